This is an optimization exercise on Yosys and OpenROAD, whose aim is small area, not a production implementation. In this exercise RTL edits were held to simulation tests only and were not proved equivalent to the original. Order is by start time. A run may have started before the one above it ended, and the first run may already hold edits. Not every run is shown, and edits may drop behaviour that the tests do not exercise. No activity file was given, so power comes from the tool's default toggle rates.

==> flow/design.v <==
module mms_sine_rom (
    input  wire [6:0]  i,
    output reg  [14:0] mag
);
    wire [6:0] j = i[6] ? (7'd64 - {1'b0, i[5:0]}) : {1'b0, i[5:0]};
    always @(*) begin
        case (j)
            7'd0: mag = 15'd0;
            7'd1: mag = 15'd804;
            7'd2: mag = 15'd1608;
            7'd3: mag = 15'd2410;
            7'd4: mag = 15'd3212;
            7'd5: mag = 15'd4011;
            7'd6: mag = 15'd4808;
            7'd7: mag = 15'd5602;
            7'd8: mag = 15'd6393;
            7'd9: mag = 15'd7179;
            7'd10: mag = 15'd7962;
            7'd11: mag = 15'd8739;
            7'd12: mag = 15'd9512;
            7'd13: mag = 15'd10278;
            7'd14: mag = 15'd11039;
            7'd15: mag = 15'd11793;
            7'd16: mag = 15'd12539;
            7'd17: mag = 15'd13279;
            7'd18: mag = 15'd14010;
            7'd19: mag = 15'd14732;
            7'd20: mag = 15'd15446;
            7'd21: mag = 15'd16151;
            7'd22: mag = 15'd16846;
            7'd23: mag = 15'd17530;
            7'd24: mag = 15'd18204;
            7'd25: mag = 15'd18868;
            7'd26: mag = 15'd19519;
            7'd27: mag = 15'd20159;
            7'd28: mag = 15'd20787;
            7'd29: mag = 15'd21403;
            7'd30: mag = 15'd22005;
            7'd31: mag = 15'd22594;
            7'd32: mag = 15'd23170;
            7'd33: mag = 15'd23731;
            7'd34: mag = 15'd24279;
            7'd35: mag = 15'd24811;
            7'd36: mag = 15'd25329;
            7'd37: mag = 15'd25832;
            7'd38: mag = 15'd26319;
            7'd39: mag = 15'd26790;
            7'd40: mag = 15'd27245;
            7'd41: mag = 15'd27683;
            7'd42: mag = 15'd28105;
            7'd43: mag = 15'd28510;
            7'd44: mag = 15'd28898;
            7'd45: mag = 15'd29268;
            7'd46: mag = 15'd29621;
            7'd47: mag = 15'd29956;
            7'd48: mag = 15'd30273;
            7'd49: mag = 15'd30571;
            7'd50: mag = 15'd30852;
            7'd51: mag = 15'd31113;
            7'd52: mag = 15'd31356;
            7'd53: mag = 15'd31580;
            7'd54: mag = 15'd31785;
            7'd55: mag = 15'd31971;
            7'd56: mag = 15'd32137;
            7'd57: mag = 15'd32285;
            7'd58: mag = 15'd32412;
            7'd59: mag = 15'd32521;
            7'd60: mag = 15'd32609;
            7'd61: mag = 15'd32678;
            7'd62: mag = 15'd32728;
            7'd63: mag = 15'd32757;
            7'd64: mag = 15'd32767;
            default: mag = 15'd0;
        endcase
    end
endmodule
module mms_div (
    input  wire [22:0] a,
    input  wire [22:0] b,
    input  wire        sub,
    input  wire        cin,
    output wire [22:0] sum
);
    assign sum = a + (sub ? ~b : b) + {22'd0, sub | cin};
endmodule
module mms_asc (
    input  wire        clk,
    input  wire        rst,
    input  wire        tick,
    input  wire        cmd_valid,
    input  wire [31:0] cmd_word,
    output wire        ready,
    output wire [31:0] rd_data,
    output wire [15:0] pwm_duty
);
    localparam [2:0] E_IDLE = 3'd0, E_ATTACK = 3'd1, E_DECAY = 3'd2,
                     E_SUSTAIN = 3'd3, E_RELEASE = 3'd4;
    localparam [5:0]
        S_INIT = 6'd0,  S_IDLE = 6'd1,  S_WR   = 6'd2,  S_ERR  = 6'd3,
        S_RDT  = 6'd4,  S_RD   = 6'd5,  S_NON  = 6'd6,  S_NOFF = 6'd7,
        S_FRST = 6'd8,  S_FQ0  = 6'd9,  S_FQALL= 6'd10, S_FQ1  = 6'd11,
        S_FQD1 = 6'd12, S_FQS1 = 6'd13, S_FQD2 = 6'd14, S_FQS2 = 6'd15,
        S_FQR  = 6'd16, S_GE0  = 6'd17, S_GE1  = 6'd18, S_GED  = 6'd19,
        S_GE2  = 6'd20, S_GEM  = 6'd21, S_GE3  = 6'd22, S_GEW  = 6'd23,
        S_TE0  = 6'd24, S_TE1  = 6'd25, S_T1   = 6'd26, S_TE2  = 6'd27,
        S_EV   = 6'd28, S_K1   = 6'd29, S_K2   = 6'd30, S_KL   = 6'd31,
        S_EM   = 6'd32, S_ED   = 6'd33, S_EQ1  = 6'd34, S_EQ2  = 6'd35,
        S_EL   = 6'd36, S_EZ   = 6'd37, S_SC   = 6'd38, S_SD   = 6'd39,
        S_LP0  = 6'd40, S_LP1  = 6'd41, S_LP2  = 6'd42, S_LPS  = 6'd43,
        S_LP3  = 6'd44, S_LP4  = 6'd45, S_LP5  = 6'd46, S_LPL  = 6'd47,
        S_GM   = 6'd48, S_SAT  = 6'd49, S_CL0  = 6'd50, S_CL1  = 6'd51,
        S_CL2  = 6'd52, S_CL3  = 6'd53, S_CL4  = 6'd54, S_PM   = 6'd55,
        S_PC   = 6'd56, S_PK1  = 6'd57, S_PK2  = 6'd58, S_PW   = 6'd59;
    localparam [4:0]
        B_ZERO = 5'd0,  B_E    = 5'd1,  B_T    = 5'd2,  B_RAW  = 5'd3,
        B_1000 = 5'd4,  B_L    = 5'd5,  B_H    = 5'd6,  B_S    = 5'd7,
        B_REL  = 5'd8,  B_125  = 5'd9,  B_GAIN = 5'd10, B_GE9  = 5'd11,
        B_SAT  = 5'd12, B_LPP  = 5'd13, B_THR  = 5'd14, B_PMAX = 5'd15,
        B_PCEN = 5'd16, B_20K  = 5'd17, B_NCMP = 5'd18, B_FREQ = 5'd19;
    localparam [1:0] A_H = 2'd0, A_ZERO = 2'd1, A_SHL = 2'd2;
    localparam [1:0] H_HOLD = 2'd0, H_SUM = 2'd1, H_SHR = 2'd2, H_DIV = 2'd3;
    localparam [1:0] L_HOLD = 2'd0, L_LDH = 2'd1, L_SHR = 2'd2;
    reg [31:0] phase_acc;
    reg [31:0] phase_inc;
    reg [23:0] freq_hz;
    reg [2:0]  wave_sel;
    reg [15:0] noise_lfsr;
    reg [9:0]  env_amp;
    reg [31:0] env_elapsed;
    reg [9:0]  env_rel_start;
    reg [15:0] attack_ms;
    reg [15:0] decay_ms;
    reg [9:0]  sustain_lvl;
    reg [15:0] release_ms;
    reg [15:0] a_ms;          
    reg [15:0] d_ms;          
    reg [15:0] r_ms;          
    reg [9:0]  env_s_lvl;
    reg [7:0]  gain;
    reg [15:0] sc_ctrl;
    reg [3:0]  lp_shift;
    reg [15:0] lp_prev;
    reg [15:0] pwm_max;
    reg [15:0] pwm_center;
    reg [15:0] pwm_duty_r;
    reg [15:0] sample_out;
    reg [31:0] err_word;
    reg [8:0]  ge;            
    reg [2:0]  env_state;
    reg        err;
    reg [2:0]  err_code;
    reg [5:0]  st;
    reg [5:0]  cnt;
    reg [4:0]  sel;           
    reg [31:0] cb;            
    reg        trans, all1, pc, ic, dneg, sticky, xneg, gt;
    reg [21:0] H;
    reg [15:0] L;
    assign ready    = (st == S_IDLE);
    assign rd_data  = cb;
    assign pwm_duty = pwm_duty_r;
    wire [7:0]  op  = cmd_word[31:24];
    wire [23:0] arg = cmd_word[23:0];
    reg        op_known;
    reg        resv_bad;
    reg        range_bad;
    always @(*) begin
        op_known  = 1'b1;
        resv_bad  = 1'b0;
        range_bad = 1'b0;
        case (op)
            8'h00: resv_bad = (arg != 24'd0);
            8'h01: range_bad = (arg == 24'd0);
            8'h02: begin resv_bad = (arg[23:3] != 0); range_bad = (arg[2:0] > 3'd4); end
            8'h03, 8'h04, 8'h06, 8'h08, 8'h0A, 8'h0B: resv_bad = (arg[23:16] != 0);
            8'h05: begin resv_bad = (arg[23:10] != 0); range_bad = (arg[9:0] > 10'd1000); end
            8'h07: resv_bad = (arg[23:8] != 0);
            8'h09: resv_bad = (arg[23:4] != 0);
            8'h10: resv_bad = (arg[23:1] != 0);
            8'h11, 8'h12: resv_bad = (arg != 24'd0);
            8'h20: begin resv_bad = (arg[23:5] != 0); range_bad = (arg[4:0] > 5'h1A); end
            default: op_known = 1'b0;
        endcase
    end
    wire [2:0] cmd_err_code = (op == 8'h80) ? 3'd2 :
                              !op_known     ? 3'd1 :
                              resv_bad      ? 3'd3 :
                              range_bad     ? 3'd4 : 3'd0;
    wire [7:0]  idx = phase_acc[31:24];
    wire [14:0] sine_mag;
    mms_sine_rom u_rom (.i(idx[6:0]), .mag(sine_mag));
    wire [6:0] tri_v = idx[7] ? ~idx[6:0] : idx[6:0];
    wire [1:0] tri_c = (tri_v == 7'd127) ? 2'd3 :
                       (tri_v >= 7'd85)  ? 2'd2 :
                       (tri_v >= 7'd43)  ? 2'd1 : 2'd0;
    reg [15:0] rv;        
    reg        rsub;      
    reg        rneg;      
    always @(*) begin
        case (wave_sel)
            3'd0:    rv = {1'b0, sine_mag};
            3'd1:    rv = idx[7] ? 16'h8000 : 16'h7FFF;
            3'd2:    rv = {idx, idx} ^ 16'h8000;
            3'd3:    rv = {tri_v, tri_v, tri_c} ^ 16'h8000;
            default: rv = noise_lfsr;
        endcase
        rsub = (wave_sel != 3'd0) & rv[15];
        rneg = (wave_sel == 3'd0) ? idx[7] : rv[15];
    end
    reg [15:0] ms_sel;
    always @(*) begin
        if (st == S_RDT)
            ms_sel = (sel == 5'h0E) ? a_ms : (sel == 5'h0F) ? d_ms : r_ms;
        else
            ms_sel = (env_state == E_ATTACK) ? a_ms : (env_state == E_DECAY) ? d_ms : r_ms;
    end
    wire [20:0] T = {1'b0, ms_sel, 4'd0} + {3'd0, ms_sel, 2'd0};
    wire [15:0] ncomp = (freq_hz > 24'd4000) ? 16'd64000 : {freq_hz[11:0], 4'd0};
    reg  [1:0]  a_sel;
    reg  [4:0]  b_sel;
    reg         bgate, sub, cin;
    reg  [1:0]  h_op, l_op;
    reg  [21:0] bv;
    always @(*) begin
        case (b_sel)
            B_E:    bv = {1'b0, env_elapsed[20:0]};
            B_T:    bv = {1'b0, T};
            B_RAW:  bv = {{6{rv[15]}}, rv};
            B_1000: bv = 22'd1000;
            B_L:    bv = {6'd0, L};
            B_H:    bv = H;
            B_S:    bv = {12'd0, env_s_lvl};
            B_REL:  bv = {12'd0, env_rel_start};
            B_125:  bv = 22'd125;
            B_GAIN: bv = {14'd0, gain};
            B_GE9:  bv = {4'd0, ge, 9'd0};
            B_SAT:  bv = H[21] ? 22'h3F8000 : 22'h007FFF;
            B_LPP:  bv = {{6{lp_prev[15]}}, lp_prev};
            B_THR:  bv = {7'd0, sc_ctrl[14:0]};
            B_PMAX: bv = {6'd0, pwm_max};
            B_PCEN: bv = {6'd0, pwm_center};
            B_20K:  bv = 22'd20000;
            B_NCMP: bv = {6'd0, ncomp};
            B_FREQ: bv = {7'd0, freq_hz[14:0]};
            default: bv = 22'd0;
        endcase
    end
    wire [21:0] bg  = (bgate & ~L[0]) ? 22'd0 : bv;
    wire [22:0] av  = (a_sel == A_ZERO) ? 23'd0 :
                      (a_sel == A_SHL)  ? {1'b0, H[20:0], L[15]} : {H[21], H};
    wire [22:0] sum;
    mms_div u_add (.a(av), .b({bg[21], bg}), .sub(sub), .cin(cin), .sum(sum));
    wire        fit   = ~sum[22];
    wire        sum_z = (sum == 23'd0);
    wire        H_z   = (H == 22'd0);
    function initbit(input [31:0] rv0, input [5:0] w, input [5:0] c);
        initbit = (c >= 6'd32 - w) ? rv0[c - (6'd32 - w)] : 1'b0;
    endfunction
    reg en_pa, en_pi, en_fq, en_ws, en_lf, en_amp, en_el, en_rs, en_at, en_dc,
        en_su, en_re, en_am, en_dm, en_rm, en_sl, en_gn, en_sc, en_ls, en_lp,
        en_pm, en_pce, en_pd, en_so, en_ew, en_ge;
    reg si_pa, si_pi, si_fq, si_ws, si_lf, si_amp, si_el, si_rs, si_at, si_dc,
        si_su, si_re, si_am, si_dm, si_rm, si_sl, si_gn, si_sc, si_ls, si_lp,
        si_pm, si_pce, si_pd, si_so, si_ew, si_ge;
    reg lf_step;
    reg cb_in;
    reg        rd_bit;
    reg [5:0]  rd_w;
    reg        rd_ext;
    wire [10:0] status_w = {err_code, 3'd0, err, 1'b0, env_state};
    always @(*) begin
        rd_w   = 6'd32;
        rd_ext = 1'b0;
        rd_bit = 1'b0;
        case (sel)
            5'h00: rd_bit = (cnt < 6'd11) ? status_w[cnt[3:0]] : 1'b0;
            5'h01: rd_bit = phase_acc[0];
            5'h02: rd_bit = phase_inc[0];
            5'h03: begin rd_bit = freq_hz[0];     rd_w = 6'd24; end
            5'h04: begin rd_bit = wave_sel[0];    rd_w = 6'd3;  end
            5'h05: begin rd_bit = noise_lfsr[0];  rd_w = 6'd16; end
            5'h06: rd_bit = (cnt < 6'd3) ? env_state[cnt[1:0]] : 1'b0;
            5'h07: begin rd_bit = env_amp[0];     rd_w = 6'd10; end
            5'h08: rd_bit = env_elapsed[0];
            5'h09: begin rd_bit = env_rel_start[0]; rd_w = 6'd10; end
            5'h0A: begin rd_bit = attack_ms[0];   rd_w = 6'd16; end
            5'h0B: begin rd_bit = decay_ms[0];    rd_w = 6'd16; end
            5'h0C: begin rd_bit = sustain_lvl[0]; rd_w = 6'd10; end
            5'h0D: begin rd_bit = release_ms[0];  rd_w = 6'd16; end
            5'h0E, 5'h0F, 5'h11: rd_bit = H[0];
            5'h10: begin rd_bit = env_s_lvl[0];   rd_w = 6'd10; end
            5'h12: begin rd_bit = gain[0];        rd_w = 6'd8;  end
            5'h13: begin rd_bit = sc_ctrl[0];     rd_w = 6'd16; end
            5'h14: begin rd_bit = lp_shift[0];    rd_w = 6'd4;  end
            5'h15: begin rd_bit = lp_prev[0];     rd_w = 6'd16; rd_ext = lp_prev[15]; end
            5'h16: begin rd_bit = pwm_max[0];     rd_w = 6'd16; end
            5'h17: begin rd_bit = pwm_center[0];  rd_w = 6'd16; end
            5'h18: begin rd_bit = pwm_duty_r[0];  rd_w = 6'd16; end
            5'h19: begin rd_bit = sample_out[0];  rd_w = 6'd16; rd_ext = sample_out[15]; end
            default: rd_bit = err_word[0];
        endcase
    end
    wire rd_on = (st == S_RD) && (cnt < rd_w);
    reg [5:0] st_n;
    reg       cnt_clr;
    wire      is_adr = (env_state == E_ATTACK) | (env_state == E_DECAY) |
                       (env_state == E_RELEASE);
    wire      h_ovf = ~((H[21:15] == 7'h00) | (H[21:15] == 7'h7F));
    wire      sym   = sc_ctrl[15];
    always @(*) begin
        st_n    = st;
        cnt_clr = 1'b0;
        a_sel   = A_H;
        b_sel   = B_ZERO;
        bgate   = 1'b0;
        sub     = 1'b0;
        cin     = 1'b0;
        h_op    = H_HOLD;
        l_op    = L_HOLD;
        cb_in   = 1'b0;
        lf_step = 1'b0;
        {en_pa, en_pi, en_fq, en_ws, en_lf, en_amp, en_el, en_rs, en_at, en_dc,
         en_su, en_re, en_am, en_dm, en_rm, en_sl, en_gn, en_sc, en_ls, en_lp,
         en_pm, en_pce, en_pd, en_so, en_ew, en_ge} = 26'd0;
        si_pa = phase_acc[0];   si_pi = phase_inc[0];   si_fq = freq_hz[0];
        si_ws = wave_sel[0];    si_lf = noise_lfsr[0];  si_amp = env_amp[0];
        si_el = env_elapsed[0]; si_rs = env_rel_start[0];
        si_at = attack_ms[0];   si_dc = decay_ms[0];    si_su = sustain_lvl[0];
        si_re = release_ms[0];  si_am = a_ms[0];        si_dm = d_ms[0];
        si_rm = r_ms[0];        si_sl = env_s_lvl[0];   si_gn = gain[0];
        si_sc = sc_ctrl[0];     si_ls = lp_shift[0];    si_lp = lp_prev[0];
        si_pm = pwm_max[0];     si_pce = pwm_center[0]; si_pd = pwm_duty_r[0];
        si_so = sample_out[0];  si_ew = err_word[0];    si_ge = ge[0];
        case (st)
            S_INIT: begin
                {en_pa, en_pi, en_fq, en_ws, en_lf, en_amp, en_el, en_rs, en_at, en_dc,
                 en_su, en_re, en_am, en_dm, en_rm, en_sl, en_gn, en_sc, en_ls, en_lp,
                 en_pm, en_pce, en_pd, en_so, en_ew, en_ge} = {26{1'b1}};
                si_pa  = 1'b0;  si_pi = 1'b0;  si_fq = 1'b0;  si_ws = 1'b0;
                si_lf  = initbit(32'hACE1, 6'd16, cnt);
                si_amp = 1'b0;  si_el = 1'b0;  si_rs = 1'b0;
                si_at  = initbit(32'd10,  6'd16, cnt);
                si_dc  = initbit(32'd50,  6'd16, cnt);
                si_su  = initbit(32'd700, 6'd10, cnt);
                si_re  = initbit(32'd200, 6'd16, cnt);
                si_am  = 1'b0;  si_dm = 1'b0;  si_rm = 1'b0;  si_sl = 1'b0;
                si_gn  = initbit(32'd128,    6'd8,  cnt);
                si_sc  = initbit(32'h6000,   6'd16, cnt);
                si_ls  = initbit(32'd1,      6'd4,  cnt);
                si_lp  = 1'b0;
                si_pm  = initbit(32'd1023,   6'd16, cnt);
                si_pce = initbit(32'd512,    6'd16, cnt);
                si_pd  = initbit(32'd512,    6'd16, cnt);
                si_so  = 1'b0;  si_ew = 1'b0;
                si_ge  = initbit(32'd128,    6'd9,  cnt);
                if (cnt == 6'd31) st_n = S_IDLE;
            end
            S_IDLE: begin
                cnt_clr = 1'b1;
                if (tick) begin
                    st_n = S_TE0;
                end else if (cmd_valid) begin
                    if (cmd_err_code != 3'd0)
                        st_n = S_ERR;
                    else case (op)
                        8'h01, 8'h02, 8'h03, 8'h04, 8'h05, 8'h06, 8'h07, 8'h08,
                        8'h09, 8'h0A, 8'h0B: st_n = S_WR;
                        8'h10: st_n = S_NON;
                        8'h11: st_n = (env_state == E_ATTACK || env_state == E_DECAY ||
                                       env_state == E_SUSTAIN) ? S_NOFF : S_IDLE;
                        8'h12: st_n = S_FRST;
                        8'h20: st_n = (arg[4:0] == 5'h0E || arg[4:0] == 5'h0F ||
                                       arg[4:0] == 5'h11) ? S_RDT : S_RD;
                        default: st_n = S_IDLE;
                    endcase
                end
            end
            S_WR: begin
                case (sel[3:0])
                    4'h1: begin en_fq = (cnt < 6'd24); si_fq = cb[0]; end
                    4'h2: begin en_ws = (cnt < 6'd3);  si_ws = cb[0]; end
                    4'h3: begin en_at = (cnt < 6'd16); si_at = cb[0]; end
                    4'h4: begin en_dc = (cnt < 6'd16); si_dc = cb[0]; end
                    4'h5: begin en_su = (cnt < 6'd10); si_su = cb[0]; end
                    4'h6: begin en_re = (cnt < 6'd16); si_re = cb[0]; end
                    4'h7: begin en_gn = (cnt < 6'd8);  si_gn = cb[0]; end
                    4'h8: begin en_sc = (cnt < 6'd16); si_sc = cb[0]; end
                    4'h9: begin en_ls = (cnt < 6'd4);  si_ls = cb[0]; end
                    4'hA: begin en_pm = (cnt < 6'd16); si_pm = cb[0]; end
                    default: begin en_pce = (cnt < 6'd16); si_pce = cb[0]; end
                endcase
                if (cnt == 6'd23) begin
                    cnt_clr = 1'b1;
                    st_n = (sel[3:0] == 4'h1) ? S_FQ0 :
                           (sel[3:0] == 4'h7) ? S_GE0 : S_IDLE;
                end
            end
            S_ERR: begin
                en_ew = sel[0];
                si_ew = cb[0];
                if (cnt == 6'd31) st_n = S_IDLE;
            end
            S_RDT: begin
                a_sel = A_ZERO; b_sel = B_T; h_op = H_SUM;
                cnt_clr = 1'b1;
                st_n = S_RD;
            end
            S_RD: begin
                cb_in = rd_on ? rd_bit : rd_ext;
                if (sel == 5'h0E || sel == 5'h0F || sel == 5'h11) begin
                    a_sel = A_H; b_sel = B_ZERO; h_op = H_SHR;
                end
                case (sel)
                    5'h01: en_pa  = rd_on;
                    5'h02: en_pi  = rd_on;
                    5'h03: en_fq  = rd_on;
                    5'h04: en_ws  = rd_on;
                    5'h05: en_lf  = rd_on;
                    5'h07: en_amp = rd_on;
                    5'h08: en_el  = rd_on;
                    5'h09: en_rs  = rd_on;
                    5'h0A: en_at  = rd_on;
                    5'h0B: en_dc  = rd_on;
                    5'h0C: en_su  = rd_on;
                    5'h0D: en_re  = rd_on;
                    5'h10: en_sl  = rd_on;
                    5'h12: en_gn  = rd_on;
                    5'h13: en_sc  = rd_on;
                    5'h14: en_ls  = rd_on;
                    5'h15: en_lp  = rd_on;
                    5'h16: en_pm  = rd_on;
                    5'h17: en_pce = rd_on;
                    5'h18: en_pd  = rd_on;
                    5'h19: en_so  = rd_on;
                    5'h1A: en_ew  = rd_on;
                    default: ;
                endcase
                if (cnt == 6'd31) st_n = S_IDLE;
            end
            S_NON: begin
                en_am = (cnt < 6'd16); si_am = attack_ms[0];   en_at = en_am;
                en_dm = (cnt < 6'd16); si_dm = decay_ms[0];    en_dc = en_dm;
                en_rm = (cnt < 6'd16); si_rm = release_ms[0];  en_re = en_rm;
                en_sl = (cnt < 6'd10); si_sl = sustain_lvl[0]; en_su = en_sl;
                en_el = 1'b1; si_el = 1'b0;
                en_amp = (cnt < 6'd10); si_amp = 1'b0;
                en_lp = (cnt < 6'd16) & sel[0]; si_lp = 1'b0;
                if (cnt == 6'd31) st_n = S_IDLE;
            end
            S_NOFF: begin
                en_rs = (cnt < 6'd10); si_rs = env_amp[0]; en_amp = en_rs;
                en_el = 1'b1; si_el = 1'b0;
                if (cnt == 6'd31) st_n = S_IDLE;
            end
            S_FRST: begin
                en_lp = 1'b1; si_lp = 1'b0;
                if (cnt == 6'd15) st_n = S_IDLE;
            end
            S_FQ0: begin
                a_sel = A_ZERO; h_op = H_SUM;           
                cnt_clr = 1'b1;
                st_n = (freq_hz >= 24'd20000) ? S_FQALL : S_FQ1;
            end
            S_FQALL: begin
                en_pi = 1'b1; si_pi = 1'b1;
                if (cnt == 6'd31) begin cnt_clr = 1'b1; st_n = S_GE0; end
            end
            S_FQ1: begin
                l_op = L_LDH;                           
                a_sel = A_ZERO; b_sel = B_FREQ; h_op = H_SUM;
                cnt_clr = 1'b1;
                st_n = S_FQD1;
            end
            S_FQD1, S_FQD2: begin
                a_sel = A_SHL; b_sel = B_20K; sub = 1'b1; h_op = H_DIV;
                if (cnt == 6'd15) begin
                    cnt_clr = 1'b1;
                    st_n = (st == S_FQD1) ? S_FQS1 : S_FQS2;
                end
            end
            S_FQS1, S_FQS2: begin
                en_pi = 1'b1; si_pi = L[0]; l_op = L_SHR;
                if (cnt == 6'd15) begin
                    cnt_clr = 1'b1;
                    st_n = (st == S_FQS1) ? S_FQD2 : S_FQR;
                end
            end
            S_FQR: begin
                en_pi = 1'b1;
                if (cnt == 6'd15) begin cnt_clr = 1'b1; st_n = S_GE0; end
            end
            S_GE0: begin
                a_sel = A_ZERO; b_sel = B_NCMP; h_op = H_SUM;
                st_n = S_GE1;
            end
            S_GE1: begin
                l_op = L_LDH; a_sel = A_ZERO; h_op = H_SUM;
                cnt_clr = 1'b1;
                st_n = S_GED;
            end
            S_GED: begin
                a_sel = A_SHL; b_sel = B_125; sub = 1'b1; h_op = H_DIV;
                if (cnt == 6'd12) st_n = S_GE2;
            end
            S_GE2: begin
                a_sel = A_ZERO; h_op = H_SUM;
                cnt_clr = 1'b1;
                st_n = S_GEM;
            end
            S_GEM: begin
                b_sel = B_GAIN; bgate = 1'b1; h_op = H_SHR;
                if (cnt == 6'd6) st_n = S_GE3;
            end
            S_GE3: begin
                b_sel = B_GAIN; h_op = H_SUM;
                cnt_clr = 1'b1;
                st_n = S_GEW;
            end
            S_GEW: begin
                en_ge = 1'b1; si_ge = H[0]; h_op = H_SHR;
                if (cnt == 6'd8) st_n = S_IDLE;
            end
            S_TE0: begin
                a_sel = A_ZERO; b_sel = B_E; h_op = H_SUM;
                st_n = S_TE1;
            end
            S_TE1: begin
                b_sel = B_T; sub = 1'b1;                
                cnt_clr = 1'b1;
                st_n = S_T1;
            end
            S_T1: begin
                en_pa = 1'b1; si_pa = phase_acc[0] ^ phase_inc[0] ^ pc;
                en_pi = 1'b1;
                en_lf = (cnt == 6'd0); lf_step = 1'b1;
                en_el = trans | ~all1;
                si_el = trans ? 1'b0 : (env_elapsed[0] ^ ic);
                if (cnt == 6'd31) st_n = S_TE2;
            end
            S_TE2: begin
                cnt_clr = 1'b1;
                st_n = (trans || !is_adr) ? S_EV : S_K1;
            end
            S_EV: begin
                a_sel = A_ZERO; h_op = H_SUM;
                b_sel = (env_state == E_SUSTAIN) ? B_S :
                        (env_state == E_DECAY)   ? B_1000 : B_ZERO;
                st_n = S_EL;
            end
            S_K1: begin
                a_sel = A_ZERO; h_op = H_SUM;
                case (env_state)
                    E_ATTACK: b_sel = B_1000;
                    E_DECAY:  begin b_sel = B_S; sub = 1'b1; end
                    default:  b_sel = B_REL;
                endcase
                st_n = (env_state == E_DECAY) ? S_K2 : S_KL;
            end
            S_K2: begin
                b_sel = B_1000; h_op = H_SUM;
                st_n = S_KL;
            end
            S_KL: begin
                l_op = L_LDH; a_sel = A_ZERO; h_op = H_SUM;
                cnt_clr = 1'b1;
                st_n = S_EM;
            end
            S_EM: begin
                b_sel = B_E; bgate = 1'b1; h_op = H_SHR;
                if (cnt == 6'd9) begin cnt_clr = 1'b1; st_n = S_ED; end
            end
            S_ED: begin
                a_sel = A_SHL; b_sel = B_T; sub = 1'b1; h_op = H_DIV;
                if (cnt == 6'd9) st_n = (env_state == E_ATTACK) ? S_EZ : S_EQ1;
            end
            S_EQ1: begin
                a_sel = A_ZERO; b_sel = B_L; sub = 1'b1; h_op = H_SUM;
                st_n = S_EQ2;
            end
            S_EQ2: begin
                b_sel = (env_state == E_DECAY) ? B_1000 : B_REL; h_op = H_SUM;
                st_n = S_EL;
            end
            S_EL: begin
                l_op = L_LDH; a_sel = A_ZERO; h_op = H_SUM;
                cnt_clr = 1'b1;
                st_n = S_SC;
            end
            S_EZ: begin
                a_sel = A_ZERO; h_op = H_SUM;
                cnt_clr = 1'b1;
                st_n = S_SC;
            end
            S_SC: begin
                b_sel = B_RAW; bgate = 1'b1; sub = rsub; h_op = H_SHR;
                en_amp = (cnt < 6'd10); si_amp = L[0];
                if (cnt == 6'd15) begin cnt_clr = 1'b1; st_n = S_SD; end
            end
            S_SD: begin
                a_sel = A_SHL; b_sel = B_1000; sub = 1'b1; h_op = H_DIV;
                if (cnt == 6'd15) st_n = S_LP0;
            end
            S_LP0: begin
                a_sel = A_ZERO; b_sel = B_L; sub = rneg; h_op = H_SUM;
                st_n = S_LP1;
            end
            S_LP1: begin
                b_sel = B_LPP; sub = 1'b1; h_op = H_SUM;
                st_n = S_LP2;
            end
            S_LP2: begin
                cnt_clr = 1'b1;
                if (H_z) begin
                    a_sel = A_ZERO; b_sel = B_LPP; h_op = H_SUM;
                    st_n = S_LPL;
                end else begin
                    if (H[21]) begin
                        a_sel = A_ZERO; b_sel = B_H; sub = 1'b1; h_op = H_SUM;
                    end
                    st_n = S_LPS;
                end
            end
            S_LPS: begin
                if (cnt[3:0] == lp_shift) begin
                    st_n = S_LP3;
                end else begin
                    h_op = H_SHR;
                end
            end
            S_LP3: begin
                cin = sticky; h_op = H_SUM;
                st_n = S_LP4;
            end
            S_LP4: begin
                if (dneg) begin
                    a_sel = A_ZERO; b_sel = B_H; sub = 1'b1; h_op = H_SUM;
                end
                st_n = S_LP5;
            end
            S_LP5: begin
                b_sel = B_LPP; h_op = H_SUM;
                st_n = S_LPL;
            end
            S_LPL: begin
                l_op = L_LDH; a_sel = A_ZERO; h_op = H_SUM;
                cnt_clr = 1'b1;
                st_n = S_GM;
            end
            S_GM: begin
                b_sel = B_GE9; bgate = 1'b1; sub = (cnt == 6'd15); h_op = H_SHR;
                en_lp = 1'b1; si_lp = L[0];
                if (cnt == 6'd15) st_n = S_SAT;
            end
            S_SAT: begin
                if (h_ovf) begin
                    a_sel = A_ZERO; b_sel = B_SAT; h_op = H_SUM;
                end
                st_n = S_CL0;
            end
            S_CL0: begin
                if (sym & H[21]) begin
                    a_sel = A_ZERO; b_sel = B_H; sub = 1'b1; h_op = H_SUM;
                end
                st_n = S_CL1;
            end
            S_CL1: begin
                b_sel = B_THR; sub = 1'b1;              
                st_n = S_CL2;
            end
            S_CL2: begin
                if (gt) begin
                    b_sel = B_THR; h_op = H_SHR;
                end
                st_n = S_CL3;
            end
            S_CL3: begin
                if (sym & xneg) begin
                    a_sel = A_ZERO; b_sel = B_H; sub = 1'b1; h_op = H_SUM;
                end
                st_n = S_CL4;
            end
            S_CL4: begin
                l_op = L_LDH; a_sel = A_ZERO; h_op = H_SUM;
                cnt_clr = 1'b1;
                st_n = S_PM;
            end
            S_PM: begin
                b_sel = B_PMAX; bgate = 1'b1; sub = (cnt == 6'd15); h_op = H_SHR;
                en_so = 1'b1; si_so = L[0];
                if (cnt == 6'd15) st_n = S_PC;
            end
            S_PC: begin
                b_sel = B_PCEN; h_op = H_SUM;
                st_n = S_PK1;
            end
            S_PK1: begin
                if (H[21]) begin
                    a_sel = A_ZERO; h_op = H_SUM;
                end else begin
                    b_sel = B_PMAX; sub = 1'b1;         
                end
                st_n = S_PK2;
            end
            S_PK2: begin
                if (gt) begin
                    a_sel = A_ZERO; b_sel = B_PMAX; h_op = H_SUM;
                end
                cnt_clr = 1'b1;
                st_n = S_PW;
            end
            S_PW: begin
                en_pd = 1'b1; si_pd = H[0]; h_op = H_SHR;
                if (cnt == 6'd15) st_n = S_IDLE;
            end
            default: st_n = S_IDLE;
        endcase
        if (st_n != st) cnt_clr = 1'b1;
    end
    always @(posedge clk) begin
        if (rst) begin
            st        <= S_INIT;
            cnt       <= 6'd0;
            env_state <= E_IDLE;
            err       <= 1'b0;
            err_code  <= 3'd0;
        end else begin
            st  <= st_n;
            cnt <= cnt_clr ? 6'd0 : cnt + 6'd1;
            if (st == S_IDLE && !tick && cmd_valid) begin
                sel <= (op == 8'h20 || op == 8'h10) ? arg[4:0] : {1'b0, op[3:0]};
                if (cmd_err_code != 3'd0) begin
                    sel <= {4'd0, ~err};
                    if (!err) begin
                        err      <= 1'b1;
                        err_code <= cmd_err_code;
                    end
                end
            end
            if (st == S_NON)  env_state <= E_ATTACK;
            if (st == S_NOFF) env_state <= E_RELEASE;
            if (st == S_TE2 && trans)
                env_state <= (env_state == E_ATTACK) ? E_DECAY :
                             (env_state == E_DECAY)  ? E_SUSTAIN : E_IDLE;
        end
    end
    always @(posedge clk) begin
        if (st == S_TE1) begin
            trans <= is_adr & ((|env_elapsed[31:21]) | fit | (&sum));
            all1  <= &env_elapsed;
            pc    <= 1'b0;
            ic    <= 1'b1;
        end
        if (st == S_T1) begin
            pc <= (phase_acc[0] & phase_inc[0]) | (pc & (phase_acc[0] ^ phase_inc[0]));
            ic <= ic & env_elapsed[0];
        end
        if (st == S_LP2) begin
            dneg   <= H[21];
            sticky <= 1'b0;
        end
        if (st == S_LPS && h_op == H_SHR) sticky <= sticky | H[0];
        if (st == S_CL0) xneg <= H[21];
        if (st == S_CL1) gt <= fit & ~sum_z;
        if (st == S_PK1) gt <= ~H[21] & fit & ~sum_z;
    end
    always @(posedge clk) begin
        if (st == S_IDLE && !tick && cmd_valid)
            cb <= cmd_word;
        else
            cb <= {cb_in, cb[31:1]};
    end
    always @(posedge clk) begin
        case (h_op)
            H_SUM: H <= sum[21:0];
            H_SHR: H <= sum[22:1];
            H_DIV: H <= fit ? sum[21:0] : av[21:0];
            default: ;
        endcase
        if (h_op == H_SHR)       L <= {sum[0], L[15:1]};
        else if (h_op == H_DIV)  L <= {L[14:0], fit};
        else if (l_op == L_LDH)  L <= H[15:0];
        else if (l_op == L_SHR)  L <= {1'b0, L[15:1]};
    end
    always @(posedge clk) begin
        if (en_pa)  phase_acc     <= {si_pa,  phase_acc[31:1]};
        if (en_pi)  phase_inc     <= {si_pi,  phase_inc[31:1]};
        if (en_fq)  freq_hz       <= {si_fq,  freq_hz[23:1]};
        if (en_ws)  wave_sel      <= {si_ws,  wave_sel[2:1]};
        if (en_lf)  noise_lfsr    <= {si_lf,  noise_lfsr[15:1]} ^
                                     ((lf_step & noise_lfsr[0]) ? 16'h3400 : 16'h0000);
        if (en_amp) env_amp       <= {si_amp, env_amp[9:1]};
        if (en_el)  env_elapsed   <= {si_el,  env_elapsed[31:1]};
        if (en_rs)  env_rel_start <= {si_rs,  env_rel_start[9:1]};
        if (en_at)  attack_ms     <= {si_at,  attack_ms[15:1]};
        if (en_dc)  decay_ms      <= {si_dc,  decay_ms[15:1]};
        if (en_su)  sustain_lvl   <= {si_su,  sustain_lvl[9:1]};
        if (en_re)  release_ms    <= {si_re,  release_ms[15:1]};
        if (en_am)  a_ms          <= {si_am,  a_ms[15:1]};
        if (en_dm)  d_ms          <= {si_dm,  d_ms[15:1]};
        if (en_rm)  r_ms          <= {si_rm,  r_ms[15:1]};
        if (en_sl)  env_s_lvl     <= {si_sl,  env_s_lvl[9:1]};
        if (en_gn)  gain          <= {si_gn,  gain[7:1]};
        if (en_sc)  sc_ctrl       <= {si_sc,  sc_ctrl[15:1]};
        if (en_ls)  lp_shift      <= {si_ls,  lp_shift[3:1]};
        if (en_lp)  lp_prev       <= {si_lp,  lp_prev[15:1]};
        if (en_pm)  pwm_max       <= {si_pm,  pwm_max[15:1]};
        if (en_pce) pwm_center    <= {si_pce, pwm_center[15:1]};
        if (en_pd)  pwm_duty_r    <= {si_pd,  pwm_duty_r[15:1]};
        if (en_so)  sample_out    <= {si_so,  sample_out[15:1]};
        if (en_ew)  err_word      <= {si_ew,  err_word[31:1]};
        if (en_ge)  ge            <= {si_ge,  ge[8:1]};
    end
endmodule
==> flow/run.sh <==
#!/bin/bash
# synth_recipe.tcl (not shown) runs the flow's synth.tcl, then flattens the netlist and writes it again
# the make line also repeats each setting of config.mk as NAME=value (left out here)
make -C /OpenROAD-flow-scripts/flow DESIGN_CONFIG=/design/flow/config.mk WORK_HOME=/design/flow/orfs CLKGATE_MAP_FILE= SYNTH_SCRIPT=/design/flow/synth_recipe.tcl finish
==> flow/config.mk <==
export PLATFORM = sky130hd
export DESIGN_NAME = mms_asc
export DESIGN_NICKNAME = mms_asc
export VERILOG_FILES = /design/flow/design.v
export SDC_FILE = /design/flow/constraint.sdc
export NUM_CORES = 4
export LEC_CHECK = 0
export CAP_MARGIN = 20
export CORE_MARGIN = 2
export CORE_UTILIZATION = 30
export PLACE_DENSITY = 0.5
export SLEW_MARGIN = 20
==> flow/constraint.sdc <==
create_clock -name core_clock -period 25.0 [get_ports {clk}]
set_input_delay 5.0000 -clock core_clock [delete_from_list [all_inputs] [get_ports {clk}]]
set_output_delay 5.0000 -clock core_clock [all_outputs]
set_load 0.01 [all_outputs]
==> flow_metrics.tcl, run 1 <==
set metrics [dict create \
    p_per_area_nw_per_um2 108 \
    vias 24600 \
    yosysWarnings 2 \
    grt_pass1_vias 23700 \
    r2r-start "st[5]" \
    ys_seq_elements 526 \
    clock_skew_ps 31.9 \
    ys_async_sr_fraction 0 \
    tightest_slew_ps 1240 \
    hold_depth 0 \
    max_cap_violations 0 \
    hp-start "attack_ms[15]" \
    drv_slew 0 \
    hold_class "reg2reg" \
    yosys-top-cells-count "edfxtp_1, nand2_1, nor2_1" \
    crit_arrival_ps 9710 \
    worst_hold_slack_ps 408 \
    die_area_um2 100000 \
    r2r-end "H[10]" \
    grt_pass1_wl_mm 158 \
    cts_root_buf "clkbuf_16" \
    ant_nets 0 \
    place_hpwl_mm 75.8 \
    clk_pin_slew_worst_paths_ps 70 \
    critPathKind "reg2reg" \
    ir_worst_vdd_mv 0.0629 \
    drt-wirelength-per-cell_um 25.6 \
    start_kind "flop" \
    final_area_um2 33800 \
    cp_max_fo 54 \
    grt_max_degree 61 \
    cts_buffers 59 \
    synthDistinctLibCells 101 \
    cts.sinks 526 \
    cts_htree_levels 2 \
    via_per_inst 5.87 \
    post_cts_buffers 0 \
    cts_tree "done" \
    final-hold-violation-count 0 \
    syn_area_per_cell_um2 10.3 \
    cts_resized 0 \
    fp.dieH_um 316 \
    holdPathEnd "attack_ms[14]" \
    drcViolationCount 0 \
    hold_buffers 0 \
    cts_buffer_depth 3 \
    syn_nets 2937 \
    gp_congestion 0.963 \
    reg2reg_slack_ps 15690 \
    synth_edf_count 475 \
    area_growth_syn_to_layout_pct 15.5 \
    rsz0062_at_grt "no" \
    slew-limit-headroom 0.172 \
    seq_area_frac_synth 0.523 \
    period_share 0.372 \
    ys_top_cells_by_area "edfxtp_1, nand2_1, dfxtp_1" \
    die_w_um 316 \
    grt_overflow_total 0 \
    total_power_mw 3.63 \
    grt_usage 0.209 \
    core_area_um2 96700 \
    synth_area_um2 29200 \
    drive_above_1_share 0.0848 \
    status "timing/DRC/antenna clean" \
    leakage_nw 12.2 \
    io_pins 85 \
    clk_latency_ps 680 \
    fmax_ghz 0.107 \
    nets 2962 \
    syn-instance-count 2826 \
    setup_tns_ps 0 \
    final_util 0.349 \
    antenna_found_initial 2 \
    rows 114 \
    start_util 0.302 \
    end_kind "flop" \
    dr.pass1.iters 7 \
    port_buffers 84 \
    worstPathRequired_ps 25400 \
    fin_crit_ps 9310 \
    drtIter0Drc 3265 \
    synth.most_common_cell "edfxtp_1" \
    yosysTopAreaCell "edfxtp_1" \
    wl_mm 107 \
    rr_worst_depth 27 \
    yosys.area.top_type_share 0.488 \
    placed_area_um2 31600 \
    finalSetupViolCount 0 \
    synth_top_flop_cell "edfxtp_1" \
]
-- routing by layer --
metal  up-vias  global-route usage  wire length [um]
met1     12000               0.295             46500
met5         -                   0                 0
met3       221              0.0436              9630
li1      11000                   -                 -
met2      1330               0.313             45900
met4         0              0.0832              4750
-- critical path, cell delays in order (launching register included) --
cell and delay (ps):
dfxtp_1 300, buf_4 310, nand2b_1 460, nor3_1 630, nand2_2 610, a21oi_1 640
ha_1 340, a21o_1 160, a21o_1 210, a2111oi_0 600, or3_1 260, nand3_1 130
nand2_1 140, xnor2_1 130, nand2_1 80, a41oi_1 290, xor2_1 230, ha_1 330
a21o_1 210, a21o_1 230, or3_1 370, a311oi_1 410, nor3b_1 180, o41ai_4 690
xnor2_2 300, buf_4 330, nor3_1 80, a311o_1 340
-- cell families (layout without fill, tap and decap cells) --
family                     after synthesis  after routing  synth area share
DFF                                    526            526             0.523
buffers and inverters                  261            337            0.0351
adders and majority gates               76             76            0.0335
other                                    0              1                 0
and+or+nand+nor                        959            959             0.159
xor gates and xnor gates                88             88            0.0264
AOI/OAI and AO/OA                      867            867             0.205
muxes                                   49             49            0.0185
-- worst max path at each step --
stage,from,endpoint,slack [ps],cells after the start
finish,st[5],H[10],15690,27
global route,st[5],H[10],15420,27
CTS,st[5],H[10],15810,27
detailed placement,st[5],H[10],15860,27
global placement,st[5],H[10],15470,27
floorplan,cmd_word[24],cnt[4],17440,11
-- stage by stage --
step | cells | setup slack (ps)
floorplan | 2826 | 17440
global placement | 4061 | 15470
detailed placement | 4062 | 15860
CTS | 4174 | 15810
global route | 4178 | 15420
finish | 4179 | 15690
-- where the power goes --
part / switching (mW) / leakage [nW] / internal, mW / total [mW]
clock: 0.384 / 0.948 / 0.520 / 0.904
sequential: 0.279 / 5.47 / 1.43 / 1.71
combinational: 0.642 / 5.81 / 0.376 / 1.02
total: 1.31 / 12.2 / 2.33 / 3.63
-- registers in the layout (all words and copies together) (netlist names), 22 cells and up --
signal	flops
cb	32
phase_acc	32
err_word	32
env_elapsed	32
phase_inc	32
freq_hz	24
H	22
-- layout make-up --
class	instances	area [um2]
inverters	63	236
diodes	1	2.50
repair buffers	162	1500
multi-input cells	2039	13100
well taps	1276	1600
clock inverters	44	490
clock buffers	68	1540
flip-flops and latches	526	15300
fillers	9701	62900
-- placed cells by master, fill, tap and decap left out, types with 34 or more instances in the layout --
master	n
buf_4	73
a31oi_1	41
nand2b_1	37
edfxtp_1	475
xnor2_1	40
nand2_1	318
ha_1	71
a22oi_1	50
o21ai_0	156
dfxtp_1	48
clkdlybuf4s50_1	84
nand3_1	84
a221oi_1	38
nand4_1	36
o211ai_1	34
nor2_1	206
a21oi_1	201
a22o_1	51
clkbuf_16	60
nor3_1	61
inv_1	57
mux2i_1	45
nor2b_1	50
xor2_1	43
==> run 2: changes to the inputs <==
--- a/flow/config.mk
+++ b/flow/config.mk
@@ -7,6 +7,8 @@
 export LEC_CHECK = 0
+export ABC_AREA = 1
 export CAP_MARGIN = 20
 export CORE_MARGIN = 2
-export CORE_UTILIZATION = 30
-export PLACE_DENSITY = 0.5
+export CORE_UTILIZATION = 65
+export HOLD_SLACK_MARGIN = 0
+export PLACE_DENSITY = 0.75
 export SLEW_MARGIN = 20
==> run 2 against run 1 <==
Effect of this change: total power is 40% higher; highest routed layer is now met5; sequential power increased by about 20%; clock power fell by 9.7%; die area is 54% lower; clock skew up 12 ps; largest power group is now combinational cells; critical path type unchanged; via count is 11% higher; still clean; global-route usage up 21 points.
==> flow_metrics.tcl, run 2 <==
set metrics [dict create \
    synthDistinctLibCells 59 \
    antenna_found_initial 3 \
    grt_overflow_total 0 \
    die_w_um 215 \
    clk_pin_slew_worst_paths_ps 70 \
    ir_worst_vdd_mv 0.0895 \
    seq_area_um2 15300 \
    max_cap_violations 0 \
    drcViolationCount 0 \
    clk_latency_ps 660 \
    start_util 0.657 \
    clock_skew_ps 43.7 \
    cts.sinks 526 \
    grt_usage 0.424 \
    ant_nets 0 \
    cp_slowest_stage_delay_ps 880 \
    hold_depth 0 \
    cts_htree_levels 2 \
    worstPathRequired_ps 25370 \
    status "timing/DRC/antenna clean" \
    cp_common_cell "nand2_1" \
    setup_tns_ps 0 \
    yosys.area.top_type_share 0.493 \
    end_kind "flop" \
    rsz0062_at_grt "no" \
    cts_resized 0 \
    ys_top_cells_by_area "edfxtp_1, nand2_1, inv_1" \
    cts_buffer_depth 3 \
    placed_area_um2 30400 \
    cts_root_buf "clkbuf_16" \
    hp-start "decay_ms[4]" \
    core_area_um2 44000 \
    drive_above_1_share 0.0521 \
    r2r-end "H[11]" \
    area_growth_syn_to_layout_pct 11.2 \
    holdPathEnd "decay_ms[3]" \
    hold_buffers 0 \
    final_area_um2 32200 \
    yosys-top-cells-count "nand2_1, edfxtp_1, inv_1" \
    final_common_cell "nand2_1" \
    drtIter0Drc 5397 \
    total_power_mw 5.07 \
    via_per_inst 6.82 \
    gp_congestion 1.07 \
    io_pins 85 \
    crit_family "simple AND/OR/NAND/NOR gates" \
    fp.dieH_um 215 \
    fin_crit_ps 7820 \
    rr_worst_depth 39 \
    grt_max_degree 64 \
    grt_pass1_vias 26000 \
    slowest_stage "nand2_1" \
    syn_area_per_cell_um2 8.83 \
    crit_start "sel[3]" \
    final-hold-violation-count 0 \
    vias 27200 \
    cts_tree "done" \
    post_cts_buffers 0 \
    cp_max_fo 18 \
    hold_class "reg2reg" \
    wl_mm 99.5 \
    multi_input_area_um2 11800 \
    synth_area_um2 28900 \
    period_share 0.313 \
    drv_slew 0 \
    synth_edf_count 475 \
    syn_nets 3385 \
    slew-limit-headroom 0.236 \
    leakage_nw 13.4 \
    drt-wirelength-per-cell_um 24.9 \
    dr.pass1.iters 11 \
    r2r-start "sel[3]" \
    final_util 0.730 \
    tightest_slew_ps 1140 \
    crit_arrival_ps 8190 \
    place_hpwl_mm 72.0 \
    seq_area_frac_synth 0.529 \
    fill_cells 3129 \
    synth_top_flop_cell "edfxtp_1" \
    syn-instance-count 3274 \
    crit_buf_inv 3 \
    grt_pass1_wl_mm 151 \
    ys_seq_elements 526 \
    finalSetupViolCount 0 \
    die_area_um2 46200 \
    p_per_area_nw_per_um2 158 \
    yosysTopAreaCell "edfxtp_1" \
    nets 3465 \
    start_kind "flop" \
    cts_buffers 53 \
    layout_common_cells "nand2_1, edfxtp_1, inv_1, nor2_1, nand3_1" \
    critPathKind "reg2reg" \
    port_buffers 84 \
    reg2reg_slack_ps 17180 \
    fmax_ghz 0.128 \
    ys_async_sr_fraction 0 \
    rows 77 \
    synth.most_common_cell "nand2_1" \
    yosysWarnings 2 \
]
==> run 2: report_power, final <==
part / total [mW] / internal [mW] / switching (mW)
Combinational: 2.20 / 0.611 / 1.59
Sequential: 2.05 / 1.74 / 0.311
Clock: 0.816 / 0.448 / 0.369
Total: 5.07 / 2.80 / 2.27
==> run 2: layer usage <==
layer / GRT usage / part of all wire / vias up
li1: - / - / 11600
met1: 0.552 / 0.35 / 12400
met2: 0.649 / 0.43 / 2531
met3: 0.112 / 0.15 / 580
met4: 0.238 / 0.069 / 4
met5: 0 / 0.00029 / -
==> run 2: worst reg2reg max path: cells and delay by family, from the launching register on <==
kind / cells / cell delay (ps)
xor gates and xnor gates: 1 / 170
AOI/OAI and AO/OA: 6 / 960
adders and majority gates: 3 / 1060
buffers and inverters: 3 / 830
and+or+nand+nor: 26 / 4050
DFF: 1 / 480
==> run 2: how the worst max path moves through the flow <==
stage,to,slack (ps),cells past startpoint
2_1_floorplan,cnt[0],17900,16
3_3_place_gp,cnt[4],16880,17
3_5_place_dp,cnt[0],16720,17
4_1_cts,cnt[0],17370,18
5_1_grt,H[15],16610,32
6_report,H[11],17180,39
==> run 2: cell families after synthesis <==
| logic type | Yosys count | share of synthesized area |
|---|---|---|
| compound gates | 611 | 0.130 |
| xor+xnor | 40 | 0.0121 |
| flops | 526 | 0.529 |
| fa+ha+maj | 75 | 0.0335 |
| buf+inv | 496 | 0.0653 |
| simple gates | 1526 | 0.230 |
==> run 2: area by class of cell <==
type | instances | area share
Clock buffer | 64 | 0.0425
Clock inverter | 33 | 0.0110
Tap cell | 592 | 0.0230
Sequential cell | 526 | 0.475
Antenna cell | 1 | 0.0000778
Multi-Input combinational cell | 2252 | 0.367
Timing Repair Buffer | 120 | 0.0347
Inverter | 401 | 0.0469
==> run 2: metrics by stage <==
| step | std cells | worst slack [ps] | hold WS, ps |
|---|---|---|---|
| final | 3989 | 17180 | 409 |
| after global routing | 3988 | 16610 | 417 |
| after CTS | 3986 | 17370 | 411 |
| after detailed placement | 3889 | 16720 | 405 |
| after global placement | 3889 | 16880 | 401 |
| after floorplan | 3274 | 17900 | 400 |
==> run 3: changes to the inputs <==
==> flow/design.v (replaced) <==
module mms_sine_rom (
    input  wire [6:0]  i,
    output reg  [14:0] mag
);
    wire [5:0] ni = ~i[5:0];
    wire [6:0] nj;
    assign nj[0] = ~ni[0];
    assign nj[1] = ni[1] ^ ni[0];
    assign nj[2] = ni[2] ^ (&ni[1:0]);
    assign nj[3] = ni[3] ^ (&ni[2:0]);
    assign nj[4] = ni[4] ^ (&ni[3:0]);
    assign nj[5] = ni[5] ^ (&ni[4:0]);
    assign nj[6] = &ni[5:0];
    wire [6:0] j = i[6] ? nj : {1'b0, i[5:0]};
    always @(*) begin
        case (j)
            7'd0: mag = 15'd0;
            7'd1: mag = 15'd804;
            7'd2: mag = 15'd1608;
            7'd3: mag = 15'd2410;
            7'd4: mag = 15'd3212;
            7'd5: mag = 15'd4011;
            7'd6: mag = 15'd4808;
            7'd7: mag = 15'd5602;
            7'd8: mag = 15'd6393;
            7'd9: mag = 15'd7179;
            7'd10: mag = 15'd7962;
            7'd11: mag = 15'd8739;
            7'd12: mag = 15'd9512;
            7'd13: mag = 15'd10278;
            7'd14: mag = 15'd11039;
            7'd15: mag = 15'd11793;
            7'd16: mag = 15'd12539;
            7'd17: mag = 15'd13279;
            7'd18: mag = 15'd14010;
            7'd19: mag = 15'd14732;
            7'd20: mag = 15'd15446;
            7'd21: mag = 15'd16151;
            7'd22: mag = 15'd16846;
            7'd23: mag = 15'd17530;
            7'd24: mag = 15'd18204;
            7'd25: mag = 15'd18868;
            7'd26: mag = 15'd19519;
            7'd27: mag = 15'd20159;
            7'd28: mag = 15'd20787;
            7'd29: mag = 15'd21403;
            7'd30: mag = 15'd22005;
            7'd31: mag = 15'd22594;
            7'd32: mag = 15'd23170;
            7'd33: mag = 15'd23731;
            7'd34: mag = 15'd24279;
            7'd35: mag = 15'd24811;
            7'd36: mag = 15'd25329;
            7'd37: mag = 15'd25832;
            7'd38: mag = 15'd26319;
            7'd39: mag = 15'd26790;
            7'd40: mag = 15'd27245;
            7'd41: mag = 15'd27683;
            7'd42: mag = 15'd28105;
            7'd43: mag = 15'd28510;
            7'd44: mag = 15'd28898;
            7'd45: mag = 15'd29268;
            7'd46: mag = 15'd29621;
            7'd47: mag = 15'd29956;
            7'd48: mag = 15'd30273;
            7'd49: mag = 15'd30571;
            7'd50: mag = 15'd30852;
            7'd51: mag = 15'd31113;
            7'd52: mag = 15'd31356;
            7'd53: mag = 15'd31580;
            7'd54: mag = 15'd31785;
            7'd55: mag = 15'd31971;
            7'd56: mag = 15'd32137;
            7'd57: mag = 15'd32285;
            7'd58: mag = 15'd32412;
            7'd59: mag = 15'd32521;
            7'd60: mag = 15'd32609;
            7'd61: mag = 15'd32678;
            7'd62: mag = 15'd32728;
            7'd63: mag = 15'd32757;
            7'd64: mag = 15'd32767;
            default: mag = 15'd0;
        endcase
    end
endmodule
module mms_div (
    input  wire [22:0] a,
    input  wire [22:0] b,
    input  wire        sub,
    input  wire        cin,
    output wire [22:0] sum
);
    wire [22:0] bx = b ^ {23{sub}};
    wire [23:0] c;
    assign c[0] = cin;
    genvar i;
    generate
        for (i = 0; i < 23; i = i + 1) begin : g_fa
            assign sum[i]   = a[i] ^ bx[i] ^ c[i];
            assign c[i + 1] = (a[i] & bx[i]) | (c[i] & (a[i] ^ bx[i]));
        end
    endgenerate
endmodule
module mms_asc (
    input  wire        clk,
    input  wire        rst,
    input  wire        tick,
    input  wire        cmd_valid,
    input  wire [31:0] cmd_word,
    output wire        ready,
    output wire [31:0] rd_data,
    output wire [15:0] pwm_duty
);
    localparam [2:0] E_IDLE = 3'd0, E_ATTACK = 3'd1, E_DECAY = 3'd2,
                     E_SUSTAIN = 3'd3, E_RELEASE = 3'd4;
    localparam [6:0]
        S_IDLE = 7'd0, S_INIT = 7'd1, S_WR = 7'd2, S_FQ0 = 7'd3,
        S_FQALL = 7'd4, S_FQD1 = 7'd5, W_FQS1 = 7'd6, S_FQS1 = 7'd7,
        S_FQD2 = 7'd8, W_FQS2 = 7'd9, S_FQS2 = 7'd10, S_GE0 = 7'd11,
        S_GE1 = 7'd12, S_GED = 7'd13, S_GE2 = 7'd14, S_GEM = 7'd15,
        S_GE3 = 7'd16, S_GEW = 7'd17, S_WL = 7'd18, W_WLS = 7'd19,
        S_WLS = 7'd20, S_ERR = 7'd21, W_EW = 7'd22, S_EW = 7'd23,
        W_RD = 7'd24, S_RD = 7'd25, W_NON = 7'd26, S_NON = 7'd27,
        S_NOFF = 7'd28, S_FRST = 7'd29, S_TE0 = 7'd30, S_TE1 = 7'd31,
        S_TE2 = 7'd32, S_TE3 = 7'd33, S_EV = 7'd34, S_K1 = 7'd35,
        S_K2 = 7'd36, S_KL = 7'd37, S_EM = 7'd38, S_ED = 7'd39,
        S_EQ1 = 7'd40, S_EQ2 = 7'd41, S_EL = 7'd42, S_EZ = 7'd43,
        S_T1W = 7'd44, S_SC = 7'd45, S_SD = 7'd46, W_LP0 = 7'd47,
        S_LP0 = 7'd48, S_LP1 = 7'd49, S_LPS = 7'd50, S_LP3 = 7'd51,
        S_LP5 = 7'd52, S_LPL = 7'd53, S_GM = 7'd54, S_SAT = 7'd55,
        W_CL1 = 7'd56, S_CL1 = 7'd57, S_CLP = 7'd58, S_CL2 = 7'd59,
        S_CL3 = 7'd60, S_CL4 = 7'd61, S_PM = 7'd62, S_PC = 7'd63,
        S_PK1 = 7'd64, S_PK2 = 7'd65, S_PW = 7'd66;
    localparam [4:0]
        B_ZERO = 5'd0,  B_E    = 5'd1,  B_M16  = 5'd2,  B_RAW  = 5'd3,
        B_1000 = 5'd4,  B_L    = 5'd5,  B_H    = 5'd6,  B_S    = 5'd7,
        B_REL  = 5'd8,  B_125  = 5'd9,  B_GAIN = 5'd10, B_GE9  = 5'd11,
        B_SAT  = 5'd12, B_LPP  = 5'd13, B_THR  = 5'd14, B_PMAX = 5'd15,
        B_PCEN = 5'd16, B_20K  = 5'd17, B_NCMP = 5'd18, B_FREQ = 5'd19,
        B_M4   = 5'd20;
    localparam [1:0] A_H = 2'd0, A_ZERO = 2'd1, A_SHL = 2'd2;
    localparam [1:0] H_HOLD = 2'd0, H_SUM = 2'd1, H_SHR = 2'd2, H_DIVQ = 2'd3;
    localparam [1:0] L_HOLD = 2'd0, L_LDH = 2'd1, L_SHR = 2'd2, L_LDC = 2'd3;
    localparam [3:0] P_LP1 = 4'd14;    
    localparam [3:0] P_THR = 4'd13;    
    reg [31:0] phase_acc;
    reg [23:0] freq_hz;
    reg [2:0]  wave_sel;
    reg [15:0] noise_lfsr;
    reg [9:0]  env_amp;
    reg [31:0] env_elapsed;
    reg [9:0]  env_rel_start;
    reg [9:0]  sustain_lvl;
    reg [15:0] tb0;
    reg [15:0] tb1;
    reg [15:0] tb2;
    reg [9:0]  env_s_lvl;
    reg [7:0]  gain;
    reg [3:0]  lp_shift;
    reg [15:0] pwm_max;
    reg [15:0] pwm_duty_r;
    reg [8:0]  ge;            
    reg [31:0] phase_inc;
    reg [31:0] err_word;
    reg [15:0] attack_ms;
    reg [15:0] decay_ms;
    reg [15:0] release_ms;
    reg [15:0] sample_out;
    reg [15:0] pwm_center;
    reg [15:0] sc_ctrl;
    reg [15:0] lp_prev;
    reg [2:0]  env_state;
    reg        err;
    reg [2:0]  err_code;
    reg [6:0]  st;
    reg [5:0]  cnt;
    reg [4:0]  ph;
    reg [4:0]  sel;           
    reg [31:0] cb;            
    reg        trans, all1, pc, ic, sticky, nm, gt, dsub;
    reg        t1p, t1r;      
    reg [21:0] H;
    reg [15:0] L;
    assign ready    = (st == S_IDLE);
    assign rd_data  = cb;
    assign pwm_duty = pwm_duty_r;
    function [15:0] ring16(input [15:0] r, input [3:0] p);
        ring16 = ({r, r} << p) >> 16;
    endfunction
    function ge24(input [23:0] x, input [23:0] k);
        integer i;
        reg g, e;
        begin
            g = 1'b0;
            e = 1'b1;
            for (i = 23; i >= 0; i = i - 1) begin
                g = g | (e & x[i] & ~k[i]);
                e = e & ~(x[i] ^ k[i]);
            end
            ge24 = g | e;
        end
    endfunction
    function [5:0] inc6(input [5:0] x);
        integer i;
        reg c;
        begin
            c = 1'b1;
            for (i = 0; i < 6; i = i + 1) begin
                inc6[i] = x[i] ^ c;
                c = c & x[i];
            end
        end
    endfunction
    wire [7:0]  op  = cmd_word[31:24];
    wire [23:0] arg = cmd_word[23:0];
    reg        op_known;
    reg        resv_bad;
    reg        range_bad;
    always @(*) begin
        op_known  = 1'b1;
        resv_bad  = 1'b0;
        range_bad = 1'b0;
        case (op)
            8'h00: resv_bad = (arg != 24'd0);
            8'h01: range_bad = (arg == 24'd0);
            8'h02: begin resv_bad = (arg[23:3] != 0); range_bad = arg[2] & (arg[1] | arg[0]); end
            8'h03, 8'h04, 8'h06, 8'h08, 8'h0A, 8'h0B: resv_bad = (arg[23:16] != 0);
            8'h05: begin resv_bad = (arg[23:10] != 0); range_bad = ge24({14'd0, arg[9:0]}, 24'd1001); end
            8'h07: resv_bad = (arg[23:8] != 0);
            8'h09: resv_bad = (arg[23:4] != 0);
            8'h10: resv_bad = (arg[23:1] != 0);
            8'h11, 8'h12: resv_bad = (arg != 24'd0);
            8'h20: begin resv_bad = (arg[23:5] != 0); range_bad = ge24({19'd0, arg[4:0]}, 24'd27); end
            default: op_known = 1'b0;
        endcase
    end
    wire [2:0] cmd_err_code = (op == 8'h80) ? 3'd2 :
                              !op_known     ? 3'd1 :
                              resv_bad      ? 3'd3 :
                              range_bad     ? 3'd4 : 3'd0;
    wire [7:0]  idx = phase_acc[31:24];
    wire [14:0] sine_mag;
    mms_sine_rom u_rom (.i(idx[6:0]), .mag(sine_mag));
    wire [6:0] tri_v = idx[7] ? ~idx[6:0] : idx[6:0];
    wire [1:0] tri_c = (tri_v == 7'd127) ? 2'd3 :
                       ge24({17'd0, tri_v}, 24'd85) ? 2'd2 :
                       ge24({17'd0, tri_v}, 24'd43) ? 2'd1 : 2'd0;
    reg [15:0] rv;        
    reg        rsub;      
    reg        rneg;      
    always @(*) begin
        case (wave_sel)
            3'd0:    rv = {1'b0, sine_mag};
            3'd1:    rv = idx[7] ? 16'h8000 : 16'h7FFF;
            3'd2:    rv = {idx, idx} ^ 16'h8000;
            3'd3:    rv = {tri_v, tri_v, tri_c} ^ 16'h8000;
            default: rv = noise_lfsr;
        endcase
        rsub = (wave_sel != 3'd0) & rv[15];
        rneg = (wave_sel == 3'd0) ? idx[7] : rv[15];
    end
    wire [15:0] ncomp = ge24(freq_hz, 24'd4001) ? 16'd64000 : {freq_hz[11:0], 4'd0};
    reg  [1:0]  a_sel;
    reg  [4:0]  b_sel;
    reg         bgate, sub, cin;
    reg  [1:0]  h_op, l_op;
    wire [15:0] lpp_v  = ring16(lp_prev, P_LP1);
    wire [15:0] thr_v  = ring16(sc_ctrl, P_THR);
    wire        sym_v  = sc_ctrl[4'd15 - P_THR];
    reg  [21:0] bv;
    always @(*) begin
        case (b_sel)
            B_E:    bv = {1'b0, env_elapsed[20:0]};
            B_M16:  bv = {2'd0, tb0, 4'd0};
            B_M4:   bv = {4'd0, tb0, 2'd0};
            B_RAW:  bv = {{6{rv[15]}}, rv};
            B_1000: bv = 22'd1000;
            B_L:    bv = {6'd0, L};
            B_S:    bv = {12'd0, env_s_lvl};
            B_REL:  bv = {12'd0, env_rel_start};
            B_125:  bv = 22'd125;
            B_GAIN: bv = {14'd0, gain};
            B_GE9:  bv = {4'd0, ge, 9'd0};
            B_SAT:  bv = H[21] ? 22'h3F8000 : 22'h007FFF;
            B_LPP:  bv = {{6{lpp_v[15]}}, lpp_v};
            B_THR:  bv = {7'd0, thr_v[14:0]};
            B_PMAX: bv = {6'd0, pwm_max};
            B_PCEN: bv = {6'd0, pwm_center};
            B_20K:  bv = 22'd20000;
            B_NCMP: bv = {6'd0, ncomp};
            default: bv = 22'd0;
        endcase
    end
    wire [21:0] bg  = (bgate & ~L[0]) ? 22'd0 : bv;
    wire [22:0] av  = (a_sel == A_ZERO) ? 23'd0 :
                      (a_sel == A_SHL)  ? {H, L[15]} : {H[21], H};
    wire [22:0] sum;
    mms_div u_add (.a(av), .b({bg[21], bg}), .sub(sub), .cin(cin), .sum(sum));
    wire        pos = ~sum[22];
    function initbit(input [31:0] rv0, input [5:0] w, input [4:0] c);
        reg [31:0] pat;
        begin
            pat = rv0 << (6'd32 - w);
            initbit = pat[c];
        end
    endfunction
    reg en_pa, en_fq, en_ws, en_lf, en_amp, en_el, en_rs,
        en_su, en_t0, en_t1, en_t2, en_sl, en_gn, en_ls,
        en_pm, en_pd, en_ge;
    reg si_pa, si_fq, si_ws, si_lf, si_amp, si_el, si_rs,
        si_su, si_t0, si_t1, si_t2, si_sl, si_gn, si_ls,
        si_pm, si_pd, si_ge;
    reg wr_pi, wr_ew, wr_at, wr_dc, wr_re, wr_so, wr_pce, wr_sc, wr_lp;
    reg wi_pi, wi_ew, wi_at, wi_dc, wi_re, wi_so, wi_pce, wi_sc, wi_lp;
    reg lf_step;
    reg cb_in;
    wire c_lt16 = ~cnt[5] & ~cnt[4];
    wire c_lt8  = c_lt16 & ~cnt[3];
    wire c_lt4  = c_lt8 & ~cnt[2];
    wire c_lt3  = c_lt4 & ~(cnt[1] & cnt[0]);
    wire c_lt10 = c_lt16 & ~(cnt[3] & (cnt[2] | cnt[1]));
    wire c_lt11 = c_lt16 & ~(cnt[3] & (cnt[2] | (cnt[1] & cnt[0])));
    wire c_lt24 = ~cnt[5] & ~(cnt[4] & cnt[3]);
    wire c_lt30 = ~cnt[5] & ~(&cnt[4:1]);
    wire       rd_tk = (sel == 5'h0E) | (sel == 5'h0F) | (sel == 5'h11);
    wire [1:0] tk_w  = (sel == 5'h0E) ? 2'd0 : (sel == 5'h0F) ? 2'd1 : 2'd2;
    wire [1:0] tk_r  = (env_state == E_ATTACK) ? 2'd0 :
                       (env_state == E_DECAY || env_state == E_SUSTAIN) ? 2'd1 : 2'd2;
    reg  [1:0] tk_slot;
    always @(*) begin
        case ({tk_w, tk_r})
            4'b00_00, 4'b01_01, 4'b10_10: tk_slot = 2'd0;
            4'b01_00, 4'b10_01, 4'b00_10: tk_slot = 2'd1;
            default:                      tk_slot = 2'd2;
        endcase
    end
    wire tk_t12 = (tk_slot == 2'd0) ? tb0[12] : (tk_slot == 2'd1) ? tb1[12] : tb2[12];
    wire tk_t14 = (tk_slot == 2'd0) ? tb0[14] : (tk_slot == 2'd1) ? tb1[14] : tb2[14];
    wire c_lt20 = ~cnt[5] & ~(cnt[4] & (cnt[3] | cnt[2]));
    wire c_lt18 = ~cnt[5] & ~(cnt[4] & (cnt[3] | cnt[2] | cnt[1]));
    wire tk_x4  = tk_t12 & ~c_lt4 & c_lt20;
    wire tk_x2  = tk_t14 & (|cnt[5:1]) & c_lt18;
    reg  tk_c;
    reg        rd_bit;
    reg        rd_lt;         
    reg        rd_sx;
    wire [10:0] status_w = {err_code, 3'd0, err, 1'b0, env_state};
    always @(*) begin
        rd_lt  = 1'b1;
        rd_sx  = 1'b0;
        rd_bit = 1'b0;
        case (sel)
            5'h00: rd_bit = c_lt11 & status_w[cnt[3:0]];
            5'h01: rd_bit = phase_acc[0];
            5'h02: rd_bit = phase_inc[0];
            5'h03: begin rd_bit = freq_hz[0];     rd_lt = c_lt24; end
            5'h04: begin rd_bit = wave_sel[0];    rd_lt = c_lt3;  end
            5'h05: begin rd_bit = noise_lfsr[0];  rd_lt = c_lt16; end
            5'h06: rd_bit = c_lt3 & env_state[cnt[1:0]];
            5'h07: begin rd_bit = env_amp[0];     rd_lt = c_lt10; end
            5'h08: rd_bit = env_elapsed[0];
            5'h09: begin rd_bit = env_rel_start[0]; rd_lt = c_lt10; end
            5'h0A: begin rd_bit = attack_ms[0];   rd_lt = c_lt16; end
            5'h0B: begin rd_bit = decay_ms[0];    rd_lt = c_lt16; end
            5'h0C: begin rd_bit = sustain_lvl[0]; rd_lt = c_lt10; end
            5'h0D: begin rd_bit = release_ms[0];  rd_lt = c_lt16; end
            5'h0E, 5'h0F, 5'h11: rd_bit = tk_x4 ^ tk_x2 ^ tk_c;
            5'h10: begin rd_bit = env_s_lvl[0];   rd_lt = c_lt10; end
            5'h12: begin rd_bit = gain[0];        rd_lt = c_lt8;  end
            5'h13: begin rd_bit = sc_ctrl[0];     rd_lt = c_lt16; end
            5'h14: begin rd_bit = lp_shift[0];    rd_lt = c_lt4;  end
            5'h15: begin rd_bit = lp_prev[0];     rd_lt = c_lt16; rd_sx = 1'b1; end
            5'h16: begin rd_bit = pwm_max[0];     rd_lt = c_lt16; end
            5'h17: begin rd_bit = pwm_center[0];  rd_lt = c_lt16; end
            5'h18: begin rd_bit = pwm_duty_r[0];  rd_lt = c_lt16; end
            5'h19: begin rd_bit = sample_out[0];  rd_lt = c_lt16; rd_sx = 1'b1; end
            default: rd_bit = err_word[0];
        endcase
    end
    wire rd_on = (st == S_RD) && rd_lt;
    reg [6:0] st_n;
    reg       cnt_clr;
    wire      is_adr = (env_state == E_ATTACK) | (env_state == E_DECAY) |
                       (env_state == E_RELEASE);
    wire      h_ovf = ~((H[21:15] == 7'h00) | (H[21:15] == 7'h7F));
    always @(*) begin
        st_n    = st;
        cnt_clr = 1'b0;
        a_sel   = A_H;
        b_sel   = B_ZERO;
        bgate   = 1'b0;
        sub     = 1'b0;
        cin     = 1'b0;
        h_op    = H_HOLD;
        l_op    = L_HOLD;
        cb_in   = 1'b0;
        lf_step = 1'b0;
        {en_pa, en_fq, en_ws, en_lf, en_amp, en_el, en_rs,
         en_su, en_t0, en_t1, en_t2, en_sl, en_gn, en_ls,
         en_pm, en_pd, en_ge} = 17'd0;
        {wr_pi, wr_ew, wr_at, wr_dc, wr_re, wr_so, wr_pce, wr_sc, wr_lp} = 9'd0;
        si_pa = phase_acc[0];   si_fq = freq_hz[0];
        si_ws = wave_sel[0];    si_lf = noise_lfsr[0];  si_amp = env_amp[0];
        si_el = env_elapsed[0]; si_rs = env_rel_start[0];
        si_su = sustain_lvl[0];
        si_t0 = tb0[0];        si_t1 = tb1[0];
        si_t2 = tb2[0];        si_sl = env_s_lvl[0];   si_gn = gain[0];
        si_ls = lp_shift[0];
        si_pm = pwm_max[0];     si_pd = pwm_duty_r[0];
        si_ge = ge[0];
        {wi_pi, wi_ew, wi_at, wi_dc, wi_re, wi_so, wi_pce, wi_sc, wi_lp} = 9'd0;
        if (t1r) begin
            si_pa = phase_acc[0] ^ phase_inc[0] ^ pc; en_pa = 1'b1;
            en_lf = (ph == 5'd0); lf_step = 1'b1;
        end
        case (st)
            S_INIT: begin
                {en_pa, en_fq, en_ws, en_lf, en_amp, en_el, en_rs,
                 en_su, en_t0, en_t1, en_t2, en_sl, en_gn, en_ls,
                 en_pm, en_pd, en_ge} = {17{1'b1}};
                {wr_pi, wr_ew, wr_at, wr_dc, wr_re, wr_so, wr_pce, wr_sc, wr_lp} = 9'h1FF;
                si_pa  = 1'b0;  si_fq = 1'b0;  si_ws = 1'b0;
                si_lf  = initbit(32'hACE1, 6'd16, cnt[4:0]);
                si_amp = 1'b0;  si_el = 1'b0;  si_rs = 1'b0;
                si_su  = initbit(32'd700, 6'd10, cnt[4:0]);
                si_t0  = 1'b0;  si_t1 = 1'b0;  si_t2 = 1'b0;  si_sl = 1'b0;
                si_gn  = initbit(32'd128, 6'd8, cnt[4:0]);
                si_ls  = initbit(32'd1, 6'd4, cnt[4:0]);
                si_pm  = initbit(32'd1023, 6'd16, cnt[4:0]);
                si_pd  = initbit(32'd512, 6'd16, cnt[4:0]);
                si_ge  = initbit(32'd128, 6'd9, cnt[4:0]);
                lf_step = 1'b0;
                wi_at  = (ph[3:0] == 4'd1) | (ph[3:0] == 4'd3);                      
                wi_dc  = (ph[3:0] == 4'd1) | (ph[3:0] == 4'd4) | (ph[3:0] == 4'd5);  
                wi_re  = (ph[3:0] == 4'd3) | (ph[3:0] == 4'd6) | (ph[3:0] == 4'd7);  
                wi_pce = (ph[3:0] == 4'd9);                                          
                wi_sc  = (ph[3:0] == 4'd13) | (ph[3:0] == 4'd14);                    
                if (cnt == 6'd31) st_n = S_IDLE;
            end
            S_IDLE: begin
                cnt_clr = 1'b1;
                if (tick) begin
                    st_n = S_TE0;
                end else if (cmd_valid) begin
                    if (cmd_err_code != 3'd0)
                        st_n = S_ERR;
                    else case (op)
                        8'h01, 8'h02, 8'h05, 8'h07,
                        8'h09, 8'h0A: st_n = S_WR;
                        8'h03, 8'h04, 8'h06, 8'h08, 8'h0B: st_n = S_WL;
                        8'h10: st_n = W_NON;
                        8'h11: st_n = (env_state == E_ATTACK || env_state == E_DECAY ||
                                       env_state == E_SUSTAIN) ? S_NOFF : S_IDLE;
                        8'h12: st_n = S_FRST;
                        8'h20: st_n = W_RD;
                        default: st_n = S_IDLE;
                    endcase
                end
            end
            W_NON:  if (ph[3:0] == 4'd15) st_n = S_NON;
            W_WLS:  if (ph[3:0] == 4'd15) st_n = S_WLS;
            W_EW:   if (ph == 5'd15) st_n = S_EW;
            W_RD:   if (ph == 5'd31) st_n = S_RD;
            W_FQS1: if (ph == 5'd15) st_n = S_FQS1;
            W_FQS2: if (ph == 5'd31) st_n = S_FQS2;
            W_LP0:  if (ph[3:0] == P_LP1 - 4'd2) st_n = S_LP0;
            W_CL1:  if (ph[3:0] == P_THR - 4'd1) st_n = S_CL1;
            S_WR: begin
                if (cnt == 6'd0) l_op = L_LDC;          
                case (sel[3:0])
                    4'h1: begin en_fq = c_lt24; si_fq = cb[0]; end
                    4'h2: begin en_ws = c_lt3;  si_ws = cb[0]; end
                    4'h5: begin en_su = c_lt10; si_su = cb[0]; end
                    4'h7: begin en_gn = c_lt8;  si_gn = cb[0]; end
                    4'h9: begin en_ls = c_lt4;  si_ls = cb[0]; end
                    default: begin en_pm = c_lt16; si_pm = cb[0]; end
                endcase
                if (cnt == 6'd23) begin
                    st_n = (sel[3:0] == 4'h1) ? S_FQ0 :
                           (sel[3:0] == 4'h7) ? S_GE0 : S_IDLE;
                end
            end
            S_WL: begin
                l_op = L_LDC;
                st_n = W_WLS;
            end
            S_WLS: begin
                l_op = L_SHR;
                case (sel[3:0])
                    4'h3:    begin wr_at  = 1'b1; wi_at  = L[0]; end
                    4'h4:    begin wr_dc  = 1'b1; wi_dc  = L[0]; end
                    4'h6:    begin wr_re  = 1'b1; wi_re  = L[0]; end
                    4'h8:    begin wr_sc  = 1'b1; wi_sc  = L[0]; end
                    default: begin wr_pce = 1'b1; wi_pce = L[0]; end
                endcase
                if (cnt == 6'd15) st_n = S_IDLE;
            end
            S_ERR: begin
                if (sel[0]) begin
                    if (cnt == 6'd0 || cnt == 6'd16) l_op = L_LDC;
                    if (cnt == 6'd1) begin a_sel = A_ZERO; b_sel = B_L; h_op = H_SUM; end
                    if (cnt == 6'd16) st_n = W_EW;
                end else if (cnt == 6'd31) begin
                    st_n = S_IDLE;
                end
            end
            S_EW: begin
                wr_ew = 1'b1; wi_ew = L[0];
                h_op = H_SHR;                           
                if (cnt == 6'd31) st_n = S_IDLE;
            end
            S_RD: begin
                cb_in = rd_on ? rd_bit : (rd_sx & cb[31]);
                en_pa = 1'b1; en_fq = c_lt24; en_ws = c_lt30; en_lf = 1'b1;
                en_amp = c_lt30; en_el = 1'b1; en_rs = c_lt30; en_su = c_lt30;
                en_t0 = 1'b1; en_t1 = 1'b1; en_t2 = 1'b1; en_sl = c_lt30;
                en_gn = 1'b1; en_ls = 1'b1; en_pm = 1'b1; en_pd = 1'b1;
                if (cnt == 6'd31) st_n = S_IDLE;
            end
            S_NON: begin
                en_t0 = 1'b1; si_t0 = attack_ms[0];
                en_t1 = 1'b1; si_t1 = decay_ms[0];
                en_t2 = 1'b1; si_t2 = release_ms[0];
                en_sl = c_lt30; si_sl = sustain_lvl[0]; en_su = en_sl;
                en_el = 1'b1; si_el = 1'b0;
                en_amp = c_lt30; si_amp = 1'b0;
                wr_lp = sel[0];
                if (cnt == 6'd31) st_n = S_IDLE;
            end
            S_NOFF: begin
                en_rs = c_lt30; si_rs = env_amp[0]; en_amp = en_rs;
                en_el = 1'b1; si_el = 1'b0;
                if (c_lt16 || env_state == E_ATTACK) begin
                    en_t0 = 1'b1; en_t1 = 1'b1; en_t2 = 1'b1;
                    si_t0 = tb1[0]; si_t1 = tb2[0]; si_t2 = tb0[0];
                end
                if (cnt == 6'd31) st_n = S_IDLE;
            end
            S_FRST: begin
                wr_lp = 1'b1;
                if (cnt == 6'd15) st_n = S_IDLE;
            end
            S_FQ0: begin
                a_sel = A_ZERO; h_op = H_SUM;           
                st_n = ge24(freq_hz, 24'd20000) ? S_FQALL : S_FQD1;
            end
            S_FQALL: begin
                wr_pi = 1'b1; wi_pi = 1'b1;
                if (cnt == 6'd31) st_n = S_GE0;
            end
            S_FQD1, S_FQD2: begin
                a_sel = A_SHL; b_sel = B_20K; sub = ~H[21]; cin = ~H[21]; h_op = H_DIVQ;
                if (cnt == ((st == S_FQD1) ? 6'd31 : 6'd15)) begin
                    st_n = (st == S_FQD1) ? W_FQS1 : W_FQS2;
                end
            end
            S_FQS1, S_FQS2: begin
                wr_pi = 1'b1; wi_pi = L[0]; l_op = L_SHR;
                if (cnt == 6'd15) st_n = (st == S_FQS1) ? S_FQD2 : S_GE0;
            end
            S_GE0: begin
                a_sel = A_ZERO; b_sel = B_NCMP; h_op = H_SUM;
                st_n = S_GE1;
            end
            S_GE1: begin
                l_op = L_LDH; a_sel = A_ZERO; h_op = H_SUM;
                st_n = S_GED;
            end
            S_GED: begin
                a_sel = A_SHL; b_sel = B_125; sub = ~H[21]; cin = ~H[21]; h_op = H_DIVQ;
                if (cnt == 6'd12) st_n = S_GE2;
            end
            S_GE2: begin
                a_sel = A_ZERO; h_op = H_SUM;
                st_n = S_GEM;
            end
            S_GEM: begin
                b_sel = B_GAIN; bgate = 1'b1; h_op = H_SHR;
                if (cnt == 6'd6) st_n = S_GE3;
            end
            S_GE3: begin
                b_sel = B_GAIN; h_op = H_SUM;
                st_n = S_GEW;
            end
            S_GEW: begin
                en_ge = 1'b1; si_ge = H[0]; h_op = H_SHR;
                if (cnt == 6'd8) st_n = S_IDLE;
            end
            S_TE0: begin
                a_sel = A_ZERO; b_sel = B_E; h_op = H_SUM;
                st_n = S_TE1;
            end
            S_TE1: begin
                b_sel = B_M16; sub = 1'b1; cin = 1'b1; h_op = H_SUM;
                st_n = S_TE2;
            end
            S_TE2: begin
                b_sel = B_M4; sub = 1'b1; cin = 1'b1;    
                st_n = S_TE3;
            end
            S_TE3: begin
                st_n = (trans || !is_adr) ? S_EV : S_K1;
            end
            S_EV: begin
                a_sel = A_ZERO; h_op = H_SUM;
                b_sel = (env_state == E_SUSTAIN) ? B_S :
                        (env_state == E_DECAY)   ? B_1000 : B_ZERO;
                st_n = S_EL;
            end
            S_K1: begin
                a_sel = A_ZERO; h_op = H_SUM;
                case (env_state)
                    E_ATTACK: b_sel = B_1000;
                    E_DECAY:  begin b_sel = B_S; sub = 1'b1; cin = 1'b1; end
                    default:  b_sel = B_REL;
                endcase
                st_n = (env_state == E_DECAY) ? S_K2 : S_KL;
            end
            S_K2: begin
                b_sel = B_1000; h_op = H_SUM;
                st_n = S_KL;
            end
            S_KL: begin
                l_op = L_LDH; a_sel = A_ZERO; h_op = H_SUM;
                st_n = S_EM;
            end
            S_EM: begin
                b_sel = B_E; bgate = 1'b1; cin = L[0]; h_op = H_SHR;
                if (cnt == 6'd9) st_n = S_ED;
            end
            S_ED: begin
                if (!cnt[0]) begin
                    a_sel = A_SHL; b_sel = B_M16; sub = ~H[21]; cin = ~H[21]; h_op = H_SUM;
                end else begin
                    b_sel = B_M4; sub = dsub; cin = dsub; h_op = H_DIVQ;
                end
                if (cnt == 6'd19) st_n = (env_state == E_ATTACK) ? S_EZ : S_EQ1;
            end
            S_EQ1: begin
                a_sel = A_ZERO; b_sel = B_L; sub = 1'b1; cin = 1'b1; h_op = H_SUM;
                st_n = S_EQ2;
            end
            S_EQ2: begin
                b_sel = (env_state == E_DECAY) ? B_1000 : B_REL; h_op = H_SUM;
                st_n = S_EL;
            end
            S_EL: begin
                l_op = L_LDH; a_sel = A_ZERO; h_op = H_SUM;
                st_n = S_T1W;
            end
            S_EZ: begin
                a_sel = A_ZERO; h_op = H_SUM;
                st_n = S_T1W;
            end
            S_T1W: begin
                if (!t1p && !t1r) st_n = S_SC;
            end
            S_SC: begin
                b_sel = B_RAW; bgate = 1'b1; sub = rsub; cin = rsub; h_op = H_SHR;
                if (trans && env_state == E_DECAY) begin    
                    en_t0 = 1'b1; en_t1 = 1'b1; en_t2 = 1'b1;
                    si_t0 = tb1[0]; si_t1 = tb2[0]; si_t2 = tb0[0];
                end
                en_amp = c_lt10; si_amp = L[0];
                en_el = trans | ~all1;
                si_el = trans ? 1'b0 : (env_elapsed[0] ^ ic);
                if (cnt == 6'd15) st_n = S_SD;
            end
            S_SD: begin
                a_sel = A_SHL; b_sel = B_1000; sub = ~H[21]; cin = ~H[21]; h_op = H_DIVQ;
                en_el = trans | ~all1;
                si_el = trans ? 1'b0 : (env_elapsed[0] ^ ic);
                if (cnt == 6'd15) begin st_n = W_LP0; end
            end
            S_LP0: begin
                a_sel = A_ZERO; b_sel = B_L; sub = rneg; cin = rneg; h_op = H_SUM;
                st_n = S_LP1;
            end
            S_LP1: begin
                b_sel = B_LPP; sub = 1'b1; cin = 1'b1; h_op = H_SUM;
                st_n = S_LPS;
            end
            S_LPS: begin
                if (!ge24({20'd0, cnt[3:0]}, {20'd0, lp_shift}) && !cnt[4]) h_op = H_SHR;
                if (cnt == 6'd29) st_n = S_LP3;
            end
            S_LP3: begin
                cin = sticky & ~H[21]; h_op = H_SUM;
                st_n = S_LP5;
            end
            S_LP5: begin
                b_sel = B_LPP; h_op = H_SUM;
                st_n = S_LPL;
            end
            S_LPL: begin
                l_op = L_LDH; a_sel = A_ZERO; h_op = H_SUM;
                st_n = S_GM;
            end
            S_GM: begin
                b_sel = B_GE9; bgate = 1'b1; sub = (cnt == 6'd15); cin = sub; h_op = H_SHR;
                wr_lp = 1'b1; wi_lp = L[0];
                if (cnt == 6'd15) st_n = S_SAT;
            end
            S_SAT: begin
                if (h_ovf) begin
                    a_sel = A_ZERO; b_sel = B_SAT; h_op = H_SUM;
                end
                st_n = W_CL1;
            end
            S_CL1: begin
                b_sel = B_THR; sub = ~(sym_v & H[21]);   
                st_n = S_CLP;
            end
            S_CLP: begin
                if (cnt == 6'd14) st_n = S_CL2;
            end
            S_CL2: begin
                if (gt) begin
                    b_sel = B_THR; sub = nm; h_op = H_SHR;
                end
                st_n = S_CL3;
            end
            S_CL3: begin
                if (gt & nm) begin
                    cin = 1'b1; h_op = H_SUM;
                end
                st_n = S_CL4;
            end
            S_CL4: begin
                l_op = L_LDH; a_sel = A_ZERO; h_op = H_SUM;
                st_n = S_PM;
            end
            S_PM: begin
                b_sel = B_PMAX; bgate = 1'b1; sub = (cnt == 6'd15); cin = sub; h_op = H_SHR;
                wr_so = 1'b1; wi_so = L[0];
                if (cnt == 6'd15) st_n = S_PC;
            end
            S_PC: begin
                b_sel = B_PCEN; h_op = H_SUM;
                st_n = S_PK1;
            end
            S_PK1: begin
                if (H[21]) begin
                    a_sel = A_ZERO; h_op = H_SUM;
                end else begin
                    b_sel = B_PMAX; sub = 1'b1;         
                end
                st_n = S_PK2;
            end
            S_PK2: begin
                if (gt) begin
                    a_sel = A_ZERO; b_sel = B_PMAX; h_op = H_SUM;
                end
                st_n = S_PW;
            end
            S_PW: begin
                en_pd = 1'b1; si_pd = H[0]; h_op = H_SHR;
                if (cnt == 6'd15) st_n = S_IDLE;
            end
            default: st_n = S_IDLE;
        endcase
        if (st_n != st) cnt_clr = 1'b1;
    end
    always @(posedge clk) begin
        if (rst) begin
            st        <= S_INIT;
            cnt       <= 6'd0;
            ph        <= 5'd0;
            env_state <= E_IDLE;
            err       <= 1'b0;
            err_code  <= 3'd0;
            t1p       <= 1'b0;
            t1r       <= 1'b0;
        end else begin
            st     <= st_n;
            cnt    <= cnt_clr ? 6'd0 : inc6(cnt);
            ph     <= inc6({1'b0, ph});
            if (st == S_IDLE && !tick && cmd_valid) begin
                sel <= (op == 8'h20 || op == 8'h10) ? arg[4:0] : {1'b0, op[3:0]};
                if (cmd_err_code != 3'd0) begin
                    sel <= {4'd0, ~err};
                    if (!err) begin
                        err      <= 1'b1;
                        err_code <= cmd_err_code;
                    end
                end
            end
            if (st == S_NON)  env_state <= E_ATTACK;
            if (st == S_NOFF && cnt == 6'd31) env_state <= E_RELEASE;
            if (st == S_TE3 && trans)
                env_state <= (env_state == E_ATTACK) ? E_DECAY :
                             (env_state == E_DECAY)  ? E_SUSTAIN : E_IDLE;
            if (st == S_TE2) t1p <= 1'b1;
            if (ph == 5'd31) begin
                if (t1p) begin t1p <= 1'b0; t1r <= 1'b1; end
                else           t1r <= 1'b0;
            end
        end
    end
    always @(posedge clk) begin
        if (st == S_TE2) begin
            trans <= is_adr & ((|env_elapsed[31:21]) | pos | (&sum));
            all1  <= &env_elapsed;
            ic    <= 1'b1;
        end
        if (st == S_SC || st == S_SD) ic <= ic & env_elapsed[0];
        if (ph == 5'd31) pc <= 1'b0;
        else if (t1r) pc <= (phase_acc[0] & phase_inc[0]) | (pc & (phase_acc[0] ^ phase_inc[0]));
        if (st == S_ED && !cnt[0]) dsub <= ~H[21];
        if (st == S_LP1) sticky <= 1'b0;
        tk_c <= (st == S_RD) & ((tk_x4 & tk_x2) | (tk_c & (tk_x4 ^ tk_x2)));
        if (st == S_LPS && h_op == H_SHR) sticky <= sticky | H[0];
        if (st == S_CL1) begin
            nm <= sym_v & H[21];
            gt <= pos ^ (sym_v & H[21]);
        end
        if (st == S_PK1) gt <= ~H[21] & pos;
    end
    always @(posedge clk) begin
        if (st == S_IDLE && !tick && cmd_valid)
            cb <= cmd_word;
        else
            cb <= {cb_in, cb[31:1]};
    end
    always @(posedge clk) begin
        case (h_op)
            H_SUM, H_DIVQ: H <= sum[21:0];
            H_SHR:         H <= sum[22:1];
            default: ;
        endcase
        if (h_op == H_SHR)       L <= {sum[0], L[15:1]};
        else if (h_op == H_DIVQ) L <= {L[14:0], pos};
        else if (l_op == L_LDH)  L <= H[15:0];
        else if (l_op == L_LDC)  L <= cb[15:0];
        else if (l_op == L_SHR)  L <= {1'b0, L[15:1]};
    end
    always @(posedge clk) begin
        if (en_pa)  phase_acc     <= {si_pa,  phase_acc[31:1]};
        if (en_fq)  freq_hz       <= {si_fq,  freq_hz[23:1]};
        if (en_ws)  wave_sel      <= {si_ws,  wave_sel[2:1]};
        if (en_lf)  noise_lfsr    <= {si_lf,  noise_lfsr[15:1]} ^
                                     ((lf_step & noise_lfsr[0]) ? 16'h3400 : 16'h0000);
        if (en_amp) env_amp       <= {si_amp, env_amp[9:1]};
        if (en_el)  env_elapsed   <= {si_el,  env_elapsed[31:1]};
        if (en_rs)  env_rel_start <= {si_rs,  env_rel_start[9:1]};
        if (en_su)  sustain_lvl   <= {si_su,  sustain_lvl[9:1]};
        if (en_t0)  tb0          <= {si_t0,  tb0[15:1]};
        if (en_t1)  tb1          <= {si_t1,  tb1[15:1]};
        if (en_t2)  tb2          <= {si_t2,  tb2[15:1]};
        if (en_sl)  env_s_lvl     <= {si_sl,  env_s_lvl[9:1]};
        if (en_gn)  gain          <= {si_gn,  gain[7:1]};
        if (en_ls)  lp_shift      <= {si_ls,  lp_shift[3:1]};
        if (en_pm)  pwm_max       <= {si_pm,  pwm_max[15:1]};
        if (en_pd)  pwm_duty_r    <= {si_pd,  pwm_duty_r[15:1]};
        if (en_ge)  ge            <= {si_ge,  ge[8:1]};
    end
    always @(posedge clk) begin
        phase_inc  <= {wr_pi  ? wi_pi  : phase_inc[0],  phase_inc[31:1]};
        err_word   <= {wr_ew  ? wi_ew  : err_word[0],   err_word[31:1]};
        attack_ms  <= {wr_at  ? wi_at  : attack_ms[0],  attack_ms[15:1]};
        decay_ms   <= {wr_dc  ? wi_dc  : decay_ms[0],   decay_ms[15:1]};
        release_ms <= {wr_re  ? wi_re  : release_ms[0], release_ms[15:1]};
        sample_out <= {wr_so  ? wi_so  : sample_out[0], sample_out[15:1]};
        pwm_center <= {wr_pce ? wi_pce : pwm_center[0], pwm_center[15:1]};
        sc_ctrl    <= {wr_sc  ? wi_sc  : sc_ctrl[0],    sc_ctrl[15:1]};
        lp_prev    <= {wr_lp  ? wi_lp  : lp_prev[0],    lp_prev[15:1]};
    end
endmodule
--- a/flow/config.mk
+++ b/flow/config.mk
@@ -7,8 +7,7 @@
 export LEC_CHECK = 0
-export ABC_AREA = 1
 export CAP_MARGIN = 20
 export CORE_MARGIN = 2
-export CORE_UTILIZATION = 65
+export CORE_UTILIZATION = 45
 export HOLD_SLACK_MARGIN = 0
-export PLACE_DENSITY = 0.75
+export PLACE_DENSITY = 0.6
 export SLEW_MARGIN = 20
==> run 3 against run 2 <==
Effect of this change: clock power increased by 7.1%; first-iteration DRC count decreased by 43%; wire length decreased by 11%; still clean on timing, DRC and antenna; synthesized area decreased by 12%; hold slack got worse by 83 ps; setup slack got worse by 6300 ps; critical path type unchanged; sequential share of layout area decreased by 0.15 points; largest power group is now registers.
==> flow_metrics.tcl, run 3 <==
set metrics [dict create \
    final_util 0.523 \
    syn_area_per_cell_um2 10.3 \
    reg2reg_slack_ps 10860 \
    post_cts_buffers 0 \
    syn_nets 2544 \
    leakage_nw 10.4 \
    final_area_um2 28900 \
    rsz0062_at_grt "no" \
    cts_root_buf "clkbuf_16" \
    end_kind "flop" \
    cts.sinks 535 \
    ant_nets 0 \
    tightest_slew_ps 1190 \
    cp_common_cell "fa_1" \
    ys_seq_elements 535 \
    hold_class "reg2reg" \
    cts_resized 0 \
    cts_buffer_depth 3 \
    synth_adder_area_share 0.0351 \
    synth.most_common_cell "nand2_1" \
    p_sw_frac 0.409 \
    grt_max_degree 59 \
    port_buffers 84 \
    nets 2571 \
    placed_area_um2 26900 \
    via_per_inst 6.45 \
    synth_compound_area_frac 0.184 \
    worst_hold_slack_ps 326 \
    cts_tree "done" \
    setup_tns_ps 0 \
    dp_slack_ps 11120 \
    cp_slowest_stage_delay_ps 530 \
    setup_slack_ps 10860 \
    ys_top_cells_by_area "edfxtp_1, dfxtp_1, nand2_1" \
    slowest_stage "mux2_2" \
    critPathKind "reg2reg" \
    p_clk_frac 0.208 \
    ir_worst_vdd_mv 0.0902 \
    drt-wirelength-per-cell_um 27.1 \
    ys_async_sr_fraction 0 \
    clock_skew_ps 44.2 \
    drtIter0Drc 3068 \
    yosysTopAreaCell "edfxtp_1" \
    p_per_area_nw_per_um2 145 \
    yosys-top-cells-count "nand2_1, edfxtp_1, dfxtp_1" \
    pwr-share-comb 0.382 \
    synth_mux_area_frac 0.0172 \
    seq_area_frac_synth 0.541 \
    status "timing/DRC/antenna clean" \
    synth_top_flop_cell "edfxtp_1" \
    grt_usage 0.302 \
    antenna_found_initial 2 \
    yosys.area.top_type_share 0.354 \
    fin_crit_ps 14140 \
    final_common_cell "nand2_1" \
    grt_overflow_total 0 \
    num_antenna_cells 0 \
    rows 86 \
    hold_buffers 0 \
    cp_max_fo 32 \
    worstPathRequired_ps 25460 \
    wl_mm 88.7 \
    intPower_mw 2.48 \
    synth_xor_area_frac 0.0159 \
    drv_slew 0 \
    start_util 0.458 \
    layout_common_cells "nand2_1, edfxtp_1, dfxtp_1, nor2_1, a21oi_1" \
    clk_latency_ps 650 \
    core_area_um2 55300 \
    synth_area_um2 25300 \
    grt_pass1_vias 19900 \
    syn-instance-count 2453 \
    yosysWarnings 2 \
    io_pins 85 \
    fp.dieH_um 241 \
    die_w_um 241 \
    synth_comb_area_leader "compound AO/OA/AOI/OAI gates" \
    grt_pass1_wl_mm 131 \
    cts_buffers 55 \
    place_hpwl_mm 64.2 \
    drcViolationCount 0 \
    clk_pin_slew_worst_paths_ps 60 \
    cts_htree_levels 2 \
    crit_arrival_ps 14600 \
    synthDistinctLibCells 104 \
    fmax_ghz 0.0707 \
    final-hold-violation-count 0 \
    drive_above_1_share 0.0910 \
    vias 21100 \
    synth_edf_count 298 \
    die_area_um2 58200 \
    dr.pass1.iters 9 \
    slew-limit-headroom 0.207 \
    period_share 0.566 \
    max_cap_violations 0 \
    synthSimpleGateAreaFrac 0.171 \
    switching_power_mw 1.72 \
    seqPwrFrac 0.410 \
    area_growth_syn_to_layout_pct 14.2 \
    finalSetupViolCount 0 \
    gp_congestion 0.975 \
    start_kind "flop" \
]
-- run 3: stage by stage --
stage,std cells,total power [mW]
after global routing,3275,4.41
after detailed placement,3169,3.28
after floorplan,2453,2.63
final,3275,4.20
after global placement,3169,3.29
after CTS,3273,4.17
-- run 3: final cells by class --
class                           count  area, um2
Clock buffer                       74       1570
Clock inverter                     30        402
Tap cell                          748        936
Multi-Input combinational cell   1694      10800
Sequential cell                   535      13700
Fill cell                        5020      26400
Inverter                           51        191
Timing Repair Buffer              143       1290
-- run 3: logic make-up (layout without fill, tap and decap cells) --
| group | after synthesis | count (layout) |
|---|---|---|
| AND/OR/NAND/NOR | 888 | 888 |
| AO/OA/AOI/OAI | 664 | 664 |
| flip-flops | 535 | 535 |
| buffers and inverters | 224 | 298 |
| adder cells (fa/ha/maj) | 57 | 57 |
| XOR/XNOR | 46 | 46 |
| multiplexers | 39 | 39 |
-- run 3: power by group through the flow --
| stage | Clock (mW) | Sequential (mW) | Combinational [mW] |
|---|---|---|---|
| floorplan | 0 | 1.60 | 1.02 |
| global placement | 0 | 1.72 | 1.57 |
| detailed placement | 0 | 1.72 | 1.56 |
| CTS | 0.891 | 1.72 | 1.56 |
| global route | 0.924 | 1.75 | 1.73 |
| finish | 0.874 | 1.72 | 1.60 |
-- run 3: layer usage --
metal / vias up / track usage / share of wire
li1: 9339 / - / -
met1: 10300 / 0.431 / 0.42
met2: 1260 / 0.445 / 0.43
met3: 203 / 0.0707 / 0.10
met4: 2 / 0.117 / 0.041
met5: - / 0 / 0.00015
-- run 3: final timing paths --
| kind | to | start | cells after the start |
|---|---|---|---|
| max reg2reg | trans | phase_acc[24] | 44 |
| max | trans | phase_acc[24] | 44 |
| min reg2reg | err_word[8] | err_word[9] | 0 |
| min | err_word[8] | err_word[9] | 0 |
-- run 3: critical path, delay by kind of cell, from the launching register on --
kind / cells / cell delay (ps)
and+or+nand+nor: 3 / 630
DFF: 1 / 350
buffers and inverters: 7 / 1440
muxes: 1 / 530
adders and majority gates: 24 / 9000
xor gates and xnor gates: 1 / 160
AOI/OAI and AO/OA: 8 / 1830
==> run 4: changes to the inputs <==
--- a/flow/design.v
+++ b/flow/design.v
@@ -132,3 +132,3 @@
         S_CL3 = 7'd60, S_CL4 = 7'd61, S_PM = 7'd62, S_PC = 7'd63,
-        S_PK1 = 7'd64, S_PK2 = 7'd65, S_PW = 7'd66;
+        S_PK1 = 7'd64, S_PK2 = 7'd65, S_PW = 7'd66, W_NOFF = 7'd67;
     localparam [4:0]
@@ -154,4 +154,4 @@
     reg [15:0] tb0;
-    reg [15:0] tb1;
-    reg [15:0] tb2;
+    reg [15:0] tb1;           
+    reg [15:0] tb2;           
     reg [9:0]  env_s_lvl;
@@ -452,3 +452,3 @@
                         8'h11: st_n = (env_state == E_ATTACK || env_state == E_DECAY ||
-                                       env_state == E_SUSTAIN) ? S_NOFF : S_IDLE;
+                                       env_state == E_SUSTAIN) ? W_NOFF : S_IDLE;
                         8'h12: st_n = S_FRST;
@@ -460,2 +460,3 @@
             W_NON:  if (ph[3:0] == 4'd15) st_n = S_NON;
+            W_NOFF: if (ph[3:0] == 4'd15) st_n = S_NOFF;
             W_WLS:  if (ph[3:0] == 4'd15) st_n = S_WLS;
@@ -659,6 +660,2 @@
                 b_sel = B_RAW; bgate = 1'b1; sub = rsub; cin = rsub; h_op = H_SHR;
-                if (trans && env_state == E_DECAY) begin    
-                    en_t0 = 1'b1; en_t1 = 1'b1; en_t2 = 1'b1;
-                    si_t0 = tb1[0]; si_t1 = tb2[0]; si_t2 = tb0[0];
-                end
                 en_amp = c_lt10; si_amp = L[0];
@@ -701,2 +698,6 @@
                 wr_lp = 1'b1; wi_lp = L[0];
+                if (trans && env_state == E_DECAY) begin    
+                    en_t0 = 1'b1; en_t1 = 1'b1; en_t2 = 1'b1;
+                    si_t0 = tb1[0]; si_t1 = tb2[0]; si_t2 = tb0[0];
+                end
                 if (cnt == 6'd15) st_n = S_SAT;
@@ -847,4 +848,2 @@
         if (en_t0)  tb0          <= {si_t0,  tb0[15:1]};
-        if (en_t1)  tb1          <= {si_t1,  tb1[15:1]};
-        if (en_t2)  tb2          <= {si_t2,  tb2[15:1]};
         if (en_sl)  env_s_lvl     <= {si_sl,  env_s_lvl[9:1]};
@@ -866,2 +865,4 @@
         lp_prev    <= {wr_lp  ? wi_lp  : lp_prev[0],    lp_prev[15:1]};
+        tb1        <= {en_t1  ? si_t1  : tb1[0],        tb1[15:1]};
+        tb2        <= {en_t2  ? si_t2  : tb2[0],        tb2[15:1]};
     end
--- a/flow/config.mk
+++ b/flow/config.mk
@@ -10,2 +10,4 @@
 export CORE_UTILIZATION = 45
+export CTS_CLUSTER_DIAMETER = 50
+export CTS_CLUSTER_SIZE = 24
 export HOLD_SLACK_MARGIN = 0
==> run 4 against run 3 <==
Effect of this change: clock power down 1%; clock skew fell by 1.4 ps; cell area decreased by 0.34%; synthesized cell count shrank 0.69%; final cell count fell by 0.64%; sequential share of layout area shrank 0.95 points; clock-buffer cell count shrank 16; first-iteration DRC count rose by 13%; sequential power about the same; sequential cell count unchanged; total power increased by 2.4%; hold slack got worse by 12 ps; critical endpoint unchanged; largest cell class unchanged.
==> flow_metrics.tcl, run 4 <==
set metrics [dict create \
    status "timing/DRC/antenna clean" \
    cts_tree "done" \
    ant_nets 0 \
    crit_family "adder cells" \
    switching_power_mw 1.86 \
    dp_slack_ps 10760 \
    syn_area_per_cell_um2 10.4 \
    synth_edf_count 266 \
    antenna_found_initial 1 \
    die_area_um2 58300 \
    synth.most_common_cell "nand2_1" \
    end_kind "flop" \
    worstPathRequired_ps 25500 \
    final_common_cell "nand2_1" \
    leakage_nw 10.4 \
    fill_cells 5017 \
    max_cap_violations 0 \
    worst_hold_slack_ps 314 \
    synthDistinctLibCells 109 \
    p_sw_frac 0.432 \
    clk_latency_ps 640 \
    critPathKind "reg2reg" \
    yosysTopAreaCell "edfxtp_1" \
    via_per_inst 6.55 \
    cp_slowest_stage_delay_ps 830 \
    ys_seq_elements 535 \
    synth_area_um2 25400 \
    drcViolationCount 0 \
    finalSetupViolCount 0 \
    slew-limit-headroom 0.0793 \
    dr.pass1.iters 9 \
    rsz0062_at_grt "no" \
    clk_pin_slew_worst_paths_ps 90 \
    seq_area_frac_synth 0.527 \
    rows 87 \
    drive_above_1_share 0.0965 \
    fin_crit_ps 14290 \
    start_util 0.452 \
    seqPwrFrac 0.399 \
    cts_buffer_depth 3 \
    synth_top_flop_cell "dfxtp_1" \
    crit_buf_inv 5 \
    fp.dieH_um 241 \
    drtIter0Drc 3463 \
    place_hpwl_mm 67.0 \
    ir_worst_vdd_mv 0.0934 \
    wl_mm 91.3 \
    core_area_um2 56100 \
    hold_class "reg2reg" \
    crit_arrival_ps 14790 \
    setup_slack_ps 10710 \
    final-hold-violation-count 0 \
    cts_buffers 53 \
    num_antenna_cells 0 \
    tightest_slew_ps 1350 \
    pwr-share-comb 0.401 \
    yosys-top-cells-count "nand2_1, dfxtp_1, edfxtp_1" \
    start_kind "flop" \
    grt_pass1_wl_mm 134 \
    grt_overflow_total 0 \
    p_per_area_nw_per_um2 149 \
    setup_tns_ps 0 \
    clock_skew_ps 42.9 \
    ys_async_sr_fraction 0 \
    seq_area_um2 13400 \
    ys_top_cells_by_area "edfxtp_1, dfxtp_1, nand2_1" \
    area_growth_syn_to_layout_pct 13.6 \
    cts_root_buf "clkbuf_16" \
    die_w_um 241 \
    post_cts_buffers 0 \
    io_pins 85 \
    port_buffers 84 \
    hold_buffers 0 \
    nets 2546 \
    cts_resized 0 \
    layout_common_cells "nand2_1, dfxtp_1, edfxtp_1, nor2_1, a21oi_1" \
    yosysWarnings 2 \
    vias 21300 \
    gp_congestion 0.964 \
    cts_htree_levels 2 \
    yosys.area.top_type_share 0.315 \
    intPower_mw 2.44 \
    drv_slew 0 \
    period_share 0.571 \
    cts.sinks 535 \
    cp_common_cell "fa_1" \
    grt_max_degree 65 \
    drt-wirelength-per-cell_um 28.1 \
    multi_input_area_um2 11100 \
    grt_pass1_vias 19900 \
    fmax_ghz 0.0700 \
    slowest_stage "edfxtp_1" \
    syn_nets 2529 \
    p_clk_frac 0.200 \
    syn-instance-count 2436 \
    grt_usage 0.312 \
    cp_max_fo 20 \
]
-- run 4: cell types whose count changed in the layout (fill, tap and decap cells not counted), moves of 15 or more --
| cell | delta |
|---|---|
| a221oi_1 | -16 |
| o22ai_1 | -15 |
| mux2i_1 | +33 |
| dfxtp_1 | +31 |
| edfxtp_1 | -32 |
| nand2_1 | -70 |
| a21oi_1 | -39 |
-- run 4: layer usage --
metal,vias up,wire [um],GRT usage
met5,-,11,0
met4,2,3150,0.103
met3,192,9840,0.0605
met2,1280,38500,0.455
met1,10500,39800,0.463
li1,9312,-,-
-- run 4: area by class of cell --
class	count	area share
Sequential cell	535	0.464
Clock inverter	42	0.0189
Multi-Input combinational cell	1673	0.386
Inverter	49	0.00639
Clock buffer	58	0.0478
Timing Repair Buffer	141	0.0440
Tap cell	756	0.0328
-- run 4: logic make-up (layout without fill, tap and decap cells) --
logic type,after synthesis,after routing,synth area share
and+or+nand+nor,893,893,0.184
AOI/OAI and AO/OA,606,606,0.171
DFF,535,535,0.527
buffers and inverters,228,290,0.0371
muxes,68,68,0.0283
adders and majority gates,59,59,0.0360
xor gates and xnor gates,47,47,0.0165
-- run 4: final timing paths --
path	endpoint	start	slack [ps]	cells past startpoint
setup / recovery	trans	phase_acc[24]	10710	41
hold / removal	attack_ms[12]	attack_ms[13]	310	0
setup reg to reg	trans	phase_acc[24]	10710	41
hold reg to reg	attack_ms[12]	attack_ms[13]	310	0
-- run 4: worst register-to-register path, delay by kind of cell, from the launching register on --
family / cells / cell delay, ps
and+or+nand+nor: 7 / 1590
buffers and inverters: 5 / 920
adders and majority gates: 24 / 9540
DFF: 1 / 830
AOI/OAI and AO/OA: 4 / 850
muxes: 1 / 420
-- run 4: power groups by stage --
| stage | logic (mW) | clock network [mW] | registers (mW) |
|---|---|---|---|
| floorplan | 1.10 | 0 | 1.57 |
| global placement | 1.68 | 0 | 1.72 |
| detailed placement | 1.68 | 0 | 1.72 |
| CTS | 1.69 | 0.876 | 1.71 |
| global route | 1.85 | 0.910 | 1.74 |
| finish | 1.72 | 0.861 | 1.71 |
-- run 4: stage by stage --
step | util | total power, mW | std cells | area (um2)
global placement | 0.479 | 3.40 | 3153 | 26900
floorplan | - | 2.67 | 2436 | 25400
detailed placement | 0.479 | 3.40 | 3153 | 26900
CTS | 0.513 | 4.28 | 3253 | 28800
global route | 0.514 | 4.50 | 3254 | 28800
finish | 0.514 | 4.30 | 3254 | 28800
==> run 5: changes to the inputs <==
--- a/flow/config.mk
+++ b/flow/config.mk
@@ -7,9 +7,8 @@
 export LEC_CHECK = 0
-export CAP_MARGIN = 20
+export CAP_MARGIN = 5
 export CORE_MARGIN = 2
 export CORE_UTILIZATION = 45
-export CTS_CLUSTER_DIAMETER = 50
-export CTS_CLUSTER_SIZE = 24
+export GPL_TIMING_DRIVEN = 0
 export HOLD_SLACK_MARGIN = 0
 export PLACE_DENSITY = 0.6
-export SLEW_MARGIN = 20
+export SLEW_MARGIN = 5
==> run 5 against run 4 <==
Effect of this change: sequential power about the same; critical path type unchanged; sequential cell count unchanged; utilization increased by 0.66 points; clock power is essentially flat; still clean on timing, DRC and antenna; largest cell class unchanged.
==> flow_metrics.tcl, run 5 <==
set metrics [dict create \
    start_kind "flop" \
    cts_tree "done" \
    drive_above_1_share 0.0849 \
    clk_latency_ps 640 \
    synth_adder_area_share 0.0360 \
    reg2reg_slack_ps 10180 \
    vias 22300 \
    ir_worst_vdd_mv 0.0795 \
    wl_mm 99.7 \
    start_util 0.452 \
    cts_htree_levels 2 \
    yosys-top-cells-count "nand2_1, dfxtp_1, edfxtp_1" \
    synthSimpleGateAreaFrac 0.184 \
    core_area_um2 56100 \
    hold_class "reg2reg" \
    crit_arrival_ps 15320 \
    grt_pass1_wl_mm 144 \
    io_pins 85 \
    synth_top_flop_cell "dfxtp_1" \
    synth_xor_area_frac 0.0165 \
    antenna_found_initial 4 \
    finalSetupViolCount 0 \
    cts.sinks 535 \
    slowest_stage "nor4_2" \
    seq_area_frac_synth 0.527 \
    clk_pin_slew_worst_paths_ps 60 \
    synth_edf_count 266 \
    final_common_cell "nand2_1" \
    yosysWarnings 2 \
    ant_nets 0 \
    fmax_ghz 0.0675 \
    syn_area_per_cell_um2 10.4 \
    synthDistinctLibCells 109 \
    syn_nets 2529 \
    end_kind "flop" \
    tightest_slew_ps 1260 \
    place_inst 3278 \
    synth.most_common_cell "nand2_1" \
    leakage_nw 10.5 \
    yosys.area.top_type_share 0.315 \
    die_area_um2 58300 \
    grt_overflow_total 0 \
    gp_congestion 1.01 \
    p_per_area_nw_per_um2 149 \
    cts_buffer_depth 3 \
    cp_common_cell "fa_1" \
    max_cap_violations 0 \
    worstPathRequired_ps 25500 \
    die_w_um 241 \
    drcViolationCount 0 \
    synth_compound_area_frac 0.171 \
    post_cts_buffers 0 \
    cts_root_buf "clkbuf_16" \
    grt_pass1_vias 21200 \
    via_per_inst 6.60 \
    ys_top_cells_by_area "edfxtp_1, dfxtp_1, nand2_1" \
    cp_slowest_stage_delay_ps 730 \
    grt_max_degree 33 \
    synth_comb_area_leader "simple AND/OR/NAND/NOR gates" \
    drtIter0Drc 3001 \
    fin_crit_ps 14820 \
    layout.cells.non_filler 3383 \
    fp.dieH_um 241 \
    rsz0062_at_grt "no" \
    critPathKind "reg2reg" \
    hold_buffers 0 \
    slew-limit-headroom 0.139 \
    drv_slew 0 \
    synth_area_um2 25400 \
    ys_async_sr_fraction 0 \
    setup_tns_ps 0 \
    area_growth_syn_to_layout_pct 15.1 \
    rows 87 \
    period_share 0.593 \
    ys_seq_elements 535 \
    final-hold-violation-count 0 \
    cp_max_fo 11 \
    nets 2673 \
    yosysTopAreaCell "edfxtp_1" \
    cts_buffers 55 \
    syn-instance-count 2436 \
    place_hpwl_mm 75.0 \
    layout_common_cells "nand2_1, dfxtp_1, edfxtp_1, nor2_1, clkbuf_1" \
    cts_resized 0 \
    port_buffers 81 \
    synth_mux_area_frac 0.0283 \
    drt-wirelength-per-cell_um 29.5 \
    dr.pass1.iters 9 \
    grt_usage 0.339 \
    clock_skew_ps 38.2 \
    num_antenna_cells 0 \
    status "timing/DRC/antenna clean" \
]
## run 5: changes by cell type in the layout (fill, tap and decap cells not counted), sizes merged
cell	previous run	this run
buf	57	62
inv	71	50
clkinv	17	19
clkdlybuf4s50	84	81
clkinvlp	0	3
clkbuf	58	201
## run 5: cells by family after synthesis
group	after synthesis
and+or+nand+nor	893
AOI/OAI and AO/OA	606
DFF	535
buffers and inverters	228
muxes	68
adders and majority gates	59
xor gates and xnor gates	47
## run 5: cell type report
type	instances	area (um2)
Inverter	49	184
Fill cell	5090	26900
Multi-Input combinational cell	1673	11100
Tap cell	756	946
Buffer	179	756
Sequential cell	535	13400
Clock inverter	26	288
Clock buffer	78	1660
Timing Repair Buffer	87	880
## run 5: worst max-delay path: cells and delay by family, from the launching register on
family,cells,cell delay [ps]
adders and majority gates,24,9230
and+or+nand+nor,9,2410
AOI/OAI and AO/OA,4,1130
xor gates and xnor gates,1,650
DFF,1,640
buffers and inverters,4,630
## run 5: per-layer routing
metal	global-route usage	vias to the layer above	share of wire
li1	-	9564	-
met1	0.451	11000	0.40
met5	0	-	0.00013
met3	0.0798	335	0.11
met2	0.528	1437	0.44
met4	0.152	2	0.053
## run 5: path summary, 6_finish.rpt
check | from | end | cells past startpoint
worst max-delay path | phase_acc[24] | trans | 42
worst min-delay path | tb1[15] | tb1[14] | 0
worst max register to register | phase_acc[24] | trans | 42
worst min register to register | tb1[15] | tb1[14] | 0
## run 5: report_power, final
part           leakage (nW)  switching, mW  internal (mW)
registers              4.76          0.259           1.42
clock network         0.950          0.361          0.498
logic                  4.80           1.24          0.569
total                  10.5           1.86           2.49
## run 5: per-stage QoR
step | worst slack (ps) | instance area [um2] | power, mW | hold WS (ps) | utilization
after floorplan | 12300 | 25400 | 2.67 | 310 | -
after global placement | 10280 | 27100 | 3.41 | 310 | 0.484
after detailed placement | 10350 | 27200 | 3.44 | 312 | 0.486
after CTS | 10300 | 29200 | 4.31 | 314 | 0.520
after global routing | 9570 | 29200 | 4.54 | 320 | 0.520
final | 10180 | 29200 | 4.35 | 314 | 0.520
==> run 6: changes to the inputs <==
--- a/flow/config.mk
+++ b/flow/config.mk
@@ -7,8 +7,9 @@
 export LEC_CHECK = 0
-export CAP_MARGIN = 5
+export CAP_MARGIN = 20
 export CORE_MARGIN = 2
 export CORE_UTILIZATION = 45
-export GPL_TIMING_DRIVEN = 0
+export CTS_CLUSTER_DIAMETER = 80
+export CTS_CLUSTER_SIZE = 28
 export HOLD_SLACK_MARGIN = 0
 export PLACE_DENSITY = 0.6
-export SLEW_MARGIN = 5
+export SLEW_MARGIN = 20
==> run 6 against run 5 <==
Effect of this change: still clean; hold slack improved by 10 ps; non-clock buffer count decreased by 125; wire length is 9.1% lower; sequential power about the same; register-to-register slack better by 570 ps; sequential share of layout area up 1.9 points; die area is the same; first-iteration DRC count rose by 13%; cell area fell by 4.0%; clock skew is 3.9 ps higher.
==> flow_metrics.tcl, run 6 <==
set metrics [dict create \
    status "timing/DRC/antenna clean" \
    ys_top_cells_by_area "edfxtp_1, dfxtp_1, nand2_1" \
    post_cts_buffers 0 \
    slowest_stage "edfxtp_1" \
    fmax_ghz 0.0702 \
    setup_tns_ps 0 \
    cts_root_buf "clkbuf_16" \
    grtUsageMet3 0.0552 \
    cts_buffer_depth 3 \
    drtIter0Drc 3388 \
    cts_resized 0 \
    grt_pass1_wl_mm 133 \
    fill_cells 5073 \
    nets 2524 \
    seq_area_frac_synth 0.527 \
    reg2reg_slack_ps 10750 \
    num_antenna_cells 0 \
    cts.sinks 535 \
    rr_worst_depth 41 \
    yosys.area.top_type_share 0.315 \
    r2r-end "trans" \
    grt_util_met2 0.454 \
    final_util 0.500 \
    drive_above_1_share 0.0786 \
    gr-usage-met1 0.460 \
    rows 87 \
    dr.pass1.iters 8 \
    antenna_found_initial 1 \
    fp.dieH_um 241 \
    area_growth_syn_to_layout_pct 10.5 \
    synth_top_flop_cell "dfxtp_1" \
    start_kind "flop" \
    worstPathRequired_ps 25490 \
    hold_depth 0 \
    die_area_um2 58300 \
    layout_common_cells "nand2_1, dfxtp_1, edfxtp_1, nor2_1, a21oi_1" \
    syn-instance-count 2436 \
    r2r-start "phase_acc[24]" \
    drt-wirelength-per-cell_um 28.2 \
    max_cap_violations 0 \
    final_common_cell "nand2_1" \
    drcViolationCount 0 \
    gr-max-usage-layer "met1" \
    leakage_nw 10.0 \
    gp_congestion 0.964 \
    die_w_um 241 \
    critPathKind "reg2reg" \
    finalSetupViolCount 0 \
    synth_edf_count 266 \
    synthDistinctLibCells 109 \
    yosysWarnings 2 \
    grt_pass1_vias 19600 \
    rsz0062_at_grt "no" \
    place_hpwl_mm 67.0 \
    clock_skew_ps 42.0 \
    slew-limit-headroom 0.113 \
    port_buffers 84 \
    tightest_slew_ps 1300 \
    drv_slew 0 \
    hold_buffers 0 \
    yosys-top-cells-count "nand2_1, dfxtp_1, edfxtp_1" \
    ant_nets 0 \
    holdPathEnd "phase_inc[19]" \
    grt_usage 0.308 \
    io_pins 85 \
    ys_async_sr_fraction 0 \
    clk_latency_ps 640 \
    end_kind "flop" \
    crit_arrival_ps 14750 \
    core_area_um2 56100 \
    syn_nets 2529 \
    vias 21100 \
    syn_area_per_cell_um2 10.4 \
    via_per_inst 6.58 \
    cp_slowest_stage_delay_ps 820 \
    cts_tree "done" \
    cp_common_cell "fa_1" \
    hp-start "phase_inc[20]" \
    grt_max_degree 65 \
    p_per_area_nw_per_um2 144 \
    cp_max_fo 20 \
    hold_class "reg2reg" \
    clk_pin_slew_worst_paths_ps 110 \
    period_share 0.570 \
    synth_area_um2 25400 \
    fin_crit_ps 14250 \
    yosysTopAreaCell "edfxtp_1" \
    cts_buffers 31 \
    cts_htree_levels 1 \
    wl_mm 90.7 \
    synth.most_common_cell "nand2_1" \
    final-hold-violation-count 0 \
    ys_seq_elements 535 \
    grt_overflow_total 0 \
    start_util 0.452 \
    ir_worst_vdd_mv 0.0958 \
]
run 6: cell counts after synthesis:
Identical to the previous run, type by type.
run 6: worst max-delay path by stage:
stage	startpoint	endpoint	slack, ps	cells after the start
after floorplan	phase_acc[24]	trans	12300	42
after global placement	phase_acc[24]	trans	11040	42
after detailed placement	phase_acc[24]	trans	10760	42
after CTS	phase_acc[24]	trans	10730	42
after global routing	phase_acc[24]	trans	10140	42
final	phase_acc[24]	trans	10750	41
run 6: cells by family after synthesis:
| family | after synthesis | share of synthesized area |
|---|---|---|
| xor+xnor | 47 | 0.0165 |
| flops | 535 | 0.527 |
| buf+inv | 228 | 0.0371 |
| mux | 68 | 0.0283 |
| simple gates | 893 | 0.184 |
| fa+ha+maj | 59 | 0.0360 |
| compound gates | 606 | 0.171 |
run 6: layout make-up:
| type | count | area, um2 | area share |
|---|---|---|---|
| Timing Repair Buffer | 141 | 1270 | 0.0453 |
| Tap cell | 756 | 946 | 0.0338 |
| Multi-Input combinational cell | 1673 | 11100 | 0.397 |
| Clock inverter | 17 | 327 | 0.0117 |
| Clock buffer | 39 | 806 | 0.0288 |
| Sequential cell | 535 | 13400 | 0.477 |
| Inverter | 49 | 184 | 0.00657 |
run 6: stage by stage:
step	setup WS, ps	total power, mW	hold slack (ps)	cell area [um2]	std cells
2_1_floorplan	12300	2.67	310	25400	2436
3_3_place_gp	11040	3.40	310	26900	3153
3_5_place_dp	10760	3.40	312	26900	3153
4_1_cts	10730	4.00	327	28000	3209
5_1_grt	10140	4.22	326	28000	3210
6_report	10750	4.02	324	28000	3210
run 6: critical path, delay by kind of cell, from the launching register on:
family,cells,cell delay (ps)
multiplexers,1,420
AND/OR/NAND/NOR,7,1600
flip-flops,1,820
AO/OA/AOI/OAI,4,840
buffers and inverters,5,910
adder cells (fa/ha/maj),24,9530
run 6: where the power goes:
part	total [mW]	leakage (nW)	switching, mW	internal, mW
sequential	1.71	4.76	0.292	1.42
clock	0.591	0.535	0.332	0.259
combinational	1.72	4.73	1.16	0.562
total	4.02	10.0	1.78	2.24
run 6: metal layers:
layer,routed length (um),up-vias
met2,38600,1250
li1,-,9217
met5,11,-
met4,2930,2
met3,9550,169
met1,39500,10500
==> run 7: changes to the inputs <==
==> flow/flow/run.sh (new file) <==
#!/bin/bash
# Standard layout, with buf_1 as the port buffer cell.
set -e
cat standard.sh > standard_sh_copy.log 2>&1 || true
export BUFFER_PORTS_ARGS="-buffer_cell sky130_fd_sc_hd__buf_1"
bash standard.sh > standard.log 2>&1
==> flow/standard.sh (new file) <==
#!/bin/bash
# synth_recipe.tcl (not shown) runs the flow's synth.tcl, then flattens the netlist and writes it again
# the make line also repeats each setting of config.mk as NAME=value (left out here)
make -C /OpenROAD-flow-scripts/flow DESIGN_CONFIG=/design/flow/config.mk WORK_HOME=/design/flow/orfs CLKGATE_MAP_FILE= SYNTH_SCRIPT=/design/flow/synth_recipe.tcl "${@:-finish}"
--- a/flow/config.mk
+++ b/flow/config.mk
@@ -10,4 +10,2 @@
 export CORE_UTILIZATION = 45
-export CTS_CLUSTER_DIAMETER = 80
-export CTS_CLUSTER_SIZE = 28
 export HOLD_SLACK_MARGIN = 0
removed: flow/run.sh
==> run 7 against run 6 <==
Effect of this change: first-iteration DRC count shrank 12%; sequential power barely moved; total power grew 3.5%; setup slack worse by 230 ps; critical endpoint unchanged.
==> flow_metrics.tcl, run 7 <==
set metrics [dict create \
    drt-wirelength-per-cell_um 27.7 \
    start_kind "flop" \
    syn_area_per_cell_um2 10.4 \
    leakage_nw 10.1 \
    dr.pass1.iters 9 \
    cp_max_fo 35 \
    grt_usage 0.308 \
    synth_area_um2 25400 \
    fmax_ghz 0.0690 \
    yosys.area.top_type_share 0.315 \
    final-hold-violation-count 0 \
    end_kind "flop" \
    finalSetupViolCount 0 \
    yosys-top-cells-count "nand2_1, dfxtp_1, edfxtp_1" \
    critPathKind "reg2reg" \
    rsz0062_at_grt "no" \
    setup_tns_ps 0 \
    clk_pin_slew_worst_paths_ps 60 \
    ys_seq_elements 535 \
    syn-instance-count 2436 \
    p_sw_frac 0.430 \
    cts.sinks 535 \
    reg2reg_slack_ps 10510 \
    ant_nets 0 \
    cp_slowest_stage_delay_ps 770 \
    status "timing/DRC/antenna clean" \
    synth.most_common_cell "nand2_1" \
    switching_power_mw 1.79 \
    cts_buffers 54 \
    die_w_um 241 \
    fin_crit_ps 14490 \
    ir_worst_vdd_mv 0.0828 \
    hold_class "reg2reg" \
    cts_resized 0 \
    area_growth_syn_to_layout_pct 10.8 \
    start_util 0.452 \
    io_pins 85 \
    drive_above_1_share 0.0900 \
    cp_common_cell "fa_1" \
    port_buffers 84 \
    seqPwrFrac 0.412 \
    yosysTopAreaCell "edfxtp_1" \
    drcViolationCount 0 \
    clk_latency_ps 640 \
    tightest_slew_ps 1100 \
    grt_pass1_vias 20000 \
    post_cts_buffers 0 \
    max_cap_violations 0 \
    cts_buffer_depth 3 \
    grt_pass1_wl_mm 133 \
    ys_top_cells_by_area "edfxtp_1, dfxtp_1, nand2_1" \
    worst_hold_slack_ps 321 \
    die_area_um2 58300 \
    intPower_mw 2.38 \
    nets 2547 \
    fp.dieH_um 241 \
    drv_slew 0 \
    slew-limit-headroom 0.263 \
    via_per_inst 6.53 \
    seq_area_frac_synth 0.527 \
    clock_skew_ps 48.2 \
    gp_congestion 0.977 \
    synth_top_flop_cell "dfxtp_1" \
    syn_nets 2529 \
    pwr-share-comb 0.401 \
    crit_arrival_ps 14970 \
    drtIter0Drc 2992 \
    grt_max_degree 65 \
    hold_buffers 0 \
    antenna_found_initial 0 \
    cts_tree "done" \
    ys_async_sr_fraction 0 \
    layout_common_cells "nand2_1, dfxtp_1, edfxtp_1, nor2_1, a21oi_1" \
    grt_overflow_total 0 \
    yosysWarnings 2 \
    slowest_stage "edfxtp_1" \
    synthDistinctLibCells 109 \
    vias 21300 \
    core_area_um2 56100 \
    p_per_area_nw_per_um2 148 \
    period_share 0.580 \
    cts_root_buf "clkbuf_16" \
    place_hpwl_mm 65.8 \
    synth_edf_count 266 \
    worstPathRequired_ps 25480 \
    wl_mm 90.3 \
    p_clk_frac 0.187 \
    cts_htree_levels 2 \
    final_common_cell "nand2_1" \
    rows 87 \
]
-- run 7: final timing paths --
kind                       from          end  cells after the start
setup reg to reg  phase_acc[24]        trans                     44
hold reg to reg     decay_ms[7]  decay_ms[6]                      0
setup / recovery  phase_acc[24]        trans                     44
hold / removal      decay_ms[7]  decay_ms[6]                      0
-- run 7: logic make-up (layout without fill, tap and decap cells) --
| group | after synthesis | after routing | synth area share |
|---|---|---|---|
| buffers and inverters | 228 | 292 | 0.0371 |
| adder cells (fa/ha/maj) | 59 | 59 | 0.0360 |
| other | 0 | 1 | 0 |
| AND/OR/NAND/NOR | 893 | 893 | 0.184 |
| XOR/XNOR | 47 | 47 | 0.0165 |
| AO/OA/AOI/OAI | 606 | 606 | 0.171 |
| flip-flops | 535 | 535 | 0.527 |
| multiplexers | 68 | 68 | 0.0283 |
-- run 7: routing by layer --
layer / routed length (um) / vias to the layer above / GRT usage
met1: 39600 / 10500 / 0.447
met3: 9590 / 204 / 0.0716
met2: 37700 / 1227 / 0.447
met5: 0 / - / 0
li1: - / 9320 / -
met4: 3400 / 0 / 0.110
-- run 7: final cells by class --
class                      count  area, um2
inverter                      49        184
clock buffer                  83       1560
multi-input combinational   1673      11100
clock inverter                19        169
antenna                        1       2.50
fill                        5137      28000
tap                          756        946
sequential                   535      13400
timing repair buffer         141        743
-- run 7: power by group through the flow --
stage / Combinational [mW] / Clock [mW] / Sequential [mW]
finish: 1.67 / 0.781 / 1.72
global route: 1.79 / 0.832 / 1.75
CTS: 1.63 / 0.798 / 1.71
detailed placement: 1.62 / 0 / 1.72
global placement: 1.62 / 0 / 1.72
floorplan: 1.10 / 0 / 1.57
-- run 7: worst max-delay path, delay by kind of cell, from the launching register on --
kind / cells / cell delay, ps
simple gates: 8 / 1200
compound gates: 4 / 870
buf+inv: 7 / 1950
flops: 1 / 770
fa+ha+maj: 24 / 9380
mux: 1 / 140
-- run 7: stage by stage --
step,total power [mW],util,instance area (um2),setup WS [ps],cells
floorplan,2.67,-,25400,12300,2436
global placement,3.33,0.470,26300,10830,3153
detailed placement,3.34,0.470,26300,10660,3153
CTS,4.14,0.501,28100,10630,3255
global route,4.37,0.501,28100,9850,3256
finish,4.17,0.501,28100,10510,3257
==> run 8: changes to the inputs <==
==> flow/flow/run.sh (replaced) <==
#!/bin/bash
# Standard layout, with buf_1 as the port buffer cell.
set -e
export BUFFER_PORTS_ARGS="-buffer_cell sky130_fd_sc_hd__buf_1"
bash standard.sh > standard.log 2>&1
--- a/flow/config.mk
+++ b/flow/config.mk
@@ -10,2 +10,4 @@
 export CORE_UTILIZATION = 45
+export CTS_CLUSTER_DIAMETER = 80
+export CTS_CLUSTER_SIZE = 28
 export HOLD_SLACK_MARGIN = 0
==> run 8 against run 7 <==
Effect of this change: still clean on timing, DRC and antenna; sequential share of layout area grew 1.3 points; die area is the same; cell area fell by 2.6%; utilization decreased by 1.3 points; critical endpoint unchanged.
==> flow_metrics.tcl, run 8 <==
set metrics [dict create \
    place_hpwl_mm 65.8 \
    end_kind "flop" \
    cts.sinks 535 \
    num_antenna_cells 0 \
    cp_slowest_stage_delay_ps 800 \
    fmax_ghz 0.0689 \
    final_area_um2 27400 \
    status "timing/DRC/antenna clean" \
    seq_area_frac_synth 0.527 \
    grt_usage 0.303 \
    cp_max_fo 35 \
    layout_common_cells "nand2_1, dfxtp_1, edfxtp_1, nor2_1, a21oi_1" \
    worstPathRequired_ps 25510 \
    p_sw_frac 0.449 \
    placed_area_um2 26300 \
    period_share 0.581 \
    reg2reg_slack_ps 10480 \
    area_growth_syn_to_layout_pct 7.92 \
    drcViolationCount 0 \
    die_area_um2 58300 \
    syn-instance-count 2436 \
    drtIter0Drc 2897 \
    post_cts_buffers 0 \
    yosysWarnings 2 \
    critPathKind "reg2reg" \
    ir_worst_vdd_mv 0.0825 \
    via_per_inst 6.56 \
    p_per_area_nw_per_um2 144 \
    gp_congestion 0.977 \
    slowest_stage "edfxtp_1" \
    dr.pass1.iters 8 \
    max_cap_violations 0 \
    p_clk_frac 0.140 \
    switching_power_mw 1.77 \
    crit_arrival_ps 15030 \
    pwr-share-comb 0.425 \
    grt_overflow_total 0 \
    ys_seq_elements 535 \
    crit_buf_inv 7 \
    tightest_slew_ps 1060 \
    syn_nets 2529 \
    grt_pass1_wl_mm 132 \
    clk_pin_slew_worst_paths_ps 110 \
    start_util 0.452 \
    clock_skew_ps 33.8 \
    fin_crit_ps 14520 \
    ys_async_sr_fraction 0 \
    leakage_nw 9.75 \
    synth_edf_count 266 \
    rows 87 \
    slew-limit-headroom 0.288 \
    cp_common_cell "fa_1" \
    total_power_mw 3.93 \
    antenna_found_initial 3 \
    cts_root_buf "clkbuf_16" \
    synth_area_um2 25400 \
    cts_resized 0 \
    cts_buffer_depth 3 \
    final_common_cell "nand2_1" \
    finalSetupViolCount 0 \
    synth_top_flop_cell "dfxtp_1" \
    rsz0062_at_grt "no" \
    drt-wirelength-per-cell_um 27.8 \
    die_w_um 241 \
    vias 21000 \
    cts_htree_levels 1 \
    crit_family "adder cells" \
    hold_class "reg2reg" \
    drive_above_1_share 0.0775 \
    yosys.area.top_type_share 0.315 \
    synth.most_common_cell "nand2_1" \
    clk_latency_ps 630 \
    synthDistinctLibCells 109 \
    port_buffers 84 \
    core_area_um2 56100 \
    io_pins 85 \
    syn_area_per_cell_um2 10.4 \
    wl_mm 89.3 \
    setup_tns_ps 0 \
    grt_max_degree 65 \
    yosysTopAreaCell "edfxtp_1" \
    intPower_mw 2.17 \
    ant_nets 0 \
    cts_buffers 29 \
    start_kind "flop" \
    seqPwrFrac 0.435 \
    final-hold-violation-count 0 \
    hold_buffers 0 \
    fp.dieH_um 241 \
    drv_slew 0 \
    place_inst 3153 \
    nets 2522 \
    yosys-top-cells-count "nand2_1, dfxtp_1, edfxtp_1" \
    cts_tree "done" \
    ys_top_cells_by_area "edfxtp_1, dfxtp_1, nand2_1" \
    layout.cells.non_filler 3208 \
    grt_pass1_vias 19700 \
]
run 8: cell count changes in the layout (fill, tap and decap cells not counted), moves of 2 or more:
cell and change:
clkbuf_8 -7, inv_16 +3, inv_8 +3, clkinv_4 +2
clkbuf_1 -12, clkbuf_16 -26, inv_12 +3, clkinv_2 -13
inv_6 +2
run 8: cells by family after synthesis:
kind of cell               after synthesis  synth area share
AOI/OAI and AO/OA                      606             0.171
xor gates and xnor gates                47            0.0165
adders and majority gates               59            0.0360
buffers and inverters                  228            0.0371
DFF                                    535             0.527
muxes                                   68            0.0283
and+or+nand+nor                        893             0.184
run 8: final timing paths:
| kind | start | to | cells past startpoint |
|---|---|---|---|
| max | phase_acc[24] | trans | 44 |
| min | phase_inc[7] | phase_inc[6] | 0 |
| max reg2reg | phase_acc[24] | trans | 44 |
| min reg2reg | phase_inc[7] | phase_inc[6] | 0 |
run 8: metal layers:
metal,share of wire,global-route usage
met3,0.099,0.0671
met4,0.035,0.0887
met2,0.42,0.446
met1,0.44,0.445
met5,0.00025,0
run 8: final cells by class:
type,count,area (um2)
fill,5222,28700
clock inverter,17,248
sequential,535,13400
multi-input combinational,1673,11100
tap,756,946
timing repair buffer,141,743
inverter,49,184
clock buffer,37,756
run 8: through the flow:
stage	hold WS, ps	setup slack [ps]	utilization
floorplan	310	12300	-
global placement	311	10830	0.470
detailed placement	312	10660	0.470
CTS	333	10630	0.488
global route	330	9850	0.488
finish	333	10480	0.488
run 8: power by group through the flow:
| stage | registers [mW] | clock network (mW) | logic [mW] |
|---|---|---|---|
| floorplan | 1.57 | 0 | 1.10 |
| global placement | 1.72 | 0 | 1.62 |
| detailed placement | 1.72 | 0 | 1.62 |
| CTS | 1.71 | 0.564 | 1.63 |
| global route | 1.74 | 0.594 | 1.79 |
| finish | 1.71 | 0.551 | 1.67 |
==> run 9: changes to the inputs <==
--- a/flow/config.mk
+++ b/flow/config.mk
@@ -9,3 +9,3 @@
 export CORE_MARGIN = 2
-export CORE_UTILIZATION = 45
+export CORE_UTILIZATION = 55
 export CTS_CLUSTER_DIAMETER = 80
@@ -13,3 +13,3 @@
 export HOLD_SLACK_MARGIN = 0
-export PLACE_DENSITY = 0.6
+export PLACE_DENSITY = 0.65
 export SLEW_MARGIN = 20
==> run 9 against run 8 <==
Effect of this change: synthesized cell count unchanged; total power down 1.6%; setup slack better by 140 ps; final cell count fell by 5.3%; die area shrank 18%; fmax increased by 0.96%; utilization grew 10 points; wire length down 1.1%; synthesized area unchanged; largest power group unchanged; highest routed layer unchanged.
==> flow_metrics.tcl, run 9 <==
set metrics [dict create \
    die_w_um 219 \
    cts_buffer_depth 3 \
    rsz0062_at_grt "no" \
    synth_area_um2 25400 \
    start_util 0.557 \
    port_buffers 84 \
    grtUsageMet3 0.0887 \
    grt_pass1_wl_mm 129 \
    drcViolationCount 0 \
    layout.cells.non_filler 3038 \
    io_pins 85 \
    end_kind "flop" \
    cp_max_fo 35 \
    tightest_slew_ps 1170 \
    p_per_area_nw_per_um2 144 \
    rr_worst_depth 43 \
    multi_input_area_um2 11100 \
    cts_resized 0 \
    antenna_found_initial 3 \
    cts_buffers 25 \
    max_cap_violations 0 \
    fp.dieH_um 219 \
    cts_root_buf "clkbuf_16" \
    hold_class "reg2reg" \
    place_inst 2990 \
    critPathKind "reg2reg" \
    leakage_nw 9.64 \
    yosys-top-cells-count "nand2_1, dfxtp_1, edfxtp_1" \
    gr-max-usage-layer "met2" \
    cts_tree "done" \
    synthDistinctLibCells 109 \
    crit_arrival_ps 14880 \
    fmax_ghz 0.0695 \
    setup_tns_ps 0 \
    syn-instance-count 2436 \
    placed_area_um2 26100 \
    yosysWarnings 2 \
    ys_seq_elements 535 \
    slew-limit-headroom 0.215 \
    status "timing/DRC/antenna clean" \
    hold_depth 0 \
    grt_pass1_vias 19400 \
    worstSetupPathDepth 43 \
    crit_buf_inv 6 \
    total_power_mw 3.87 \
    finalSetupViolCount 0 \
    period_share 0.575 \
    drive_above_1_share 0.0706 \
    cts_htree_levels 1 \
    hold_buffers 0 \
    nets 2510 \
    layout_common_cells "nand2_1, dfxtp_1, edfxtp_1, nor2_1, a21oi_1" \
    rows 78 \
    crit_family "adder cells" \
    ant_nets 0 \
    start_kind "flop" \
    post_cts_buffers 0 \
    synth.most_common_cell "nand2_1" \
    grt_overflow_total 0 \
    die_area_um2 47800 \
    clock_skew_ps 25.3 \
    area_growth_syn_to_layout_pct 6.35 \
    drv_slew 0 \
    drtIter0Drc 3497 \
    synth_edf_count 266 \
    ys_top_cells_by_area "edfxtp_1, dfxtp_1, nand2_1" \
    cts.sinks 535 \
    seq_area_frac_synth 0.527 \
    wl_mm 88.3 \
    drt-wirelength-per-cell_um 29.1 \
    worstPathRequired_ps 25500 \
    syn_area_per_cell_um2 10.4 \
    grt_max_degree 65 \
    yosysTopAreaCell "edfxtp_1" \
    synth_top_flop_cell "dfxtp_1" \
    fill_cells 3878 \
    grt_usage 0.362 \
    ys_async_sr_fraction 0 \
    syn_nets 2529 \
    final_common_cell "nand2_1" \
    clk_latency_ps 620 \
    gp_congestion 1.06 \
    dr.pass1.iters 16 \
    via_per_inst 6.99 \
    core_area_um2 45500 \
    seq_area_um2 13400 \
    final_area_um2 27000 \
    fin_crit_ps 14380 \
    cp_slowest_stage_delay_ps 800 \
    gr-usage-met1 0.523 \
    clk_pin_slew_worst_paths_ps 110 \
    yosys.area.top_type_share 0.315 \
    cp_common_cell "fa_1" \
    grt_util_met2 0.528 \
    ir_worst_vdd_mv 0.0924 \
    place_hpwl_mm 63.7 \
    vias 21200 \
    final-hold-violation-count 0 \
    slowest_stage "edfxtp_1" \
]
[run 9: layout make-up]
cell class,instances,area share
tap,600,0.0278
clock inverter,7,0.00497
clock buffer,39,0.0259
multi-input combinational,1673,0.413
timing repair buffer,133,0.0256
inverter,49,0.00682
antenna,2,0.000186
sequential,535,0.496
[run 9: per-stage QoR]
| stage | worst slack (ps) | hold WS, ps | utilization |
|---|---|---|---|
| floorplan | 12300 | 310 | - |
| global placement | 11020 | 310 | 0.574 |
| detailed placement | 10680 | 312 | 0.574 |
| CTS | 10660 | 331 | 0.593 |
| global route | 9870 | 336 | 0.593 |
| finish | 10620 | 329 | 0.593 |
[run 9: cells by family after synthesis]
| logic type | count (synthesis) | share of synthesized area |
|---|---|---|
| fa+ha+maj | 59 | 0.0360 |
| mux | 68 | 0.0283 |
| xor+xnor | 47 | 0.0165 |
| simple gates | 893 | 0.184 |
| flops | 535 | 0.527 |
| compound gates | 606 | 0.171 |
| buf+inv | 228 | 0.0371 |
[run 9: power breakdown]
group          internal, mW  total, mW  switching [mW]
clock                 0.210      0.497           0.287
combinational         0.507       1.66            1.15
sequential             1.42       1.71           0.293
total                  2.14       3.87            1.73
[run 9: final timing paths]
path / end / slack (ps) / startpoint
setup / recovery: trans / 10620 / phase_acc[24]
hold reg to reg: phase_inc[26] / 330 / phase_inc[27]
hold / removal: phase_inc[26] / 330 / phase_inc[27]
setup reg to reg: trans / 10620 / phase_acc[24]
[run 9: routing by layer]
layer | vias up | wire [um] | share of wire
met5 | - | 13 | 0.00015
met4 | 2 | 3820 | 0.043
met3 | 241 | 10600 | 0.12
met2 | 1442 | 37800 | 0.43
met1 | 10300 | 36100 | 0.41
li1 | 9209 | - | -
==> run 10: changes to the inputs <==
==> flow/run.sh (new file) <==
#!/bin/bash
# synth_recipe.tcl (not shown) runs the flow's synth.tcl, then flattens the netlist and writes it again
# the make line also repeats each setting of config.mk as NAME=value (left out here)
make -C /OpenROAD-flow-scripts/flow DESIGN_CONFIG=/design/flow/config.mk WORK_HOME=/design/flow/orfs CLKGATE_MAP_FILE= SYNTH_SCRIPT=/design/flow/synth_recipe.tcl finish
removed: flow/flow/run.sh
removed: flow/standard.sh
==> run 10 against run 9 <==
Effect of this change: still clean on timing, DRC and antenna; largest power group unchanged; synthesized area did not move; largest cell class unchanged; final cell count up 0.26%; via count increased by 1.2%; critical path depth is 2 lower; wire length increased by 0.33%.
==> flow_metrics.tcl, run 10 <==
set metrics [dict create \
    status "timing/DRC/antenna clean" \
    nets 2516 \
    yosys.area.top_type_share 0.315 \
    die_w_um 219 \
    grt_pass1_vias 19900 \
    cts_root_buf "clkbuf_16" \
    end_kind "flop" \
    slew-limit-headroom 0.246 \
    start_kind "flop" \
    vias 21500 \
    fin_crit_ps 14450 \
    crit_family "adder cells" \
    core_area_um2 45500 \
    cts.sinks 535 \
    clk_latency_ps 650 \
    dr.pass1.iters 13 \
    seq_area_frac_synth 0.527 \
    fmax_ghz 0.0692 \
    holdPathEnd "tb1[10]" \
    grt_max_degree 65 \
    fill_cells 3830 \
    port_buffers 84 \
    fp.dieH_um 219 \
    p_per_area_nw_per_um2 144 \
    cp_slowest_stage_delay_ps 810 \
    leakage_nw 9.95 \
    yosysWarnings 2 \
    r2r-end "trans" \
    crit_arrival_ps 14950 \
    place_hpwl_mm 64.2 \
    gp_congestion 1.01 \
    multi_input_area_um2 11100 \
    cts_htree_levels 1 \
    area_growth_syn_to_layout_pct 9.17 \
    ys_seq_elements 535 \
    ant_nets 0 \
    period_share 0.578 \
    drtIter0Drc 3498 \
    post_cts_buffers 0 \
    grt_usage 0.366 \
    finalSetupViolCount 0 \
    hold_buffers 0 \
    max_cap_violations 0 \
    hold_depth 0 \
    rr_worst_depth 41 \
    cp_max_fo 20 \
    synth_compound_area_frac 0.171 \
    wl_mm 88.6 \
    r2r-start "phase_acc[24]" \
    final_common_cell "nand2_1" \
    syn_area_per_cell_um2 10.4 \
    cts_buffer_depth 3 \
    rows 78 \
    layout_common_cells "nand2_1, dfxtp_1, edfxtp_1, nor2_1, a21oi_1" \
    seq_area_um2 13400 \
    grt_pass1_wl_mm 131 \
    synth_area_um2 25400 \
    cts_tree "done" \
    ys_top_cells_by_area "edfxtp_1, dfxtp_1, nand2_1" \
    start_util 0.557 \
    reg2reg_slack_ps 10550 \
    antenna_found_initial 6 \
    cts_resized 0 \
    crit_buf_inv 5 \
    final-hold-violation-count 0 \
    setup_slack_ps 10550 \
    io_pins 85 \
    via_per_inst 7.05 \
    synth_adder_area_share 0.0360 \
    synthSimpleGateAreaFrac 0.184 \
    clk_pin_slew_worst_paths_ps 100 \
    synth_top_flop_cell "dfxtp_1" \
    yosysTopAreaCell "edfxtp_1" \
    drcViolationCount 0 \
    synth.most_common_cell "nand2_1" \
    ys_async_sr_fraction 0 \
    setup_tns_ps 0 \
    synth_xor_area_frac 0.0165 \
    ir_worst_vdd_mv 0.106 \
    yosys-top-cells-count "nand2_1, dfxtp_1, edfxtp_1" \
    slowest_stage "edfxtp_1" \
    die_area_um2 47800 \
    syn_nets 2529 \
    synth_mux_area_frac 0.0283 \
    cts_buffers 29 \
    syn-instance-count 2436 \
    synth_comb_area_leader "simple AND/OR/NAND/NOR gates" \
    drive_above_1_share 0.0753 \
    hp-start "tb1[11]" \
    synthDistinctLibCells 109 \
    drv_slew 0 \
    hold_class "reg2reg" \
    rsz0062_at_grt "no" \
    critPathKind "reg2reg" \
    dp_slack_ps 10780 \
    tightest_slew_ps 1120 \
    worstPathRequired_ps 25500 \
    synth_edf_count 266 \
    drt-wirelength-per-cell_um 29.1 \
    cp_common_cell "fa_1" \
    clock_skew_ps 50.9 \
    grt_overflow_total 0 \
]
## run 10: cell counts after synthesis
Identical to the previous run, type by type.
## run 10: where the power goes
part / switching, mW / total [mW] / leakage, nW / internal (mW)
logic: 1.16 / 1.71 / 4.70 / 0.557
registers: 0.293 / 1.71 / 4.76 / 1.42
clock network: 0.322 / 0.559 / 0.479 / 0.237
total: 1.77 / 3.99 / 9.95 / 2.21
## run 10: cells by family after synthesis
family | after synthesis
flip-flops | 535
adder cells (fa/ha/maj) | 59
AO/OA/AOI/OAI | 606
AND/OR/NAND/NOR | 893
XOR/XNOR | 47
buffers and inverters | 228
multiplexers | 68
## run 10: final cells by class
type	count	area share
diodes	1	0.0000904
clock buffers	40	0.0277
clock inverters	13	0.00882
inverters	49	0.00665
multi-input cells	1673	0.402
flip-flops and latches	535	0.483
well taps	600	0.0271
repair buffers	135	0.0443
## run 10: worst max path at each step
stage,startpoint,endpoint,slack (ps),cells past startpoint
final,phase_acc[24],trans,10550,41
after global routing,phase_acc[24],trans,9970,41
after CTS,phase_acc[24],trans,10670,41
after detailed placement,phase_acc[24],trans,10780,41
after global placement,phase_acc[24],trans,11180,41
after floorplan,phase_acc[24],trans,12300,42
## run 10: metal layers
metal / up-vias / GRT usage / wire [um]
li1: 9233 / - / -
met1: 10300 / 0.520 / 35700
met2: 1623 / 0.540 / 37900
met3: 283 / 0.0852 / 10800
met4: 2 / 0.146 / 4220
met5: - / 0 / 18
## run 10: worst reg2reg max path, delay by kind of cell (launching register included)
kind	cells	cell delay, ps
AOI/OAI and AO/OA	4	880
muxes	1	410
and+or+nand+nor	7	1670
DFF	1	810
buffers and inverters	5	950
adders and majority gates	24	9590
## run 10: stage by stage
stage	hold WS, ps	instances	power [mW]	area (um2)	util
2_1_floorplan	310	2436	2.67	25400	-
3_3_place_gp	311	2991	3.35	26600	0.586
3_5_place_dp	312	2991	3.37	26600	0.586
4_1_cts	325	3044	3.93	27700	0.608
5_1_grt	333	3045	4.15	27700	0.609
6_report	324	3046	3.99	27700	0.609
==> run 11: changes to the inputs <==
--- a/flow/design.v
+++ b/flow/design.v
@@ -178,3 +178,2 @@
     reg [4:0]  sel;           
-    reg [31:0] cb;            
     reg        trans, all1, pc, ic, sticky, nm, gt, dsub;
@@ -184,3 +183,3 @@
     assign ready    = (st == S_IDLE);
-    assign rd_data  = cb;
+    assign rd_data  = {H[15:0], L};
     assign pwm_duty = pwm_duty_r;
@@ -295,3 +294,3 @@
     wire [22:0] av  = (a_sel == A_ZERO) ? 23'd0 :
-                      (a_sel == A_SHL)  ? {H, L[15]} : {H[21], H};
+                      (a_sel == A_SHL)  ? {H, L[15]} : {shin ? inb : H[21], H};
     wire [22:0] sum;
@@ -315,3 +314,3 @@
     reg lf_step;
-    reg cb_in;
+    reg shin, inb;            
     wire c_lt16 = ~cnt[5] & ~cnt[4];
@@ -395,3 +394,4 @@
         l_op    = L_HOLD;
-        cb_in   = 1'b0;
+        shin    = 1'b0;
+        inb     = 1'b0;
         lf_step = 1'b0;
@@ -449,3 +449,3 @@
                         8'h09, 8'h0A: st_n = S_WR;
-                        8'h03, 8'h04, 8'h06, 8'h08, 8'h0B: st_n = S_WL;
+                        8'h03, 8'h04, 8'h06, 8'h08, 8'h0B: st_n = W_WLS;
                         8'h10: st_n = W_NON;
@@ -462,3 +462,3 @@
             W_WLS:  if (ph[3:0] == 4'd15) st_n = S_WLS;
-            W_EW:   if (ph == 5'd15) st_n = S_EW;
+            W_EW:   if (ph == 5'd31) st_n = S_EW;
             W_RD:   if (ph == 5'd31) st_n = S_RD;
@@ -469,12 +469,12 @@
             S_WR: begin
-                if (cnt == 6'd0) l_op = L_LDC;          
+                h_op = H_SHR; shin = 1'b1; inb = L[0];
                 case (sel[3:0])
-                    4'h1: begin en_fq = c_lt24; si_fq = cb[0]; end
-                    4'h2: begin en_ws = c_lt3;  si_ws = cb[0]; end
-                    4'h5: begin en_su = c_lt10; si_su = cb[0]; end
-                    4'h7: begin en_gn = c_lt8;  si_gn = cb[0]; end
-                    4'h9: begin en_ls = c_lt4;  si_ls = cb[0]; end
-                    default: begin en_pm = c_lt16; si_pm = cb[0]; end
+                    4'h1: begin en_fq = c_lt24; si_fq = L[0]; end
+                    4'h2: begin en_ws = c_lt3;  si_ws = L[0]; end
+                    4'h5: begin en_su = c_lt10; si_su = L[0]; end
+                    4'h7: begin en_gn = c_lt8;  si_gn = L[0]; end
+                    4'h9: begin en_ls = c_lt4;  si_ls = L[0]; end
+                    default: begin en_pm = c_lt16; si_pm = L[0]; end
                 endcase
-                if (cnt == 6'd23) begin
+                if (cnt == 6'd37) begin
                     st_n = (sel[3:0] == 4'h1) ? S_FQ0 :
@@ -483,6 +483,2 @@
             end
-            S_WL: begin
-                l_op = L_LDC;
-                st_n = W_WLS;
-            end
             S_WLS: begin
@@ -499,13 +495,7 @@
             S_ERR: begin
-                if (sel[0]) begin
-                    if (cnt == 6'd0 || cnt == 6'd16) l_op = L_LDC;
-                    if (cnt == 6'd1) begin a_sel = A_ZERO; b_sel = B_L; h_op = H_SUM; end
-                    if (cnt == 6'd16) st_n = W_EW;
-                end else if (cnt == 6'd31) begin
-                    st_n = S_IDLE;
-                end
+                st_n = sel[0] ? W_EW : S_EW;
             end
             S_EW: begin
-                wr_ew = 1'b1; wi_ew = L[0];
-                h_op = H_SHR;                           
+                wr_ew = sel[0]; wi_ew = L[0];
+                h_op = H_SHR; shin = 1'b1;               
                 if (cnt == 6'd31) st_n = S_IDLE;
@@ -513,8 +503,9 @@
             S_RD: begin
-                cb_in = rd_on ? rd_bit : (rd_sx & cb[31]);
-                en_pa = 1'b1; en_fq = c_lt24; en_ws = c_lt30; en_lf = 1'b1;
-                en_amp = c_lt30; en_el = 1'b1; en_rs = c_lt30; en_su = c_lt30;
-                en_t0 = 1'b1; en_t1 = 1'b1; en_t2 = 1'b1; en_sl = c_lt30;
-                en_gn = 1'b1; en_ls = 1'b1; en_pm = 1'b1; en_pd = 1'b1;
-                if (cnt == 6'd31) st_n = S_IDLE;
+                h_op = H_SHR; shin = 1'b1;
+                inb = ~cnt[5] & (rd_on ? rd_bit : (rd_sx & H[21]));
+                en_pa = ~cnt[5]; en_fq = c_lt24; en_ws = c_lt30; en_lf = ~cnt[5];
+                en_amp = c_lt30; en_el = ~cnt[5]; en_rs = c_lt30; en_su = c_lt30;
+                en_t0 = ~cnt[5]; en_t1 = 1'b1; en_t2 = 1'b1; en_sl = c_lt30;
+                en_gn = ~cnt[5]; en_ls = ~cnt[5]; en_pm = ~cnt[5]; en_pd = ~cnt[5];
+                if (cnt == 6'd37) st_n = S_IDLE;
             end
@@ -819,19 +810,18 @@
     end
+    wire cmd_acc = (st == S_IDLE) && !tick && cmd_valid;
     always @(posedge clk) begin
-        if (st == S_IDLE && !tick && cmd_valid)
-            cb <= cmd_word;
-        else
-            cb <= {cb_in, cb[31:1]};
-    end
-    always @(posedge clk) begin
-        case (h_op)
-            H_SUM, H_DIVQ: H <= sum[21:0];
-            H_SHR:         H <= sum[22:1];
-            default: ;
-        endcase
-        if (h_op == H_SHR)       L <= {sum[0], L[15:1]};
-        else if (h_op == H_DIVQ) L <= {L[14:0], pos};
-        else if (l_op == L_LDH)  L <= H[15:0];
-        else if (l_op == L_LDC)  L <= cb[15:0];
-        else if (l_op == L_SHR)  L <= {1'b0, L[15:1]};
+        if (cmd_acc) begin
+            H <= {6'd0, cmd_word[31:16]};
+            L <= cmd_word[15:0];
+        end else begin
+            case (h_op)
+                H_SUM, H_DIVQ: H <= sum[21:0];
+                H_SHR:         H <= sum[22:1];
+                default: ;
+            endcase
+            if (h_op == H_SHR)       L <= {sum[0], L[15:1]};
+            else if (h_op == H_DIVQ) L <= {L[14:0], pos};
+            else if (l_op == L_LDH)  L <= H[15:0];
+            else if (l_op == L_SHR)  L <= {1'b0, L[15:1]};
+        end
     end
==> flow/flow/run.sh (new file) <==
#!/bin/bash
# Standard layout, with buf_1 as the port buffer cell.
set -e
export BUFFER_PORTS_ARGS="-buffer_cell sky130_fd_sc_hd__buf_1"
bash standard.sh > standard.log 2>&1
==> flow/standard.sh (new file) <==
#!/bin/bash
# synth_recipe.tcl (not shown) runs the flow's synth.tcl, then flattens the netlist and writes it again
# the make line also repeats each setting of config.mk as NAME=value (left out here)
make -C /OpenROAD-flow-scripts/flow DESIGN_CONFIG=/design/flow/config.mk WORK_HOME=/design/flow/orfs CLKGATE_MAP_FILE= SYNTH_SCRIPT=/design/flow/synth_recipe.tcl "${@:-finish}"
--- a/flow/config.mk
+++ b/flow/config.mk
@@ -10,4 +10,5 @@
 export CORE_UTILIZATION = 55
-export CTS_CLUSTER_DIAMETER = 80
-export CTS_CLUSTER_SIZE = 28
+export CTS_BUF_LIST = sky130_fd_sc_hd__clkbuf_8 sky130_fd_sc_hd__clkbuf_16
+export CTS_CLUSTER_DIAMETER = 60
+export CTS_CLUSTER_SIZE = 20
 export HOLD_SLACK_MARGIN = 0
removed: flow/run.sh
==> run 11 against run 10 <==
Effect of this change: global-route usage fell by 0.61 points; clock-buffer cell count stayed put; utilization down 1.4 points; total power is 2.7% lower; largest power group is now combinational cells.
==> flow_metrics.tcl, run 11 <==
set metrics [dict create \
    synth_xor_area_frac 0.0180 \
    synth_adder_area_share 0.0370 \
    yosysTopAreaCell "edfxtp_1" \
    max_cap_violations 0 \
    io_pins 85 \
    total_power_mw 3.88 \
    ys_top_cells_by_area "edfxtp_1, dfxtp_1, nand2_1" \
    clock_skew_ps 31.9 \
    clk_pin_slew_worst_paths_ps 80 \
    yosysWarnings 2 \
    setup_tns_ps 0 \
    final-hold-violation-count 0 \
    cts_buffers 39 \
    synth_comb_area_leader "compound AO/OA/AOI/OAI gates" \
    place_hpwl_mm 61.4 \
    cts_tree "done" \
    synth.most_common_cell "edfxtp_1" \
    die_w_um 217 \
    grt_max_degree 73 \
    slew-limit-headroom 0.222 \
    multi_input_area_um2 11100 \
    cts_buffer_depth 3 \
    status "timing/DRC/antenna clean" \
    final_area_um2 26800 \
    period_share 0.562 \
    wl_mm 86.2 \
    fin_crit_ps 14040 \
    fmax_ghz 0.0712 \
    hold_class "reg2reg" \
    syn_area_per_cell_um2 10.2 \
    cts_resized 0 \
    syn-instance-count 2445 \
    rows 78 \
    synth_edf_count 260 \
    grt_pass1_vias 19800 \
    critPathKind "reg2reg" \
    fp.dieH_um 217 \
    antenna_found_initial 2 \
    p_per_area_nw_per_um2 145 \
    synthSimpleGateAreaFrac 0.182 \
    vias 21300 \
    drt-wirelength-per-cell_um 28.2 \
    final_util 0.594 \
    cts.sinks 503 \
    slowest_stage "edfxtp_1" \
    drtIter0Drc 3451 \
    post_cts_buffers 0 \
    grt_pass1_wl_mm 128 \
    drive_above_1_share 0.0844 \
    gp_congestion 0.998 \
    seq_area_um2 12700 \
    ys_async_sr_fraction 0 \
    die_area_um2 47100 \
    yosys.area.top_type_share 0.312 \
    ys_seq_elements 503 \
    synth_top_flop_cell "edfxtp_1" \
    tightest_slew_ps 1160 \
    drcViolationCount 0 \
    cts_root_buf "clkbuf_16" \
    cts_htree_levels 2 \
    synth_compound_area_frac 0.188 \
    synth_mux_area_frac 0.0171 \
    fill_cells 3837 \
    num_antenna_cells 0 \
    ir_worst_vdd_mv 0.0999 \
    start_util 0.554 \
    via_per_inst 6.96 \
    start_kind "flop" \
    leakage_nw 9.37 \
    worst_hold_slack_ps 324 \
    crit_arrival_ps 14370 \
    worstPathRequired_ps 25330 \
    reg2reg_slack_ps 10960 \
    syn_nets 2538 \
    rsz0062_at_grt "no" \
    layout_common_cells "edfxtp_1, dfxtp_1, nand2_1, nor2_1, a21oi_1" \
    yosys-top-cells-count "edfxtp_1, dfxtp_1, nand2_1" \
    dr.pass1.iters 7 \
    placed_area_um2 25500 \
    ant_nets 0 \
    cp_slowest_stage_delay_ps 840 \
    port_buffers 84 \
    end_kind "flop" \
    hold_buffers 0 \
    nets 2518 \
    cp_max_fo 19 \
    area_growth_syn_to_layout_pct 7.28 \
    finalSetupViolCount 0 \
    cp_common_cell "fa_1" \
    clk_latency_ps 590 \
    drv_slew 0 \
    grt_usage 0.360 \
    final_common_cell "edfxtp_1" \
    synthDistinctLibCells 111 \
    core_area_um2 45100 \
    synth_area_um2 25000 \
    grt_overflow_total 0 \
    seq_area_frac_synth 0.507 \
]
[run 11: cell types whose count changed after synthesis, sizes merged, moves of 11 or more]
cell / previous run / this run
xor2: 31 / 20
nand2: 283 / 237
mux2i: 47 / 28
buf: 57 / 72
inv: 46 / 59
nand3: 79 / 59
dfxtp: 269 / 243
mux2: 20 / 9
a21oi: 118 / 152
nor2: 158 / 178
o21ai: 107 / 153
xnor2: 16 / 28
[run 11: cell type report]
class,count,area share
repair buffers,142,0.0279
clock inverters,30,0.0110
multi-input cells,1680,0.415
well taps,600,0.0280
inverters,59,0.00826
clock buffers,40,0.0373
flip-flops and latches,503,0.473
[run 11: routing by layer]
layer,track usage,share of wire,vias to the layer above
met5,0,0.00015,-
met4,0.134,0.043,2
met3,0.0674,0.11,272
met2,0.553,0.44,1509
met1,0.508,0.40,10200
li1,-,-,9238
[run 11: worst paths after layout]
path / depth (start not counted) / from / endpoint
worst min register to register: 0 / release_ms[9] / release_ms[8]
worst max register to register: 43 / phase_acc[24] / L[0]
worst min-delay path: 0 / release_ms[9] / release_ms[8]
worst max-delay path: 43 / phase_acc[24] / L[0]
[run 11: through the flow]
step,setup WS [ps],instances
2_1_floorplan,12680,2445
3_3_place_gp,11330,2983
3_5_place_dp,11230,2983
4_1_cts,11150,3053
5_1_grt,10310,3054
6_report,10960,3054
[run 11: logic make-up (layout without fill, tap and decap cells)]
kind of cell | Yosys count | after routing
AND/OR/NAND/NOR | 848 | 848
AO/OA/AOI/OAI | 684 | 684
flip-flops | 503 | 503
buffers and inverters | 262 | 271
adder cells (fa/ha/maj) | 60 | 60
XOR/XNOR | 49 | 49
multiplexers | 39 | 39
[run 11: worst max-delay path, delay by kind of cell (launching register included)]
family	cells	cell delay, ps
AOI/OAI and AO/OA	6	1210
xor gates and xnor gates	3	830
adders and majority gates	24	8280
buffers and inverters	7	1330
DFF	1	840
muxes	1	380
and+or+nand+nor	2	870
[run 11: power by group]
part	leakage (nW)	internal, mW	switching, mW
logic	4.20	0.509	1.14
registers	4.50	1.33	0.277
clock network	0.664	0.309	0.320
total	9.37	2.14	1.74
==> run 12: changes to the inputs <==
--- a/flow/config.mk
+++ b/flow/config.mk
@@ -7,2 +7,3 @@
 export LEC_CHECK = 0
+export ABC_AREA = 1
 export CAP_MARGIN = 20
@@ -10,5 +11,4 @@
 export CORE_UTILIZATION = 55
-export CTS_BUF_LIST = sky130_fd_sc_hd__clkbuf_8 sky130_fd_sc_hd__clkbuf_16
-export CTS_CLUSTER_DIAMETER = 60
-export CTS_CLUSTER_SIZE = 20
+export CTS_CLUSTER_DIAMETER = 80
+export CTS_CLUSTER_SIZE = 28
 export HOLD_SLACK_MARGIN = 0
==> run 12 against run 11 <==
Effect of this change: clock skew shrank 2.6 ps; critical endpoint is now trans; total power rose by 0.31%; die area fell by 0.76%; global-route usage up 0.93 points; register-to-register slack gained 960 ps; clock power down 13%; setup slack gained 960 ps; non-clock buffer count is 41 lower.
==> flow_metrics.tcl, run 12 <==
set metrics [dict create \
    drt-wirelength-per-cell_um 24.4 \
    ir_worst_vdd_mv 0.0756 \
    grt_max_degree 48 \
    setup_tns_ps 0 \
    hold_depth 0 \
    synthDistinctLibCells 64 \
    synth_area_um2 24800 \
    rows 77 \
    grt_overflow_total 0 \
    clock_skew_ps 29.3 \
    io_pins 85 \
    crit_buf_inv 7 \
    vias 22500 \
    fp.dieH_um 216 \
    cp_max_fo 22 \
    synth_top_flop_cell "edfxtp_1" \
    hold_class "reg2reg" \
    drtIter0Drc 3152 \
    ant_nets 0 \
    yosysTopAreaCell "edfxtp_1" \
    placed_area_um2 25500 \
    drv_slew 0 \
    cts_root_buf "clkbuf_16" \
    rsz0062_at_grt "no" \
    seq_area_frac_synth 0.511 \
    p_per_area_nw_per_um2 147 \
    end_kind "flop" \
    via_per_inst 6.23 \
    holdPathEnd "phase_inc[27]" \
    grt_pass1_vias 21100 \
    start_kind "flop" \
    nets 3087 \
    cts.sinks 503 \
    critPathKind "reg2reg" \
    cts_htree_levels 1 \
    area_growth_syn_to_layout_pct 7.02 \
    yosysWarnings 2 \
    rr_worst_depth 49 \
    start_util 0.559 \
    final_area_um2 26500 \
    crit_arrival_ps 13560 \
    dr.pass1.iters 7 \
    port_buffers 84 \
    fmax_ghz 0.0765 \
    synth.most_common_cell "nand2_1" \
    syn-instance-count 2963 \
    status "timing/DRC/antenna clean" \
    cp_common_cell "fa_1" \
    period_share 0.523 \
    clk_pin_slew_worst_paths_ps 100 \
    tightest_slew_ps 1130 \
    syn_nets 3056 \
    clk_latency_ps 610 \
    cts_buffer_depth 3 \
    finalSetupViolCount 0 \
    r2r-start "phase_acc[24]" \
    slowest_stage "nor2_1" \
    gp_congestion 1.10 \
    wl_mm 88.2 \
    ys_async_sr_fraction 0 \
    layout_common_cells "nand2_1, nor2_1, edfxtp_1, inv_1, dfxtp_1" \
    final_common_cell "nand2_1" \
    slew-limit-headroom 0.237 \
    cts_buffers 28 \
    hold_buffers 0 \
    drcViolationCount 0 \
    worstPathRequired_ps 25490 \
    cp_slowest_stage_delay_ps 650 \
    yosys.area.top_type_share 0.315 \
    synth_edf_count 260 \
    ys_top_cells_by_area "edfxtp_1, dfxtp_1, nand2_1" \
    r2r-end "trans" \
    die_w_um 216 \
    fill_cells 3934 \
    ys_seq_elements 503 \
    multi_input_area_um2 10500 \
    antenna_found_initial 3 \
    grt_usage 0.369 \
    hp-start "phase_inc[28]" \
    seq_area_um2 12700 \
    fin_crit_ps 13070 \
    leakage_nw 11.2 \
    max_cap_violations 0 \
    final-hold-violation-count 0 \
    grt_pass1_wl_mm 130 \
    cts_resized 0 \
    post_cts_buffers 0 \
    place_hpwl_mm 68.2 \
    yosys-top-cells-count "nand2_1, nor2_1, edfxtp_1" \
    reg2reg_slack_ps 11930 \
    drive_above_1_share 0.0630 \
    cts_tree "done" \
    crit_family "adder cells" \
    core_area_um2 44300 \
    die_area_um2 46800 \
    syn_area_per_cell_um2 8.37 \
]
-- run 12: through the flow --
stage                util  power [mW]  std cells  setup slack [ps]  hold WS (ps)
floorplan               -        2.62       2963             13300           310
global placement    0.574        3.25       3555             12350           310
detailed placement  0.575        3.27       3555             12010           312
CTS                 0.598        3.82       3607             12040           324
global route        0.599        4.07       3608             11200           322
finish              0.599        3.89       3610             11930           323
-- run 12: how the worst max path moves through the flow --
stage | start | end | slack, ps | cells past startpoint
final | phase_acc[24] | trans | 11930 | 49
after global placement | phase_acc[24] | trans | 12350 | 52
after detailed placement | phase_acc[24] | trans | 12010 | 52
after global routing | phase_acc[24] | trans | 11200 | 52
after floorplan | phase_acc[24] | trans | 13300 | 50
after CTS | phase_acc[24] | trans | 12040 | 52
-- run 12: cell type report --
type,count,share of cell area
clock inverters,13,0.00953
clock buffers,39,0.0297
flip-flops and latches,503,0.478
inverters,300,0.0427
diodes,2,0.000189
multi-input cells,2060,0.395
repair buffers,101,0.0170
well taps,592,0.0279
-- run 12: report_power, final --
part	switching [mW]	internal [mW]
Sequential	0.275	1.38
Clock	0.305	0.242
Combinational	1.23	0.459
Total	1.81	2.08
-- run 12: cell families (layout without fill, tap and decap cells) --
group | after synthesis | in the layout | share of synthesized area
buf+inv | 400 | 453 | 0.0673
xor+xnor | 17 | 17 | 0.00601
fa+ha+maj | 57 | 57 | 0.0360
other cells | 0 | 2 | 0
simple gates | 1545 | 1545 | 0.274
flops | 503 | 503 | 0.511
compound gates | 441 | 441 | 0.106
-- run 12: layer usage --
layer	GRT usage	share of wire	vias up
met5	0	0	-
met4	0.179	0.062	0
met3	0.0866	0.12	321
met2	0.564	0.43	1624
met1	0.496	0.38	10500
li1	-	-	10000
==> run 13: changes to the inputs <==
--- a/flow/config.mk
+++ b/flow/config.mk
@@ -10,3 +10,3 @@
 export CORE_MARGIN = 2
-export CORE_UTILIZATION = 55
+export CORE_UTILIZATION = 62
 export CTS_CLUSTER_DIAMETER = 80
@@ -14,3 +14,3 @@
 export HOLD_SLACK_MARGIN = 0
-export PLACE_DENSITY = 0.65
+export PLACE_DENSITY = 0.7
 export SLEW_MARGIN = 20
==> run 13 against run 12 <==
Effect of this change: register-to-register slack lost 240 ps; clock power is 4.8% lower; highest routed layer is now met5; fmax fell by 1.8%; clock-buffer cell count is 4 lower; critical endpoint unchanged.
==> flow_metrics.tcl, run 13 <==
set metrics [dict create \
    cp_common_cell "fa_1" \
    crit_buf_inv 10 \
    cp_slowest_stage_delay_ps 580 \
    setup_tns_ps 0 \
    tightest_slew_ps 1280 \
    cts.sinks 503 \
    wl_mm 89.4 \
    hold_buffers 0 \
    yosys.area.top_type_share 0.315 \
    antenna_found_initial 4 \
    syn_area_per_cell_um2 8.37 \
    r2r-end "trans" \
    r2r-start "phase_acc[24]" \
    io_pins 85 \
    start_util 0.625 \
    layout_common_cells "nand2_1, nor2_1, edfxtp_1, inv_1, dfxtp_1" \
    critPathKind "reg2reg" \
    final_area_um2 26300 \
    syn_nets 3056 \
    grt_overflow_total 0 \
    cts_root_buf "clkbuf_16" \
    crit_arrival_ps 13790 \
    hold_class "reg2reg" \
    yosys-top-cells-count "nand2_1, nor2_1, edfxtp_1" \
    p_sw_frac 0.471 \
    ys_seq_elements 503 \
    fp.dieH_um 204 \
    post_cts_buffers 0 \
    die_w_um 204 \
    final_util 0.663 \
    p_clk_frac 0.134 \
    seq_area_frac_synth 0.511 \
    grt_max_degree 48 \
    clock_skew_ps 39.9 \
    setup_slack_ps 11680 \
    cts_tree "done" \
    drt-wirelength-per-cell_um 25.3 \
    cts_buffer_depth 3 \
    place_hpwl_mm 68.2 \
    final-hold-violation-count 0 \
    clk_latency_ps 630 \
    synth_area_um2 24800 \
    dr.pass1.iters 12 \
    cts_htree_levels 1 \
    drcViolationCount 0 \
    intPower_mw 2.05 \
    reg2reg_slack_ps 11680 \
    cts_buffers 27 \
    worstPathRequired_ps 25480 \
    placed_area_um2 25400 \
    slowest_stage "edfxtp_1" \
    endpoint "trans" \
    synthDistinctLibCells 64 \
    final_common_cell "nand2_1" \
    ant_nets 0 \
    nets 3084 \
    yosysWarnings 2 \
    rr_worst_depth 54 \
    ys_top_cells_by_area "edfxtp_1, dfxtp_1, nand2_1" \
    fin_crit_ps 13320 \
    seqPwrFrac 0.429 \
    core_area_um2 39600 \
    period_share 0.533 \
    status "timing/DRC/antenna clean" \
    cp_max_fo 27 \
    syn-instance-count 2963 \
    drv_slew 0 \
    switching_power_mw 1.82 \
    leakage_nw 11.1 \
    port_buffers 84 \
    pwr-share-comb 0.437 \
    yosysTopAreaCell "edfxtp_1" \
    slew-limit-headroom 0.139 \
    rsz0062_at_grt "no" \
    clk_pin_slew_worst_paths_ps 100 \
    fmax_ghz 0.0751 \
    worstSetupPathDepth 54 \
    synth.most_common_cell "nand2_1" \
    crit_start "phase_acc[24]" \
    grt_usage 0.426 \
    max_cap_violations 0 \
    start_kind "flop" \
    p_per_area_nw_per_um2 147 \
    area_growth_syn_to_layout_pct 6.03 \
    finalSetupViolCount 0 \
    grt_pass1_wl_mm 133 \
    end_kind "flop" \
    drive_above_1_share 0.0614 \
    ys_async_sr_fraction 0 \
    drtIter0Drc 3946 \
    ir_worst_vdd_mv 0.0851 \
    gp_congestion 1.07 \
    dp_slack_ps 12050 \
    crit_family "adder cells" \
    die_area_um2 41600 \
    synth_top_flop_cell "edfxtp_1" \
    synth_edf_count 260 \
    via_per_inst 6.56 \
    rows 73 \
    vias 23200 \
    cts_resized 0 \
    grt_pass1_vias 22000 \
]
[run 13: cell counts after synthesis]
No cell type changed its count.
[run 13: power groups by stage]
stage          logic, mW  registers, mW  clock network (mW)
2_1_floorplan       1.11           1.52                   0
3_3_place_gp        1.60           1.62                   0
3_5_place_dp        1.61           1.65                   0
4_1_cts             1.63           1.64               0.519
5_1_grt             1.81           1.67               0.544
6_report            1.69           1.66               0.521
[run 13: per-stage QoR]
step / hold slack (ps) / instances / total power, mW
floorplan: 310 / 2963 / 2.62
global placement: 310 / 3487 / 3.22
detailed placement: 312 / 3487 / 3.26
CTS: 328 / 3537 / 3.78
global route: 332 / 3537 / 4.03
finish: 327 / 3538 / 3.87
[run 13: layout make-up]
cell class / count / area [um2]
Fill cell: 3224 / 13400
Sequential cell: 503 / 12700
Multi-Input combinational cell: 2060 / 10500
Inverter: 300 / 1130
Clock buffer: 35 / 706
Tap cell: 525 / 657
Timing Repair Buffer: 99 / 428
Clock inverter: 15 / 214
Antenna cell: 1 / 2.50
[run 13: cells by family (layout without fill, tap and decap cells)]
| group | Yosys count | count (layout) | synth area share |
|---|---|---|---|
| AND/OR/NAND/NOR | 1545 | 1545 | 0.274 |
| flip-flops | 503 | 503 | 0.511 |
| AO/OA/AOI/OAI | 441 | 441 | 0.106 |
| buffers and inverters | 400 | 449 | 0.0673 |
| adder cells (fa/ha/maj) | 57 | 57 | 0.0360 |
| XOR/XNOR | 17 | 17 | 0.00601 |
| other | 0 | 1 | 0 |
[run 13: routing by layer]
layer	up-vias	part of all wire	global-route usage
li1	10000	-	-
met1	10800	0.35	0.553
met2	1951	0.43	0.646
met3	453	0.14	0.115
met4	6	0.075	0.243
met5	-	0.00044	0
[run 13: worst min-delay path by stage]
stage               slack [ps]            end  depth (start not counted)     startpoint
finish                     330         tb2[3]                          0         tb2[4]
global route               330         tb2[3]                          0         tb2[4]
CTS                        330         tb2[3]                          0         tb2[4]
detailed placement         310  phase_inc[22]                          0  phase_inc[23]
global placement           310   attack_ms[1]                          0   attack_ms[2]
floorplan                  310   attack_ms[0]                          0   attack_ms[1]
==> run 14: changes to the inputs <==
--- a/flow/design.v
+++ b/flow/design.v
@@ -145,3 +145,3 @@
     localparam [3:0] P_THR = 4'd13;    
-    reg [31:0] phase_acc;
+    reg [7:0]  idx_r;         
     reg [23:0] freq_hz;
@@ -162,2 +162,3 @@
     reg [8:0]  ge;            
+    reg [31:0] phase_acc;     
     reg [31:0] phase_inc;
@@ -239,3 +240,3 @@
                               range_bad     ? 3'd4 : 3'd0;
-    wire [7:0]  idx = phase_acc[31:24];
+    wire [7:0]  idx = idx_r;
     wire [14:0] sine_mag;
@@ -828,3 +829,3 @@
     always @(posedge clk) begin
-        if (en_pa)  phase_acc     <= {si_pa,  phase_acc[31:1]};
+        if (t1r && ph[4:3] == 2'b11) idx_r <= {si_pa, idx_r[7:1]};
         if (en_fq)  freq_hz       <= {si_fq,  freq_hz[23:1]};
@@ -846,2 +847,3 @@
     always @(posedge clk) begin
+        phase_acc  <= {en_pa  ? si_pa  : phase_acc[0],  phase_acc[31:1]};
         phase_inc  <= {wr_pi  ? wi_pi  : phase_inc[0],  phase_inc[31:1]};
--- a/flow/config.mk
+++ b/flow/config.mk
@@ -10,3 +10,3 @@
 export CORE_MARGIN = 2
-export CORE_UTILIZATION = 62
+export CORE_UTILIZATION = 55
 export CTS_CLUSTER_DIAMETER = 80
@@ -14,3 +14,3 @@
 export HOLD_SLACK_MARGIN = 0
-export PLACE_DENSITY = 0.7
+export PLACE_DENSITY = 0.65
 export SLEW_MARGIN = 20
==> run 14 against run 13 <==
Effect of this change: still clean on timing, DRC and antenna; hold slack is essentially flat; sequential cell count up 8; clock-buffer cell count grew 9; clock skew increased by 8.7 ps; wire length shrank 1.0%; sequential share of layout area shrank 0.65 points; cell area up 0.73%; synthesized area shrank 0.88%; register-to-register slack better by 140 ps; first-iteration DRC count shrank 14%; largest power group is now registers.
==> flow_metrics.tcl, run 14 <==
set metrics [dict create \
    clk_pin_slew_worst_paths_ps 100 \
    final_util 0.600 \
    core_area_um2 44100 \
    critPathKind "reg2reg" \
    die_area_um2 46400 \
    holdPathEnd "sample_out[0]" \
    cts_buffers 30 \
    cts_root_buf "clkbuf_16" \
    num_antenna_cells 0 \
    synth_edf_count 236 \
    r2r-end "trans" \
    dr.pass1.iters 7 \
    die_w_um 215 \
    rr_worst_depth 50 \
    switching_power_mw 1.47 \
    cts_htree_levels 1 \
    place_hpwl_mm 68.0 \
    drcViolationCount 0 \
    synth_area_um2 24600 \
    rows 77 \
    drt-wirelength-per-cell_um 24.1 \
    rsz0062_at_grt "no" \
    ys_async_sr_fraction 0 \
    grt_usage 0.374 \
    cts_buffer_depth 3 \
    p_sw_frac 0.428 \
    start_util 0.557 \
    start_kind "flop" \
    clk_latency_ps 650 \
    yosys-top-cells-count "nand2_1, nor2_1, dfxtp_1" \
    hold_buffers 0 \
    grt_max_degree 44 \
    worstPathRequired_ps 25510 \
    gp_congestion 1.03 \
    reg2reg_slack_ps 11830 \
    end_kind "flop" \
    status "timing/DRC/antenna clean" \
    cp_slowest_stage_delay_ps 680 \
    drv_slew 0 \
    fin_crit_ps 13170 \
    antenna_found_initial 5 \
    port_buffers 84 \
    cp_common_cell "fa_1" \
    drtIter0Drc 3403 \
    fp.dieH_um 215 \
    grt_overflow_total 0 \
    yosys.area.top_type_share 0.288 \
    hold_depth 0 \
    syn_area_per_cell_um2 8.16 \
    seqPwrFrac 0.477 \
    synth.most_common_cell "nand2_1" \
    crit_arrival_ps 13680 \
    syn_nets 3105 \
    final-hold-violation-count 0 \
    clock_skew_ps 48.5 \
    drive_above_1_share 0.0468 \
    finalSetupViolCount 0 \
    dp_slack_ps 11950 \
    synthDistinctLibCells 55 \
    hold_class "reg2reg" \
    grt_pass1_wl_mm 132 \
    vias 22800 \
    grt_pass1_vias 21500 \
    fmax_ghz 0.0759 \
    cts_resized 0 \
    io_pins 85 \
    ant_nets 0 \
    yosysTopAreaCell "edfxtp_1" \
    seq_area_frac_synth 0.512 \
    worst_hold_slack_ps 327 \
    nets 3147 \
    total_power_mw 3.44 \
    cp_max_fo 25 \
    max_cap_violations 0 \
    intPower_mw 1.97 \
    slowest_stage "a21boi_1" \
    p_clk_frac 0.169 \
    pwr-share-comb 0.354 \
    tightest_slew_ps 1230 \
    wl_mm 88.5 \
    ir_worst_vdd_mv 0.106 \
    p_per_area_nw_per_um2 130 \
    cts_tree "done" \
    layout_common_cells "nand2_1, nor2_1, dfxtp_1, inv_1, edfxtp_1" \
    post_cts_buffers 0 \
    final_common_cell "nand2_1" \
    area_growth_syn_to_layout_pct 7.76 \
    r2r-start "idx_r[0]" \
    leakage_nw 11.3 \
    crit_buf_inv 8 \
    slew-limit-headroom 0.174 \
    synth_top_flop_cell "dfxtp_1" \
    setup_tns_ps 0 \
    hp-start "sample_out[1]" \
    ys_seq_elements 511 \
    yosysWarnings 2 \
    via_per_inst 6.22 \
    ys_top_cells_by_area "edfxtp_1, dfxtp_1, nand2_1" \
    cts.sinks 511 \
    setup_slack_ps 11830 \
    crit_family "adder cells" \
    syn-instance-count 3012 \
    period_share 0.527 \
]
[run 14: cell count changes after synthesis, moves of 7 or more]
cell | before | now
a21oi_1 | 110 | 102
dfxtp_1 | 243 | 275
edfxtp_1 | 260 | 236
inv_2 | 37 | 16
nand2_1 | 720 | 824
nand2_4 | 8 | 1
nand3_1 | 240 | 224
nand4_1 | 61 | 74
nor2_1 | 358 | 380
nor2_4 | 14 | 6
nor3_1 | 57 | 46
nor4_1 | 19 | 11
o21ai_0 | 177 | 184
[run 14: power by group through the flow]
stage          clock [mW]  combinational, mW  sequential, mW
2_1_floorplan           0              0.767            1.51
3_5_place_dp            0               1.16            1.64
6_report            0.581               1.21            1.64
3_3_place_gp            0               1.13            1.62
5_1_grt             0.615               1.30            1.66
4_1_cts             0.586               1.17            1.63
[run 14: layer usage]
metal  wire [um]  part of all wire  vias to the layer above  global-route usage
met5          39           0.00044                        -                   0
met4        5860             0.066                        6               0.191
met3       10200              0.12                      384              0.0754
met2       38700              0.44                     1700               0.579
met1       33700              0.38                    10600               0.500
li1            -                 -                    10100                   -
[run 14: how the worst max path moves through the flow]
stage / from / to / slack, ps / depth (start not counted)
global placement: idx_r[0] / trans / 12360 / 50
detailed placement: idx_r[0] / trans / 11950 / 50
CTS: idx_r[0] / trans / 11940 / 50
global route: idx_r[0] / trans / 11040 / 50
finish: idx_r[0] / trans / 11830 / 50
floorplan: idx_r[0] / trans / 13540 / 50
[run 14: kinds of logic after synthesis]
group           share of synthesized area
flops                               0.512
fa+ha+maj                          0.0364
mux                              0.000458
xor+xnor                          0.00642
compound gates                      0.101
simple gates                        0.282
buf+inv                            0.0614
[run 14: layout make-up]
class                   instances  area (um2)
fillers                      4025       17600
multi-input cells            2131       10500
flip-flops and latches        511       12600
well taps                     592         741
repair buffers                103         458
clock buffers                  44         856
inverters                     277        1040
clock inverters                12         293
[run 14: stage by stage]
step | instances | cell area (um2)
3_5_place_dp | 3614 | 25300
5_1_grt | 3670 | 26500
3_3_place_gp | 3614 | 25300
2_1_floorplan | 3012 | 24600
6_report | 3670 | 26500
4_1_cts | 3670 | 26500
==> run 15: changes to the inputs <==
--- a/flow/config.mk
+++ b/flow/config.mk
@@ -10,7 +10,7 @@
 export CORE_MARGIN = 2
-export CORE_UTILIZATION = 55
-export CTS_CLUSTER_DIAMETER = 80
-export CTS_CLUSTER_SIZE = 28
+export CORE_UTILIZATION = 60
+export CTS_CLUSTER_DIAMETER = 76
+export CTS_CLUSTER_SIZE = 26
 export HOLD_SLACK_MARGIN = 0
-export PLACE_DENSITY = 0.65
+export PLACE_DENSITY = 0.68
 export SLEW_MARGIN = 20
==> run 15 against run 14 <==
Effect of this change: combinational power barely moved; final cell count fell by 1.7%; die area fell by 8.2%; synthesized area did not move; synthesized cell count did not move; global-route usage rose by 3.7 points; utilization rose by 4.5 points; setup slack got worse by 150 ps; fmax fell by 1.1%; clock power fell by 6.2%.
==> flow_metrics.tcl, run 15 <==
set metrics [dict create \
    syn_area_per_cell_um2 8.16 \
    gp_congestion 1.08 \
    place_inst 3552 \
    slew-limit-headroom 0.204 \
    final_common_cell "nand2_1" \
    hold_class "reg2reg" \
    max_cap_violations 0 \
    grt_overflow_total 0 \
    area_growth_syn_to_layout_pct 6.77 \
    nets 3144 \
    ir_worst_vdd_mv 0.0948 \
    r2r-end "trans" \
    finalSetupViolCount 0 \
    total_power_mw 3.41 \
    die_w_um 206 \
    fin_crit_ps 13320 \
    drv_slew 0 \
    port_buffers 84 \
    clk_latency_ps 620 \
    drtIter0Drc 3702 \
    p_clk_frac 0.160 \
    fill_cells 3311 \
    final-hold-violation-count 0 \
    seqPwrFrac 0.481 \
    io_pins 85 \
    post_cts_buffers 0 \
    antenna_found_initial 3 \
    grt_max_degree 44 \
    yosysTopAreaCell "edfxtp_1" \
    seq_area_frac_synth 0.512 \
    layout.cells.non_filler 3608 \
    die_area_um2 42600 \
    critPathKind "reg2reg" \
    drive_above_1_share 0.0452 \
    crit_arrival_ps 13810 \
    reg2reg_slack_ps 11680 \
    final_area_um2 26200 \
    yosys-top-cells-count "nand2_1, nor2_1, dfxtp_1" \
    cts_buffer_depth 3 \
    placed_area_um2 25200 \
    tightest_slew_ps 1190 \
    dr.pass1.iters 8 \
    drcViolationCount 0 \
    synth_area_um2 24600 \
    syn_nets 3105 \
    period_share 0.533 \
    synth.most_common_cell "nand2_1" \
    synth_edf_count 236 \
    hold_buffers 0 \
    hp-start "tb2[6]" \
    yosys.area.top_type_share 0.288 \
    place_hpwl_mm 67.8 \
    clock_skew_ps 34.3 \
    cp_max_fo 15 \
    syn-instance-count 3012 \
    intPower_mw 1.95 \
    fp.dieH_um 206 \
    r2r-start "idx_r[0]" \
    rsz0062_at_grt "no" \
    leakage_nw 11.3 \
    hold_depth 0 \
    rows 74 \
    cp_slowest_stage_delay_ps 750 \
    setup_tns_ps 0 \
    clk_pin_slew_worst_paths_ps 100 \
    grt_usage 0.411 \
    worstPathRequired_ps 25490 \
    slowest_stage "a21boi_1" \
    end_kind "flop" \
    ys_async_sr_fraction 0 \
    cts_resized 0 \
    layout_common_cells "nand2_1, nor2_1, dfxtp_1, inv_1, edfxtp_1" \
    cts_root_buf "clkbuf_16" \
    holdPathEnd "tb2[5]" \
    fmax_ghz 0.0751 \
    switching_power_mw 1.46 \
    grt_pass1_wl_mm 130 \
    synth_top_flop_cell "dfxtp_1" \
    grt_pass1_vias 21800 \
    via_per_inst 6.41 \
    cts_buffers 29 \
    cts.sinks 511 \
    p_sw_frac 0.428 \
    ant_nets 0 \
    pwr-share-comb 0.359 \
    status "timing/DRC/antenna clean" \
    core_area_um2 40600 \
    wl_mm 88.9 \
    ys_top_cells_by_area "edfxtp_1, dfxtp_1, nand2_1" \
    drt-wirelength-per-cell_um 24.7 \
    p_per_area_nw_per_um2 130 \
    rr_worst_depth 49 \
    cp_common_cell "fa_1" \
    ys_seq_elements 511 \
    cts_tree "done" \
    yosysWarnings 2 \
    vias 23100 \
    start_kind "flop" \
    start_util 0.605 \
    cts_htree_levels 1 \
    synthDistinctLibCells 55 \
]
run 15: cell counts after synthesis:
Identical to the previous run, type by type.
run 15: stage by stage:
step / utilization / setup WS [ps] / hold slack, ps
global placement: 0.621 / 12290 / 310
global route: 0.645 / 10990 / 333
finish: 0.645 / 11680 / 328
detailed placement: 0.621 / 11850 / 312
CTS: 0.645 / 11820 / 331
floorplan: - / 13540 / 310
run 15: cell type report:
| type | count | area, um2 | share of cell area |
|---|---|---|---|
| inverter | 277 | 1040 | 0.0397 |
| multi-input combinational | 2131 | 10500 | 0.399 |
| clock buffer | 41 | 813 | 0.0310 |
| timing repair buffer | 101 | 443 | 0.0169 |
| clock inverter | 12 | 191 | 0.00730 |
| tap | 532 | 666 | 0.0254 |
| antenna | 3 | 7.51 | 0.000286 |
| sequential | 511 | 12600 | 0.480 |
run 15: power groups by stage:
stage               Combinational (mW)  Clock [mW]  Sequential (mW)
finish                            1.22       0.545             1.64
global route                      1.30       0.571             1.65
CTS                               1.15       0.542             1.62
detailed placement                1.14           0             1.63
global placement                  1.11           0             1.60
floorplan                        0.767           0             1.51
run 15: worst max-delay path by stage:
stage,from,endpoint,slack (ps)
final,idx_r[0],trans,11680
after global routing,idx_r[0],trans,10990
after CTS,idx_r[0],trans,11820
after detailed placement,idx_r[0],trans,11850
after global placement,idx_r[0],trans,12290
after floorplan,idx_r[0],trans,13540
run 15: worst max-delay path: cells and delay by family (launching register included):
family | cells | cell delay [ps]
flops | 1 | 510
buf+inv | 8 | 1240
simple gates | 13 | 1550
fa+ha+maj | 24 | 8580
compound gates | 4 | 1320
run 15: cell families after synthesis:
group	after synthesis	share of synthesized area
XOR/XNOR	18	0.00642
adder cells (fa/ha/maj)	57	0.0364
buffers and inverters	370	0.0614
AND/OR/NAND/NOR	1631	0.282
flip-flops	511	0.512
AO/OA/AOI/OAI	424	0.101
multiplexers	1	0.000458
run 15: per-layer routing:
metal	routed length [um]	share of wire	global-route usage	vias to the layer above
li1	-	-	-	10100
met1	32500	0.37	0.535	10700
met2	37900	0.43	0.614	1893
met3	13000	0.15	0.129	362
met4	5510	0.062	0.217	4
met5	23	0.00026	0	-
==> run 16: changes to the inputs <==
==> flow/flow/run.sh (replaced) <==
#!/bin/bash
# Standard layout, with buf_1 as the port buffer cell and CTS without dummy loads.
set -e
export BUFFER_PORTS_ARGS="-buffer_cell sky130_fd_sc_hd__buf_1"
export CTS_ARGS="-sink_clustering_enable -repair_clock_nets -sink_clustering_size 26 -sink_clustering_max_diameter 76 -dont_use_dummy_load"
bash standard.sh > standard.log 2>&1
==> run 16 against run 15 <==
Effect of this change: clock power shrank 15%; critical path depth is the same; clock-buffer cell count shrank 12; highest routed layer unchanged; global-route usage is essentially flat; critical endpoint unchanged; largest cell class unchanged; sequential share of layout area grew 0.53 points; synthesized area is the same; first-iteration DRC count shrank 1.5%.
==> flow_metrics.tcl, run 16 <==
set metrics [dict create \
    synth_comb_area_leader "simple AND/OR/NAND/NOR gates" \
    layout_common_cells "nand2_1, nor2_1, dfxtp_1, inv_1, edfxtp_1" \
    endpoint "trans" \
    fp.dieH_um 206 \
    antenna_found_initial 1 \
    final-hold-violation-count 0 \
    yosys.area.top_type_share 0.288 \
    crit_start "idx_r[0]" \
    finalSetupViolCount 0 \
    ys_async_sr_fraction 0 \
    syn_nets 3105 \
    wl_mm 88.6 \
    fin_crit_ps 13330 \
    port_buffers 84 \
    seq_area_frac_synth 0.512 \
    r2r-start "idx_r[0]" \
    vias 23000 \
    grt_overflow_total 0 \
    final_util 0.638 \
    grt_usage 0.411 \
    synth_mux_area_frac 0.000458 \
    rows 74 \
    tightest_slew_ps 1160 \
    clk_latency_ps 620 \
    end_kind "flop" \
    fill_cells 3346 \
    start_util 0.605 \
    synth_xor_area_frac 0.00642 \
    ir_worst_vdd_mv 0.0921 \
    synth_edf_count 236 \
    area_growth_syn_to_layout_pct 5.62 \
    clock_skew_ps 71.0 \
    synth_area_um2 24600 \
    ant_nets 0 \
    synth_compound_area_frac 0.101 \
    clk_pin_slew_worst_paths_ps 90 \
    p_per_area_nw_per_um2 128 \
    grt_max_degree 44 \
    cp_slowest_stage_delay_ps 760 \
    drive_above_1_share 0.0410 \
    drv_slew 0 \
    nets 3144 \
    status "timing/DRC/antenna clean" \
    cts_htree_levels 1 \
    synth_adder_area_share 0.0364 \
    cts_tree "done" \
    setup_tns_ps 0 \
    worstPathRequired_ps 25480 \
    yosys-top-cells-count "nand2_1, nor2_1, dfxtp_1" \
    io_pins 85 \
    post_cts_buffers 0 \
    grt_pass1_vias 21700 \
    grt_pass1_wl_mm 130 \
    cts_root_buf "clkbuf_16" \
    cts_buffers 29 \
    total_power_mw 3.32 \
    r2r-end "trans" \
    rr_worst_depth 49 \
    gp_congestion 1.08 \
    reg2reg_slack_ps 11670 \
    core_area_um2 40600 \
    rsz0062_at_grt "no" \
    cts_resized 0 \
    start_kind "flop" \
    crit_arrival_ps 13810 \
    syn-instance-count 3012 \
    final_common_cell "nand2_1" \
    ys_seq_elements 511 \
    cp_common_cell "fa_1" \
    drt-wirelength-per-cell_um 24.7 \
    fmax_ghz 0.0750 \
    synthDistinctLibCells 55 \
    period_share 0.533 \
    via_per_inst 6.43 \
    cts_buffer_depth 3 \
    slowest_stage "a21boi_1" \
    drtIter0Drc 3647 \
    hold_buffers 0 \
    critPathKind "reg2reg" \
    dr.pass1.iters 10 \
    place_hpwl_mm 67.8 \
    slew-limit-headroom 0.227 \
    syn_area_per_cell_um2 8.16 \
    synth_top_flop_cell "dfxtp_1" \
    leakage_nw 11.1 \
    max_cap_violations 0 \
    yosysWarnings 2 \
    cp_max_fo 15 \
    drcViolationCount 0 \
    synthSimpleGateAreaFrac 0.282 \
    hold_class "reg2reg" \
    yosysTopAreaCell "edfxtp_1" \
    ys_top_cells_by_area "edfxtp_1, dfxtp_1, nand2_1" \
    synth.most_common_cell "nand2_1" \
    die_w_um 206 \
    cts.sinks 511 \
    die_area_um2 42600 \
]
==> run 16: metrics by stage <==
step                std cells  instance area [um2]  worst slack [ps]  hold WS, ps
floorplan                3012                24600             13540          310
global route             3581                25900             10980          293
global placement         3552                25200             12290          310
CTS                      3581                25900             11820          299
finish                   3582                26000             11670          301
detailed placement       3552                25200             11850          312
==> run 16: per-layer routing <==
metal,vias up,part of all wire,track usage
met2,1918,0.42,0.611
met5,-,0.00015,0
met4,2,0.060,0.209
met1,10700,0.37,0.541
met3,350,0.15,0.128
li1,10100,-,-
==> run 16: how the worst min path moves through the flow <==
| stage | startpoint | endpoint | slack (ps) | depth (start not counted) |
|---|---|---|---|---|
| after global routing | phase_inc[15] | phase_inc[14] | 290 | 0 |
| after CTS | sc_ctrl[14] | sc_ctrl[13] | 300 | 0 |
| after global placement | phase_acc[17] | phase_acc[16] | 310 | 0 |
| after detailed placement | err_word[6] | err_word[5] | 310 | 0 |
| final | phase_inc[15] | phase_inc[14] | 300 | 0 |
| after floorplan | attack_ms[1] | attack_ms[0] | 310 | 0 |
==> run 16: cell type report <==
type                            count  area (um2)  share of cell area
Sequential cell                   511       12600               0.485
Timing Repair Buffer              101         443              0.0171
Clock buffer                       29         726              0.0280
Tap cell                          532         666              0.0256
Antenna cell                        1        2.50           0.0000964
Multi-Input combinational cell   2131       10500               0.404
Inverter                          277        1040              0.0402
==> run 16: cell families after synthesis <==
family | count (synthesis)
AO/OA/AOI/OAI | 424
adder cells (fa/ha/maj) | 57
AND/OR/NAND/NOR | 1631
multiplexers | 1
buffers and inverters | 370
XOR/XNOR | 18
flip-flops | 511
==> run 16: power breakdown <==
part	internal [mW]	total (mW)	switching [mW]
sequential	1.38	1.64	0.261
combinational	0.330	1.22	0.893
clock	0.205	0.462	0.257
==> run 16: worst max-delay path, delay by kind of cell (launching register included) <==
| kind | cells | cell delay [ps] |
|---|---|---|
| adders and majority gates | 24 | 8560 |
| AOI/OAI and AO/OA | 4 | 1340 |
| and+or+nand+nor | 13 | 1540 |
| buffers and inverters | 8 | 1250 |
| DFF | 1 | 510 |
==> run 17: changes to the inputs <==
==> flow/flow/run.sh (replaced) <==
#!/bin/bash
# Standard layout, with buf_1 as the port buffer cell, clkbuf_8 leaf clock buffers, no dummy loads.
set -e
export BUFFER_PORTS_ARGS="-buffer_cell sky130_fd_sc_hd__buf_1"
export CTS_ARGS="-sink_clustering_enable -repair_clock_nets -sink_clustering_size 16 -sink_clustering_max_diameter 60 -sink_clustering_buffer sky130_fd_sc_hd__clkbuf_8 -dont_use_dummy_load"
bash standard.sh > standard.log 2>&1
==> run 17 against run 16 <==
Effect of this change: clock power decreased by 6.3%; sequential share of layout area rose by 0.15 points; die area unchanged; wire length is 0.73% lower; sequential power about the same; sequential cell count unchanged; clock skew is 12 ps higher; largest power group unchanged.
==> flow_metrics.tcl, run 17 <==
set metrics [dict create \
    clk_latency_ps 560 \
    critPathKind "reg2reg" \
    place_hpwl_mm 67.8 \
    start_kind "flop" \
    grt_usage 0.409 \
    cp_common_cell "fa_1" \
    end_kind "flop" \
    synth_top_flop_cell "dfxtp_1" \
    io_pins 85 \
    rows 74 \
    post_cts_buffers 0 \
    cts_buffers 43 \
    cp_slowest_stage_delay_ps 750 \
    cp_max_fo 15 \
    grt_pass1_wl_mm 129 \
    synthDistinctLibCells 55 \
    cts_buffer_depth 3 \
    crit_arrival_ps 13720 \
    ys_async_sr_fraction 0 \
    via_per_inst 6.41 \
    final_common_cell "nand2_1" \
    slowest_stage "a21boi_1" \
    worstPathRequired_ps 25430 \
    yosys.area.top_type_share 0.288 \
    period_share 0.532 \
    p_per_area_nw_per_um2 127 \
    yosysWarnings 2 \
    rsz0062_at_grt "no" \
    final-hold-violation-count 0 \
    final_util 0.637 \
    nets 3158 \
    crit_start "idx_r[0]" \
    ant_nets 0 \
    fmax_ghz 0.0752 \
    clk_pin_slew_worst_paths_ps 100 \
    ys_top_cells_by_area "edfxtp_1, dfxtp_1, nand2_1" \
    fp.dieH_um 206 \
    seq_area_um2 12600 \
    vias 23100 \
    hold_class "reg2reg" \
    leakage_nw 11.1 \
    finalSetupViolCount 0 \
    wl_mm 88.0 \
    ys_seq_elements 511 \
    seq_area_frac_synth 0.512 \
    grt_overflow_total 0 \
    crit_buf_inv 8 \
    start_util 0.605 \
    drive_above_1_share 0.0454 \
    grt_max_degree 44 \
    yosys-top-cells-count "nand2_1, nor2_1, dfxtp_1" \
    grt_pass1_vias 21700 \
    slew-limit-headroom 0.226 \
    yosysTopAreaCell "edfxtp_1" \
    r2r-start "idx_r[0]" \
    cts.sinks 511 \
    hp-start "phase_inc[15]" \
    area_growth_syn_to_layout_pct 5.30 \
    synth.most_common_cell "nand2_1" \
    drt-wirelength-per-cell_um 24.5 \
    syn_nets 3105 \
    port_buffers 84 \
    antenna_found_initial 2 \
    synth_edf_count 236 \
    syn_area_per_cell_um2 8.16 \
    cts_tree "done" \
    die_area_um2 42600 \
    drtIter0Drc 3586 \
    core_area_um2 40600 \
    multi_input_area_um2 10500 \
    layout_common_cells "nand2_1, nor2_1, dfxtp_1, inv_1, edfxtp_1" \
    crit_family "adder cells" \
    cts_root_buf "clkbuf_16" \
    max_cap_violations 0 \
    clock_skew_ps 83.0 \
    setup_tns_ps 0 \
    status "timing/DRC/antenna clean" \
    gp_congestion 1.08 \
    tightest_slew_ps 1160 \
    cts_resized 0 \
    synth_area_um2 24600 \
    ir_worst_vdd_mv 0.0875 \
    cts_htree_levels 2 \
    fin_crit_ps 13290 \
    hold_buffers 0 \
    syn-instance-count 3012 \
    die_w_um 206 \
    fill_cells 3366 \
    drcViolationCount 0 \
    dr.pass1.iters 8 \
    drv_slew 0 \
]
[run 17: cell types whose count changed in the layout (fill, tap and decap cells not counted)]
| cell | before | now |
|---|---|---|
| clkbuf_8 | 0 | 38 |
| clkbuf_16 | 29 | 5 |
[run 17: power by group]
part | internal, mW | leakage [nW] | total, mW | switching [mW]
Sequential | 1.38 | 4.54 | 1.64 | 0.259
Clock | 0.173 | 0.335 | 0.433 | 0.260
Combinational | 0.330 | 6.24 | 1.22 | 0.887
[run 17: layout make-up]
class,instances,share of cell area
antenna,1,0.0000967
timing repair buffer,101,0.0171
inverter,277,0.0403
sequential,511,0.487
clock buffer,43,0.0250
multi-input combinational,2131,0.405
tap,532,0.0257
[run 17: final timing paths]
check | end | slack [ps] | cells after the start
worst max register to register | trans | 11710 | 49
worst min register to register | phase_inc[14] | 310 | 0
worst max-delay path | trans | 11710 | 49
worst min-delay path | phase_inc[14] | 310 | 0
[run 17: cell families (layout without fill, tap and decap cells)]
kind of cell               Yosys count  count (layout)  synth area share
adders and majority gates           57              57            0.0364
other                                0               1                 0
muxes                                1               1          0.000458
buffers and inverters              370             421            0.0614
DFF                                511             511             0.512
and+or+nand+nor                   1631            1631             0.282
xor gates and xnor gates            18              18           0.00642
AOI/OAI and AO/OA                  424             424             0.101
[run 17: routing by layer]
layer | part of all wire | track usage | routed length (um) | vias to the layer above
met1 | 0.37 | 0.530 | 32400 | 10700
met2 | 0.43 | 0.611 | 37400 | 1854
li1 | - | - | - | 10100
met5 | 0.0017 | 0.0179 | 149 | -
met4 | 0.061 | 0.209 | 5370 | 4
met3 | 0.14 | 0.132 | 12600 | 375
[run 17: stage by stage]
step | setup WS (ps) | std cells | power, mW | hold slack, ps | area, um2
3_5_place_dp | 11850 | 3552 | 2.77 | 312 | 25200
5_1_grt | 11000 | 3595 | 3.41 | 303 | 25900
3_3_place_gp | 12290 | 3552 | 2.72 | 310 | 25200
6_report | 11710 | 3596 | 3.28 | 312 | 25900
2_1_floorplan | 13540 | 3012 | 2.27 | 310 | 24600
4_1_cts | 11870 | 3595 | 3.20 | 313 | 25900
==> run 18: changes to the inputs <==
--- a/flow/design.v
+++ b/flow/design.v
@@ -136,3 +136,3 @@
         B_1000 = 5'd4,  B_L    = 5'd5,  B_H    = 5'd6,  B_S    = 5'd7,
-        B_REL  = 5'd8,  B_125  = 5'd9,  B_GAIN = 5'd10, B_GE9  = 5'd11,
+        B_REL_UNUSED = 5'd8,  B_125  = 5'd9,  B_GAIN = 5'd10, B_GE9  = 5'd11,
         B_SAT  = 5'd12, B_LPP  = 5'd13, B_THR  = 5'd14, B_PMAX = 5'd15,
@@ -278,4 +278,3 @@
             B_L:    bv = {6'd0, L};
-            B_S:    bv = {12'd0, env_s_lvl};
-            B_REL:  bv = {12'd0, env_rel_start};
+            B_S:    bv = {12'd0, (env_state == E_RELEASE) ? env_rel_start : env_s_lvl};
             B_125:  bv = 22'd125;
@@ -607,3 +606,3 @@
                     E_DECAY:  begin b_sel = B_S; sub = 1'b1; cin = 1'b1; end
-                    default:  b_sel = B_REL;
+                    default:  b_sel = B_S;
                 endcase
@@ -636,3 +635,3 @@
             S_EQ2: begin
-                b_sel = (env_state == E_DECAY) ? B_1000 : B_REL; h_op = H_SUM;
+                b_sel = (env_state == E_DECAY) ? B_1000 : B_S; h_op = H_SUM;
                 st_n = S_EL;
==> run 18 against run 17 <==
Effect of this change: still clean; sequential cell count unchanged; synthesized area down 0.87%; setup slack worse by 180 ps; hold slack worse by 1.4 ps; total power up 3.6%; via count down 0.13%; combinational power up 7%; global-route usage up 2.1 points; non-clock buffer count up 1; final cell count down 2.9%; critical endpoint unchanged; largest cell class unchanged.
==> flow_metrics.tcl, run 18 <==
set metrics [dict create \
    grt_pass1_wl_mm 134 \
    die_w_um 205 \
    area_growth_syn_to_layout_pct 5.36 \
    cts_buffers 45 \
    drt-wirelength-per-cell_um 26.1 \
    port_buffers 84 \
    die_area_um2 42200 \
    synth_edf_count 236 \
    cts_htree_levels 2 \
    ir_worst_vdd_mv 0.0762 \
    grt_pass1_vias 21600 \
    ys_top_cells_by_area "edfxtp_1, dfxtp_1, nand2_1" \
    layout_common_cells "nand2_1, nor2_1, dfxtp_1, inv_1, edfxtp_1" \
    wl_mm 91.0 \
    drv_slew 0 \
    ys_async_sr_fraction 0 \
    synth.most_common_cell "nand2_1" \
    cts_resized 0 \
    total_power_mw 3.40 \
    synthDistinctLibCells 63 \
    final_common_cell "nand2_1" \
    clk_latency_ps 590 \
    tightest_slew_ps 1210 \
    synth_area_um2 24400 \
    critPathKind "reg2reg" \
    vias 23000 \
    crit_arrival_ps 13900 \
    fp.dieH_um 205 \
    drive_above_1_share 0.0483 \
    leakage_nw 11.0 \
    core_area_um2 39900 \
    p_per_area_nw_per_um2 133 \
    cts.sinks 511 \
    gp_congestion 1.07 \
    cts_root_buf "clkbuf_16" \
    grt_usage 0.430 \
    syn_nets 3006 \
    grt_max_degree 41 \
    syn_area_per_cell_um2 8.36 \
    max_cap_violations 0 \
    cp_slowest_stage_delay_ps 680 \
    end_kind "flop" \
    yosys-top-cells-count "nand2_1, nor2_1, dfxtp_1" \
    grt_overflow_total 0 \
    synth_top_flop_cell "dfxtp_1" \
    ys_seq_elements 511 \
    yosysTopAreaCell "edfxtp_1" \
    yosysWarnings 2 \
    drcViolationCount 0 \
    start_kind "flop" \
    post_cts_buffers 0 \
    rows 73 \
    antenna_found_initial 9 \
    fmax_ghz 0.0742 \
    cts_buffer_depth 3 \
    ant_nets 0 \
    drtIter0Drc 3775 \
    via_per_inst 6.60 \
    clock_skew_ps 57.0 \
    seq_area_frac_synth 0.517 \
    slew-limit-headroom 0.188 \
    cts_tree "done" \
    yosys.area.top_type_share 0.291 \
    period_share 0.539 \
    syn-instance-count 2913 \
    place_hpwl_mm 69.2 \
    slowest_stage "nor2_1" \
    hold_buffers 0 \
    final_util 0.643 \
    final-hold-violation-count 0 \
    start_util 0.610 \
    nets 3057 \
    finalSetupViolCount 0 \
    cp_max_fo 16 \
    setup_tns_ps 0 \
    worstPathRequired_ps 25430 \
    io_pins 85 \
    cp_common_cell "fa_1" \
    rsz0062_at_grt "no" \
    fin_crit_ps 13470 \
    status "timing/DRC/antenna clean" \
    hold_class "reg2reg" \
    dr.pass1.iters 10 \
    clk_pin_slew_worst_paths_ps 90 \
]
[run 18: metrics by stage]
step	hold slack (ps)	cells	cell area [um2]	setup slack, ps
floorplan	310	2913	24400	13460
global placement	310	3441	25000	12250
detailed placement	312	3441	25000	11830
CTS	297	3486	25600	11790
global route	291	3487	25700	11020
finish	311	3490	25700	11530
[run 18: layer usage]
layer  global-route usage  wire length (um)  vias up
met5                    0                68        -
met4                0.238              6270       10
met3                0.134             12900      492
met2                0.643             38600     1937
met1                0.555             33100    10700
li1                     -                 -     9886
[run 18: cell type report]
| type | instances | area [um2] |
|---|---|---|
| well taps | 525 | 657 |
| inverters | 294 | 1100 |
| multi-input cells | 2010 | 10200 |
| fillers | 3319 | 14300 |
| diodes | 3 | 7.51 |
| repair buffers | 102 | 450 |
| flip-flops and latches | 511 | 12600 |
| clock buffers | 45 | 676 |
[run 18: cell families after synthesis]
group,Yosys count,share of synthesized area
AND/OR/NAND/NOR,1502,0.266
flip-flops,511,0.517
XOR/XNOR,17,0.00611
buffers and inverters,392,0.0658
multiplexers,9,0.00416
AO/OA/AOI/OAI,425,0.105
adder cells (fa/ha/maj),57,0.0367
[run 18: worst paths after layout]
check / startpoint / slack, ps / depth (start not counted) / to
setup / recovery: idx_r[0] / 11530 / 51 / trans
hold / removal: phase_inc[1] / 310 / 0 / phase_inc[0]
setup reg to reg: idx_r[0] / 11530 / 51 / trans
hold reg to reg: phase_inc[1] / 310 / 0 / phase_inc[0]
[run 18: worst max-delay path: cells and delay by family, from the launching register on]
kind,cells,cell delay [ps]
adder cells (fa/ha/maj),24,8370
AO/OA/AOI/OAI,3,500
buffers and inverters,8,1190
flip-flops,1,660
AND/OR/NAND/NOR,16,2590
[run 18: report_power, final]
| part | leakage, nW | total, mW | internal (mW) | switching (mW) |
|---|---|---|---|---|
| Sequential | 4.55 | 1.65 | 1.39 | 0.263 |
| Combinational | 6.11 | 1.30 | 0.349 | 0.951 |
| Clock | 0.349 | 0.453 | 0.180 | 0.273 |
| Total | 11.0 | 3.40 | 1.92 | 1.49 |
==> run 19: changes to the inputs <==
==> flow/flow/run.sh (replaced) <==
#!/bin/bash
# Standard layout, with buf_1 as the port buffer cell, clkbuf_8 leaf clock buffers, no dummy loads.
set -e
export BUFFER_PORTS_ARGS="-buffer_cell sky130_fd_sc_hd__buf_1"
export CTS_ARGS="-sink_clustering_enable -repair_clock_nets -sink_clustering_size 10 -sink_clustering_max_diameter 40 -sink_clustering_buffer sky130_fd_sc_hd__clkbuf_4 -dont_use_dummy_load"
bash standard.sh > standard.log 2>&1
==> run 19 against run 18 <==
Effect of this change: largest power group unchanged; die area is the same; hold slack lost 18 ps; synthesized area is the same; sequential share of layout area shrank 0.10 points; via count is essentially flat; sequential cell count is the same; register-to-register slack gained 150 ps; utilization grew 0.13 points; cell area grew 0.20%; final cell count grew 0.89%; global-route usage grew 0.11 points; sequential power is essentially flat.
==> flow_metrics.tcl, run 19 <==
set metrics [dict create \
    drtIter0Drc 3928 \
    finalSetupViolCount 0 \
    slowest_stage "nor2_1" \
    dr.pass1.iters 9 \
    post_cts_buffers 0 \
    cts_buffer_depth 3 \
    tightest_slew_ps 1240 \
    p_per_area_nw_per_um2 133 \
    cts_buffers 76 \
    cp_max_fo 16 \
    ant_nets 0 \
    vias 23000 \
    clk_pin_slew_worst_paths_ps 100 \
    switching_power_mw 1.49 \
    fp.dieH_um 205 \
    cts_resized 0 \
    fmax_ghz 0.0750 \
    max_cap_violations 0 \
    final_util 0.644 \
    start_kind "flop" \
    cts_tree "done" \
    cp_common_cell "fa_1" \
    period_share 0.533 \
    seq_area_frac_synth 0.517 \
    drcViolationCount 0 \
    fin_crit_ps 13320 \
    grt_pass1_vias 21900 \
    end_kind "flop" \
    wl_mm 90.2 \
    grt_max_degree 41 \
    synth_top_flop_cell "dfxtp_1" \
    hold_class "reg2reg" \
    synth_area_um2 24400 \
    rows 73 \
    core_area_um2 39900 \
    ir_worst_vdd_mv 0.0779 \
    final_common_cell "nand2_1" \
    slew-limit-headroom 0.166 \
    crit_family "adder cells" \
    crit_buf_inv 8 \
    nets 3088 \
    layout_common_cells "nand2_1, nor2_1, dfxtp_1, inv_1, edfxtp_1" \
    area_growth_syn_to_layout_pct 5.57 \
    via_per_inst 6.54 \
    synth.most_common_cell "nand2_1" \
    intPower_mw 1.92 \
    critPathKind "reg2reg" \
    cp_slowest_stage_delay_ps 680 \
    grt_usage 0.431 \
    worstPathRequired_ps 25430 \
    die_w_um 205 \
    p_sw_frac 0.436 \
    syn_nets 3006 \
    worst_hold_slack_ps 293 \
    syn_area_per_cell_um2 8.36 \
    drive_above_1_share 0.0581 \
    grt_overflow_total 0 \
    antenna_found_initial 8 \
    status "timing/DRC/antenna clean" \
    die_area_um2 42200 \
    cts_root_buf "clkbuf_16" \
    synthDistinctLibCells 63 \
    cts_htree_levels 3 \
    drv_slew 0 \
    clk_latency_ps 600 \
    ys_seq_elements 511 \
    rsz0062_at_grt "no" \
    clock_skew_ps 83.3 \
    start_util 0.610 \
    hold_buffers 0 \
    final-hold-violation-count 0 \
    cts.sinks 511 \
    io_pins 85 \
    synth_edf_count 236 \
    drt-wirelength-per-cell_um 25.6 \
    yosysWarnings 2 \
    ys_top_cells_by_area "edfxtp_1, dfxtp_1, nand2_1" \
    setup_tns_ps 0 \
    crit_arrival_ps 13750 \
    p_clk_frac 0.137 \
    yosys-top-cells-count "nand2_1, nor2_1, dfxtp_1" \
    pwr-share-comb 0.379 \
    ys_async_sr_fraction 0 \
    yosys.area.top_type_share 0.291 \
    syn-instance-count 2913 \
    port_buffers 84 \
    leakage_nw 11.1 \
    yosysTopAreaCell "edfxtp_1" \
    seqPwrFrac 0.484 \
    gp_congestion 1.07 \
    grt_pass1_wl_mm 134 \
    place_hpwl_mm 69.2 \
]
run 19: per-layer routing:
| metal | GRT usage | part of all wire | up-vias |
|---|---|---|---|
| li1 | - | - | 9972 |
| met1 | 0.554 | 0.36 | 10600 |
| met2 | 0.640 | 0.43 | 1957 |
| met3 | 0.145 | 0.14 | 468 |
| met4 | 0.236 | 0.066 | 12 |
| met5 | 0 | 0.0023 | - |
run 19: power by group through the flow:
| stage | clock network [mW] | logic, mW | registers (mW) |
|---|---|---|---|
| after detailed placement | 0 | 1.22 | 1.64 |
| final | 0.467 | 1.29 | 1.65 |
| after global routing | 0.496 | 1.37 | 1.66 |
| after global placement | 0 | 1.19 | 1.61 |
| after floorplan | 0 | 0.815 | 1.52 |
| after CTS | 0.466 | 1.23 | 1.63 |
run 19: cells by family (layout without fill, tap and decap cells):
kind of cell | after synthesis | after routing | share of synthesized area
and+or+nand+nor | 1502 | 1502 | 0.266
muxes | 9 | 9 | 0.00416
DFF | 511 | 511 | 0.517
xor gates and xnor gates | 17 | 17 | 0.00611
adders and majority gates | 57 | 57 | 0.0367
buffers and inverters | 392 | 472 | 0.0658
other | 0 | 3 | 0
AOI/OAI and AO/OA | 425 | 425 | 0.105
run 19: final timing paths:
kind / start / to / slack, ps / depth (start not counted)
setup reg to reg: idx_r[0] / trans / 11680 / 51
hold reg to reg: phase_acc[8] / phase_acc[7] / 290 / 0
setup / recovery: idx_r[0] / trans / 11680 / 51
hold / removal: phase_acc[8] / phase_acc[7] / 290 / 0
run 19: through the flow:
stage | total power [mW] | setup slack [ps] | cells | cell area, um2
2_1_floorplan | 2.33 | 13460 | 2913 | 24400
3_3_place_gp | 2.80 | 12250 | 3441 | 25000
3_5_place_dp | 2.86 | 11830 | 3441 | 25000
4_1_cts | 3.33 | 11810 | 3517 | 25700
5_1_grt | 3.53 | 11050 | 3518 | 25700
6_report | 3.41 | 11680 | 3521 | 25700
run 19: layout make-up:
type,count,area [um2]
Antenna cell,3,7.51
Sequential cell,511,12600
Tap cell,525,657
Inverter,294,1100
Timing Repair Buffer,102,450
Clock buffer,76,728
Fill cell,3332,14200
Multi-Input combinational cell,2010,10200
run 19: worst register-to-register path, delay by kind of cell (launching register included):
kind	cells	cell delay, ps
simple gates	16	2580
fa+ha+maj	24	8360
compound gates	3	450
buf+inv	8	1180
flops	1	650
==> run 20: changes to the inputs <==
==> flow/flow/run.sh (replaced) <==
#!/bin/bash
# Standard layout, with buf_1 as the port buffer cell, clkbuf_8 leaf clock buffers, no dummy loads.
set -e
export BUFFER_PORTS_ARGS="-buffer_cell sky130_fd_sc_hd__buf_1"
export CTS_ARGS="-sink_clustering_enable -repair_clock_nets -sink_clustering_size 16 -sink_clustering_max_diameter 60 -sink_clustering_buffer sky130_fd_sc_hd__clkbuf_8 -dont_use_dummy_load"
bash standard.sh > standard.log 2>&1
--- a/flow/config.mk
+++ b/flow/config.mk
@@ -10,7 +10,5 @@
 export CORE_MARGIN = 2
-export CORE_UTILIZATION = 60
-export CTS_CLUSTER_DIAMETER = 76
-export CTS_CLUSTER_SIZE = 26
+export CORE_UTILIZATION = 64
 export HOLD_SLACK_MARGIN = 0
-export PLACE_DENSITY = 0.68
+export PLACE_DENSITY = 0.72
 export SLEW_MARGIN = 20
==> run 20 against run 19 <==
Effect of this change: die area fell by 6.1%; clock skew rose by 4.1 ps; non-clock buffer count shrank 3; cell area shrank 0.54%; register-to-register slack worse by 110 ps; global-route usage fell by 0.14 points; synthesized cell count unchanged; final cell count fell by 1.5%; via count shrank 0.98%.
==> flow_metrics.tcl, run 20 <==
set metrics [dict create \
    yosysTopAreaCell "edfxtp_1" \
    ys_async_sr_fraction 0 \
    final_util 0.681 \
    wl_mm 85.2 \
    syn-instance-count 2913 \
    ys_seq_elements 511 \
    drv_slew 0 \
    area_growth_syn_to_layout_pct 5.01 \
    cp_max_fo 16 \
    grt_pass1_vias 21500 \
    intPower_mw 1.90 \
    nets 3051 \
    max_cap_violations 0 \
    final_common_cell "nand2_1" \
    fp.dieH_um 199 \
    grt_pass1_wl_mm 127 \
    cts_resized 0 \
    tightest_slew_ps 1170 \
    port_buffers 84 \
    die_area_um2 39600 \
    yosys-top-cells-count "nand2_1, nor2_1, dfxtp_1" \
    crit_family "adder cells" \
    p_sw_frac 0.427 \
    dr.pass1.iters 8 \
    ys_top_cells_by_area "edfxtp_1, dfxtp_1, nand2_1" \
    switching_power_mw 1.42 \
    start_kind "flop" \
    yosys.area.top_type_share 0.291 \
    crit_arrival_ps 13880 \
    fin_crit_ps 13430 \
    leakage_nw 11.0 \
    grt_usage 0.429 \
    synth_top_flop_cell "dfxtp_1" \
    drive_above_1_share 0.0463 \
    ant_nets 0 \
    period_share 0.537 \
    yosysWarnings 2 \
    critPathKind "reg2reg" \
    rows 71 \
    cts_buffers 42 \
    grt_overflow_total 0 \
    gp_congestion 1.08 \
    ir_worst_vdd_mv 0.0742 \
    post_cts_buffers 0 \
    end_kind "flop" \
    syn_area_per_cell_um2 8.36 \
    synth.most_common_cell "nand2_1" \
    seqPwrFrac 0.495 \
    p_per_area_nw_per_um2 130 \
    cp_slowest_stage_delay_ps 670 \
    slew-limit-headroom 0.211 \
    via_per_inst 6.57 \
    cts_tree "done" \
    die_w_um 199 \
    setup_tns_ps 0 \
    cts_root_buf "clkbuf_16" \
    pwr-share-comb 0.375 \
    layout_common_cells "nand2_1, nor2_1, dfxtp_1, inv_1, edfxtp_1" \
    core_area_um2 37600 \
    slowest_stage "edfxtp_1" \
    synth_area_um2 24400 \
    synthDistinctLibCells 63 \
    final-hold-violation-count 0 \
    cp_common_cell "fa_1" \
    grt_max_degree 41 \
    clk_latency_ps 560 \
    p_clk_frac 0.130 \
    start_util 0.648 \
    cts.sinks 511 \
    worstPathRequired_ps 25440 \
    syn_nets 3006 \
    finalSetupViolCount 0 \
    antenna_found_initial 2 \
    rsz0062_at_grt "no" \
    synth_edf_count 236 \
    crit_buf_inv 8 \
    hold_class "reg2reg" \
    io_pins 85 \
    cts_buffer_depth 3 \
    hold_buffers 0 \
    drt-wirelength-per-cell_um 24.6 \
    status "timing/DRC/antenna clean" \
    drtIter0Drc 3570 \
    place_hpwl_mm 64.9 \
    cts_htree_levels 2 \
    clk_pin_slew_worst_paths_ps 110 \
    clock_skew_ps 87.4 \
    vias 22800 \
    drcViolationCount 0 \
    fmax_ghz 0.0745 \
    seq_area_frac_synth 0.517 \
]
-- run 20: cell counts after synthesis --
No cell type changed its count.
-- run 20: cell type report --
type	count	area [um2]
sequential	511	12600
fill	2951	12000
multi-input combinational	2010	10200
inverter	294	1100
tap	511	639
clock buffer	42	634
timing repair buffer	99	428
antenna	1	2.50
-- run 20: final timing paths --
check,from,endpoint,slack (ps),depth (start not counted)
hold / removal,err_word[12],err_word[11],300,0
hold reg to reg,err_word[12],err_word[11],300,0
setup / recovery,idx_r[0],trans,11570,51
setup reg to reg,idx_r[0],trans,11570,51
-- run 20: per-stage QoR --
stage               setup slack (ps)  hold slack, ps  power, mW  cell area, um2  instances
finish                         11570             298       3.31           25600       3468
global route                   10960             292       3.44           25600       3467
CTS                            11920             294       3.24           25600       3467
detailed placement             12000             312       2.82           24900       3425
global placement               12270             310       2.75           24900       3425
floorplan                      13460             310       2.33           24400       2913
-- run 20: cells by family after synthesis --
family,count (synthesis),share of synthesized area
buffers and inverters,392,0.0658
XOR/XNOR,17,0.00611
multiplexers,9,0.00416
AND/OR/NAND/NOR,1502,0.266
flip-flops,511,0.517
adder cells (fa/ha/maj),57,0.0367
AO/OA/AOI/OAI,425,0.105
-- run 20: power by group through the flow --
| stage | Sequential (mW) | Combinational [mW] | Clock (mW) |
|---|---|---|---|
| floorplan | 1.52 | 0.815 | 0 |
| global placement | 1.61 | 1.14 | 0 |
| detailed placement | 1.64 | 1.18 | 0 |
| CTS | 1.62 | 1.19 | 0.429 |
| global route | 1.66 | 1.33 | 0.455 |
| finish | 1.64 | 1.24 | 0.430 |
-- run 20: metal layers --
metal | up-vias | GRT usage | part of all wire
met1 | 10300 | 0.530 | 0.35
met4 | 2 | 0.260 | 0.079
met2 | 2036 | 0.664 | 0.43
met5 | - | 0 | 0.00015
met3 | 531 | 0.131 | 0.14
li1 | 9877 | - | -

## what the ideal ports hide
In the flow no input, the clock included, has a driving cell. The finished layouts below were timed again as built, in two steps. Step 1, drivers: a clkbuf_16 drives clk and a buf_2 each remaining input, both assumed. Step 2, shift: input delay + t, output delay - t, t = (earliest + latest rising clock arrival at the registers) / 2. This alone moves slack from input paths to output paths. Slacks: ideal ports / drivers / drivers and shift; pairs: ideal ports / drivers.
run | t, ns | setup slack, ns | hold WS [ns] | clock arrival spread, ns | worst data-port slew with drivers (ns)
run 1 | 0.736 | 15.693 / 15.693 / 15.693 | 0.408 / 0.408 / 0.408 | 0.033 / 0.033 | 0.05
run 2 | 0.695 | 17.179 / 17.179 / 16.653 | 0.409 / 0.409 / 0.409 | 0.043 / 0.044 | 0.04
run 3 | 0.680 | 10.859 / 10.859 / 10.859 | 0.326 / 0.326 / 0.326 | 0.046 / 0.046 | 0.04
run 4 | 0.684 | 10.713 / 10.713 / 10.713 | 0.314 / 0.314 / 0.314 | 0.044 / 0.044 | 0.04
run 5 | 0.682 | 10.179 / 10.179 / 10.179 | 0.314 / 0.314 / 0.314 | 0.038 / 0.038 | 0.04
run 6 | 0.681 | 10.747 / 10.747 / 10.747 | 0.324 / 0.324 / 0.324 | 0.045 / 0.045 | 0.04
run 7 | 0.673 | 10.512 / 10.512 / 10.512 | 0.321 / 0.321 / 0.321 | 0.049 / 0.049 | 0.04
run 8 | 0.677 | 10.481 / 10.481 / 10.481 | 0.333 / 0.333 / 0.333 | 0.034 / 0.033 | 0.04
run 9 | 0.667 | 10.619 / 10.619 / 10.619 | 0.329 / 0.329 / 0.329 | 0.027 / 0.028 | 0.06
run 10 | 0.682 | 10.548 / 10.548 / 10.548 | 0.324 / 0.324 / 0.324 | 0.052 / 0.052 | 0.06
run 11 | 0.636 | 10.962 / 10.962 / 10.962 | 0.324 / 0.324 / 0.324 | 0.032 / 0.032 | 0.05
run 12 | 0.661 | 11.927 / 11.927 / 11.927 | 0.323 / 0.323 / 0.323 | 0.029 / 0.029 | 0.04
run 13 | 0.678 | 11.684 / 11.684 / 11.684 | 0.327 / 0.327 / 0.327 | 0.040 / 0.040 | 0.05
run 14 | 0.681 | 11.827 / 11.827 / 11.827 | 0.327 / 0.327 / 0.327 | 0.049 / 0.049 | 0.04
run 15 | 0.657 | 11.680 / 11.680 / 11.680 | 0.328 / 0.328 / 0.328 | 0.035 / 0.035 | 0.04
run 16 | 0.639 | 11.667 / 11.667 / 11.667 | 0.301 / 0.301 / 0.301 | 0.071 / 0.071 | 0.04
run 17 | 0.584 | 11.710 / 11.710 / 11.710 | 0.312 / 0.312 / 0.312 | 0.086 / 0.086 | 0.04
run 18 | 0.619 | 11.527 / 11.527 / 11.527 | 0.311 / 0.311 / 0.311 | 0.057 / 0.057 | 0.04
run 19 | 0.612 | 11.675 / 11.675 / 11.675 | 0.293 / 0.293 / 0.293 | 0.084 / 0.084 | 0.04
run 20 | 0.584 | 11.568 / 11.568 / 11.568 | 0.298 / 0.298 / 0.298 | 0.098 / 0.098 | 0.04
After both steps every run listed still meets setup and hold. For run 2, which loses most, drivers alone change the setup slack by 0.000 ns; drivers and shift together by -0.526 ns.
